Source: an optimization exercise on an open RTL-to-GDS flow (aim: small area, a short achievable clock period and few clock cycles). Production flows keep margins and buffers that such runs may drop. At most, simulation tests tie the RTL to the original design; equivalence was not proved. Order is by start time. A run may have started before the one above it ended, and the first run may already hold edits. Some runs may be left out. An edit can pass the tests and still lose a function that they never use. For runs 2 to 6, 9, 11 and 20, only the layout was checked, not whether the RTL still works.

$ cat design/flow/config.mk
export PLATFORM = sky130hd
export DESIGN_NAME = dem_decoder
export DESIGN_NICKNAME = dem_decoder
export VERILOG_FILES = /design/flow/design.v
export SDC_FILE = /design/flow/constraint.sdc
export NUM_CORES = 4
export LEC_CHECK = 0
export CAP_MARGIN = 20
export CORE_MARGIN = 2
export CORE_UTILIZATION = 40
export SLEW_MARGIN = 20
$ cat design/flow/constraint.sdc
create_clock -name core_clock -period 8.0 [get_ports {clk}]
set_input_delay 1.6000 -clock core_clock [delete_from_list [all_inputs] [get_ports {clk}]]
set_output_delay 1.6000 -clock core_clock [all_outputs]
set_load 0.01 [all_outputs]
$ cat design/flow/design.v
module dem_decoder (
    input  wire        clk,
    input  wire        rst,         
    input  wire        start,
    input  wire [15:0] in_len,      
    input  wire [15:0] out_cap,     
    output wire        busy,
    output reg         done,
    output reg         fail,
    output reg  [15:0] out_len,     
    input  wire        in_valid,
    input  wire [31:0] in_data,
    output wire        in_ready,
    output wire        out_valid,
    output wire [31:0] out_data,
    input  wire        out_ready
);
    localparam [2:0] T_OUT  = 3'd0, T_ZERO = 3'd1, T_D4  = 3'd2, T_D8  = 3'd3,
                     T_D12  = 3'd4, T_D16  = 3'd5, T_D24 = 3'd6, T_D32 = 3'd7;
    localparam [2:0] S_IDLE  = 3'd0, S_HDR  = 3'd1, S_LEN = 3'd2, S_CHECK = 3'd3,
                     S_FETCH = 3'd4, S_EMIT = 3'd5, S_END = 3'd6;
    localparam [31:0] OUT_INT32 = 32'h8000_0000;
    reg  [2:0]  state;
    reg  [15:0] len_r;       
    reg  [13:0] capw;        
    reg  [15:0] in_pos;      
    reg  [13:0] outw;        
    reg  [31:0] prev;        
    reg         bad;         
    reg  [2:0]  rtype;       
    reg  [8:0]  rcnt;        
    reg         phase;       
    reg  [2:0]  nb;          
    reg  [31:0] fld;         
    reg  [31:0] bbuf;
    reg  [2:0]  bcnt;
    reg         take;
    wire        have_byte = (bcnt != 3'd0);
    wire [7:0]  cur       = bbuf[7:0];
    wire        want_byte = (state == S_HDR) || (state == S_LEN) || (state == S_FETCH);
    assign in_ready = want_byte && (bcnt == 3'd0);
    always @(posedge clk) begin
        if (rst) begin
            bcnt <= 3'd0;
        end else if (state == S_IDLE) begin
            bcnt <= 3'd0;
        end else if (in_ready && in_valid) begin
            bbuf <= in_data;
            bcnt <= 3'd4;
        end else if (take) begin
            bbuf <= {8'd0, bbuf[31:8]};
            bcnt <= bcnt - 3'd1;
        end
    end
    reg [2:0] need;
    always @(*) begin
        case (rtype)
            T_D4:    need = phase ? 3'd0 : 3'd1;
            T_D8:    need = 3'd1;
            T_D12:   need = phase ? 3'd1 : 3'd2;
            T_D16:   need = 3'd2;
            T_D24:   need = 3'd3;
            T_D32:   need = 3'd4;
            default: need = 3'd0;
        endcase
    end
    reg [10:0] payload;
    always @(*) begin
        case (rtype)
            T_D4:    payload = ({2'd0, rcnt} + 11'd1) >> 1;
            T_D8:    payload = {2'd0, rcnt};
            T_D12:   payload = ({2'd0, rcnt} * 11'd3 + 11'd1) >> 1;
            T_D16:   payload = {2'd0, rcnt} * 11'd2;
            T_D24:   payload = {2'd0, rcnt} * 11'd3;
            T_D32:   payload = {2'd0, rcnt} * 11'd4;
            default: payload = 11'd0;
        endcase
    end
    wire [16:0] in_end  = {1'b0, in_pos} + {6'd0, payload};
    wire        in_bad  = in_end > {1'b0, len_r};
    wire [14:0] out_end = {1'b0, outw} + {6'd0, rcnt};
    wire        out_bad = out_end > {1'b0, capw};
    reg [31:0] delta;
    reg        sentinel;
    always @(*) begin
        delta    = 32'd0;
        sentinel = 1'b0;
        case (rtype)
            T_D4: begin
                if (phase) begin
                    delta    = {{28{fld[7]}}, fld[7:4]};
                    sentinel = (fld[7:4] == 4'h8);
                end else begin
                    delta    = {{28{fld[3]}}, fld[3:0]};
                    sentinel = (fld[3:0] == 4'h8);
                end
            end
            T_D8: begin
                delta    = {{24{fld[7]}}, fld[7:0]};
                sentinel = (fld[7:0] == 8'h80);
            end
            T_D12: begin
                if (phase) begin
                    delta    = {{20{fld[7]}}, fld[7:0], fld[15:12]};
                    sentinel = ({fld[7:0], fld[15:12]} == 12'h800);
                end else begin
                    delta    = {{20{fld[11]}}, fld[11:0]};
                    sentinel = (fld[11:0] == 12'h800);
                end
            end
            T_D16: begin
                delta    = {{16{fld[15]}}, fld[15:0]};
                sentinel = (fld[15:0] == 16'h8000);
            end
            T_D24: begin
                delta    = {{8{fld[23]}}, fld[23:0]};
                sentinel = (fld[23:0] == 24'h80_0000);
            end
            T_D32: begin
                delta    = fld;
                sentinel = (fld == 32'h8000_0000);
            end
            default: ;
        endcase
    end
    wire        is_delta = (rtype != T_OUT) && (rtype != T_ZERO);
    wire [31:0] sum      = prev + delta;
    reg  [31:0] word;
    always @(*) begin
        if (rtype == T_OUT || (is_delta && sentinel))
            word = OUT_INT32;
        else if (rtype == T_ZERO)
            word = prev;
        else
            word = sum;
    end
    assign busy      = (state != S_IDLE);
    assign out_valid = (state == S_EMIT);
    assign out_data  = word;
    always @(*) begin
        take = 1'b0;
        case (state)
            S_HDR:   take = have_byte && (in_pos != len_r);
            S_LEN:   take = have_byte && (in_pos != len_r);
            S_FETCH: take = have_byte;
            default: ;
        endcase
    end
    always @(posedge clk) begin
        if (rst) begin
            state   <= S_IDLE;
            done    <= 1'b0;
            fail    <= 1'b0;
            out_len <= 16'd0;
            bad     <= 1'b0;
        end else begin
            done <= 1'b0;
            case (state)
                S_IDLE: begin
                    if (start) begin
                        len_r   <= in_len;
                        capw    <= out_cap[15:2];
                        in_pos  <= 16'd0;
                        outw    <= 14'd0;
                        prev    <= 32'd0;
                        bad     <= 1'b0;
                        fail    <= 1'b0;
                        out_len <= 16'd0;
                        state   <= S_HDR;
                    end
                end
                S_HDR: begin
                    if (in_pos == len_r) begin
                        state <= S_END;                  
                    end else if (have_byte) begin
                        in_pos <= in_pos + 16'd1;
                        rtype  <= cur[7:5];
                        if (cur[4:0] != 5'd0) begin
                            rcnt  <= {4'd0, cur[4:0]};
                            state <= S_CHECK;
                        end else begin
                            state <= S_LEN;
                        end
                    end
                end
                S_LEN: begin
                    if (in_pos == len_r) begin
                        bad   <= 1'b1;                   
                        state <= S_END;
                    end else if (have_byte) begin
                        in_pos <= in_pos + 16'd1;
                        rcnt   <= 9'd32 + {1'b0, cur};
                        state  <= S_CHECK;
                    end
                end
                S_CHECK: begin
                    phase <= 1'b0;
                    nb    <= 3'd0;
                    if ((is_delta && in_bad) || out_bad) begin
                        bad   <= 1'b1;
                        state <= S_END;
                    end else if (is_delta) begin
                        state <= S_FETCH;
                    end else begin
                        state <= S_EMIT;
                    end
                end
                S_FETCH: begin
                    if (have_byte) begin
                        in_pos <= in_pos + 16'd1;
                        case (nb)
                            3'd0:    fld[7:0]   <= cur;
                            3'd1:    fld[15:8]  <= cur;
                            3'd2:    fld[23:16] <= cur;
                            default: fld[31:24] <= cur;
                        endcase
                        if (nb + 3'd1 == need) begin
                            nb    <= 3'd0;
                            state <= S_EMIT;
                        end else begin
                            nb <= nb + 3'd1;
                        end
                    end
                end
                S_EMIT: begin
                    if (out_ready) begin
                        outw  <= outw + 14'd1;
                        rcnt  <= rcnt - 9'd1;
                        phase <= ~phase;
                        if (is_delta && !sentinel)
                            prev <= sum;
                        if (rcnt == 9'd1)
                            state <= S_HDR;
                        else if (!is_delta)
                            state <= S_EMIT;
                        else if (rtype == T_D4 && !phase)
                            state <= S_EMIT;             
                        else
                            state <= S_FETCH;
                    end
                end
                S_END: begin
                    done    <= 1'b1;
                    fail    <= bad;
                    out_len <= bad ? 16'd0 : {outw, 2'b00};
                    state   <= S_IDLE;
                end
                default: state <= S_IDLE;
            endcase
        end
    end
endmodule
$ cat design/flow/run.sh
#!/bin/bash
# synth_recipe.tcl (not shown) runs the flow's synth.tcl, then flattens the netlist and writes it again
# the make line also repeats each setting of config.mk as NAME=value (left out here)
make -C /OpenROAD-flow-scripts/flow DESIGN_CONFIG=/design/flow/config.mk WORK_HOME=/design/flow/orfs CLKGATE_MAP_FILE= SYNTH_SCRIPT=/design/flow/synth_recipe.tcl finish
==> flow_summary.toml, run 1 <==
[critical_path]
cp_top_family = "compound AO/OA/AOI/OAI gates"
worst_ep_arrival_time_ps = 5440
path_buf_inv = 1
worstPathMaxFanout = 17
end_kind = "output port"
r2r-end = "state[1]$_SDFFE_PP0P_"
r2r.worst_path.cells = 23
worstSetupPathType = "flip-flop to output port"
cpMaxStageDelayCell = "edfxtp_1"
timing.rr.start = "rcnt[0]$_DFFE_PP_"
cp_cell_sequence = "nand2b_1 > nor2_1 > o21ai_0 > nand2_1 > o21ai_0 > ha_1 > fa_1 > a211oi_1 > o21ai_1 > o311a_1 > a31oi_2 > o21ai_1 > a31oi_1 > xor2_1 > a211oi_1 > clkdlybuf4s50_1"
critPathMaxStageDelay_ps = 700
worst_ep_required_time_ps = 6400
r2r_slack_ps = 1740
critPathLaunchType = "flip-flop"

[finish]
nFillCells = 3345
multi_input_area_um2 = 7750
final_cell_mix = "226 x nand2_1, 172 x edfxtp_1, 146 x nor2_1, 117 x clkdlybuf4s50_1, 110 x ha_1"
drive_gt1_share_pct = 5.51
ff_latch_area_um2 = 5630
synthToLayoutAreaGrowth_pct = 15.8
final_common_cell = "nand2_1"
num_antenna_cells = 0
fin_nets = 1804

[synth]
synth_compound_gate_area_share_pct = 17.3
synth_fa_ha_area_share_pct = 10.5
ys_ff_latch = 195
synth_flop_cell = "edfxtp_1"
synth-simple-area-share_pct = 18.9
netlist_area_um2 = 13900
synth_comb_area_leader = "simple AND/OR/NAND/NOR gates"
synth-xor-area-share_pct = 7.36
synth_mux_area_share_pct = 1.19
seq_area_frac_synth_pct = 40.4
async_reset_ff_share_pct = 0
yosys.cell_types.count = 87
synth.avg_cell_area_um2 = 9.09
yosys_warnings = 1
synth_edf_count = 172
synth_cells = 1532

[timing]
worstMarginPinSlew_ps = 896
fin_crit_sh_pct = 88.0
finalHoldViolCount = 0
slew_headroom_pct = 40.3
slew_violations = 0
min_period_ps = 7040
max_freq_mhz = 142
skew_ps = 8.60
finalSetupViolCount = 0
rsz0062_at_grt = "no"
fin_setup_tns_ps = 0

[place]
io_buffers = 117
place_hpwl_um = 26400
place_congestion = 0.933

[floorplan]
die_w_um = 191
rows = 68
pin_count = 122
core_area_um2 = 34500
fp.dieH_um = 191
initial_core_util_pct = 40.4
fp.dieArea_um2 = 36300

[clock_tree]
cts_tree = "done"
postCtsSetupBuffers = 0
cts_num_sinks = 195
htree_num_levels = 4
post_cts_resized = 0
path_clk_slew_ps = 80
cts-root-buf = "clkbuf_16"
clk-insertion-delay-late_ps = 450
cts_hold_buf = 0
cts_buffer_depth = 2
cts_made_buffers = 17

[global_route]
grt_pass1_wl_um = 57900
grtUsageTotal_pct = 20.2
grt_max_degree = 46
grt_pass1_vias = 11200
grt_antenna_before_repair = 0
grt-ovfl-total = 0

[detailed_routing]
drc = 0
ant_nets = 0
vias_per_cell = 5.49
dr.first_iter.drc_count = 738
routed_wl_um = 35700
dr.pass1.iters = 5
via_count = 11500
wl_per_cell_um = 17.1

[worst_hold_path]
min_from = "bcnt[1]$_SDFFE_PP0P_"
hold_class = "flip-flop to flip-flop"
holdPathEnd = "bcnt[1]$_SDFFE_PP0P_"
hold_depth = 2

[run_status]
status = "complete, no violations"

[flow_run]
maxCapViolCount = 0
## tightest hold or removal path, stage by stage (launching register included)
cell and delay [ps]:
dfxtp_1 310, nand2_1 50, a21oi_1 50
## layout make-up
cell class / count / area share [%]
multi-input cells: 1200 / 48.1
flip-flops and latches: 195 / 34.9
repair buffers: 136 / 8.15
well taps: 455 / 3.53
clock buffers: 17 / 2.64
inverters: 71 / 1.66
clock inverters: 15 / 1.07
## cells by family (layout without fill, tap and decap cells)
family	count (synthesis)	count (layout)
mux	16	16
simple gates	574	574
compound gates	377	377
xor+xnor	117	117
flops	195	195
buf+inv	138	239
other cells	1	2
fa+ha+maj	114	114
## how the worst max path moves through the flow
stage / start / to / cells past startpoint
2_1_floorplan: rst / prev[0]$_SDFFCE_PN0P_ / 3
3_3_place_gp: phase$_DFFE_PP_ / out_data[22] / 16
3_5_place_dp: phase$_DFFE_PP_ / out_data[22] / 16
4_1_cts: phase$_DFFE_PP_ / out_data[22] / 16
5_1_grt: phase$_DFFE_PP_ / out_data[22] / 16
6_report: phase$_DFFE_PP_ / out_data[22] / 16
## through the flow
stage / hold slack (ps) / setup slack [ps] / cells / cell area [um^2] / util [%]
floorplan: 433 / 2540 / 1533 / 13900 / -
global placement: 442 / 1480 / 2057 / 15500 / 45.0
detailed placement: 448 / 1460 / 2057 / 15500 / 45.1
CTS: 459 / 959 / 2089 / 16100 / 46.8
global route: 513 / 465 / 2089 / 16100 / 46.8
finish: 458 / 963 / 2089 / 16100 / 46.8
## flip-flops by register name, indices dropped and copies added, names as in the netlist, 3 cells and up
signal	cells
state	3
in_pos	16
rtype	3
rcnt	9
prev	32
nb	3
bcnt	3
len_r	16
outw	14
fld	32
bbuf	32
capw	14
out_len	14
## metal layers
metal | vias to the layer above | GRT usage [%] | share of wire (%)
li1 | 5699 | - | -
met1 | 5477 | 27.3 | 47
met2 | 253 | 32.6 | 46
met3 | 36 | 4.10 | 5.0
met4 | 0 | 5.81 | 1.6
met5 | - | 0 | 0
## Yosys cell counts (all sizes together) (23+ instances only)
cell type / instances / share of area (%)
nor2: 148 / 4.0
edfxtp: 172 / 37
clkbuf: 39 / 1.1
o21ai: 95 / 3.4
nor3: 31 / 1.1
buf: 28 / 1.3
and2: 27 / 1.2
nand2: 228 / 6.2
nand4: 24 / 1.1
nand3: 28 / 1.0
a22oi: 25 / 1.4
xor2: 67 / 4.2
dfxtp: 23 / 3.3
a21o: 27 / 1.5
xnor2: 50 / 3.1
ha: 110 / 9.9
inv: 70 / 1.9
a21oi: 111 / 4.0
Testbench counts, summed over its fixed seeds: cycles 65,072.
Power of run 1 is not shown: the default activity estimate is doubtful for this run.
==> run 2, diff against run 1 <==
==> design/flow/design.v (replaced) <==
module dem_decoder (
    input  wire        clk,
    input  wire        rst,         
    input  wire        start,
    input  wire [15:0] in_len,      
    input  wire [15:0] out_cap,     
    output wire        busy,
    output reg         done,
    output wire        fail,
    output wire [15:0] out_len,     
    input  wire        in_valid,
    input  wire [31:0] in_data,
    output wire        in_ready,
    output wire        out_valid,
    output wire [31:0] out_data,
    input  wire        out_ready
);
    localparam [2:0] T_OUT  = 3'd0, T_ZERO = 3'd1, T_D4  = 3'd2, T_D8  = 3'd3,
                     T_D12  = 3'd4, T_D16  = 3'd5, T_D24 = 3'd6, T_D32 = 3'd7;
    localparam [1:0] S_IDLE = 2'd0, S_RUN = 2'd1, S_FIN = 2'd2;
    reg  [1:0]  state;
    reg  [15:0] rem;         
    reg  [13:0] capw;        
    reg  [13:0] outw;        
    reg         bad;         
    reg  [2:0]  rtype;       
    reg  [8:0]  rcnt;        
    reg         ph;          
    reg         chk;         
    reg         ov;          
    reg         oflag;       
    reg  [31:0] prev;        
    reg  [31:0] A, B;
    reg         Av, Bv;
    reg  [1:0]  p;
    reg  [31:0] W;           
    always @(*) begin
        case (p)
            2'd0:    W = A;
            2'd1:    W = {B[7:0],  A[31:8]};
            2'd2:    W = {B[15:0], A[31:16]};
            default: W = {B[23:0], A[31:24]};
        endcase
    end
    wire ge2 = Av & (Bv | (p != 2'd3));
    wire ge3 = Av & (Bv | ~p[1]);
    wire ge4 = Av & (Bv | (p == 2'd0));
    wire run      = (state == S_RUN);
    wire is_delta = rtype[2] | rtype[1];
    wire last     = (rcnt == 9'd1);
    wire in_rec   = (rcnt != 9'd0);
    reg [31:0] delta;
    reg        sentinel;
    reg        fneed;        
    reg [2:0]  fc;           
    reg        mrg;          
    always @(*) begin
        delta    = 32'd0;
        sentinel = 1'b0;
        fneed    = 1'b1;
        fc       = 3'd0;
        mrg      = 1'b1;
        case (rtype)
            T_D4: begin
                if (ph) begin
                    delta    = {{28{W[7]}}, W[7:4]};
                    sentinel = (W[7:4] == 4'h8);
                end else begin
                    delta    = {{28{W[3]}}, W[3:0]};
                    sentinel = (W[3:0] == 4'h8);
                end
                fneed = Av;
                fc    = {2'b00, ph | last};
            end
            T_D8: begin
                delta    = {{24{W[7]}}, W[7:0]};
                sentinel = (W[7:0] == 8'h80);
                fneed    = Av;
                fc       = 3'd1;
            end
            T_D12: begin
                if (ph) begin
                    delta    = {{20{W[15]}}, W[15:4]};
                    sentinel = (W[15:4] == 12'h800);
                end else begin
                    delta    = {{20{W[11]}}, W[11:0]};
                    sentinel = (W[11:0] == 12'h800);
                end
                fneed = ge2;
                fc    = (ph | last) ? 3'd2 : 3'd1;
            end
            T_D16: begin
                delta    = {{16{W[15]}}, W[15:0]};
                sentinel = (W[15:0] == 16'h8000);
                fneed    = ge2;
                fc       = 3'd2;
            end
            T_D24: begin
                delta    = {{8{W[23]}}, W[23:0]};
                sentinel = (W[23:0] == 24'h80_0000);
                fneed    = ge3;
                fc       = 3'd3;
                mrg      = 1'b0;
            end
            T_D32: begin
                delta    = W;
                sentinel = (W == 32'h8000_0000);
                fneed    = ge4;
                fc       = 3'd4;
                mrg      = 1'b0;
            end
            default: ;
        endcase
    end
    wire [31:0] sum  = prev + delta;
    wire        oget = ~ov | out_ready;                  
    wire        emit = run & in_rec & fneed & oget;
    wire        hdr_try = run & (~in_rec | (emit & last & mrg));
    wire [1:0]  k       = in_rec ? fc[1:0] : 2'd0;
    reg  [7:0]  H, E;
    reg         hav1, hav2;                              
    always @(*) begin
        case (k)
            2'd0:    begin H = W[7:0];   E = W[15:8];  hav1 = Av;  hav2 = ge2; end
            2'd1:    begin H = W[15:8];  E = W[23:16]; hav1 = ge2; hav2 = ge3; end
            default: begin H = W[23:16]; E = W[31:24]; hav1 = ge3; hav2 = ge4; end
        endcase
    end
    wire z0 = (rem == 16'd0);
    wire z1 = (rem == 16'd1);
    wire z2 = (rem == 16'd2);
    wire z3 = (rem == 16'd3);
    reg  rend, rone;                                     
    always @(*) begin
        case (k)
            2'd0:    begin rend = z0; rone = z1; end
            2'd1:    begin rend = z1; rone = z2; end
            default: begin rend = z2; rone = z3; end
        endcase
    end
    wire        hext   = (H[4:0] == 5'd0);
    wire        s_end  = hdr_try & rend;                 
    wire        s_miss = hdr_try & ~rend & hav1 & hext & rone;  
    wire        h_ok   = hdr_try & ~rend & hav1 & (~hext | (~rone & hav2));
    wire [8:0]  h_n    = hext ? ({1'b0, E} + 9'd32) : {4'd0, H[4:0]};
    wire [2:0]  c = (emit ? fc : 3'd0) + (h_ok ? {1'b0, hext, ~hext} : 3'd0);
    reg [10:0] payload;
    always @(*) begin
        case (rtype)
            T_D4:    payload = ({2'd0, rcnt} + 11'd1) >> 1;
            T_D8:    payload = {2'd0, rcnt};
            T_D12:   payload = ({2'd0, rcnt} * 11'd3 + 11'd1) >> 1;
            T_D16:   payload = {1'b0, rcnt, 1'b0};
            T_D24:   payload = {2'd0, rcnt} * 11'd3;
            T_D32:   payload = {rcnt, 2'b00};
            default: payload = 11'd0;
        endcase
    end
    wire [14:0] osum   = {1'b0, outw} + {6'd0, rcnt};
    wire        c_bad  = chk & ((payload > rem) | (osum > {1'b0, capw}));
    assign busy      = (state != S_IDLE);
    assign in_ready  = run & ~Bv;
    assign out_valid = ov;
    assign out_data  = oflag ? 32'h8000_0000 : prev;
    assign fail      = bad;
    assign out_len   = bad ? 16'd0 : {outw, 2'b00};
    wire [2:0] pc = {1'b0, p} + c;
    always @(posedge clk) begin
        if (in_ready && in_valid) begin
            B  <= in_data;
            Bv <= 1'b1;
        end
        if (!Av || pc[2]) begin
            if (Bv) begin
                A  <= B;
                Av <= 1'b1;
                Bv <= 1'b0;
                p  <= Av ? pc[1:0] : 2'd0;
            end else begin
                Av <= 1'b0;
                p  <= 2'd0;
            end
        end else begin
            p <= pc[1:0];
        end
        rem <= rem - {13'd0, c};
        if (emit) begin
            ov    <= 1'b1;
            oflag <= (rtype == T_OUT) | (is_delta & sentinel);
            if (is_delta && !sentinel)
                prev <= sum;
            rcnt  <= rcnt - 9'd1;
            ph    <= ~ph;
        end else if (oget) begin
            ov <= 1'b0;
        end
        chk <= h_ok;
        if (h_ok) begin
            rtype <= H[7:5];
            rcnt  <= h_n;
            ph    <= 1'b0;
        end
        if (chk && !c_bad)
            outw <= osum[13:0];
        done <= 1'b0;
        case (state)
            S_IDLE: begin
                if (start) begin
                    rem   <= in_len;
                    capw  <= out_cap[15:2];
                    outw  <= 14'd0;
                    prev  <= 32'd0;
                    bad   <= 1'b0;
                    rcnt  <= 9'd0;
                    chk   <= 1'b0;
                    Av    <= 1'b0;
                    Bv    <= 1'b0;
                    p     <= 2'd0;
                    state <= S_RUN;
                end
            end
            S_RUN: begin
                if (c_bad || s_miss) begin
                    bad   <= 1'b1;
                    state <= S_FIN;
                end else if (s_end) begin
                    state <= S_FIN;
                end
            end
            default: begin
                if (oget) begin
                    ov    <= 1'b0;
                    done  <= 1'b1;
                    state <= S_IDLE;
                end
            end
        endcase
        if (rst) begin
            state <= S_IDLE;
            done  <= 1'b0;
            ov    <= 1'b0;
            Bv    <= 1'b0;
        end
    end
endmodule
==> run 2 against run 1 <==
Still clean on timing, DRC and antenna. Non-clock buffer count down 7. Critical path depth up 3. Clock skew up 11 ps. Register-to-register slack worse by 370 ps. Flip-flop and latch count down 31. Sequential share of layout area down 6.3 points. Synthesized area down 11%. Synthesized cell count down 12%. Die area down 11%. Critical endpoint is now rem[14]$_DFF_P_. Largest cell class unchanged. Highest routed layer unchanged.
==> flow_summary.toml, run 2 <==
[timing]
fin_ws_ps = 1370
min_period_ps = 6630
skew_ps = 19.3
fin_setup_tns_ps = 0
max_freq_mhz = 151
finalSetupViolCount = 0
rsz0062_at_grt = "no"
slew_violations = 0
finalHoldViolCount = 0
worstMarginPinSlew_ps = 958
fin_crit_sh_pct = 82.9
slew_headroom_pct = 35.9

[finish]
fin_nets = 1606
drive_gt1_share_pct = 6.55
synthToLayoutAreaGrowth_pct = 16.9
nFillCells = 2945
num_antenna_cells = 0
top_regs = "A (32), B (32), prev (32)"
final_cell_mix = "130 x nor2_1, 117 x clkdlybuf4s50_1, 103 x nand2_1, 94 x ha_1, 83 x edfxtp_1"
final_common_cell = "nor2_1"

[detailed_routing]
drc = 0
wl_per_cell_um = 17.3
dr.pass1.iters = 5
routed_wl_um = 32000
dr.first_iter.drc_count = 766
via_count = 10200
ant_nets = 0
vias_per_cell = 5.55

[clock_tree]
cts_tree = "done"
clk-insertion-delay-late_ps = 450
postCtsSetupBuffers = 0
path_clk_slew_ps = 80
cts-root-buf = "clkbuf_16"
cts_hold_buf = 0
cts_num_sinks = 164
post_cts_resized = 0
cts_buffer_depth = 2
cts_made_buffers = 17
htree_num_levels = 4

[floorplan]
fp.dieArea_um2 = 32300
fp.dieH_um = 180
core_area_um2 = 30500
pin_count = 122
rows = 64
initial_core_util_pct = 40.4
die_w_um = 180

[flow_run]
maxCapViolCount = 0

[synth]
yosys.cell_types.count = 87
ys_ff_latch = 164
synth_comb_area_leader = "simple AND/OR/NAND/NOR gates"
synth_top_cells_by_count = "130 x nor2_1, 103 x nand2_1, 94 x ha_1, 83 x edfxtp_1"
synth_fa_ha_area_share_pct = 10.5
seq_area_frac_synth_pct = 33.4
async_reset_ff_share_pct = 0
synth_cells = 1347
synth_mux_area_share_pct = 11.2
yosys_warnings = 1
synth_flop_cell = "edfxtp_1"
synth_compound_gate_area_share_pct = 16.9
netlist_area_um2 = 12300
synth.most_common_cell = "nor2_1"
yosysTopAreaCellShare_pct = 20.2
synth.avg_cell_area_um2 = 9.16
synth_top_area_cell = "edfxtp_1"
synth-simple-area-share_pct = 17.6
synthTopCellsByArea = "edfxtp_1 20%, dfxtp_1 13%, ha_1 9.5%"
synth-xor-area-share_pct = 5.68
synth_edf_count = 83

[worst_hold_path]
min_from = "B[27]$_DFFE_PP_"
hold_depth = 0
hold_class = "flip-flop to flip-flop"
holdPathEnd = "A[27]$_DFFE_PP_"

[global_route]
grtUsageTotal_pct = 19.8
grt-ovfl-total = 0
grt_pass1_vias = 9739
grt_pass1_wl_um = 52100
grt_antenna_before_repair = 0
grt_max_degree = 57

[critical_path]
timing.rr.start = "rcnt[2]$_DFF_P_"
worstPathMaxFanout = 14
critPathLaunchType = "flip-flop"
worst_ep_arrival_time_ps = 6930
worst_ep_required_time_ps = 8300
r2r.worst_path.cells = 19
worstSetupPathType = "flip-flop to flip-flop"
startpoint = "rcnt[2]$_DFF_P_"
r2r-end = "rem[14]$_DFF_P_"
r2r_slack_ps = 1370
end_kind = "flip-flop"

[place]
place_congestion = 0.894
place_hpwl_um = 24200
io_buffers = 117
place_ws_ps = 1470

[run_status]
status = "complete, no violations"
[run 2: worst max-delay path by stage]
stage / end / depth (start not counted)
after global placement: rem[14]$_DFF_P_ / 19
after floorplan: A[0]$_DFFE_PP_ / 17
after detailed placement: rem[14]$_DFF_P_ / 19
after global routing: rem[14]$_DFF_P_ / 19
final: rem[14]$_DFF_P_ / 19
after CTS: rem[14]$_DFF_P_ / 19
[run 2: area by class of cell]
class                   instances  area, um^2  share of cell area, %
clock buffers                  17         425                   2.95
clock inverters                15         154                   1.07
inverters                      79         297                   2.06
multi-input cells            1046        7650                   53.1
flip-flops and latches        164        4120                   28.5
well taps                     396         495                   3.44
repair buffers                129        1280                   8.88
[run 2: through the flow]
step	cells	instance area [um^2]	hold WS (ps)	util, %
after global placement	1813	13800	405	45.3
after floorplan	1348	12300	400	-
after CTS	1845	14400	423	47.2
final	1846	14400	420	47.3
after global routing	1846	14400	428	47.3
after detailed placement	1813	13800	405	45.3
[run 2: cell families after synthesis]
logic type | count (synthesis)
and+or+nand+nor | 442
AOI/OAI and AO/OA | 318
DFF | 164
buffers and inverters | 138
muxes | 104
adders and majority gates | 100
xor gates and xnor gates | 80
other | 1
[run 2: worst max-delay path: stages (launching register included)]
cell and delay, ps:
dfxtp_1 540, inv_1 240, ha_1 290, and4b_1 300, a2111oi_0 730, or2_0 710
a211oi_1 100, a32o_1 280, a211oi_1 360, nand2_1 240, fa_1 480, xnor2_1 490
ha_1 380, inv_1 60, o21ai_0 130, nor3_1 450, nand2_1 180, nor4_1 270
xnor2_1 160, o21ai_0 80
[run 2: per-layer routing]
metal	GRT usage, %	vias to the layer above	routed length [um]
met5	0	-	0
met4	5.11	0	335
met3	3.50	19	1780
met2	29.9	302	13700
met1	29.2	4801	16100
li1	-	5117	-
Power of run 2 is not shown: the default activity estimate is doubtful for this run.
==> run 3, diff against run 2 <==
--- a/design/flow/design.v
+++ b/design/flow/design.v
@@ -21,4 +21,5 @@
     reg  [1:0]  state;
     reg  [15:0] rem;         
+    reg  [2:0]  c_r;         
     reg  [13:0] capw;        
     reg  [13:0] outw;        
@@ -26,6 +27,7 @@
     reg  [2:0]  rtype;       
     reg  [8:0]  rcnt;        
+    reg         last;        
+    reg         lenp;        
     reg         ph;          
-    reg         chk;         
     reg         ov;          
     reg         oflag;       
@@ -48,9 +50,16 @@
     wire run      = (state == S_RUN);
     wire is_delta = rtype[2] | rtype[1];
-    wire last     = (rcnt == 9'd1);
     wire in_rec   = (rcnt != 9'd0);
+    wire       rhz = (rem[15:3] == 13'd0);
+    wire [7:0] req = {8{rhz}} & (8'd1 << rem[2:0]);
+    wire [7:0] rsh = req >> c_r;
+    wire z0 = rsh[0];
+    wire z1 = rsh[1];
+    wire z2 = rsh[2];
+    wire z3 = rsh[3];
     reg [31:0] delta;
     reg        sentinel;
     reg        fneed;        
+    reg        fpast;        
     reg [2:0]  fc;           
     reg        mrg;          
@@ -59,4 +68,5 @@
         sentinel = 1'b0;
         fneed    = 1'b1;
+        fpast    = 1'b0;
         fc       = 3'd0;
         mrg      = 1'b1;
@@ -71,4 +81,5 @@
                 end
                 fneed = Av;
+                fpast = z0;
                 fc    = {2'b00, ph | last};
             end
@@ -77,4 +88,5 @@
                 sentinel = (W[7:0] == 8'h80);
                 fneed    = Av;
+                fpast    = z0;
                 fc       = 3'd1;
             end
@@ -88,4 +100,5 @@
                 end
                 fneed = ge2;
+                fpast = z0 | z1;
                 fc    = (ph | last) ? 3'd2 : 3'd1;
             end
@@ -94,4 +107,5 @@
                 sentinel = (W[15:0] == 16'h8000);
                 fneed    = ge2;
+                fpast    = z0 | z1;
                 fc       = 3'd2;
             end
@@ -100,4 +114,5 @@
                 sentinel = (W[23:0] == 24'h80_0000);
                 fneed    = ge3;
+                fpast    = z0 | z1 | z2;
                 fc       = 3'd3;
                 mrg      = 1'b0;
@@ -107,4 +122,5 @@
                 sentinel = (W == 32'h8000_0000);
                 fneed    = ge4;
+                fpast    = z0 | z1 | z2 | z3;
                 fc       = 3'd4;
                 mrg      = 1'b0;
@@ -115,48 +131,24 @@
     wire [31:0] sum  = prev + delta;
     wire        oget = ~ov | out_ready;                  
-    wire        emit = run & in_rec & fneed & oget;
-    wire        hdr_try = run & (~in_rec | (emit & last & mrg));
+    wire        w_bad = run & in_rec & (fpast | (outw == capw));
+    wire        emit  = run & in_rec & ~w_bad & fneed & oget;
+    wire        hmode   = run & ~in_rec;
+    wire        hdr_try = (hmode & ~lenp) | (emit & last & mrg);
     wire [1:0]  k       = in_rec ? fc[1:0] : 2'd0;
-    reg  [7:0]  H, E;
-    reg         hav1, hav2;                              
+    reg  [7:0]  H;
+    reg         hav, rend;                               
     always @(*) begin
         case (k)
-            2'd0:    begin H = W[7:0];   E = W[15:8];  hav1 = Av;  hav2 = ge2; end
-            2'd1:    begin H = W[15:8];  E = W[23:16]; hav1 = ge2; hav2 = ge3; end
-            default: begin H = W[23:16]; E = W[31:24]; hav1 = ge3; hav2 = ge4; end
-        endcase
-    end
-    wire z0 = (rem == 16'd0);
-    wire z1 = (rem == 16'd1);
-    wire z2 = (rem == 16'd2);
-    wire z3 = (rem == 16'd3);
-    reg  rend, rone;                                     
-    always @(*) begin
-        case (k)
-            2'd0:    begin rend = z0; rone = z1; end
-            2'd1:    begin rend = z1; rone = z2; end
-            default: begin rend = z2; rone = z3; end
+            2'd0:    begin H = W[7:0];   hav = Av;  rend = z0; end
+            2'd1:    begin H = W[15:8];  hav = ge2; rend = z1; end
+            default: begin H = W[23:16]; hav = ge3; rend = z2; end
         endcase
     end
     wire        hext   = (H[4:0] == 5'd0);
     wire        s_end  = hdr_try & rend;                 
-    wire        s_miss = hdr_try & ~rend & hav1 & hext & rone;  
-    wire        h_ok   = hdr_try & ~rend & hav1 & (~hext | (~rone & hav2));
-    wire [8:0]  h_n    = hext ? ({1'b0, E} + 9'd32) : {4'd0, H[4:0]};
-    wire [2:0]  c = (emit ? fc : 3'd0) + (h_ok ? {1'b0, hext, ~hext} : 3'd0);
-    reg [10:0] payload;
-    always @(*) begin
-        case (rtype)
-            T_D4:    payload = ({2'd0, rcnt} + 11'd1) >> 1;
-            T_D8:    payload = {2'd0, rcnt};
-            T_D12:   payload = ({2'd0, rcnt} * 11'd3 + 11'd1) >> 1;
-            T_D16:   payload = {1'b0, rcnt, 1'b0};
-            T_D24:   payload = {2'd0, rcnt} * 11'd3;
-            T_D32:   payload = {rcnt, 2'b00};
-            default: payload = 11'd0;
-        endcase
-    end
-    wire [14:0] osum   = {1'b0, outw} + {6'd0, rcnt};
-    wire        c_bad  = chk & ((payload > rem) | (osum > {1'b0, capw}));
+    wire        h_ok   = hdr_try & ~rend & hav;
+    wire        l_miss = hmode & lenp & z0;              
+    wire        l_ok   = hmode & lenp & ~z0 & Av;
+    wire [2:0]  c = (emit ? fc : 3'd0) + {2'd0, h_ok | l_ok};
     assign busy      = (state != S_IDLE);
     assign in_ready  = run & ~Bv;
@@ -184,5 +176,6 @@
             p <= pc[1:0];
         end
-        rem <= rem - {13'd0, c};
+        rem <= rem - {13'd0, c_r};
+        c_r <= c;
         if (emit) begin
             ov    <= 1'b1;
@@ -191,16 +184,24 @@
                 prev <= sum;
             rcnt  <= rcnt - 9'd1;
+            last  <= (rcnt == 9'd2);
             ph    <= ~ph;
+            outw  <= outw + 14'd1;
         end else if (oget) begin
             ov <= 1'b0;
         end
-        chk <= h_ok;
         if (h_ok) begin
             rtype <= H[7:5];
-            rcnt  <= h_n;
+            lenp  <= hext;
             ph    <= 1'b0;
-        end
-        if (chk && !c_bad)
-            outw <= osum[13:0];
+            if (!hext) begin
+                rcnt <= {4'd0, H[4:0]};
+                last <= (H[4:0] == 5'd1);
+            end
+        end
+        if (l_ok) begin
+            rcnt <= {1'b0, W[7:0]} + 9'd32;
+            last <= 1'b0;
+            lenp <= 1'b0;
+        end
         done <= 1'b0;
         case (state)
@@ -208,4 +209,6 @@
                 if (start) begin
                     rem   <= in_len;
+                    c_r   <= 3'd0;
+                    lenp  <= 1'b0;
                     capw  <= out_cap[15:2];
                     outw  <= 14'd0;
@@ -213,5 +216,4 @@
                     bad   <= 1'b0;
                     rcnt  <= 9'd0;
-                    chk   <= 1'b0;
                     Av    <= 1'b0;
                     Bv    <= 1'b0;
@@ -221,5 +223,5 @@
             end
             S_RUN: begin
-                if (c_bad || s_miss) begin
+                if (w_bad || l_miss) begin
                     bad   <= 1'b1;
                     state <= S_FIN;
==> run 3 against run 2 <==
Largest cell class unchanged. First-iteration DRC count is 28% lower. Cell count is 16% lower. Final area is 12% lower. Critical path type unchanged.
==> flow_summary.toml, run 3 <==
[floorplan]
pin_count = 122
die_w_um = 168
initial_core_util_pct = 40.9
fp.dieArea_um2 = 28100
fp.dieH_um = 168
rows = 59
core_area_um2 = 26200

[timing]
slew_headroom_pct = 30.9
slew_violations = 0
skew_ps = 9.94
fin_setup_tns_ps = 0
finalSetupViolCount = 0
finalHoldViolCount = 0
min_period_ps = 5480
worstMarginPinSlew_ps = 1030
fin_crit_sh_pct = 68.5
max_freq_mhz = 183
rsz0062_at_grt = "no"

[synth]
async_reset_ff_share_pct = 0
synth_comb_area_leader = "simple AND/OR/NAND/NOR gates"
synth_cells = 1110
synth-simple-area-share_pct = 20.2
synth_edf_count = 83
synth-xor-area-share_pct = 6.27
seq_area_frac_synth_pct = 39.1
synth_compound_gate_area_share_pct = 14.5
synth_flop_cell = "dfxtp_1"
synthTopCellsByArea = "edfxtp_1 23%, dfxtp_1 16%, mux4_2 5.5%"
ys_ff_latch = 168
synth.most_common_cell = "nor2_1"
synth_top_area_cell = "edfxtp_1"
yosys_warnings = 1
yosysTopAreaCellShare_pct = 23.3
yosys.cell_types.count = 81
synth_top_cells_by_count = "92 x nor2_1, 85 x dfxtp_1, 83 x edfxtp_1, 79 x nand2_1, 57 x a21oi_1"
synth.avg_cell_area_um2 = 9.65
netlist_area_um2 = 10700
synth_mux_area_share_pct = 10.2
synth_fa_ha_area_share_pct = 5.35

[critical_path]
r2r-end = "A[27]$_DFFE_PP_"
worst_ep_arrival_time_ps = 5530
r2r_slack_ps = 2520
worstPathMaxFanout = 32
cp_cell_sequence = "or4_4 > or4_4 > nor3b_1 > nand2b_1 > or2_2 > a21oi_1 > ha_1 > ha_1 > inv_1 > fa_1 > xor3_1 > a21boi_4"
r2r.worst_path.cells = 12
path_buf_inv = 1
worstSetupPathType = "flip-flop to flip-flop"
end_kind = "flip-flop"
critPathLaunchType = "flip-flop"
timing.rr.start = "rem[5]$_DFF_P_"
cpMaxStageDelayCell = "a21boi_4"
cp_top_family = "simple AND/OR/NAND/NOR gates"
critPathMaxStageDelay_ps = 830
worst_ep_required_time_ps = 8050

[clock_tree]
cts_buffer_depth = 2
cts_made_buffers = 17
cts_tree = "done"
cts_hold_buf = 0
postCtsSetupBuffers = 0
path_clk_slew_ps = 70
cts_num_sinks = 168
post_cts_resized = 0
clk-insertion-delay-late_ps = 440
cts-root-buf = "clkbuf_16"
htree_num_levels = 4

[detailed_routing]
drc = 0
routed_wl_um = 27100
dr.first_iter.drc_count = 550
via_count = 8743
wl_per_cell_um = 17.5
vias_per_cell = 5.65
ant_nets = 0
dr.pass1.iters = 6

[worst_hold_path]
hold_class = "flip-flop to flip-flop"
hold_depth = 0
holdPathEnd = "A[26]$_DFFE_PP_"
min_from = "B[26]$_DFFE_PP_"

[finish]
num_antenna_cells = 0
synthToLayoutAreaGrowth_pct = 18.1
top_regs = "A (32), B (32), prev (32)"
fin_nets = 1312
drive_gt1_share_pct = 8.50
final_common_cell = "clkdlybuf4s50_1"
final_cell_mix = "117 x clkdlybuf4s50_1, 92 x nor2_1, 84 x dfxtp_1, 83 x edfxtp_1, 79 x nand2_1"

[global_route]
use_met2_pct = 31.2
met3_usage_pct = 3.59
grt_pass1_vias = 8459
grt_max_degree = 79
grt-ovfl-total = 0
grt_use_met1_pct = 27.1
grt_pass1_wl_um = 44100
grt_busiest_layer = "met2"
grtUsageTotal_pct = 19.5
grt_antenna_before_repair = 0

[flow_run]
maxCapViolCount = 0

[run_status]
status = "complete, no violations"

[place]
io_buffers = 117
place_hpwl_um = 19900
place_congestion = 0.916
## run 3: cell types whose count changed in the layout (fill, tap and decap cells not counted), moves of 10 or more
cell and change:
a211oi_1 -12, a21o_1 -10, a21oi_1 -21, ha_1 -53
inv_1 -39, mux2i_1 -29, nand2_1 -24, nor2_1 -38
o21ai_0 -25
## run 3: per-stage QoR
step	instances	hold slack (ps)	utilization, %	instance area [um^2]	setup slack [ps]
after CTS	1547	422	48.3	12600	2470
after global placement	1515	403	46.0	12100	2190
after floorplan	1111	400	-	10700	1290
after global routing	1547	431	48.3	12700	2160
after detailed placement	1515	405	46.0	12100	2150
final	1547	420	48.3	12700	2520
## run 3: metal layers
| layer | routed length [um] | vias to the layer above |
|---|---|---|
| met3 | 1600 | 30 |
| met1 | 12900 | 4133 |
| met2 | 12200 | 307 |
| met5 | 0 | - |
| li1 | - | 4273 |
| met4 | 467 | 0 |
## run 3: kinds of logic after synthesis
| logic type | Yosys count |
|---|---|
| compound gates | 235 |
| xor+xnor | 75 |
| fa+ha+maj | 44 |
| buf+inv | 95 |
| flops | 168 |
| mux | 76 |
| other cells | 1 |
| simple gates | 416 |
## run 3: final cells by class
type	count	area [um^2]
inverter	39	146
clock buffer	17	425
fill	2458	13600
clock inverter	15	156
timing repair buffer	125	1230
multi-input combinational	848	6080
tap	335	419
sequential	168	4200
## run 3: worst max path at each step
| stage | from | end | slack [ps] | cells past startpoint |
|---|---|---|---|---|
| after floorplan | rem[5]$_DFF_P_ | A[0]$_DFFE_PP_ | 1290 | 16 |
| after global placement | out_ready | A[24]$_DFFE_PP_ | 2190 | 12 |
| after detailed placement | out_ready | A[25]$_DFFE_PP_ | 2150 | 12 |
| after CTS | rem[5]$_DFF_P_ | A[27]$_DFFE_PP_ | 2470 | 12 |
| after global routing | rem[5]$_DFF_P_ | A[0]$_DFFE_PP_ | 2160 | 14 |
| final | rem[5]$_DFF_P_ | A[27]$_DFFE_PP_ | 2520 | 12 |
Power of run 3 is not shown: the default activity estimate is doubtful for this run.
==> run 4, diff against run 3 <==
--- a/design/flow/design.v
+++ b/design/flow/design.v
@@ -21,5 +21,4 @@
     reg  [1:0]  state;
     reg  [15:0] rem;         
-    reg  [2:0]  c_r;         
     reg  [13:0] capw;        
     reg  [13:0] outw;        
@@ -27,6 +26,4 @@
     reg  [2:0]  rtype;       
     reg  [8:0]  rcnt;        
-    reg         last;        
-    reg         lenp;        
     reg         ph;          
     reg         ov;          
@@ -50,12 +47,10 @@
     wire run      = (state == S_RUN);
     wire is_delta = rtype[2] | rtype[1];
+    wire last     = (rcnt == 9'd1);
     wire in_rec   = (rcnt != 9'd0);
-    wire       rhz = (rem[15:3] == 13'd0);
-    wire [7:0] req = {8{rhz}} & (8'd1 << rem[2:0]);
-    wire [7:0] rsh = req >> c_r;
-    wire z0 = rsh[0];
-    wire z1 = rsh[1];
-    wire z2 = rsh[2];
-    wire z3 = rsh[3];
+    wire z0 = (rem == 16'd0);
+    wire z1 = (rem == 16'd1);
+    wire z2 = (rem == 16'd2);
+    wire z3 = (rem == 16'd3);
     reg [31:0] delta;
     reg        sentinel;
@@ -133,22 +128,29 @@
     wire        w_bad = run & in_rec & (fpast | (outw == capw));
     wire        emit  = run & in_rec & ~w_bad & fneed & oget;
-    wire        hmode   = run & ~in_rec;
-    wire        hdr_try = (hmode & ~lenp) | (emit & last & mrg);
+    wire        hdr_try = run & (~in_rec | (emit & last & mrg));
     wire [1:0]  k       = in_rec ? fc[1:0] : 2'd0;
-    reg  [7:0]  H;
-    reg         hav, rend;                               
+    reg  [7:0]  H, E;
+    reg         hav1, hav2;                              
     always @(*) begin
         case (k)
-            2'd0:    begin H = W[7:0];   hav = Av;  rend = z0; end
-            2'd1:    begin H = W[15:8];  hav = ge2; rend = z1; end
-            default: begin H = W[23:16]; hav = ge3; rend = z2; end
+            2'd0:    begin H = W[7:0];   E = W[15:8];  hav1 = Av;  hav2 = ge2; end
+            2'd1:    begin H = W[15:8];  E = W[23:16]; hav1 = ge2; hav2 = ge3; end
+            default: begin H = W[23:16]; E = W[31:24]; hav1 = ge3; hav2 = ge4; end
+        endcase
+    end
+    reg  rend, rone;                                     
+    always @(*) begin
+        case (k)
+            2'd0:    begin rend = z0; rone = z1; end
+            2'd1:    begin rend = z1; rone = z2; end
+            default: begin rend = z2; rone = z3; end
         endcase
     end
     wire        hext   = (H[4:0] == 5'd0);
     wire        s_end  = hdr_try & rend;                 
-    wire        h_ok   = hdr_try & ~rend & hav;
-    wire        l_miss = hmode & lenp & z0;              
-    wire        l_ok   = hmode & lenp & ~z0 & Av;
-    wire [2:0]  c = (emit ? fc : 3'd0) + {2'd0, h_ok | l_ok};
+    wire        s_miss = hdr_try & ~rend & hav1 & hext & rone;  
+    wire        h_ok   = hdr_try & ~rend & hav1 & (~hext | (~rone & hav2));
+    wire [8:0]  h_n    = hext ? ({1'b0, E} + 9'd32) : {4'd0, H[4:0]};
+    wire [2:0]  c = (emit ? fc : 3'd0) + (h_ok ? {1'b0, hext, ~hext} : 3'd0);
     assign busy      = (state != S_IDLE);
     assign in_ready  = run & ~Bv;
@@ -176,6 +178,5 @@
             p <= pc[1:0];
         end
-        rem <= rem - {13'd0, c_r};
-        c_r <= c;
+        rem <= rem - {13'd0, c};
         if (emit) begin
             ov    <= 1'b1;
@@ -184,5 +185,4 @@
                 prev <= sum;
             rcnt  <= rcnt - 9'd1;
-            last  <= (rcnt == 9'd2);
             ph    <= ~ph;
             outw  <= outw + 14'd1;
@@ -192,15 +192,6 @@
         if (h_ok) begin
             rtype <= H[7:5];
-            lenp  <= hext;
+            rcnt  <= h_n;
             ph    <= 1'b0;
-            if (!hext) begin
-                rcnt <= {4'd0, H[4:0]};
-                last <= (H[4:0] == 5'd1);
-            end
-        end
-        if (l_ok) begin
-            rcnt <= {1'b0, W[7:0]} + 9'd32;
-            last <= 1'b0;
-            lenp <= 1'b0;
         end
         done <= 1'b0;
@@ -209,6 +200,4 @@
                 if (start) begin
                     rem   <= in_len;
-                    c_r   <= 3'd0;
-                    lenp  <= 1'b0;
                     capw  <= out_cap[15:2];
                     outw  <= 14'd0;
@@ -223,5 +212,5 @@
             end
             S_RUN: begin
-                if (w_bad || l_miss) begin
+                if (w_bad || s_miss) begin
                     bad   <= 1'b1;
                     state <= S_FIN;
==> run 4 against run 3 <==
Clock skew is 2.1 ps higher. Register-to-register slack got worse by 420 ps. Cell count down 1.1%. Clock-buffer cell count stayed put. Final area fell by 1.8%. Flip-flop and latch count fell by 5. Fmax shrank 7.1%. Non-clock buffer count up 2. Critical path depth is 5 higher. Sequential share of layout area shrank 0.17 points. Core utilization is 0.77 points higher. Global-route usage up 0.35 points. Critical path type unchanged. Critical endpoint is now rem[14]$_DFF_P_.
==> flow_summary.toml, run 4 <==
[critical_path]
cp_cell_sequence = "and2_1 > o21ai_0 > o21ai_0 > a2111oi_0 > a41o_1 > nor3b_1 > nand3_1 > fa_1 > xnor2_1 > ha_1 > inv_1 > o21ai_0 > nor3_1 > nand2_1 > nor4_1 > xnor2_1 > o21ai_0"
worst_ep_arrival_time_ps = 6190
end_kind = "flip-flop"
critPathLaunchType = "flip-flop"
worst_ep_required_time_ps = 8300
path_buf_inv = 1
critPathMaxStageDelay_ps = 730
worstPathMaxFanout = 23
cpMaxStageDelayCell = "edfxtp_1"
crit_top_cell = "o21ai_0"
cp_top_family = "simple AND/OR/NAND/NOR gates"
worstSetupPathType = "flip-flop to flip-flop"

[global_route]
grt_antenna_before_repair = 0
grtUsageTotal_pct = 19.9
grt_pass1_wl_um = 42300
grt_pass1_vias = 7932
grt_max_degree = 52
grt-ovfl-total = 0

[clock_tree]
cts_made_buffers = 17
path_clk_slew_ps = 70
post_cts_resized = 0
cts_num_sinks = 163
postCtsSetupBuffers = 0
clk-insertion-delay-late_ps = 450
cts-root-buf = "clkbuf_16"
cts_hold_buf = 0
cts_tree = "done"
htree_num_levels = 4
cts_buffer_depth = 2

[synth]
synth.most_common_cell = "nor2_1"
async_reset_ff_share_pct = 0
synthTopCellsByArea = "edfxtp_1 24%, dfxtp_1 15%, mux4_2 6.9%"
yosys_warnings = 1
synth_top_cells_by_count = "127 x nor2_1, 95 x nand2_1, 83 x edfxtp_1, 80 x dfxtp_1, 68 x a21oi_1"
ys_ff_latch = 163
synth.avg_cell_area_um2 = 9.50
synth_flop_cell = "edfxtp_1"
synth_edf_count = 83
yosys.cell_types.count = 77
netlist_area_um2 = 10400
yosysTopAreaCellShare_pct = 24.0
seq_area_frac_synth_pct = 39.4
synth_cells = 1093
synth_top_area_cell = "edfxtp_1"

[floorplan]
fp.dieH_um = 165
core_area_um2 = 25300
rows = 58
die_w_um = 165
pin_count = 122
fp.dieArea_um2 = 27300
initial_core_util_pct = 41.0

[place]
place_congestion = 0.916
io_buffers = 117
dp.cells = 1496
detailed_place.area_um2 = 11800
place_ws_ps = 2100
place_hpwl_um = 19600

[finish]
num_antenna_cells = 0
final_common_cell = "nor2_1"
top_regs = "A (32), B (32), prev (32)"
final_cells = 1530
drive_gt1_share_pct = 8.00
fin_area_um2 = 12400
final_cell_mix = "127 x nor2_1, 117 x clkdlybuf4s50_1, 95 x nand2_1, 83 x edfxtp_1, 79 x dfxtp_1"
fin_nets = 1301
synthToLayoutAreaGrowth_pct = 19.7

[timing]
fin_crit_sh_pct = 73.7
finalSetupViolCount = 0
skew_ps = 12.0
slew_violations = 0
fin_ws_ps = 2100
fin_setup_tns_ps = 0
finalHoldViolCount = 0
min_period_ps = 5900
rsz0062_at_grt = "no"
worstMarginPinSlew_ps = 858
max_freq_mhz = 170
slew_headroom_pct = 42.7

[detailed_routing]
drc = 0
dr.first_iter.drc_count = 671
vias_per_cell = 5.52
ant_nets = 0
via_count = 8445
routed_wl_um = 26500
wl_per_cell_um = 17.3
dr.pass1.iters = 5

[worst_hold_path]
hold_class = "flip-flop to flip-flop"

[run_status]
status = "complete, no violations"

[flow_run]
maxCapViolCount = 0
[run 4: worst reg2reg max path, cell delays in order (launching register included)]
cell and delay, ps:
edfxtp_1 730, and2_1 430, o21ai_0 120, o21ai_0 130
a2111oi_0 710, a41o_1 280, nor3b_1 530, nand3_1 370
fa_1 510, xnor2_1 300, ha_1 330, inv_1 60
o21ai_0 160, nor3_1 400, nand2_1 180, nor4_1 280
xnor2_1 160, o21ai_0 80
[run 4: layer usage]
| metal | track usage, % | wire [um] | part of all wire, % | vias up |
|---|---|---|---|---|
| met4 | 6.60 | 638 | 2.4 | 0 |
| met3 | 3.95 | 1220 | 4.6 | 44 |
| met5 | 0 | 0 | 0 | - |
| met2 | 31.0 | 12100 | 45 | 209 |
| met1 | 27.7 | 12600 | 48 | 3983 |
| li1 | - | - | - | 4209 |
[run 4: cell type report]
cell class                      instances  area (um^2)
Fill cell                            2373        12900
Tap cell                              330          413
Inverter                               40          150
Clock buffer                           17          425
Multi-Input combinational cell        838         5920
Timing Repair Buffer                  127         1270
Clock inverter                         15          150
Sequential cell                       163         4100
[run 4: worst paths after layout]
| check | from | end | slack [ps] | cells after the start |
|---|---|---|---|---|
| worst min-delay path | B[28]$_DFFE_PP_ | A[28]$_DFFE_PP_ | 420 | 0 |
| worst max register to register | rtype[2]$_DFFE_PN_ | rem[14]$_DFF_P_ | 2100 | 17 |
| worst max-delay path | rtype[2]$_DFFE_PN_ | rem[14]$_DFF_P_ | 2100 | 17 |
| worst min register to register | B[28]$_DFFE_PP_ | A[28]$_DFFE_PP_ | 420 | 0 |
[run 4: per-stage QoR]
step           utilization [%]  hold slack [ps]
6_report                  49.1              419
5_1_grt                   49.1              426
4_1_cts                   48.9              420
3_5_place_dp              46.6              405
3_3_place_gp              46.6              403
2_1_floorplan                -              400
[run 4: kinds of logic (layout without fill, tap and decap cells)]
group	Yosys count	count (layout)	share of synthesized area (%)
adder cells (fa/ha/maj)	45	45	5.71
buffers and inverters	93	199	3.71
XOR/XNOR	70	70	5.91
multiplexers	62	62	9.90
other	1	2	0.0361
flip-flops	163	163	39.4
AO/OA/AOI/OAI	245	245	15.2
AND/OR/NAND/NOR	414	414	20.1
Power of run 4 is not shown: the default activity estimate is doubtful for this run.
==> run 5, diff against run 4 <==
--- a/design/flow/design.v
+++ b/design/flow/design.v
@@ -21,9 +21,14 @@
     reg  [1:0]  state;
     reg  [15:0] rem;         
-    reg  [13:0] capw;        
+    reg  [2:0]  c_r;         
+    reg  [13:0] capr;        
+    reg         capz;        
     reg  [13:0] outw;        
+    reg         rhz;         
     reg         bad;         
     reg  [2:0]  rtype;       
     reg  [8:0]  rcnt;        
+    reg         last;        
+    reg         lenp;        
     reg         ph;          
     reg         ov;          
@@ -47,10 +52,11 @@
     wire run      = (state == S_RUN);
     wire is_delta = rtype[2] | rtype[1];
-    wire last     = (rcnt == 9'd1);
     wire in_rec   = (rcnt != 9'd0);
-    wire z0 = (rem == 16'd0);
-    wire z1 = (rem == 16'd1);
-    wire z2 = (rem == 16'd2);
-    wire z3 = (rem == 16'd3);
+    wire [7:0] req = {8{rhz}} & (8'd1 << rem[2:0]);
+    wire [7:0] rsh = req >> c_r;
+    wire z0 = rsh[0];
+    wire z1 = rsh[1];
+    wire z2 = rsh[2];
+    wire z3 = rsh[3];
     reg [31:0] delta;
     reg        sentinel;
@@ -126,31 +132,24 @@
     wire [31:0] sum  = prev + delta;
     wire        oget = ~ov | out_ready;                  
-    wire        w_bad = run & in_rec & (fpast | (outw == capw));
+    wire        w_bad = run & in_rec & (fpast | capz);
     wire        emit  = run & in_rec & ~w_bad & fneed & oget;
-    wire        hdr_try = run & (~in_rec | (emit & last & mrg));
+    wire        hmode   = run & ~in_rec;
+    wire        hdr_try = (hmode & ~lenp) | (emit & last & mrg);
     wire [1:0]  k       = in_rec ? fc[1:0] : 2'd0;
-    reg  [7:0]  H, E;
-    reg         hav1, hav2;                              
+    reg  [7:0]  H;
+    reg         hav, rend;                               
     always @(*) begin
         case (k)
-            2'd0:    begin H = W[7:0];   E = W[15:8];  hav1 = Av;  hav2 = ge2; end
-            2'd1:    begin H = W[15:8];  E = W[23:16]; hav1 = ge2; hav2 = ge3; end
-            default: begin H = W[23:16]; E = W[31:24]; hav1 = ge3; hav2 = ge4; end
-        endcase
-    end
-    reg  rend, rone;                                     
-    always @(*) begin
-        case (k)
-            2'd0:    begin rend = z0; rone = z1; end
-            2'd1:    begin rend = z1; rone = z2; end
-            default: begin rend = z2; rone = z3; end
+            2'd0:    begin H = W[7:0];   hav = Av;  rend = z0; end
+            2'd1:    begin H = W[15:8];  hav = ge2; rend = z1; end
+            default: begin H = W[23:16]; hav = ge3; rend = z2; end
         endcase
     end
     wire        hext   = (H[4:0] == 5'd0);
     wire        s_end  = hdr_try & rend;                 
-    wire        s_miss = hdr_try & ~rend & hav1 & hext & rone;  
-    wire        h_ok   = hdr_try & ~rend & hav1 & (~hext | (~rone & hav2));
-    wire [8:0]  h_n    = hext ? ({1'b0, E} + 9'd32) : {4'd0, H[4:0]};
-    wire [2:0]  c = (emit ? fc : 3'd0) + (h_ok ? {1'b0, hext, ~hext} : 3'd0);
+    wire        h_ok   = hdr_try & ~rend & hav;
+    wire        l_miss = hmode & lenp & z0;              
+    wire        l_ok   = hmode & lenp & ~z0 & Av;
+    wire [2:0]  c = (emit ? fc : 3'd0) + {2'd0, h_ok | l_ok};
     assign busy      = (state != S_IDLE);
     assign in_ready  = run & ~Bv;
@@ -159,5 +158,6 @@
     assign fail      = bad;
     assign out_len   = bad ? 16'd0 : {outw, 2'b00};
-    wire [2:0] pc = {1'b0, p} + c;
+    wire [2:0]  pc    = {1'b0, p} + c;
+    wire [15:0] rem_n = rem - {13'd0, c_r};
     always @(posedge clk) begin
         if (in_ready && in_valid) begin
@@ -178,5 +178,8 @@
             p <= pc[1:0];
         end
-        rem <= rem - {13'd0, c};
+        rem <= rem_n;
+        rhz <= (rem_n[15:3] == 13'd0);
+        capz <= emit ? (capr == 14'd1) : (capr == 14'd0);
+        c_r <= c;
         if (emit) begin
             ov    <= 1'b1;
@@ -185,6 +188,8 @@
                 prev <= sum;
             rcnt  <= rcnt - 9'd1;
+            last  <= (rcnt == 9'd2);
             ph    <= ~ph;
             outw  <= outw + 14'd1;
+            capr  <= capr - 14'd1;
         end else if (oget) begin
             ov <= 1'b0;
@@ -192,6 +197,15 @@
         if (h_ok) begin
             rtype <= H[7:5];
-            rcnt  <= h_n;
+            lenp  <= hext;
             ph    <= 1'b0;
+            if (!hext) begin
+                rcnt <= {4'd0, H[4:0]};
+                last <= (H[4:0] == 5'd1);
+            end
+        end
+        if (l_ok) begin
+            rcnt <= {1'b0, W[7:0]} + 9'd32;
+            last <= 1'b0;
+            lenp <= 1'b0;
         end
         done <= 1'b0;
@@ -200,5 +214,9 @@
                 if (start) begin
                     rem   <= in_len;
-                    capw  <= out_cap[15:2];
+                    c_r   <= 3'd0;
+                    lenp  <= 1'b0;
+                    capr  <= out_cap[15:2];
+                    capz  <= (out_cap[15:2] == 14'd0);
+                    rhz   <= (in_len[15:3] == 13'd0);
                     outw  <= 14'd0;
                     prev  <= 32'd0;
@@ -212,5 +230,5 @@
             end
             S_RUN: begin
-                if (w_bad || s_miss) begin
+                if (w_bad || l_miss) begin
                     bad   <= 1'b1;
                     state <= S_FIN;
==> run 5 against run 4 <==
Still clean. First-iteration DRC count decreased by 0.75%. Die area increased by 3.8%. Core utilization decreased by 1.2 points. Register-to-register slack improved by 490 ps. Clock-buffer cell count increased by 1.
==> flow_summary.toml, run 5 <==
[run_status]
status = "complete, no violations"

[synth]
synth_cells = 1167
synth_edf_count = 69
ys_ff_latch = 170
async_reset_ff_share_pct = 0
synthTopCellsByArea = "edfxtp_1 19%, dfxtp_1 19%, mux4_2 6.3%"
seq_area_frac_synth_pct = 38.0
synth_top_area_cell = "edfxtp_1"
yosysTopAreaCellShare_pct = 19.2
yosys_warnings = 1
yosys.cell_types.count = 78
synth.most_common_cell = "nor2_1"
synth_top_cells_by_count = "110 x nor2_1, 104 x nand2_1, 101 x dfxtp_1, 69 x edfxtp_1, 61 x o21ai_0"
netlist_area_um2 = 10800
synth.avg_cell_area_um2 = 9.24
synth_flop_cell = "dfxtp_1"

[detailed_routing]
wl_met2_um = 11500
via_count = 8957
wl_per_cell_um = 16.6
vias_per_cell = 5.56
ant_nets = 0
routed_wl_um = 26800
dr.pass1.iters = 5
dr.first_iter.drc_count = 666
m1WireLength_um = 13000
wl_met3_um = 1800
routed.top_layer = "met4"
drc = 0

[critical_path]
end_kind = "flip-flop"
worst_ep_required_time_ps = 8100
cp_top_family = "simple AND/OR/NAND/NOR gates"
critPathLaunchType = "primary input"
r2r_slack_ps = 2590
crit_path_end = "A[24]$_DFFE_PP_"
critPathMaxStageDelay_ps = 740
startpoint = "out_ready"
timing.rr.start = "p[0]$_DFF_P_"
worstPathMaxFanout = 32
cp_num_cells = 13
path_buf_inv = 4
r2r.worst_path.cells = 15
r2r-end = "prev[31]$_DFF_P_"
worst_ep_arrival_time_ps = 5650
worstSetupPathType = "primary input to flip-flop"
cpMaxStageDelayCell = "or4b_1"
cp_cell_sequence = "clkdlybuf4s50_1 > nor2b_1 > or4b_1 > or4b_1 > clkinv_2 > and2_1 > ha_1 > inv_1 > fa_1 > xor3_1 > and2_1 > nor2b_2 > buf_4"

[timing]
finalSetupViolCount = 0
fin_setup_tns_ps = 0
max_freq_mhz = 180
fin_crit_sh_pct = 69.4
worstMarginPinSlew_ps = 1070
min_period_ps = 5550
slew_violations = 0
skew_ps = 13.1
finalHoldViolCount = 0
fin_ws_ps = 2450
rsz0062_at_grt = "no"
slew_headroom_pct = 28.1

[finish]
num_antenna_cells = 0
drive_gt1_share_pct = 7.47
top_regs = "A (32), B (32), prev (32)"
final_cell_mix = "117 x clkdlybuf4s50_1, 110 x nor2_1, 104 x nand2_1, 100 x dfxtp_1, 69 x edfxtp_1"
fin_nets = 1373
final_common_cell = "clkdlybuf4s50_1"
synthToLayoutAreaGrowth_pct = 18.7

[worst_hold_path]
min_from = "B[27]$_DFFE_PP_"
hold_depth = 0
hold_class = "flip-flop to flip-flop"

[clock_tree]
cts-root-buf = "clkbuf_16"
htree_num_levels = 4
cts_made_buffers = 17
cts_num_sinks = 170
postCtsSetupBuffers = 0
cts_hold_buf = 0
path_clk_slew_ps = 70
cts_buffer_depth = 2
post_cts_resized = 0
cts_tree = "done"
clk-insertion-delay-late_ps = 440

[floorplan]
fp.dieH_um = 168
fp.dieArea_um2 = 28300
die_w_um = 168
pin_count = 122
initial_core_util_pct = 40.4
rows = 60
core_area_um2 = 26700

[global_route]
grtUsageTotal_pct = 18.9
grt_max_degree = 54
grt_antenna_before_repair = 0
grt_pass1_wl_um = 43200
grt_pass1_vias = 8329
grt-ovfl-total = 0

[place]
place_congestion = 0.924
place_hpwl_um = 19600
place_ws_ps = 1950
io_buffers = 117

[flow_run]
maxCapViolCount = 0
run 5: changes by cell type after synthesis, moves of 11 or more:
cell / before / now
dfxtp_1: 80 / 101
nor2_1: 127 / 110
edfxtp_1: 83 / 69
nor3_1: 23 / 36
nand3_1: 17 / 29
nor4_1: 16 / 27
run 5: worst reg2reg max path, cell delays in order (launching register included):
cell and delay [ps]:
dfxtp_2 470, buf_4 560, mux4_2 710, inv_1 120, a211oi_1 150, nor3_1 900, nand2_1 220, ha_1 470
and3_1 270, nand3_1 120, a211oi_1 340, o21ai_0 180, a21oi_1 220, nor4_1 90, or4_1 470, nand2_1 70
run 5: through the flow:
| stage | area, um^2 | utilization [%] | cells | hold slack (ps) |
|---|---|---|---|---|
| after floorplan | 10800 | - | 1168 | 400 |
| after global placement | 12200 | 45.6 | 1579 | 405 |
| after detailed placement | 12200 | 45.6 | 1579 | 406 |
| after CTS | 12800 | 47.8 | 1611 | 424 |
| after global routing | 12800 | 47.9 | 1612 | 428 |
| final | 12800 | 47.9 | 1612 | 422 |
run 5: cells by family after synthesis:
group                      synth area share (%)
DFF                                        38.0
AOI/OAI and AO/OA                          14.4
buffers and inverters                      3.90
adders and majority gates                  5.55
and+or+nand+nor                            22.2
other                                    0.0348
xor gates and xnor gates                   6.31
muxes                                      9.64
run 5: metal layers:
layer  track usage, %  vias to the layer above
li1                 -                     4479
met5                0                        -
met3             4.96                       36
met4             5.66                        0
met1             27.0                     4165
met2             28.0                      277
run 5: worst min path at each step:
stage                      end  slack (ps)
2_1_floorplan  A[24]$_DFFE_PP_         400
3_3_place_gp   A[28]$_DFFE_PP_         410
3_5_place_dp   A[25]$_DFFE_PP_         410
4_1_cts        A[29]$_DFFE_PP_         420
5_1_grt        A[27]$_DFFE_PP_         430
6_report       A[27]$_DFFE_PP_         420
run 5: final cells by class:
cell class / count / area [um^2]
clock buffers: 18 / 439
clock inverters: 14 / 145
fillers: 2532 / 13900
inverters: 37 / 140
multi-input cells: 905 / 6300
flip-flops and latches: 170 / 4100
well taps: 341 / 427
repair buffers: 127 / 1250
Power of run 5 is not shown: the default activity estimate is doubtful for this run.
==> run 6, diff against run 5 <==
--- a/design/flow/config.mk
+++ b/design/flow/config.mk
@@ -9,3 +9,4 @@
 export CORE_MARGIN = 2
 export CORE_UTILIZATION = 40
+export SETUP_SLACK_MARGIN = 3
 export SLEW_MARGIN = 20
==> run 6 against run 5 <==
Still clean on timing, DRC and antenna. Wire length increased by 2.1%. First-iteration DRC count increased by 0.45%. Non-clock buffer count increased by 4. Via count increased by 0.97%. Clock skew about the same. Register-to-register slack improved by 600 ps. Final area increased by 1.2%. Largest cell class unchanged.
==> flow_summary.toml, run 6 <==
[global_route]
grt_pass1_wl_um = 44000
grt-ovfl-total = 0
grt_antenna_before_repair = 0
grtUsageTotal_pct = 19.3
grt_pass1_vias = 8431
grt_max_degree = 54

[finish]
fin_nets = 1378
top_regs = "A (32), B (32), prev (32)"
synthToLayoutAreaGrowth_pct = 20.0
final_common_cell = "clkdlybuf4s50_1"
fin_area_um2 = 12900
final_cells = 1617
final_cell_mix = "117 x clkdlybuf4s50_1, 109 x nor2_1, 104 x nand2_1, 99 x dfxtp_1, 69 x edfxtp_1"
num_antenna_cells = 0
drive_gt1_share_pct = 8.39

[critical_path]
critPathLaunchType = "primary input"
end_kind = "flip-flop"
worstPathMaxFanout = 27
worst_ep_arrival_time_ps = 5000
worstSetupPathType = "primary input to flip-flop"
worst_ep_required_time_ps = 8150

[floorplan]
initial_core_util_pct = 40.4
rows = 60
pin_count = 122
fp.dieH_um = 168
core_area_um2 = 26700
die_w_um = 168
fp.dieArea_um2 = 28300

[clock_tree]
htree_num_levels = 4
cts_buffer_depth = 2
cts_made_buffers = 17
clk-insertion-delay-late_ps = 440
cts_num_sinks = 170
cts_hold_buf = 0
path_clk_slew_ps = 70
cts_tree = "done"
cts-root-buf = "clkbuf_16"

[place]
dp.cells = 1579
place_hpwl_um = 19600
detailed_place.area_um2 = 12200
io_buffers = 117
place_congestion = 0.940

[worst_hold_path]
hold_class = "flip-flop to flip-flop"

[detailed_routing]
ant_nets = 0
vias_per_cell = 5.59
dr.first_iter.drc_count = 669
wl_per_cell_um = 16.9
drc = 0
routed_wl_um = 27300
dr.pass1.iters = 5
via_count = 9044

[timing]
finalHoldViolCount = 0
fin_setup_tns_ps = 0
fin_crit_sh_pct = 60.7
fin_hold_ws_ps = 417
max_freq_mhz = 206
slew_violations = 0
worstMarginPinSlew_ps = 1020
finalSetupViolCount = 0
min_period_ps = 4850
slew_headroom_pct = 32.2
skew_ps = 13.3
rsz0062_at_grt = "yes"

[synth]
ys_ff_latch = 170
synth_top_area_cell = "edfxtp_1"
yosys.cell_types.count = 78
synthTopCellsByArea = "edfxtp_1 19%, dfxtp_1 19%, mux4_2 6.3%"
synth.avg_cell_area_um2 = 9.24
synth_flop_cell = "dfxtp_1"
yosysTopAreaCellShare_pct = 19.2
yosys_warnings = 1
synth_top_cells_by_count = "110 x nor2_1, 104 x nand2_1, 101 x dfxtp_1, 69 x edfxtp_1, 61 x o21ai_0"
synth_cells = 1167
synth.most_common_cell = "nor2_1"
seq_area_frac_synth_pct = 38.0
synth_edf_count = 69
async_reset_ff_share_pct = 0
netlist_area_um2 = 10800

[flow_run]
maxCapViolCount = 0

[run_status]
status = "complete, no violations"
run 6: cell type report:
cell class	count	area, um^2
clock buffer	18	439
clock inverter	14	158
fill	2566	13800
inverter	37	144
multi-input combinational	906	6340
sequential	170	4100
tap	341	427
timing repair buffer	131	1340
run 6: path summary, 6_finish.rpt:
| kind | from | endpoint | slack, ps | depth (start not counted) |
|---|---|---|---|---|
| max | out_ready | A[30]$_DFFE_PP_ | 3150 | 13 |
| min | B[25]$_DFFE_PP_ | A[25]$_DFFE_PP_ | 420 | 0 |
| max reg2reg | p[1]$_DFF_P_ | prev[31]$_DFF_P_ | 3190 | 16 |
| min reg2reg | B[25]$_DFFE_PP_ | A[25]$_DFFE_PP_ | 420 | 0 |
run 6: worst max-delay path: stages:
cell	delay [ps]
clkdlybuf4s50_1	470
nor2b_2	70
or4b_1	470
or4b_4	640
clkinv_4	240
and2_1	170
ha_1	130
inv_1	60
fa_1	390
xor3_1	200
and2_4	200
nor2b_4	180
buf_12	150
run 6: per-layer routing:
metal | wire [um] | vias up | GRT usage [%]
met4 | 537 | 0 | 5.73
met2 | 12000 | 299 | 29.3
met1 | 12700 | 4222 | 27.1
met5 | 0 | - | 0
li1 | - | 4483 | -
met3 | 2060 | 40 | 4.72
run 6: what timing repair did:
item	4_1_cts	5_1_grt
setup buffers	3	1
hold endpoints to repair	0	0
gates cloned	1	0
gates resized for setup	9	6
pin swaps	0	0
setup endpoints to repair	42	37
run 6: cell families (layout without fill, tap and decap cells):
kind of cell,after synthesis,after routing,synth area share (%)
other cells,1,2,0.0348
buf+inv,93,200,3.90
simple gates,467,468,22.2
flops,170,170,38.0
xor+xnor,76,76,6.31
compound gates,248,248,14.4
mux,66,66,9.64
fa+ha+maj,46,46,5.55
run 6: per-stage QoR:
step | util (%) | setup WS [ps]
CTS | 48.3 | 3080
global route | 48.4 | 2960
global placement | 45.7 | 1990
floorplan | - | 3060
detailed placement | 45.7 | 1990
finish | 48.4 | 3150
Power of run 6 is not shown: the default activity estimate is doubtful for this run.
==> run 7, diff against run 6 <==
--- a/design/flow/design.v
+++ b/design/flow/design.v
@@ -133,7 +133,7 @@
     wire        oget = ~ov | out_ready;                  
     wire        w_bad = run & in_rec & (fpast | capz);
-    wire        emit  = run & in_rec & ~w_bad & fneed & oget;
+    wire        emit_w = run & in_rec & ~w_bad & fneed & oget;
     wire        hmode   = run & ~in_rec;
-    wire        hdr_try = (hmode & ~lenp) | (emit & last & mrg);
+    wire        hdr_try = (hmode & ~lenp) | (emit_w & last & mrg);
     wire [1:0]  k       = in_rec ? fc[1:0] : 2'd0;
     reg  [7:0]  H;
@@ -151,5 +151,7 @@
     wire        l_miss = hmode & lenp & z0;              
     wire        l_ok   = hmode & lenp & ~z0 & Av;
-    wire [2:0]  c = (emit ? fc : 3'd0) + {2'd0, h_ok | l_ok};
+    wire        emit_l = l_ok & ~is_delta & ~capz & oget;
+    wire        emit   = emit_w | emit_l;
+    wire [2:0]  c = (emit_w ? fc : 3'd0) + {2'd0, h_ok | l_ok};
     assign busy      = (state != S_IDLE);
     assign in_ready  = run & ~Bv;
@@ -205,5 +207,5 @@
         end
         if (l_ok) begin
-            rcnt <= {1'b0, W[7:0]} + 9'd32;
+            rcnt <= {1'b0, W[7:0]} + (emit_l ? 9'd31 : 9'd32);
             last <= 1'b0;
             lenp <= 1'b0;
--- a/design/flow/config.mk
+++ b/design/flow/config.mk
@@ -8,5 +8,5 @@
 export CAP_MARGIN = 20
 export CORE_MARGIN = 2
-export CORE_UTILIZATION = 40
+export CORE_UTILIZATION = 65
 export SETUP_SLACK_MARGIN = 3
 export SLEW_MARGIN = 20
==> run 7 against run 6 <==
Worst setup slack improved by 81 ps. Still clean. Clock skew rose by 3.3 ps. Cell count fell by 7.7%. Critical path depth rose by 2. Largest cell class unchanged. Final area fell by 0.45%.
==> flow_summary.toml, run 7 <==
[worst_hold_path]
hold_class = "flip-flop to flip-flop"

[finish]
final_core_util_pct = 78.0
final_common_cell = "clkdlybuf4s50_1"
fin_nets = 1381
synthToLayoutAreaGrowth_pct = 18.0
final_cell_mix = "117 x clkdlybuf4s50_1, 106 x nand2_1, 102 x nor2_1, 99 x dfxtp_1, 69 x edfxtp_1"
num_antenna_cells = 0
drive_gt1_share_pct = 9.66
top_regs = "A (32), B (32), prev (32)"

[detailed_routing]
via_count = 9549
vias_per_cell = 6.40
dr.first_iter.drc_count = 1070
wl_per_cell_um = 19.3
routed_wl_um = 28900
dr.pass1.iters = 7
drc = 0
ant_nets = 0

[timing]
worstMarginPinSlew_ps = 967
skew_ps = 16.5
finalHoldViolCount = 0
fin_crit_sh_pct = 59.7
rsz0062_at_grt = "no"
slew_headroom_pct = 35.6
fin_hold_ws_ps = 422
slew_violations = 0
fin_setup_tns_ps = 0
finalSetupViolCount = 0
min_period_ps = 4770
max_freq_mhz = 209

[synth]
ys_ff_latch = 170
netlist_area_um2 = 10900
synth_top_area_cell = "edfxtp_1"
synth.most_common_cell = "nand2_1"
synth.avg_cell_area_um2 = 9.33
synth_top_cells_by_count = "106 x nand2_1, 103 x nor2_1, 101 x dfxtp_1, 69 x edfxtp_1"
yosys_warnings = 1
seq_area_frac_synth_pct = 37.5
yosysTopAreaCellShare_pct = 19.0
yosys.cell_types.count = 82
synth_edf_count = 69
async_reset_ff_share_pct = 0
synthTopCellsByArea = "edfxtp_1 19%, dfxtp_1 19%, mux4_2 6.2%"
synth_flop_cell = "dfxtp_1"
synth_cells = 1170

[floorplan]
fp.dieH_um = 134
initial_core_util_pct = 66.1
fp.dieArea_um2 = 17900
core_area_um2 = 16500
die_w_um = 134
rows = 47
pin_count = 122

[place]
place_congestion = 0.931
io_buffers = 117
place_hpwl_um = 20200

[clock_tree]
htree_num_levels = 4
cts_made_buffers = 17
cts-root-buf = "clkbuf_16"
clk-insertion-delay-late_ps = 440
cts_num_sinks = 170
path_clk_slew_ps = 70
cts_buffer_depth = 2
cts_tree = "done"

[run_status]
status = "complete, no violations"

[global_route]
grt_pass1_wl_um = 45900
grt_max_degree = 96
grt_antenna_before_repair = 0
grtUsageTotal_pct = 32.6
grt-ovfl-total = 0
grt_pass1_vias = 8957

[critical_path]
end_kind = "flip-flop"
worst_ep_arrival_time_ps = 4920
critPathLaunchType = "primary input"
worstPathMaxFanout = 16
worst_ep_required_time_ps = 8150
worstSetupPathType = "primary input to flip-flop"

[flow_run]
maxCapViolCount = 0
run 7: layout make-up:
cell class / instances / area [um^2]
Clock inverter: 15 / 148
Fill cell: 1139 / 3640
Timing Repair Buffer: 127 / 1270
Multi-Input combinational cell: 910 / 6540
Inverter: 34 / 128
Tap cell: 220 / 275
Sequential cell: 170 / 4100
Clock buffer: 17 / 425
run 7: final timing paths:
check | from | endpoint | slack, ps | depth (start not counted)
min reg2reg | B[25]$_DFFE_PP_ | A[25]$_DFFE_PP_ | 420 | 0
min | B[25]$_DFFE_PP_ | A[25]$_DFFE_PP_ | 420 | 0
max | out_ready | A[4]$_DFFE_PP_ | 3230 | 15
max reg2reg | p[0]$_DFF_P_ | prev[28]$_DFF_P_ | 3270 | 15
run 7: timing repair:
item / 4_1_cts / 5_1_grt
pin swaps: 2 / 0
endpoints found under the setup margin: 43 / 51
cloned: 1 / 0
hold buffers: 0 / 0
setup buffers: 5 / 0
gates resized for setup: 7 / 6
run 7: critical path, cell delays in order:
cell	delay (ps)
clkdlybuf4s50_1	470
nand2b_1	140
o211ai_1	130
nor3_1	270
nand4_2	140
o32ai_2	130
or3b_4	480
nand2_1	90
ha_1	160
ha_1	120
inv_1	70
fa_1	490
xnor2_4	240
a21oi_4	200
buf_12	180
run 7: kinds of logic after synthesis:
| group | after synthesis | synth area share (%) |
|---|---|---|
| multiplexers | 68 | 9.78 |
| flip-flops | 170 | 37.5 |
| buffers and inverters | 92 | 3.57 |
| AO/OA/AOI/OAI | 258 | 15.2 |
| other | 1 | 0.0343 |
| AND/OR/NAND/NOR | 456 | 21.8 |
| XOR/XNOR | 73 | 5.85 |
| adder cells (fa/ha/maj) | 52 | 6.23 |
run 7: metrics by stage:
step                      area [um^2]  instances  worst slack, ps
after floorplan                 10900       1171             3010
after global placement          12200       1454             2010
after detailed placement        12200       1454             1980
after CTS                       12800       1492             3040
after global routing            12900       1493             3010
final                           12900       1493             3230
run 7: layer usage:
| metal | vias to the layer above | routed length, um | GRT usage [%] |
|---|---|---|---|
| met5 | - | 0 | 0 |
| met4 | 0 | 1240 | 15.1 |
| met3 | 119 | 2210 | 6.39 |
| met2 | 471 | 13500 | 52.7 |
| met1 | 4464 | 12000 | 42.7 |
| li1 | 4495 | - | - |
Testbench counts for the RTL of run 7, summed over its fixed seeds: cycles 38,707.
Power of run 7 is not shown: the default activity estimate is doubtful for this run.
==> run 8, diff against run 7 <==
--- a/design/flow/config.mk
+++ b/design/flow/config.mk
@@ -8,5 +8,5 @@
 export CAP_MARGIN = 20
 export CORE_MARGIN = 2
-export CORE_UTILIZATION = 65
-export SETUP_SLACK_MARGIN = 3
+export CORE_UTILIZATION = 40
+export SETUP_SLACK_MARGIN = 5
 export SLEW_MARGIN = 20
==> run 8 against run 7 <==
Non-clock buffer count up 140. Clock skew down 0.85 ps. Synthesized cell count unchanged. Wire length is 17% higher. Synthesized area is the same. Flip-flop and latch count stayed put. Global-route usage shrank 9.4 points. Critical path type is now flip-flop to flip-flop.
==> flow_summary.toml, run 8 <==
[synth]
ys_ff_latch = 170
synth_flop_cell = "dfxtp_1"
synth_top_cells_by_count = "106 x nand2_1, 103 x nor2_1, 101 x dfxtp_1, 69 x edfxtp_1"
synth_cells = 1170
yosysTopAreaCellShare_pct = 19.0
seq_area_frac_synth_pct = 37.5
netlist_area_um2 = 10900
synthTopCellsByArea = "edfxtp_1 19%, dfxtp_1 19%, mux4_2 6.2%"
yosys_warnings = 1
async_reset_ff_share_pct = 0
synth_edf_count = 69
synth_top_area_cell = "edfxtp_1"
yosys.cell_types.count = 82
synth.avg_cell_area_um2 = 9.33
synth.most_common_cell = "nand2_1"

[global_route]
grt_pass1_wl_um = 52500
grtUsageTotal_pct = 23.2
grt_max_degree = 80
grt_pass1_vias = 9782
grt_antenna_before_repair = 0
grt-ovfl-total = 0

[clock_tree]
cts_made_buffers = 17
cts_num_sinks = 170
clk-insertion-delay-late_ps = 450
cts-root-buf = "clkbuf_16"
cts_tree = "done"
cts_buffer_depth = 2
path_clk_slew_ps = 70
htree_num_levels = 4

[critical_path]
worstPathMaxFanout = 6
critPathLaunchType = "flip-flop"
worst_ep_arrival_time_ps = 4330
worstSetupPathType = "flip-flop to flip-flop"
worst_ep_required_time_ps = 8330
end_kind = "flip-flop"

[timing]
max_freq_mhz = 250
min_period_ps = 4000
fin_setup_tns_ps = 0
finalSetupViolCount = 0
slew_headroom_pct = 50.9
slew_violations = 0
skew_ps = 15.7
fin_crit_sh_pct = 50.0
finalHoldViolCount = 0
rsz0062_at_grt = "yes"
worstMarginPinSlew_ps = 727

[finish]
fin_area_um2 = 15500
top_regs = "A (32), B (32), prev (32)"
fin_nets = 1527
synthToLayoutAreaGrowth_pct = 42.0
drive_gt1_share_pct = 33.3
num_antenna_cells = 0
final_common_cell = "buf_4"
final_cell_mix = "98 x buf_4, 94 x nor2_1, 91 x dfxtp_1, 91 x nand2_1, 69 x edfxtp_1"

[place]
place_congestion = 0.870
detailed_place.area_um2 = 12700
place_hpwl_um = 20500
io_buffers = 117

[floorplan]
fp.dieArea_um2 = 28600
core_area_um2 = 26900
initial_core_util_pct = 40.6
fp.dieH_um = 169
die_w_um = 169
rows = 60
pin_count = 122

[detailed_routing]
dr.pass1.iters = 7
via_count = 9991
drc = 0
vias_per_cell = 5.68
dr.first_iter.drc_count = 718
wl_per_cell_um = 19.1
routed_wl_um = 33700
ant_nets = 0

[run_status]
status = "complete, no violations"

[worst_hold_path]
hold_class = "flip-flop to flip-flop"

[flow_run]
maxCapViolCount = 0
==> run 8: layer usage <==
layer / routed length [um] / track usage (%) / vias up
met5: 0 / 0 / -
met4: 1140 / 9.22 / 0
met3: 2190 / 5.25 / 83
met2: 15300 / 37.1 / 354
met1: 15100 / 30.6 / 4747
li1: - / - / 4807
==> run 8: timing repair <==
action,CTS,global route
cloned,11,1
gates resized for setup,294,124
hold buffers,0,0
pin swaps,71,56
setup endpoints to repair,181,140
setup buffers,115,25
hold endpoints to repair,0,0
==> run 8: cell families after synthesis <==
kind of cell / count (synthesis) / synth area share (%)
simple gates: 456 / 21.8
compound gates: 258 / 15.2
flops: 170 / 37.5
buf+inv: 92 / 3.57
xor+xnor: 73 / 5.85
mux: 68 / 9.78
fa+ha+maj: 52 / 6.23
other cells: 1 / 0.0343
==> run 8: final timing paths <==
check | start | endpoint | slack, ps | depth (start not counted)
max | p[0]$_DFF_P_ | prev[31]$_DFF_P_ | 4000 | 18
min | B[28]$_DFFE_PP_ | A[28]$_DFFE_PP_ | 420 | 0
max reg2reg | p[0]$_DFF_P_ | prev[31]$_DFF_P_ | 4000 | 18
min reg2reg | B[28]$_DFFE_PP_ | A[28]$_DFFE_PP_ | 420 | 0
==> run 8: cell type report <==
| cell class | instances | area, um^2 |
|---|---|---|
| fill | 2304 | 11400 |
| multi-input combinational | 916 | 7650 |
| sequential | 170 | 4120 |
| timing repair buffer | 267 | 2550 |
| clock buffer | 19 | 464 |
| tap | 341 | 427 |
| clock inverter | 13 | 146 |
| inverter | 34 | 146 |
==> run 8: worst max-delay path, cell delays in order, from the launching register on <==
cell and delay, ps:
dfxtp_4 400, buf_16 130, mux4_2 530, buf_6 150, mux2i_4 180, a2bb2oi_4 240, nor2b_4 280, nand2_2 120
ha_4 230, a21o_1 160, a21oi_2 170, o21ai_2 70, or3_4 340, o21ai_4 290, buf_6 150, o21bai_4 60
mux2i_1 140, nand2_1 80, mux2i_1 120
==> run 8: stage by stage <==
step | setup slack, ps | utilization (%) | instances | hold slack [ps]
2_1_floorplan | 3220 | - | 1171 | 400
3_3_place_gp | 2250 | 47.3 | 1576 | 404
3_5_place_dp | 2230 | 47.3 | 1576 | 405
4_1_cts | 3990 | 55.2 | 1734 | 421
5_1_grt | 3900 | 57.7 | 1760 | 424
6_report | 4000 | 57.7 | 1760 | 420
Power of run 8 is not shown: the default activity estimate is doubtful for this run.
==> run 9, diff against run 8 <==
--- a/design/flow/design.v
+++ b/design/flow/design.v
@@ -22,8 +22,8 @@
     reg  [15:0] rem;         
     reg  [2:0]  c_r;         
+    reg         rhz;         
     reg  [13:0] capr;        
     reg         capz;        
     reg  [13:0] outw;        
-    reg         rhz;         
     reg         bad;         
     reg  [2:0]  rtype;       
@@ -32,4 +32,7 @@
     reg         lenp;        
     reg         ph;          
+    reg         dv;          
+    reg         dout;        
+    reg  [31:0] dlt;         
     reg         ov;          
     reg         oflag;       
@@ -130,8 +133,7 @@
         endcase
     end
-    wire [31:0] sum  = prev + delta;
-    wire        oget = ~ov | out_ready;                  
-    wire        w_bad = run & in_rec & (fpast | capz);
-    wire        emit_w = run & in_rec & ~w_bad & fneed & oget;
+    wire        oget   = ~ov | out_ready;
+    wire        w_bad  = run & in_rec & (fpast | capz);
+    wire        emit_w = run & in_rec & ~w_bad & fneed;      
     wire        hmode   = run & ~in_rec;
     wire        hdr_try = (hmode & ~lenp) | (emit_w & last & mrg);
@@ -153,4 +155,5 @@
     wire        emit_l = l_ok & ~is_delta & ~capz & oget;
     wire        emit   = emit_w | emit_l;
+    wire        adv    = ~in_rec | oget;
     wire [2:0]  c = (emit_w ? fc : 3'd0) + {2'd0, h_ok | l_ok};
     assign busy      = (state != S_IDLE);
@@ -167,47 +170,60 @@
             Bv <= 1'b1;
         end
-        if (!Av || pc[2]) begin
+        if (!Av) begin
             if (Bv) begin
                 A  <= B;
                 Av <= 1'b1;
                 Bv <= 1'b0;
-                p  <= Av ? pc[1:0] : 2'd0;
-            end else begin
-                Av <= 1'b0;
-                p  <= 2'd0;
-            end
-        end else begin
+            end
+            p <= 2'd0;
+        end else if (adv) begin
+            if (pc[2]) begin
+                if (Bv) begin
+                    A  <= B;
+                    Bv <= 1'b0;
+                end else begin
+                    Av <= 1'b0;
+                end
+            end
             p <= pc[1:0];
         end
         rem <= rem_n;
         rhz <= (rem_n[15:3] == 13'd0);
-        capz <= emit ? (capr == 14'd1) : (capr == 14'd0);
-        c_r <= c;
-        if (emit) begin
-            ov    <= 1'b1;
-            oflag <= (rtype == T_OUT) | (is_delta & sentinel);
-            if (is_delta && !sentinel)
-                prev <= sum;
-            rcnt  <= rcnt - 9'd1;
-            last  <= (rcnt == 9'd2);
-            ph    <= ~ph;
-            outw  <= outw + 14'd1;
-            capr  <= capr - 14'd1;
-        end else if (oget) begin
-            ov <= 1'b0;
-        end
-        if (h_ok) begin
-            rtype <= H[7:5];
-            lenp  <= hext;
-            ph    <= 1'b0;
-            if (!hext) begin
-                rcnt <= {4'd0, H[4:0]};
-                last <= (H[4:0] == 5'd1);
-            end
-        end
-        if (l_ok) begin
-            rcnt <= {1'b0, W[7:0]} + (emit_l ? 9'd31 : 9'd32);
-            last <= 1'b0;
-            lenp <= 1'b0;
+        c_r <= adv ? c : 3'd0;
+        if (oget) begin
+            ov    <= dv;
+            oflag <= dout;
+            prev  <= prev + dlt;
+        end
+        if (adv) begin
+            if (oget) begin
+                dv   <= emit;
+                dout <= emit & ((rtype == T_OUT) | (is_delta & sentinel));
+                dlt  <= (emit_w & is_delta & ~sentinel) ? delta : 32'd0;
+            end
+            if (emit) begin
+                outw <= outw + 14'd1;
+                capr <= capr - 14'd1;
+            end
+            capz <= emit ? (capr == 14'd1) : (capr == 14'd0);
+            if (emit_w) begin
+                rcnt <= rcnt - 9'd1;
+                last <= (rcnt == 9'd2);
+                ph   <= ~ph;
+            end
+            if (h_ok) begin
+                rtype <= H[7:5];
+                lenp  <= hext;
+                ph    <= 1'b0;
+                if (!hext) begin
+                    rcnt <= {4'd0, H[4:0]};
+                    last <= (H[4:0] == 5'd1);
+                end
+            end
+            if (l_ok) begin
+                rcnt <= {1'b0, W[7:0]} + (emit_l ? 9'd31 : 9'd32);
+                last <= 1'b0;
+                lenp <= 1'b0;
+            end
         end
         done <= 1'b0;
@@ -217,15 +233,14 @@
                     rem   <= in_len;
                     c_r   <= 3'd0;
-                    lenp  <= 1'b0;
+                    rhz   <= (in_len[15:3] == 13'd0);
                     capr  <= out_cap[15:2];
                     capz  <= (out_cap[15:2] == 14'd0);
-                    rhz   <= (in_len[15:3] == 13'd0);
                     outw  <= 14'd0;
                     prev  <= 32'd0;
                     bad   <= 1'b0;
                     rcnt  <= 9'd0;
+                    lenp  <= 1'b0;
                     Av    <= 1'b0;
                     Bv    <= 1'b0;
-                    p     <= 2'd0;
                     state <= S_RUN;
                 end
@@ -235,11 +250,10 @@
                     bad   <= 1'b1;
                     state <= S_FIN;
-                end else if (s_end) begin
+                end else if (s_end && adv) begin
                     state <= S_FIN;
                 end
             end
             default: begin
-                if (oget) begin
-                    ov    <= 1'b0;
+                if (oget && !dv) begin
                     done  <= 1'b1;
                     state <= S_IDLE;
@@ -251,4 +265,5 @@
             done  <= 1'b0;
             ov    <= 1'b0;
+            dv    <= 1'b0;
             Bv    <= 1'b0;
         end
--- a/design/flow/config.mk
+++ b/design/flow/config.mk
@@ -8,5 +8,5 @@
 export CAP_MARGIN = 20
 export CORE_MARGIN = 2
-export CORE_UTILIZATION = 40
-export SETUP_SLACK_MARGIN = 5
+export CORE_UTILIZATION = 65
+export SETUP_SLACK_MARGIN = 3
 export SLEW_MARGIN = 20
==> run 9 against run 8 <==
Sequential share of layout area is 9.7 points higher. Fmax shrank 16%. Die area shrank 31%. Core utilization is 20 points higher. Cell count fell by 9.0%. Non-clock buffer count down 132. First-iteration DRC count is 28% higher. Worst hold slack barely moved. Critical path type unchanged. Wire length is 14% lower. Register-to-register slack worse by 770 ps. Final area decreased by 8.9%. Clock skew up 10 ps. Still clean on timing, DRC and antenna. Highest routed layer unchanged.
==> flow_summary.toml, run 9 <==
[detailed_routing]
wl_per_cell_um = 18.2
via_count = 10200
vias_per_cell = 6.35
drc = 0
dr.first_iter.drc_count = 919
ant_nets = 0
routed_wl_um = 29100
dr.pass1.iters = 22

[timing]
max_freq_mhz = 210
finalHoldViolCount = 0
worstMarginPinSlew_ps = 1020
slew_violations = 0
finalSetupViolCount = 0
skew_ps = 25.8
fin_setup_tns_ps = 0
fin_crit_sh_pct = 59.5
rsz0062_at_grt = "no"
slew_headroom_pct = 32.1
min_period_ps = 4760

[critical_path]
r2r.worst_path.cells = 18
cp_top_family = "simple AND/OR/NAND/NOR gates"
cp_cell_sequence = "inv_1 > ha_1 > or4b_1 > or2_4 > or4_4 > or4_4 > clkinvlp_4 > ha_1 > inv_1 > fa_1 > nor2b_1 > o21ai_0 > nand2b_1 > a21o_1 > a21o_1 > xor2_1 > a21oi_1 > o22ai_1"
r2r-end = "rcnt[6]$_DFF_P_"
worst_ep_arrival_time_ps = 5190
cpMaxStageDelayCell = "or4_4"
r2r_slack_ps = 3240
worstSetupPathType = "flip-flop to flip-flop"
timing.rr.start = "rcnt[0]$_DFF_P_"
critPathLaunchType = "flip-flop"
critPathMaxStageDelay_ps = 590
worst_ep_required_time_ps = 8420
worstPathMaxFanout = 10
end_kind = "flip-flop"
cp_num_cells = 18
path_buf_inv = 3

[global_route]
grt-ovfl-total = 0
grt_antenna_before_repair = 0
grt_pass1_wl_um = 47200
grt_pass1_vias = 9453
grtUsageTotal_pct = 29.2
grt_max_degree = 85

[synth]
synth-simple-area-share_pct = 20.1
synth_edf_count = 104
synth_comb_area_leader = "simple AND/OR/NAND/NOR gates"
yosysTopAreaCellShare_pct = 25.9
netlist_area_um2 = 12000
synth_mux_area_share_pct = 6.82
synth_fa_ha_area_share_pct = 5.65
async_reset_ff_share_pct = 0
synth-xor-area-share_pct = 5.53
yosys_warnings = 1
synth_top_area_cell = "edfxtp_1"
synthTopCellsByArea = "edfxtp_1 26%, dfxtp_1 17%, mux4_2 5.2%"
synth_compound_gate_area_share_pct = 15.9
synth.avg_cell_area_um2 = 9.55
seq_area_frac_synth_pct = 42.6
yosys.cell_types.count = 81
synth.most_common_cell = "nor2_1"
ys_ff_latch = 204
synth_cells = 1261
synth_top_cells_by_count = "138 x nor2_1, 111 x nand2_1, 104 x edfxtp_1, 102 x a21oi_1, 100 x dfxtp_1"
synth_flop_cell = "edfxtp_1"

[finish]
final_cell_mix = "137 x nor2_1, 117 x clkdlybuf4s50_1, 111 x nand2_1, 104 x edfxtp_1, 102 x a21oi_1"
synthToLayoutAreaGrowth_pct = 17.4
fin_nets = 1477
drive_gt1_share_pct = 8.53
num_antenna_cells = 0
final_core_util_pct = 78.1
fin_area_um2 = 14100
final_common_cell = "nor2_1"

[clock_tree]
htree_num_levels = 1
cts_made_buffers = 22
cts_buffer_depth = 3
cts-root-buf = "clkbuf_16"
path_clk_slew_ps = 70
cts_tree = "done"
clk-insertion-delay-late_ps = 520
cts_num_sinks = 204

[floorplan]
fp.dieH_um = 140
pin_count = 122
die_w_um = 140
rows = 49
initial_core_util_pct = 66.6
fp.dieArea_um2 = 19600
core_area_um2 = 18100

[worst_hold_path]
min_from = "dout$_DFFE_PP_"
hold_depth = 0
hold_class = "flip-flop to flip-flop"
holdPathEnd = "oflag$_DFFE_PN_"

[place]
place_hpwl_um = 20300
detailed_place.area_um2 = 13300
place_congestion = 0.972
io_buffers = 117

[run_status]
status = "complete, no violations"

[flow_run]
maxCapViolCount = 0
==> run 9: how the worst max path moves through the flow <==
stage | end | start | slack (ps)
floorplan | A[0]$_DFFE_PP_ | p[1]$_SDFFE_PN0N_ | 3090
global placement | rcnt[6]$_DFF_P_ | out_ready | 2880
detailed placement | rcnt[6]$_DFF_P_ | out_ready | 2780
CTS | A[5]$_DFFE_PP_ | rcnt[0]$_DFF_P_ | 3060
global route | rcnt[6]$_DFF_P_ | rcnt[0]$_DFF_P_ | 3000
finish | rcnt[6]$_DFF_P_ | rcnt[0]$_DFF_P_ | 3240
==> run 9: repair_timing <==
item,CTS,global route
hold buffers,0,0
pin swaps,0,1
cloned,1,0
setup endpoints to repair,33,35
resized for setup,2,3
setup buffers,0,9
==> run 9: cell families (layout without fill, tap and decap cells) <==
logic type | after synthesis | after routing
other | 1 | 2
and+or+nand+nor | 484 | 485
buffers and inverters | 100 | 209
DFF | 204 | 204
muxes | 46 | 46
adders and majority gates | 52 | 52
xor gates and xnor gates | 76 | 76
AOI/OAI and AO/OA | 298 | 298
==> run 9: layout make-up <==
type,instances,area (um^2)
inverters,34,131
well taps,229,287
repair buffers,135,1330
clock inverters,15,146
flip-flops and latches,204,5130
multi-input cells,959,6540
fillers,1231,3960
clock buffers,25,562
==> run 9: through the flow <==
step / hold slack, ps / instances / setup slack, ps
after CTS: 420 / 1592 / 3060
after detailed placement: 405 / 1551 / 2780
after global routing: 434 / 1601 / 3000
after floorplan: 400 / 1262 / 3090
after global placement: 401 / 1551 / 2880
final: 420 / 1601 / 3240
==> run 9: layer usage <==
layer / part of all wire (%) / vias up / GRT usage [%] / routed length (um)
met2: 45 / 429 / 47.5 / 13200
met3: 7.7 / 79 / 4.79 / 2230
met4: 2.7 / 0 / 7.87 / 771
met5: 0 / - / 0 / 0
li1: - / 4841 / - / -
met1: 44 / 4811 / 41.1 / 12900
Power of run 9 is not shown: the default activity estimate is doubtful for this run.
==> run 10, diff against run 9 <==
==> design/flow/design.v: back to that of run 7 <==
==> design/flow/flow/run.sh (new file) <==
#!/bin/bash
# The standard layout, with the port buffers made from the smallest buffer cell.
set -euo pipefail
bash standard.sh 'BUFFER_PORTS_ARGS=-buffer_cell sky130_fd_sc_hd__buf_1' finish > standard_flow.log 2>&1
==> design/flow/standard.sh (new file) <==
#!/bin/bash
# synth_recipe.tcl (not shown) runs the flow's synth.tcl, then flattens the netlist and writes it again
# the make line also repeats each setting of config.mk as NAME=value (left out here)
make -C /OpenROAD-flow-scripts/flow DESIGN_CONFIG=/design/flow/config.mk WORK_HOME=/design/flow/orfs CLKGATE_MAP_FILE= SYNTH_SCRIPT=/design/flow/synth_recipe.tcl "${@:-finish}"
--- a/design/flow/config.mk
+++ b/design/flow/config.mk
@@ -8,5 +8,5 @@
 export CAP_MARGIN = 20
 export CORE_MARGIN = 2
-export CORE_UTILIZATION = 65
-export SETUP_SLACK_MARGIN = 3
+export CORE_UTILIZATION = 40
+export SETUP_SLACK_MARGIN = 5
 export SLEW_MARGIN = 20
removed: design/flow/run.sh
==> run 10 against run 9 <==
Largest cell class unchanged. Register-to-register slack improved by 800 ps. Worst hold slack got worse by 0.85 ps. Highest routed layer unchanged. Die area up 46%. Clock-buffer cell count fell by 6. Synthesized area down 9.3%. Critical endpoint is now A[29]$_DFFE_PP_. Core utilization fell by 23 points. Global-route usage down 6.9 points. Clock skew down 1.5 ps. Fmax increased by 19%. Flip-flop and latch count is 34 lower. Wire length increased by 14%.
==> flow_summary.toml, run 10 <==
[floorplan]
initial_core_util_pct = 40.6
rows = 60
die_w_um = 169
fp.dieArea_um2 = 28600
fp.dieH_um = 169
pin_count = 122
core_area_um2 = 26900

[synth]
synth.most_common_cell = "nand2_1"
synthTopCellsByArea = "edfxtp_1 19%, dfxtp_1 19%, mux4_2 6.2%"
synth.avg_cell_area_um2 = 9.33
synth_fa_ha_area_share_pct = 6.23
synth_top_area_cell = "edfxtp_1"
synth_mux_area_share_pct = 9.78
seq_area_frac_synth_pct = 37.5
netlist_area_um2 = 10900
yosys.cell_types.count = 82
ys_ff_latch = 170
synth_top_cells_by_count = "106 x nand2_1, 103 x nor2_1, 101 x dfxtp_1, 69 x edfxtp_1"
synth-simple-area-share_pct = 21.8
synth-xor-area-share_pct = 5.85
yosys_warnings = 1
async_reset_ff_share_pct = 0
yosysTopAreaCellShare_pct = 19.0
synth_comb_area_leader = "simple AND/OR/NAND/NOR gates"
synth_edf_count = 69
synth_compound_gate_area_share_pct = 15.2
synth_flop_cell = "dfxtp_1"
synth_cells = 1170

[global_route]
grt_pass1_vias = 9342
grt-ovfl-total = 0
grt_max_degree = 96
grtUsageTotal_pct = 22.3
grt_antenna_before_repair = 0
grt_pass1_wl_um = 50100

[timing]
slew_headroom_pct = 31.7
slew_violations = 0
fin_ws_ps = 4000
max_freq_mhz = 250
worstMarginPinSlew_ps = 1020
fin_setup_tns_ps = 0
rsz0062_at_grt = "yes"
min_period_ps = 4000
skew_ps = 24.2
fin_crit_sh_pct = 50.0
finalSetupViolCount = 0
finalHoldViolCount = 0

[detailed_routing]
routed_wl_um = 33000
dr.pass1.iters = 5
dr.first_iter.drc_count = 737
ant_nets = 0
via_count = 9979
vias_per_cell = 5.69
wl_per_cell_um = 18.8
drc = 0

[finish]
synthToLayoutAreaGrowth_pct = 35.7
final_common_cell = "nand2_1"
final_cell_mix = "94 x nand2_1, 93 x dfxtp_1, 93 x nor2_1, 93 x buf_4, 83 x buf_1"
num_antenna_cells = 0
final_cells = 1754
drive_gt1_share_pct = 31.6
fin_nets = 1521
top_regs = "A (32), B (32), prev (32)"

[place]
place_hpwl_um = 20000
dp.cells = 1576
place_ws_ps = 2520
io_buffers = 117
place_congestion = 0.866

[run_status]
status = "complete, no violations"

[clock_tree]
clk-insertion-delay-late_ps = 450
cts_buffer_depth = 2
cts_tree = "done"
path_clk_slew_ps = 70
cts_made_buffers = 17
cts-root-buf = "clkbuf_16"
htree_num_levels = 4
cts_num_sinks = 170

[critical_path]
worst_ep_required_time_ps = 8150
r2r.worst_path.cells = 16
critPathLaunchType = "primary input"
worstPathMaxFanout = 16
worst_ep_arrival_time_ps = 4150
end_kind = "flip-flop"
worstSetupPathType = "primary input to flip-flop"

[flow_run]
maxCapViolCount = 0

[worst_hold_path]
hold_depth = 0
hold_class = "flip-flop to flip-flop"
-- run 10: cell count changes after synthesis, moves of 10 or more --
cell,delta
nor3_1,+13
nor2_1,-35
a21oi_1,-37
mux2i_1,+18
a221oi_1,-11
edfxtp_1,-35
clkbuf_1,-10
-- run 10: repair_timing --
action,CTS,global route
gates resized for setup,129,134
pin swaps,50,65
setup buffers,96,37
hold buffers,0,0
cloned,12,1
setup endpoints to repair,150,146
-- run 10: final timing paths --
path                           end  slack (ps)             from
hold reg to reg    A[24]$_DFFE_PP_         420  B[24]$_DFFE_PP_
hold / removal     A[24]$_DFFE_PP_         420  B[24]$_DFFE_PP_
setup / recovery   A[29]$_DFFE_PP_        4000        out_ready
setup reg to reg  prev[30]$_DFF_P_        4040     p[0]$_DFF_P_
-- run 10: final cells by class --
type | instances | area [um^2]
Clock buffer | 19 | 454
Clock inverter | 13 | 125
Fill cell | 2345 | 12100
Inverter | 34 | 146
Multi-Input combinational cell | 919 | 7650
Sequential cell | 170 | 4110
Tap cell | 341 | 427
Timing Repair Buffer | 258 | 1910
-- run 10: metal layers --
layer	GRT usage, %	share of wire, %	vias to the layer above
li1	-	-	4795
met5	0	0	-
met4	6.84	2.5	0
met1	30.5	45	4734
met3	4.90	6.8	72
met2	35.2	46	378
-- run 10: logic make-up after synthesis --
| logic type | Yosys count |
|---|---|
| simple gates | 456 |
| xor+xnor | 73 |
| flops | 170 |
| compound gates | 258 |
| mux | 68 |
| buf+inv | 92 |
| fa+ha+maj | 52 |
| other cells | 1 |
-- run 10: worst max-delay path, stage by stage --
cell and delay, ps:
buf_8 70, nand2b_4 120, o211ai_1 90, nor3_2 180, nand4_2 130, o32ai_2 130
or3b_4 430, nand2_4 80, ha_4 140, ha_4 110, inv_2 30, fa_2 400
xnor2_4 170, buf_6 150, a21oi_4 140, buf_12 170
-- run 10: metrics by stage --
step	cell area [um^2]	hold slack, ps	util [%]
floorplan	11500	400	-
global placement	12000	405	44.6
detailed placement	12000	405	44.6
CTS	14000	420	52.0
global route	14800	425	55.1
finish	14800	419	55.1
Testbench counts for the RTL of run 10, summed over its fixed seeds: cycles 38,707.
Power of run 10 is not shown: the default activity estimate is doubtful for this run.
==> run 11, diff against run 10 <==
--- a/design/flow/design.v
+++ b/design/flow/design.v
@@ -22,14 +22,18 @@
     reg  [15:0] rem;         
     reg  [2:0]  c_r;         
+    reg         rhz;         
     reg  [13:0] capr;        
     reg         capz;        
     reg  [13:0] outw;        
-    reg         rhz;         
     reg         bad;         
     reg  [2:0]  rtype;       
     reg  [8:0]  rcnt;        
+    reg         inr;         
     reg         last;        
     reg         lenp;        
     reg         ph;          
+    reg         dv;          
+    reg         dout;        
+    reg  [31:0] dlt;         
     reg         ov;          
     reg         oflag;       
@@ -52,5 +56,5 @@
     wire run      = (state == S_RUN);
     wire is_delta = rtype[2] | rtype[1];
-    wire in_rec   = (rcnt != 9'd0);
+    wire in_rec   = inr;
     wire [7:0] req = {8{rhz}} & (8'd1 << rem[2:0]);
     wire [7:0] rsh = req >> c_r;
@@ -130,28 +134,34 @@
         endcase
     end
-    wire [31:0] sum  = prev + delta;
-    wire        oget = ~ov | out_ready;                  
-    wire        w_bad = run & in_rec & (fpast | capz);
-    wire        emit_w = run & in_rec & ~w_bad & fneed & oget;
-    wire        hmode   = run & ~in_rec;
-    wire        hdr_try = (hmode & ~lenp) | (emit_w & last & mrg);
-    wire [1:0]  k       = in_rec ? fc[1:0] : 2'd0;
-    reg  [7:0]  H;
-    reg         hav, rend;                               
+    wire        oget   = ~ov | out_ready;
+    wire        w_bad  = run & inr & (fpast | capz);
+    wire        emit_w = run & inr & ~fpast & ~capz & fneed;   
+    wire        hmode  = run & ~inr;
+    reg  [7:0]  Hf;
+    reg         havf, rendf;                             
     always @(*) begin
-        case (k)
-            2'd0:    begin H = W[7:0];   hav = Av;  rend = z0; end
-            2'd1:    begin H = W[15:8];  hav = ge2; rend = z1; end
-            default: begin H = W[23:16]; hav = ge3; rend = z2; end
-        endcase
-    end
+        case (fc[1:0])
+            2'd0:    begin Hf = W[7:0];   havf = Av;  rendf = z0; end
+            2'd1:    begin Hf = W[15:8];  havf = ge2; rendf = z1; end
+            default: begin Hf = W[23:16]; havf = ge3; rendf = z2; end
+        endcase
+    end
+    wire        hok_e  = last & mrg & ~rendf & havf;    
+    wire        end_e  = last & mrg & rendf;            
+    wire        hok_h  = ~lenp & ~z0 & Av;              
+    wire [7:0]  H      = inr ? Hf : W[7:0];
     wire        hext   = (H[4:0] == 5'd0);
-    wire        s_end  = hdr_try & rend;                 
-    wire        h_ok   = hdr_try & ~rend & hav;
+    wire        h_ok   = inr ? (emit_w & hok_e) : (hmode & hok_h);
+    wire        s_end  = inr ? (emit_w & end_e) : (hmode & ~lenp & z0);
     wire        l_miss = hmode & lenp & z0;              
     wire        l_ok   = hmode & lenp & ~z0 & Av;
     wire        emit_l = l_ok & ~is_delta & ~capz & oget;
     wire        emit   = emit_w | emit_l;
+    wire        adv    = ~inr | oget;
     wire [2:0]  c = (emit_w ? fc : 3'd0) + {2'd0, h_ok | l_ok};
+    wire [2:0]  pf   = {1'b0, p} + fc;
+    wire        xw   = hok_e ? (pf >= 3'd3) : pf[2];     
+    wire        xh   = (p == 2'd3);                      
+    wire        exh  = inr ? (emit_w & xw) : (hmode & ~z0 & Av & xh);
     assign busy      = (state != S_IDLE);
     assign in_ready  = run & ~Bv;
@@ -167,47 +177,63 @@
             Bv <= 1'b1;
         end
-        if (!Av || pc[2]) begin
+        if (!Av) begin
             if (Bv) begin
                 A  <= B;
                 Av <= 1'b1;
                 Bv <= 1'b0;
-                p  <= Av ? pc[1:0] : 2'd0;
-            end else begin
-                Av <= 1'b0;
-                p  <= 2'd0;
-            end
-        end else begin
+            end
+            p <= 2'd0;
+        end else if (adv) begin
+            if (exh) begin
+                if (Bv) begin
+                    A  <= B;
+                    Bv <= 1'b0;
+                end else begin
+                    Av <= 1'b0;
+                end
+            end
             p <= pc[1:0];
         end
         rem <= rem_n;
         rhz <= (rem_n[15:3] == 13'd0);
-        capz <= emit ? (capr == 14'd1) : (capr == 14'd0);
-        c_r <= c;
-        if (emit) begin
-            ov    <= 1'b1;
-            oflag <= (rtype == T_OUT) | (is_delta & sentinel);
-            if (is_delta && !sentinel)
-                prev <= sum;
-            rcnt  <= rcnt - 9'd1;
-            last  <= (rcnt == 9'd2);
-            ph    <= ~ph;
-            outw  <= outw + 14'd1;
-            capr  <= capr - 14'd1;
-        end else if (oget) begin
-            ov <= 1'b0;
-        end
-        if (h_ok) begin
-            rtype <= H[7:5];
-            lenp  <= hext;
-            ph    <= 1'b0;
-            if (!hext) begin
-                rcnt <= {4'd0, H[4:0]};
-                last <= (H[4:0] == 5'd1);
-            end
-        end
-        if (l_ok) begin
-            rcnt <= {1'b0, W[7:0]} + (emit_l ? 9'd31 : 9'd32);
-            last <= 1'b0;
-            lenp <= 1'b0;
+        c_r <= adv ? c : 3'd0;
+        if (oget) begin
+            ov    <= dv;
+            oflag <= dout;
+            prev  <= prev + dlt;
+        end
+        if (adv) begin
+            if (oget) begin
+                dv   <= emit;
+                dout <= emit & ((rtype == T_OUT) | (is_delta & sentinel));
+                dlt  <= (emit_w & is_delta & ~sentinel) ? delta : 32'd0;
+            end
+            if (emit) begin
+                outw <= outw + 14'd1;
+                capr <= capr - 14'd1;
+            end
+            capz <= emit ? (capr == 14'd1) : (capr == 14'd0);
+            if (emit_w) begin
+                rcnt <= rcnt - 9'd1;
+                inr  <= ~last;
+                last <= (rcnt == 9'd2);
+                ph   <= ~ph;
+            end
+            if (h_ok) begin
+                rtype <= H[7:5];
+                lenp  <= hext;
+                ph    <= 1'b0;
+                if (!hext) begin
+                    rcnt <= {4'd0, H[4:0]};
+                    inr  <= 1'b1;
+                    last <= (H[4:0] == 5'd1);
+                end
+            end
+            if (l_ok) begin
+                rcnt <= {1'b0, W[7:0]} + (emit_l ? 9'd31 : 9'd32);
+                inr  <= 1'b1;
+                last <= 1'b0;
+                lenp <= 1'b0;
+            end
         end
         done <= 1'b0;
@@ -217,15 +243,15 @@
                     rem   <= in_len;
                     c_r   <= 3'd0;
-                    lenp  <= 1'b0;
+                    rhz   <= (in_len[15:3] == 13'd0);
                     capr  <= out_cap[15:2];
                     capz  <= (out_cap[15:2] == 14'd0);
-                    rhz   <= (in_len[15:3] == 13'd0);
                     outw  <= 14'd0;
                     prev  <= 32'd0;
                     bad   <= 1'b0;
                     rcnt  <= 9'd0;
+                    inr   <= 1'b0;
+                    lenp  <= 1'b0;
                     Av    <= 1'b0;
                     Bv    <= 1'b0;
-                    p     <= 2'd0;
                     state <= S_RUN;
                 end
@@ -235,11 +261,10 @@
                     bad   <= 1'b1;
                     state <= S_FIN;
-                end else if (s_end) begin
+                end else if (s_end && adv) begin
                     state <= S_FIN;
                 end
             end
             default: begin
-                if (oget) begin
-                    ov    <= 1'b0;
+                if (oget && !dv) begin
                     done  <= 1'b1;
                     state <= S_IDLE;
@@ -251,4 +276,5 @@
             done  <= 1'b0;
             ov    <= 1'b0;
+            dv    <= 1'b0;
             Bv    <= 1'b0;
         end
==> run 11 against run 10 <==
Worst setup slack gained 630 ps. Global-route usage shrank 1.8 points. Flip-flop and latch count up 35. Final area up 2.8%. Worst hold slack better by 2.4 ps. Critical path depth decreased by 1. Die area grew 11%. Via count increased by 3.0%. Wire length shrank 0.73%. Register-to-register slack better by 650 ps. Highest routed layer unchanged.
==> flow_summary.toml, run 11 <==
[timing]
finalHoldViolCount = 0
slew_headroom_pct = 39.8
finalSetupViolCount = 0
max_freq_mhz = 297
slew_violations = 0
worstMarginPinSlew_ps = 903
rsz0062_at_grt = "yes"
fin_setup_tns_ps = 0
min_period_ps = 3370
fin_crit_sh_pct = 42.2
skew_ps = 17.5
fin_hold_ws_ps = 421

[floorplan]
fp.dieArea_um2 = 31700
fp.dieH_um = 178
rows = 63
die_w_um = 178
pin_count = 122
core_area_um2 = 29700
initial_core_util_pct = 40.8

[critical_path]
cp_cell_sequence = "buf_6 > nor2b_4 > buf_12 > inv_4 > nand4b_1 > inv_2 > ha_4 > fa_2 > a21oi_2 > nor2_1 > nor2_2 > xnor2_1 > a221o_1 > a311oi_1 > nor3_1"
end_kind = "flip-flop"
critPathLaunchType = "primary input"
critPathMaxStageDelay_ps = 380
worstSetupPathType = "primary input to flip-flop"
worst_ep_arrival_time_ps = 3770
worstPathMaxFanout = 2
cpMaxStageDelayCell = "fa_2"
worst_ep_required_time_ps = 8400

[finish]
fin_nets = 1549
final_core_util_pct = 51.2
final_cell_mix = "144 x nand2_1, 104 x edfxtp_1, 92 x dfxtp_1, 87 x a21oi_1, 73 x nor2_1"
drive_gt1_share_pct = 24.1
nFillCells = 2671
final_cells = 1834
num_antenna_cells = 0
synthToLayoutAreaGrowth_pct = 25.5
final_common_cell = "nand2_1"

[place]
place_hpwl_um = 20800
dp.cells = 1697
io_buffers = 117
place_congestion = 0.867

[clock_tree]
cts-root-buf = "clkbuf_16"
cts_made_buffers = 24
cts_hold_buf = 0
path_clk_slew_ps = 60
htree_num_levels = 1
cts_buffer_depth = 3
clk-insertion-delay-late_ps = 520
cts_num_sinks = 205
cts_tree = "done"

[detailed_routing]
dr.pass1.iters = 5
ant_nets = 0
vias_per_cell = 5.60
dr.first_iter.drc_count = 806
wl_per_cell_um = 17.9
routed_wl_um = 32800
drc = 0
via_count = 10300

[synth]
yosysTopAreaCellShare_pct = 25.8
synthTopCellsByArea = "edfxtp_1 26%, dfxtp_1 17%, mux4_2 5.2%"
async_reset_ff_share_pct = 0
synth_edf_count = 104
synth_top_area_cell = "edfxtp_1"
synth.avg_cell_area_um2 = 9.73
synth_cells = 1247
netlist_area_um2 = 12100
synth_top_cells_by_count = "147 x nand2_1, 110 x a21oi_1, 104 x edfxtp_1, 101 x dfxtp_1, 77 x nor2_1"
ys_ff_latch = 205
synth_flop_cell = "edfxtp_1"
yosys_warnings = 1
yosys.cell_types.count = 82
synth.most_common_cell = "nand2_1"
seq_area_frac_synth_pct = 42.4

[global_route]
grt_max_degree = 85
grt_antenna_before_repair = 0
grt_pass1_wl_um = 52000
grt-ovfl-total = 0
grt_pass1_vias = 9834
grtUsageTotal_pct = 20.5

[flow_run]
maxCapViolCount = 0

[worst_hold_path]
hold_class = "flip-flop to flip-flop"

[run_status]
status = "complete, no violations"
## run 11: cell types whose count changed after synthesis, moves of 9 or more
cell      change
a21oi_1      +45
a21oi_2      +12
buf_2        -10
clkbuf_1     +12
edfxtp_1     +35
mux2i_1      -22
nand2_1      +41
nor2_1       -26
nor3_1        -9
xnor2_1      +12
xor2_1       -12
## run 11: what timing repair did
| item | in CTS | in global routing |
|---|---|---|
| gates resized for setup | 138 | 52 |
| setup buffers | 67 | 18 |
| pin swaps | 42 | 25 |
| endpoints found under the setup margin | 176 | 147 |
| gates cloned | 9 | 0 |
## run 11: through the flow
stage / setup slack (ps) / area, um^2
final: 4630 / 15200
after floorplan: 4270 / 12400
after global routing: 4550 / 15200
after detailed placement: 3690 / 12900
after global placement: 3710 / 12900
after CTS: 4710 / 14900
## run 11: cell type report
type | instances | area [um^2] | share of cell area (%)
clock buffer | 33 | 679 | 4.46
clock inverter | 10 | 72.6 | 0.477
inverter | 33 | 135 | 0.888
multi-input combinational | 945 | 7070 | 46.4
sequential | 205 | 5160 | 33.9
tap | 390 | 488 | 3.20
timing repair buffer | 218 | 1620 | 10.6
## run 11: path summary, 6_finish.rpt
path / cells past startpoint / start / slack (ps) / end
worst max-delay path: 15 / out_ready / 4630 / rcnt[4]$_DFF_P_
worst min-delay path: 0 / B[28]$_DFFE_PP_ / 420 / A[28]$_DFFE_PP_
worst min register to register: 0 / B[28]$_DFFE_PP_ / 420 / A[28]$_DFFE_PP_
worst max register to register: 12 / p[0]$_SDFFE_PN0N_ / 4690 / dlt[17]$_SDFFCE_PN0P_
## run 11: per-layer routing
| layer | up-vias | global-route usage (%) | share of wire (%) |
|---|---|---|---|
| met4 | 0 | 6.18 | 2.3 |
| met1 | 4917 | 27.5 | 43 |
| met2 | 297 | 34.4 | 49 |
| met3 | 62 | 2.69 | 5.3 |
| met5 | - | 0 | 0 |
| li1 | 4998 | - | - |
## run 11: critical path: cells and delay by family
| kind | cells | cell delay, ps |
|---|---|---|
| compound gates | 3 | 680 |
| buf+inv | 4 | 320 |
| simple gates | 5 | 530 |
| xor+xnor | 1 | 80 |
| fa+ha+maj | 2 | 540 |
## run 11: cells by family (layout without fill, tap and decap cells)
kind of cell	Yosys count	after routing	share of synthesized area (%)
flip-flops	205	205	42.4
XOR/XNOR	73	73	5.27
multiplexers	43	43	7.02
adder cells (fa/ha/maj)	53	53	5.72
buffers and inverters	99	294	4.00
other	1	2	0.0309
AND/OR/NAND/NOR	452	453	18.6
AO/OA/AOI/OAI	321	321	16.9
Power of run 11 is not shown: the default activity estimate is doubtful for this run.
==> run 12, diff against run 11 <==
--- a/design/flow/design.v
+++ b/design/flow/design.v
@@ -35,4 +35,5 @@
     reg         dv;          
     reg         dout;        
+    reg         dadd;        
     reg  [31:0] dlt;         
     reg         ov;          
@@ -171,4 +172,6 @@
     assign out_len   = bad ? 16'd0 : {outw, 2'b00};
     wire [2:0]  pc    = {1'b0, p} + c;
+    wire [8:0]  len32 = {1'b0, W[7:0]} + 9'd32;
+    wire [8:0]  len31 = {1'b0, W[7:0]} + 9'd31;
     wire [15:0] rem_n = rem - {13'd0, c_r};
     always @(posedge clk) begin
@@ -201,5 +204,6 @@
             ov    <= dv;
             oflag <= dout;
-            prev  <= prev + dlt;
+            if (dadd)
+                prev <= prev + dlt;
         end
         if (adv) begin
@@ -207,5 +211,6 @@
                 dv   <= emit;
                 dout <= emit & ((rtype == T_OUT) | (is_delta & sentinel));
-                dlt  <= (emit_w & is_delta & ~sentinel) ? delta : 32'd0;
+                dadd <= emit_w & is_delta & ~sentinel;
+                dlt  <= delta;
             end
             if (emit) begin
@@ -231,5 +236,5 @@
             end
             if (l_ok) begin
-                rcnt <= {1'b0, W[7:0]} + (emit_l ? 9'd31 : 9'd32);
+                rcnt <= emit_l ? len31 : len32;
                 inr  <= 1'b1;
                 last <= 1'b0;
@@ -277,4 +282,5 @@
             ov    <= 1'b0;
             dv    <= 1'b0;
+            dadd  <= 1'b0;
             Bv    <= 1'b0;
         end
==> run 12 against run 11 <==
Still clean on timing, DRC and antenna. Synthesized area increased by 0.37%. Clock-buffer cell count is 2 lower. Flip-flop and latch count rose by 1. Clock skew fell by 5.4 ps. Worst setup slack better by 140 ps. Non-clock buffer count shrank 25. Sequential share of layout area rose by 0.25 points. First-iteration DRC count down 3.0%. Wire length decreased by 0.81%. Cell count grew 1.3%. Global-route usage shrank 0.33 points. Register-to-register slack improved by 80 ps. Critical path type is now flip-flop to flip-flop. Critical endpoint is now p[1]$_SDFFE_PN0N_. Highest routed layer unchanged.
==> flow_summary.toml, run 12 <==
[synth]
async_reset_ff_share_pct = 0
synth_edf_count = 104
synth_top_area_cell = "edfxtp_1"
yosys_warnings = 1
synthTopCellsByArea = "edfxtp_1 26%, dfxtp_1 17%, nand2_1 4.9%"
synth.avg_cell_area_um2 = 9.40
synth.most_common_cell = "nand2_1"
synth_cells = 1295
seq_area_frac_synth_pct = 42.4
yosys.cell_types.count = 93
ys_ff_latch = 206
yosysTopAreaCellShare_pct = 25.7
synth_top_cells_by_count = "160 x nand2_1, 104 x edfxtp_1, 102 x dfxtp_1, 96 x nor2_1, 93 x a21oi_1"
netlist_area_um2 = 12200
synth_flop_cell = "edfxtp_1"

[timing]
skew_ps = 12.0
min_period_ps = 3230
max_freq_mhz = 309
rsz0062_at_grt = "yes"
fin_setup_tns_ps = 0
fin_crit_sh_pct = 40.4
slew_violations = 0
worstMarginPinSlew_ps = 852
finalSetupViolCount = 0
finalHoldViolCount = 0
fin_ws_ps = 4770
slew_headroom_pct = 42.9

[critical_path]
worst_ep_required_time_ps = 8450
worstPathMaxFanout = 5
critPathLaunchType = "flip-flop"
end_kind = "flip-flop"
worst_ep_arrival_time_ps = 3680
worstSetupPathType = "flip-flop to flip-flop"

[finish]
synthToLayoutAreaGrowth_pct = 24.5
final_cells = 1858
drive_gt1_share_pct = 19.7
final_core_util_pct = 50.9
num_antenna_cells = 0
final_cell_mix = "158 x nand2_1, 104 x edfxtp_1, 95 x dfxtp_1, 91 x nor2_1, 84 x a21oi_1"
fin_nets = 1567
final_common_cell = "nand2_1"

[detailed_routing]
dr.first_iter.drc_count = 782
vias_per_cell = 5.56
routed_wl_um = 32500
ant_nets = 0
via_count = 10300
drc = 0
wl_per_cell_um = 17.5
dr.pass1.iters = 5

[floorplan]
rows = 63
core_area_um2 = 29800
fp.dieArea_um2 = 31800
pin_count = 122
fp.dieH_um = 178
initial_core_util_pct = 40.9
die_w_um = 178

[worst_hold_path]
hold_class = "flip-flop to flip-flop"

[place]
dp.cells = 1745
place_congestion = 0.893
io_buffers = 117
place_ws_ps = 3190
place_hpwl_um = 21600

[run_status]
status = "complete, no violations"

[clock_tree]
cts_tree = "done"
cts-root-buf = "clkbuf_16"
cts_made_buffers = 24
cts_num_sinks = 206
path_clk_slew_ps = 60
cts_buffer_depth = 3
htree_num_levels = 1
clk-insertion-delay-late_ps = 530

[global_route]
grt_pass1_wl_um = 51300
grtUsageTotal_pct = 20.2
grt_pass1_vias = 9837
grt_antenna_before_repair = 0
grt-ovfl-total = 0
grt_max_degree = 40

[flow_run]
maxCapViolCount = 0
==> run 12: final cells by class <==
type	instances	area, um^2
fill	2697	14600
multi-input combinational	984	7030
sequential	206	5180
timing repair buffer	193	1420
clock buffer	31	658
tap	390	488
clock inverter	13	221
inverter	40	156
timing repair inverter	1	5.00
==> run 12: kinds of logic (layout without fill, tap and decap cells) <==
group | Yosys count | after routing | synth area share [%]
buffers and inverters | 108 | 278 | 3.89
and+or+nand+nor | 484 | 486 | 20.0
adders and majority gates | 48 | 48 | 5.12
xor gates and xnor gates | 71 | 71 | 5.23
muxes | 55 | 55 | 5.98
DFF | 206 | 206 | 42.4
other | 1 | 2 | 0.0308
AOI/OAI and AO/OA | 322 | 322 | 17.3
==> run 12: timing repair <==
item | CTS | global route
gates resized for setup | 92 | 78
hold buffers | 0 | 0
endpoints found under the setup margin | 222 | 137
gates cloned | 9 | 0
setup buffers | 47 | 13
pin swaps | 15 | 12
hold endpoints to repair | 0 | 0
==> run 12: worst paths after layout <==
kind,to,startpoint,slack (ps),cells after the start
setup / recovery,p[1]$_SDFFE_PN0N_,rtype[0]$_DFFE_PP_,4770,14
hold / removal,oflag$_DFFE_PN_,dout$_DFFE_PP_,420,0
setup reg to reg,p[1]$_SDFFE_PN0N_,rtype[0]$_DFFE_PP_,4770,14
hold reg to reg,oflag$_DFFE_PN_,dout$_DFFE_PP_,420,0
==> run 12: metal layers <==
metal	track usage [%]	up-vias	routed length, um
met2	32.6	338	15100
met5	0	-	0
met4	7.42	0	1030
met1	26.8	4856	14300
met3	3.90	84	2040
li1	-	5054	-
==> run 12: worst max-delay path: stages, from the launching register on <==
cell      delay [ps]
edfxtp_1         410
buf_6            160
buf_4            130
o31a_1           290
nand2_1          150
and2_1           210
a211oi_1          80
a211o_4          340
or3_4            400
nand2_4           90
ha_4             200
ha_4             150
xnor2_1          120
or3_1            300
a21boi_1         120
==> run 12: through the flow <==
stage | cell area (um^2) | hold slack, ps
global placement | 13000 | 404
floorplan | 12400 | 400
global route | 15200 | 429
CTS | 14800 | 419
finish | 15200 | 418
detailed placement | 13000 | 405
Testbench counts for the RTL of run 12, summed over its fixed seeds: cycles 38,900.
Power of run 12 is not shown: the default activity estimate is doubtful for this run.
==> run 13, diff against run 12 <==
--- a/design/flow/config.mk
+++ b/design/flow/config.mk
@@ -9,4 +9,7 @@
 export CORE_MARGIN = 2
 export CORE_UTILIZATION = 40
+export CTS_BUF_LIST = sky130_fd_sc_hd__clkbuf_16
+export CTS_CLUSTER_DIAMETER = 80
+export CTS_CLUSTER_SIZE = 30
 export SETUP_SLACK_MARGIN = 5
 export SLEW_MARGIN = 20
==> run 13 against run 12 <==
First-iteration DRC count shrank 6.4%. Global-route usage shrank 0.17 points. Fmax is 0.36% lower. Sequential share of layout area up 0.37 points. Via count fell by 0.35%. Worst setup slack got worse by 12 ps. Flip-flop and latch count did not move. Clock-buffer cell count is 16 lower.
==> flow_summary.toml, run 13 <==
[synth]
netlist_area_um2 = 12200
synth_cells = 1295
synth_top_area_cell = "edfxtp_1"
synth_edf_count = 104
synth.avg_cell_area_um2 = 9.40
async_reset_ff_share_pct = 0
synth_flop_cell = "edfxtp_1"
synth.most_common_cell = "nand2_1"
ys_ff_latch = 206
yosysTopAreaCellShare_pct = 25.7
synthTopCellsByArea = "edfxtp_1 26%, dfxtp_1 17%, nand2_1 4.9%"
synth_top_cells_by_count = "160 x nand2_1, 104 x edfxtp_1, 102 x dfxtp_1, 96 x nor2_1, 93 x a21oi_1"
seq_area_frac_synth_pct = 42.4
yosys_warnings = 1
yosys.cell_types.count = 93

[critical_path]
r2r-end = "p[1]$_SDFFE_PN0N_"
worst_ep_required_time_ps = 8440
startpoint = "rtype[0]$_DFFE_PP_"
timing.rr.start = "rtype[0]$_DFFE_PP_"
critPathLaunchType = "flip-flop"
crit_path_end = "p[1]$_SDFFE_PN0N_"
r2r_slack_ps = 4760
worstSetupPathType = "flip-flop to flip-flop"
r2r.worst_path.cells = 14
end_kind = "flip-flop"
worstPathMaxFanout = 4
worst_ep_arrival_time_ps = 3680

[clock_tree]
cts_hold_buf = 0
cts_buffer_depth = 3
htree_num_levels = 1
cts_num_sinks = 206
path_clk_slew_ps = 110
clk-insertion-delay-late_ps = 510
cts_made_buffers = 14
cts-root-buf = "clkbuf_16"
cts_tree = "done"

[finish]
fin_area_um2 = 15000
final_cell_mix = "156 x nand2_1, 104 x edfxtp_1, 94 x dfxtp_1, 88 x nor2_1, 84 x a21oi_1"
final_common_cell = "nand2_1"
drive_gt1_share_pct = 21.1
num_antenna_cells = 0
nFillCells = 2721
ff_latch_area_um2 = 5180
multi_input_area_um2 = 7180
synthToLayoutAreaGrowth_pct = 23.3
fin_nets = 1570
final_cells = 1851

[floorplan]
initial_core_util_pct = 40.9
fp.dieH_um = 178
pin_count = 122
core_area_um2 = 29800
rows = 63
die_w_um = 178
fp.dieArea_um2 = 31800

[timing]
fin_setup_tns_ps = 0
skew_ps = 37.1
slew_violations = 0
finalSetupViolCount = 0
fin_crit_sh_pct = 40.5
rsz0062_at_grt = "yes"
worstMarginPinSlew_ps = 854
max_freq_mhz = 308
finalHoldViolCount = 0
slew_headroom_pct = 42.8
min_period_ps = 3240
fin_ws_ps = 4760

[worst_hold_path]
min_from = "B[25]$_DFFE_PP_"
hold_class = "flip-flop to flip-flop"

[place]
detailed_place.area_um2 = 13000
place_hpwl_um = 21600
io_buffers = 117
place_ws_ps = 3190
place_congestion = 0.893
dp.cells = 1745

[flow_run]
maxCapViolCount = 0

[detailed_routing]
dr.pass1.iters = 5
dr.first_iter.drc_count = 732
via_count = 10300
drc = 0
routed_wl_um = 32700
ant_nets = 0
vias_per_cell = 5.56
wl_per_cell_um = 17.7

[run_status]
status = "complete, no violations"

[global_route]
grt_max_degree = 40
grtUsageTotal_pct = 20.0
grt-ovfl-total = 0
grt_antenna_before_repair = 0
grt_pass1_vias = 9795
grt_pass1_wl_um = 50900
run 13: worst min-delay path by stage:
stage / to / slack (ps) / depth (start not counted)
final: A[25]$_DFFE_PP_ / 400 / 0
after global routing: A[25]$_DFFE_PP_ / 410 / 0
after CTS: A[25]$_DFFE_PP_ / 400 / 0
after detailed placement: A[27]$_DFFE_PP_ / 400 / 0
after global placement: oflag$_DFFE_PN_ / 400 / 0
after floorplan: A[24]$_DFFE_PP_ / 400 / 0
run 13: logic make-up (layout without fill, tap and decap cells):
logic type / Yosys count / after routing / synth area share, %
mux: 55 / 55 / 5.98
other cells: 1 / 2 / 0.0308
xor+xnor: 71 / 71 / 5.23
fa+ha+maj: 48 / 48 / 5.12
compound gates: 322 / 322 / 17.3
buf+inv: 108 / 271 / 3.89
simple gates: 484 / 486 / 20.0
flops: 206 / 206 / 42.4
run 13: critical path, cell delays in order, from the launching register on:
cell and delay [ps]:
edfxtp_1 490, buf_4 200, buf_4 130, o31a_1 290, nand2_2 120, and2_4 170
a211oi_1 50, a211o_4 340, or3_4 390, nand2_4 90, ha_4 200, ha_4 150
xnor2_1 120, or3_1 300, a21boi_1 120
run 13: repair_timing:
action | 4_1_cts | 5_1_grt
cloned | 6 | 2
setup buffers | 55 | 19
gates resized for setup | 110 | 93
setup endpoints to repair | 224 | 123
pin swaps | 19 | 29
hold endpoints to repair | 0 | 0
run 13: layout make-up:
type | instances | share of cell area (%)
Clock inverter | 9 | 0.759
Timing Repair inverter | 1 | 0.0333
Tap cell | 390 | 3.25
Multi-Input combinational cell | 984 | 47.8
Clock buffer | 15 | 2.50
Timing Repair Buffer | 206 | 10.1
Inverter | 40 | 1.04
Sequential cell | 206 | 34.5
run 13: stage by stage:
step | utilization (%) | hold WS, ps
after floorplan | - | 400
after global placement | 43.7 | 404
final | 50.4 | 402
after detailed placement | 43.7 | 405
after CTS | 48.5 | 401
after global routing | 50.4 | 410
run 13: per-layer routing:
metal | track usage (%) | vias to the layer above | wire, um
met3 | 3.50 | 68 | 1930
li1 | - | 5045 | -
met4 | 7.18 | 0 | 1130
met1 | 26.9 | 4880 | 14500
met2 | 32.2 | 303 | 15200
met5 | 0 | - | 0
Power of run 13 is not shown: the default activity estimate is doubtful for this run.
==> run 14, diff against run 13 <==
--- a/design/flow/config.mk
+++ b/design/flow/config.mk
@@ -8,5 +8,5 @@
 export CAP_MARGIN = 20
 export CORE_MARGIN = 2
-export CORE_UTILIZATION = 40
+export CORE_UTILIZATION = 60
 export CTS_BUF_LIST = sky130_fd_sc_hd__clkbuf_16
 export CTS_CLUSTER_DIAMETER = 80
==> run 14 against run 13 <==
Still clean. Clock-buffer cell count decreased by 2. Critical path depth fell by 1. Synthesized cell count did not move. Global-route usage grew 9.1 points. Sequential share of layout area up 0.51 points.
==> flow_summary.toml, run 14 <==
[timing]
finalHoldViolCount = 0
worstMarginPinSlew_ps = 870
fin_crit_sh_pct = 41.8
fin_ws_ps = 4660
slew_violations = 0
fin_setup_tns_ps = 0
rsz0062_at_grt = "yes"
finalSetupViolCount = 0
skew_ps = 28.0
max_freq_mhz = 299
min_period_ps = 3340
slew_headroom_pct = 42.0

[critical_path]
worst_ep_required_time_ps = 8220
critPathMaxStageDelay_ps = 510
r2r.worst_path.cells = 13
critPathLaunchType = "flip-flop"
crit_top_cell = "buf_6"
r2r-end = "A[27]$_DFFE_PP_"
worst_ep_arrival_time_ps = 3570
path_buf_inv = 4
cp_cell_sequence = "buf_6 > o31ai_4 > a21o_1 > inv_2 > ha_4 > fa_1 > nand2_1 > or3_1 > a21boi_2 > o21ai_4 > nor2_4 > buf_6 > buf_12"
worstSetupPathType = "flip-flop to flip-flop"
timing.rr.start = "rtype[0]$_DFFE_PP_"
r2r_slack_ps = 4660
end_kind = "flip-flop"
cp_top_family = "compound AO/OA/AOI/OAI gates"
worstPathMaxFanout = 6
cpMaxStageDelayCell = "edfxtp_1"

[place]
place_congestion = 0.961
io_buffers = 117
detailed_place.area_um2 = 12800
dp.cells = 1623
place_hpwl_um = 20500
place_ws_ps = 3340

[floorplan]
fp.dieH_um = 146
die_w_um = 146
core_area_um2 = 20000
pin_count = 122
rows = 52
fp.dieArea_um2 = 21400
initial_core_util_pct = 60.7

[worst_hold_path]
hold_class = "flip-flop to flip-flop"
holdPathEnd = "A[27]$_DFFE_PP_"
hold_depth = 0
min_from = "B[27]$_DFFE_PP_"

[synth]
yosys_warnings = 1
synth_flop_cell = "edfxtp_1"
yosysTopAreaCellShare_pct = 25.7
synth_top_cells_by_count = "160 x nand2_1, 104 x edfxtp_1, 102 x dfxtp_1, 96 x nor2_1, 93 x a21oi_1"
yosys.cell_types.count = 93
synth_top_area_cell = "edfxtp_1"
synth.avg_cell_area_um2 = 9.40
synth_edf_count = 104
synthTopCellsByArea = "edfxtp_1 26%, dfxtp_1 17%, nand2_1 4.9%"
synth.most_common_cell = "nand2_1"
seq_area_frac_synth_pct = 42.4
async_reset_ff_share_pct = 0
netlist_area_um2 = 12200
synth_cells = 1295
ys_ff_latch = 206

[finish]
num_antenna_cells = 0
fin_nets = 1578
final_common_cell = "nand2_1"
final_cells = 1736
synthToLayoutAreaGrowth_pct = 21.3
drive_gt1_share_pct = 19.8
final_cell_mix = "156 x nand2_1, 104 x edfxtp_1, 97 x dfxtp_1, 92 x nor2_1, 85 x a21oi_1"
fin_area_um2 = 14800

[global_route]
grtUsageTotal_pct = 29.0
grt_max_degree = 77
grt_pass1_wl_um = 50600
grt_antenna_before_repair = 0
grt_pass1_vias = 9838
grt-ovfl-total = 0

[detailed_routing]
wl_per_cell_um = 18.9
drc = 0
via_count = 10600
routed_wl_um = 32900
dr.first_iter.drc_count = 968
dr.pass1.iters = 6
ant_nets = 0
vias_per_cell = 6.08

[clock_tree]
cts_num_sinks = 206
cts_buffer_depth = 3
htree_num_levels = 1
cts_made_buffers = 13
clk-insertion-delay-late_ps = 490
cts-root-buf = "clkbuf_16"
cts_tree = "done"
cts_hold_buf = 0
path_clk_slew_ps = 100

[flow_run]
maxCapViolCount = 0

[run_status]
status = "complete, no violations"
[run 14: cell families after synthesis]
| kind of cell | synth area share, % |
|---|---|
| and+or+nand+nor | 20.0 |
| DFF | 42.4 |
| buffers and inverters | 3.89 |
| AOI/OAI and AO/OA | 17.3 |
| muxes | 5.98 |
| adders and majority gates | 5.12 |
| other | 0.0308 |
| xor gates and xnor gates | 5.23 |
[run 14: cell type report]
| type | instances | area (um^2) |
|---|---|---|
| Tap cell | 270 | 338 |
| Multi-Input combinational cell | 984 | 7100 |
| Timing Repair inverter | 1 | 5.00 |
| Timing Repair Buffer | 215 | 1590 |
| Clock inverter | 7 | 81.3 |
| Fill cell | 1497 | 5270 |
| Sequential cell | 206 | 5170 |
| Clock buffer | 13 | 325 |
| Inverter | 40 | 158 |
[run 14: worst max path at each step]
stage | slack [ps] | startpoint | endpoint | cells past startpoint
6_report | 4660 | rtype[0]$_DFFE_PP_ | A[27]$_DFFE_PP_ | 13
5_1_grt | 4610 | rtype[0]$_DFFE_PP_ | A[27]$_DFFE_PP_ | 13
4_1_cts | 4840 | rtype[1]$_DFFE_PP_ | p[1]$_SDFFE_PN0N_ | 13
3_5_place_dp | 3340 | out_ready | outw[10]$_DFF_P_ | 9
3_3_place_gp | 3300 | out_ready | outw[12]$_DFF_P_ | 9
2_1_floorplan | 4350 | out_ready | rcnt[3]$_DFF_P_ | 11
[run 14: stage by stage]
step | hold WS, ps | util, %
3_5_place_dp | 405 | 64.1
2_1_floorplan | 400 | -
6_report | 427 | 73.7
4_1_cts | 430 | 70.9
5_1_grt | 434 | 73.7
3_3_place_gp | 401 | 64.1
[run 14: worst register-to-register path: cells and delay by family (launching register included)]
family	cells	cell delay (ps)
buf+inv	4	520
flops	1	510
fa+ha+maj	2	630
compound gates	4	810
simple gates	3	610
[run 14: per-layer routing]
| layer | global-route usage (%) | vias to the layer above | routed length [um] |
|---|---|---|---|
| met5 | 0 | - | 0 |
| met4 | 9.32 | 0 | 1110 |
| met3 | 4.94 | 95 | 2350 |
| met2 | 48.7 | 452 | 15700 |
| met1 | 38.7 | 4951 | 13700 |
| li1 | - | 5059 | - |
[run 14: timing repair]
action                                  4_1_cts  5_1_grt
pin swaps                                    16       21
gates cloned                                  9        0
endpoints found under the setup margin      221      127
endpoints found under the hold margin         0        0
setup buffers                                48       36
gates resized for setup                      93       68
Power of run 14 is not shown: the default activity estimate is doubtful for this run.
==> run 15, diff against run 14 <==
--- a/design/flow/design.v
+++ b/design/flow/design.v
@@ -157,6 +157,5 @@
     wire        l_miss = hmode & lenp & z0;              
     wire        l_ok   = hmode & lenp & ~z0 & Av;
-    wire        emit_l = l_ok & ~is_delta & ~capz & oget;
-    wire        emit   = emit_w | emit_l;
+    wire        emit   = emit_w;
     wire        adv    = ~inr | oget;
     wire [2:0]  c = (emit_w ? fc : 3'd0) + {2'd0, h_ok | l_ok};
@@ -172,6 +171,4 @@
     assign out_len   = bad ? 16'd0 : {outw, 2'b00};
     wire [2:0]  pc    = {1'b0, p} + c;
-    wire [8:0]  len32 = {1'b0, W[7:0]} + 9'd32;
-    wire [8:0]  len31 = {1'b0, W[7:0]} + 9'd31;
     wire [15:0] rem_n = rem - {13'd0, c_r};
     always @(posedge clk) begin
@@ -236,5 +233,5 @@
             end
             if (l_ok) begin
-                rcnt <= emit_l ? len31 : len32;
+                rcnt <= {1'b0, W[7:0]} + 9'd32;
                 inr  <= 1'b1;
                 last <= 1'b0;
--- a/design/flow/config.mk
+++ b/design/flow/config.mk
@@ -8,8 +8,5 @@
 export CAP_MARGIN = 20
 export CORE_MARGIN = 2
-export CORE_UTILIZATION = 60
-export CTS_BUF_LIST = sky130_fd_sc_hd__clkbuf_16
-export CTS_CLUSTER_DIAMETER = 80
-export CTS_CLUSTER_SIZE = 30
+export CORE_UTILIZATION = 40
 export SETUP_SLACK_MARGIN = 5
 export SLEW_MARGIN = 20
==> run 15 against run 14 <==
Fmax up 8.1%. Synthesized cell count fell by 3.6%. Core utilization is 23 points lower. Cell count grew 4.4%. Register-to-register slack better by 250 ps. Non-clock buffer count shrank 23. Synthesized area down 2.1%. First-iteration DRC count down 1.8%. Global-route usage shrank 9.4 points. Sequential share of layout area fell by 0.22 points. Via count is 4.9% lower. Largest cell class unchanged.
==> flow_summary.toml, run 15 <==
[critical_path]
path_buf_inv = 2
end_kind = "flip-flop"
critPathLaunchType = "flip-flop"
worst_ep_arrival_time_ps = 3520
critPathMaxStageDelay_ps = 480
cp_top_family = "simple AND/OR/NAND/NOR gates"
worstSetupPathType = "flip-flop to flip-flop"
cpMaxStageDelayCell = "edfxtp_1"
worst_ep_required_time_ps = 8420
crit_top_cell = "o311ai_4"
cp_cell_sequence = "buf_12 > and2b_2 > o311ai_4 > o311ai_4 > or3_4 > buf_4 > nor4_4 > or3b_4 > a21o_1 > a211o_1"
worstPathMaxFanout = 6

[synth]
synth_top_area_cell = "edfxtp_1"
netlist_area_um2 = 11900
synth_top_cells_by_count = "171 x nand2_1, 104 x edfxtp_1, 102 x dfxtp_1, 98 x nor2_1, 88 x a21oi_1"
yosysTopAreaCellShare_pct = 26.2
yosys.cell_types.count = 84
seq_area_frac_synth_pct = 43.4
synth.avg_cell_area_um2 = 9.54
async_reset_ff_share_pct = 0
synth_edf_count = 104
synthTopCellsByArea = "edfxtp_1 26%, dfxtp_1 17%, mux4_2 5.7%"
synth_flop_cell = "edfxtp_1"
ys_ff_latch = 206
synth.most_common_cell = "nand2_1"
yosys_warnings = 1
synth_cells = 1249

[timing]
max_freq_mhz = 323
min_period_ps = 3090
finalHoldViolCount = 0
worstMarginPinSlew_ps = 948
slew_headroom_pct = 36.6
fin_setup_tns_ps = 0
skew_ps = 23.8
fin_crit_sh_pct = 38.7
finalSetupViolCount = 0
rsz0062_at_grt = "yes"
slew_violations = 0

[floorplan]
core_area_um2 = 29500
pin_count = 122
rows = 63
fp.dieArea_um2 = 31200
fp.dieH_um = 177
initial_core_util_pct = 40.4
die_w_um = 177

[clock_tree]
htree_num_levels = 1
cts-root-buf = "clkbuf_16"
cts_tree = "done"
clk-insertion-delay-late_ps = 530
cts_made_buffers = 24
cts_buffer_depth = 3
cts_num_sinks = 206
path_clk_slew_ps = 60
cts_hold_buf = 0

[detailed_routing]
dr.first_iter.drc_count = 951
dr.pass1.iters = 6
via_count = 10000
routed_wl_um = 31600
ant_nets = 0
vias_per_cell = 5.54
drc = 0
wl_per_cell_um = 17.4

[place]
detailed_place.area_um2 = 12600
place_congestion = 0.890
io_buffers = 117
place_hpwl_um = 20600

[finish]
fin_area_um2 = 14900
fin_nets = 1520
nFillCells = 2710
final_cell_mix = "165 x nand2_1, 104 x edfxtp_1, 94 x nor2_1, 93 x dfxtp_1, 84 x a21oi_1"
drive_gt1_share_pct = 21.8
synthToLayoutAreaGrowth_pct = 25.0
final_common_cell = "nand2_1"

[flow_run]
maxCapViolCount = 0

[run_status]
status = "complete, no violations"

[global_route]
grtUsageTotal_pct = 19.7
grt_max_degree = 87
grt_pass1_vias = 9318
grt_pass1_wl_um = 49300
grt-ovfl-total = 0
grt_antenna_before_repair = 0

[worst_hold_path]
hold_class = "flip-flop to flip-flop"
[run 15: final timing paths]
kind | depth (start not counted) | to | slack (ps) | from
worst max-delay path | 10 | rcnt[5]$_DFF_P_ | 4910 | rtype[2]$_DFFE_PP_
worst min-delay path | 0 | A[28]$_DFFE_PP_ | 420 | B[28]$_DFFE_PP_
worst max register to register | 10 | rcnt[5]$_DFF_P_ | 4910 | rtype[2]$_DFFE_PP_
worst min register to register | 0 | A[28]$_DFFE_PP_ | 420 | B[28]$_DFFE_PP_
[run 15: repair_timing]
| action | in CTS | in global routing |
|---|---|---|
| setup endpoints to repair | 193 | 124 |
| gates cloned | 5 | 4 |
| pin swaps | 10 | 27 |
| gates resized for setup | 101 | 105 |
| setup buffers | 43 | 19 |
[run 15: final cells by class]
cell class | count | area [um^2] | share of cell area (%)
Antenna cell | 1 | 2.50 | 0.0168
Sequential cell | 206 | 5180 | 34.8
Timing Repair inverter | 1 | 7.51 | 0.0504
Timing Repair Buffer | 192 | 1340 | 9.01
Clock buffer | 29 | 651 | 4.37
Multi-Input combinational cell | 949 | 6920 | 46.5
Inverter | 30 | 119 | 0.798
Tap cell | 390 | 488 | 3.28
Clock inverter | 15 | 179 | 1.20
[run 15: layer usage]
metal	track usage (%)	wire length (um)
met3	3.49	2200
met4	6.68	1060
met1	27.3	14100
met5	0	0
met2	31.0	14300
[run 15: cell families (layout without fill, tap and decap cells)]
group           Yosys count  count (layout)  share of synthesized area (%)
fa+ha+maj                47              47                           5.13
mux                      40              40                           6.53
flops                   206             206                           43.4
compound gates          295             296                           15.7
buf+inv                  97             267                           3.71
simple gates            490             491                           20.1
other cells               1               3                         0.0315
xor+xnor                 73              73                           5.37
[run 15: worst register-to-register path, delay by kind of cell (launching register included)]
family	cells	cell delay [ps]
and+or+nand+nor	4	1220
AOI/OAI and AO/OA	4	940
DFF	1	480
buffers and inverters	2	360
[run 15: metrics by stage]
step / hold slack, ps / setup slack [ps] / cells / utilization (%)
global route: 429 / 4840 / 1812 / 50.5
floorplan: 400 / 4350 / 1250 / -
detailed placement: 406 / 3680 / 1697 / 42.8
CTS: 420 / 4880 / 1789 / 48.4
finish: 419 / 4910 / 1813 / 50.5
global placement: 404 / 3690 / 1697 / 42.8
Testbench counts for the RTL of run 15, summed over its fixed seeds: cycles 39,225.
Power of run 15 is not shown: the default activity estimate is doubtful for this run.
==> run 16, diff against run 15 <==
--- a/design/flow/config.mk
+++ b/design/flow/config.mk
@@ -9,4 +9,7 @@
 export CORE_MARGIN = 2
 export CORE_UTILIZATION = 40
+export CTS_BUF_LIST = sky130_fd_sc_hd__clkbuf_16
+export CTS_CLUSTER_DIAMETER = 80
+export CTS_CLUSTER_SIZE = 30
 export SETUP_SLACK_MARGIN = 5
 export SLEW_MARGIN = 20
==> run 16 against run 15 <==
Critical path depth down 6. Critical path type is now flip-flop to output port. Clock skew up 12 ps. Cell count down 0.88%. Via count down 0.34%. Register-to-register slack better by 30 ps. Final area down 1.8%. Non-clock buffer count up 3. Fmax up 1.0%. Critical endpoint is now out_data[1]. Still clean. First-iteration DRC count down 17%. Core utilization down 0.93 points.
==> flow_summary.toml, run 16 <==
[synth]
yosys.cell_types.count = 84
netlist_area_um2 = 11900
synth_mux_area_share_pct = 6.53
synth_cells = 1249
synth-xor-area-share_pct = 5.37
synth_flop_cell = "edfxtp_1"
async_reset_ff_share_pct = 0
yosys_warnings = 1
synthTopCellsByArea = "edfxtp_1 26%, dfxtp_1 17%, mux4_2 5.7%"
synth_edf_count = 104
seq_area_frac_synth_pct = 43.4
synth_top_area_cell = "edfxtp_1"
synth.avg_cell_area_um2 = 9.54
yosysTopAreaCellShare_pct = 26.2
synth_comb_area_leader = "simple AND/OR/NAND/NOR gates"
synth.most_common_cell = "nand2_1"
synth-simple-area-share_pct = 20.1
synth_compound_gate_area_share_pct = 15.7
synth_fa_ha_area_share_pct = 5.13
ys_ff_latch = 206
synth_top_cells_by_count = "171 x nand2_1, 104 x edfxtp_1, 102 x dfxtp_1, 98 x nor2_1, 88 x a21oi_1"

[critical_path]
r2r_slack_ps = 4940
end_kind = "output port"
r2r-end = "p[1]$_SDFFE_PN0N_"
timing.rr.start = "rtype[2]$_DFFE_PP_"
startpoint = "oflag$_DFFE_PN_"
crit_path_end = "out_data[1]"
worstPathMaxFanout = 8
critPathLaunchType = "flip-flop"
r2r.worst_path.cells = 11
worst_ep_required_time_ps = 6400
worst_ep_arrival_time_ps = 1460
worstSetupPathType = "flip-flop to output port"

[place]
place_hpwl_um = 20600
detailed_place.area_um2 = 12600
dp.cells = 1697
io_buffers = 117
place_congestion = 0.890

[floorplan]
fp.dieH_um = 177
die_w_um = 177
core_area_um2 = 29500
initial_core_util_pct = 40.4
fp.dieArea_um2 = 31200
rows = 63
pin_count = 122

[timing]
finalSetupViolCount = 0
fin_setup_tns_ps = 0
slew_headroom_pct = 42.5
rsz0062_at_grt = "yes"
fin_hold_ws_ps = 430
fin_crit_sh_pct = 38.3
slew_violations = 0
finalHoldViolCount = 0
min_period_ps = 3060
max_freq_mhz = 326
worstMarginPinSlew_ps = 855
skew_ps = 36.0

[detailed_routing]
vias_per_cell = 5.57
via_count = 10000
wl_per_cell_um = 17.4
dr.pass1.iters = 5
dr.first_iter.drc_count = 791
ant_nets = 0
routed_wl_um = 31200
drc = 0

[finish]
nFillCells = 2719
final_cells = 1797
drive_gt1_share_pct = 21.8
final_cell_mix = "164 x nand2_1, 104 x edfxtp_1, 94 x dfxtp_1, 92 x nor2_1, 84 x a21oi_1"
ff_latch_area_um2 = 5180
fin_nets = 1514
fin_area_um2 = 14600
synthToLayoutAreaGrowth_pct = 22.7
final_common_cell = "nand2_1"
multi_input_area_um2 = 6940

[clock_tree]
path_clk_slew_ps = 90
clk-insertion-delay-late_ps = 510
cts_tree = "done"
cts_made_buffers = 15
cts_buffer_depth = 3
cts-root-buf = "clkbuf_16"
cts_num_sinks = 206
htree_num_levels = 1

[flow_run]
maxCapViolCount = 0

[global_route]
grt_max_degree = 87
grt_busiest_layer = "met2"
grt_pass1_vias = 9305
use_met2_pct = 31.1
grt_use_met1_pct = 27.6
grt_pass1_wl_um = 49100
grt-ovfl-total = 0
met3_usage_pct = 2.63
grtUsageTotal_pct = 19.5
grt_antenna_before_repair = 0

[run_status]
status = "complete, no violations"

[worst_hold_path]
hold_class = "flip-flop to flip-flop"
-- run 16: cell types whose count changed in the layout (fill, tap and decap cells not counted), moves of 5 or more --
cell,change
buf_6,+5
clkbuf_16,-11
clkinv_1,-5
buf_4,+5
-- run 16: worst min path at each step --
stage,endpoint,depth (start not counted),startpoint,slack [ps]
3_3_place_gp,A[30]$_DFFE_PP_,0,B[30]$_DFFE_PP_,400
2_1_floorplan,A[24]$_DFFE_PP_,0,B[24]$_DFFE_PP_,400
6_report,oflag$_DFFE_PN_,0,dout$_DFFE_PP_,430
5_1_grt,oflag$_DFFE_PN_,0,dout$_DFFE_PP_,440
3_5_place_dp,oflag$_DFFE_PN_,0,dout$_DFFE_PP_,410
4_1_cts,oflag$_DFFE_PN_,0,dout$_DFFE_PP_,430
-- run 16: critical path, cell delays in order (launching register included) --
cell and delay (ps):
edfxtp_1 430, buf_6 160, buf_6 140, nor2b_1 110, buf_2 140
-- run 16: kinds of logic (layout without fill, tap and decap cells) --
kind of cell,count (synthesis),count (layout)
AOI/OAI and AO/OA,295,296
other,1,3
xor gates and xnor gates,73,73
muxes,40,40
DFF,206,206
adders and majority gates,47,47
and+or+nand+nor,490,491
buffers and inverters,97,251
-- run 16: routing by layer --
| layer | up-vias | share of wire (%) |
|---|---|---|
| li1 | 4895 | - |
| met1 | 4746 | 46 |
| met2 | 307 | 45 |
| met3 | 59 | 5.7 |
| met4 | 0 | 2.8 |
| met5 | - | 0 |
-- run 16: per-stage QoR --
step	util (%)	worst slack [ps]
floorplan	-	4350
global placement	42.8	3690
detailed placement	42.8	3680
CTS	47.6	4900
global route	49.6	4860
finish	49.6	4940
-- run 16: what timing repair did --
action	4_1_cts	5_1_grt
gates resized for setup	109	108
hold buffers	0	0
setup buffers	45	21
setup endpoints to repair	194	122
pin swaps	19	37
gates cloned	6	2
-- run 16: cell type report --
type	count	area share, %
Clock buffer	16	2.74
Clock inverter	9	0.805
Timing Repair inverter	1	0.0514
Sequential cell	206	35.5
Antenna cell	1	0.0171
Timing Repair Buffer	195	9.34
Inverter	30	0.813
Tap cell	390	3.34
Multi-Input combinational cell	949	47.4
Power of run 16 is not shown: the default activity estimate is doubtful for this run.
==> run 17, diff against run 16 <==
--- a/design/flow/config.mk
+++ b/design/flow/config.mk
@@ -14,2 +14,3 @@
 export SETUP_SLACK_MARGIN = 5
 export SLEW_MARGIN = 20
+export TNS_END_PERCENT = 20
==> run 17 against run 16 <==
Global-route usage is 1.1 points lower. Critical path depth is 8 higher. Core utilization is 2.2 points lower. Wire length is 4.8% lower. Register-to-register slack worse by 50 ps. Non-clock buffer count is 22 lower. First-iteration DRC count is 5.1% lower. Critical endpoint is now A[22]$_DFFE_PP_.
==> flow_summary.toml, run 17 <==
[detailed_routing]
dr.first_iter.drc_count = 751
vias_per_cell = 5.50
wl_per_cell_um = 16.8
via_count = 9749
dr.pass1.iters = 5
drc = 0
routed_wl_um = 29700
ant_nets = 0

[global_route]
grt_antenna_before_repair = 1
grt_max_degree = 84
grt_pass1_vias = 8807
grt-ovfl-total = 0
grt_pass1_wl_um = 46400
grtUsageTotal_pct = 18.4

[timing]
slew_headroom_pct = 38.3
finalHoldViolCount = 0
max_freq_mhz = 321
slew_violations = 0
worstMarginPinSlew_ps = 917
fin_crit_sh_pct = 38.9
rsz0062_at_grt = "yes"
fin_setup_tns_ps = 0
skew_ps = 40.8
min_period_ps = 3120
finalSetupViolCount = 0

[place]
dp.cells = 1699
place_hpwl_um = 20600
place_congestion = 0.866
io_buffers = 117

[synth]
synth_cells = 1249
synth_flop_cell = "edfxtp_1"
synth_top_cells_by_count = "171 x nand2_1, 104 x edfxtp_1, 102 x dfxtp_1, 98 x nor2_1, 88 x a21oi_1"
synth.most_common_cell = "nand2_1"
netlist_area_um2 = 11900
yosys.cell_types.count = 84
async_reset_ff_share_pct = 0
synth.avg_cell_area_um2 = 9.54
ys_ff_latch = 206
synth_edf_count = 104
yosys_warnings = 1
synthTopCellsByArea = "edfxtp_1 26%, dfxtp_1 17%, mux4_2 5.7%"
seq_area_frac_synth_pct = 43.4
yosysTopAreaCellShare_pct = 26.2
synth_top_area_cell = "edfxtp_1"

[critical_path]
startpoint = "rtype[0]$_DFFE_PP_"
crit_path_end = "A[22]$_DFFE_PP_"
critPathLaunchType = "flip-flop"
timing.rr.start = "rtype[0]$_DFFE_PP_"
r2r_slack_ps = 4880
end_kind = "flip-flop"
worst_ep_required_time_ps = 8190
r2r.worst_path.cells = 12
worstPathMaxFanout = 8
worstSetupPathType = "flip-flop to flip-flop"
r2r-end = "A[22]$_DFFE_PP_"
worst_ep_arrival_time_ps = 3310

[finish]
synthToLayoutAreaGrowth_pct = 17.2
drive_gt1_share_pct = 14.9
final_cell_mix = "165 x nand2_1, 116 x buf_1, 104 x edfxtp_1, 98 x nor2_1, 96 x dfxtp_1"
final_common_cell = "nand2_1"
final_cells = 1773
fin_nets = 1490

[clock_tree]
cts_buffer_depth = 3
cts_made_buffers = 14
path_clk_slew_ps = 120
cts_tree = "done"
cts-root-buf = "clkbuf_16"
cts_num_sinks = 206
clk-insertion-delay-late_ps = 510
htree_num_levels = 1
cts_hold_buf = 0

[floorplan]
core_area_um2 = 29500
fp.dieArea_um2 = 31200
initial_core_util_pct = 40.4
pin_count = 122
fp.dieH_um = 177
die_w_um = 177
rows = 63

[worst_hold_path]
hold_class = "flip-flop to flip-flop"

[flow_run]
maxCapViolCount = 0

[run_status]
status = "complete, no violations"
[run 17: cell types whose count changed in the layout (fill, tap and decap cells not counted), moves of 4 or more]
cell,delta
nor2b_1,+9
ha_1,+4
buf_1,+44
nor2b_4,-7
clkbuf_2,-9
ha_4,-4
buf_2,-25
nor3_1,+4
buf_6,-13
nor2_1,+6
buf_4,-12
[run 17: routing by layer]
metal / track usage, % / vias up / wire [um]
met5: 0 / - / 0
met1: 26.7 / 4583 / 13800
met4: 5.44 / 0 / 784
met3: 2.43 / 56 / 1640
li1: - / 4829 / -
met2: 28.7 / 281 / 13400
[run 17: area by class of cell]
| type | count | area (um^2) |
|---|---|---|
| repair buffers | 173 | 946 |
| well taps | 390 | 488 |
| inverters | 30 | 120 |
| clock inverters | 9 | 108 |
| flip-flops and latches | 206 | 5180 |
| clock buffers | 15 | 375 |
| multi-input cells | 948 | 6740 |
| repair inverters | 1 | 5.00 |
| diodes | 1 | 2.50 |
| fillers | 2847 | 15500 |
[run 17: critical path, stage by stage, from the launching register on]
cell        delay [ps]
edfxtp_1           480
or4_4              590
nand2_8            100
clkinvlp_4         170
buf_6              170
fa_1               500
nand2_1             60
o21ai_2            130
a21oi_2             80
buf_6              150
nor2b_4            120
buf_4              130
buf_12             120
[run 17: cell families after synthesis]
family	Yosys count	synth area share (%)
buf+inv	97	3.71
mux	40	6.53
flops	206	43.4
compound gates	295	15.7
other cells	1	0.0315
simple gates	490	20.1
fa+ha+maj	47	5.13
xor+xnor	73	5.37
[run 17: how the worst min path moves through the flow]
stage	end	cells past startpoint	slack, ps	start
2_1_floorplan	A[24]$_DFFE_PP_	0	400	B[24]$_DFFE_PP_
3_3_place_gp	A[30]$_DFFE_PP_	0	410	B[30]$_DFFE_PP_
3_5_place_dp	A[24]$_DFFE_PP_	0	400	B[24]$_DFFE_PP_
4_1_cts	A[30]$_DFFE_PP_	0	380	B[30]$_DFFE_PP_
5_1_grt	A[30]$_DFFE_PP_	0	380	B[30]$_DFFE_PP_
6_report	A[30]$_DFFE_PP_	0	380	B[30]$_DFFE_PP_
[run 17: through the flow]
| stage | worst slack (ps) | hold slack [ps] | util, % | instance area [um^2] |
|---|---|---|---|---|
| after floorplan | 4350 | 400 | - | 11900 |
| after global routing | 4760 | 378 | 47.4 | 14000 |
| after detailed placement | 2980 | 405 | 42.8 | 12600 |
| after CTS | 4840 | 382 | 46.0 | 13600 |
| final | 4880 | 380 | 47.4 | 14000 |
| after global placement | 3010 | 406 | 42.8 | 12600 |
[run 17: repair_timing]
action,4_1_cts,5_1_grt
gates cloned,3,0
gates resized for setup,44,76
pin swaps,6,25
setup endpoints to repair,195,155
setup buffers,30,16
Power of run 17 is not shown: the default activity estimate is doubtful for this run.
==> run 18, diff against run 17 <==
--- a/design/flow/config.mk
+++ b/design/flow/config.mk
@@ -8,5 +8,5 @@
 export CAP_MARGIN = 20
 export CORE_MARGIN = 2
-export CORE_UTILIZATION = 40
+export CORE_UTILIZATION = 55
 export CTS_BUF_LIST = sky130_fd_sc_hd__clkbuf_16
 export CTS_CLUSTER_DIAMETER = 80
==> run 18 against run 17 <==
Clock-buffer cell count shrank 2. Via count grew 0.57%. Flip-flop and latch count is the same. Non-clock buffer count grew 8. Synthesized cell count is the same. Clock skew shrank 22 ps.
==> flow_summary.toml, run 18 <==
[detailed_routing]
routed_wl_um = 29300
dr.pass1.iters = 5
drc = 0
wl_per_cell_um = 17.6
ant_nets = 0
via_count = 9805
dr.first_iter.drc_count = 549
vias_per_cell = 5.90

[clock_tree]
cts_tree = "done"
cts_buffer_depth = 3
cts_made_buffers = 12
htree_num_levels = 1
cts-root-buf = "clkbuf_16"
cts_num_sinks = 206
path_clk_slew_ps = 100
clk-insertion-delay-late_ps = 490

[finish]
fin_nets = 1496
num_antenna_cells = 0
final_cell_mix = "167 x nand2_1, 113 x buf_1, 104 x edfxtp_1, 98 x nor2_1, 95 x dfxtp_1"
drive_gt1_share_pct = 14.0
final_core_util_pct = 64.7
final_common_cell = "nand2_1"
nFillCells = 1817
synthToLayoutAreaGrowth_pct = 14.9

[floorplan]
fp.dieArea_um2 = 22900
pin_count = 122
die_w_um = 151
initial_core_util_pct = 56.3
fp.dieH_um = 151
core_area_um2 = 21200
rows = 53

[timing]
fin_crit_sh_pct = 39.2
fin_hold_ws_ps = 428
max_freq_mhz = 318
slew_headroom_pct = 47.9
rsz0062_at_grt = "yes"
finalSetupViolCount = 0
skew_ps = 19.2
min_period_ps = 3140
slew_violations = 0
fin_setup_tns_ps = 0
worstMarginPinSlew_ps = 775
finalHoldViolCount = 0

[global_route]
grtUsageTotal_pct = 25.0
grt_antenna_before_repair = 0
grt_busiest_layer = "met2"
grt_max_degree = 87
grt_pass1_vias = 8570
met3_usage_pct = 3.46
grt_use_met1_pct = 36.9
grt_pass1_wl_um = 45200
use_met2_pct = 39.0
grt-ovfl-total = 0

[synth]
yosysTopAreaCellShare_pct = 26.2
synth_cells = 1249
synth.most_common_cell = "nand2_1"
synth_edf_count = 104
ys_ff_latch = 206
seq_area_frac_synth_pct = 43.4
yosys.cell_types.count = 84
synth_top_cells_by_count = "171 x nand2_1, 104 x edfxtp_1, 102 x dfxtp_1, 98 x nor2_1, 88 x a21oi_1"
synth.avg_cell_area_um2 = 9.54
yosys_warnings = 1
async_reset_ff_share_pct = 0
netlist_area_um2 = 11900
synth_flop_cell = "edfxtp_1"
synth_top_area_cell = "edfxtp_1"
synthTopCellsByArea = "edfxtp_1 26%, dfxtp_1 17%, mux4_2 5.7%"

[critical_path]
worstPathMaxFanout = 7
end_kind = "flip-flop"
worstSetupPathType = "flip-flop to flip-flop"
critPathLaunchType = "flip-flop"
worst_ep_required_time_ps = 8420
worst_ep_arrival_time_ps = 3560

[worst_hold_path]
hold_class = "flip-flop to flip-flop"

[place]
io_buffers = 117
place_congestion = 0.905
place_hpwl_um = 20200

[run_status]
status = "complete, no violations"

[flow_run]
maxCapViolCount = 0
run 18: routing by layer:
metal	vias to the layer above	wire length [um]	part of all wire (%)
met2	338	13200	45
met1	4578	13800	47
met4	0	625	2.1
met3	51	1710	5.9
li1	4838	-	-
met5	-	0	0
run 18: cells by family after synthesis:
| kind of cell | Yosys count | share of synthesized area [%] |
|---|---|---|
| buffers and inverters | 97 | 3.71 |
| and+or+nand+nor | 490 | 20.1 |
| adders and majority gates | 47 | 5.13 |
| other | 1 | 0.0315 |
| xor gates and xnor gates | 73 | 5.37 |
| DFF | 206 | 43.4 |
| AOI/OAI and AO/OA | 295 | 15.7 |
| muxes | 40 | 6.53 |
run 18: layout make-up:
type | instances | area, um^2 | share of cell area (%)
Clock buffer | 13 | 325 | 2.38
Clock inverter | 7 | 83.8 | 0.612
Inverter | 30 | 120 | 0.877
Multi-Input combinational cell | 948 | 6630 | 48.4
Sequential cell | 206 | 5180 | 37.8
Tap cell | 275 | 344 | 2.51
Timing Repair Buffer | 181 | 1000 | 7.33
Timing Repair inverter | 1 | 5.00 | 0.0366
run 18: worst max-delay path, stage by stage, from the launching register on:
cell        delay (ps)
edfxtp_1           480
or4_4              590
nand2_8            110
clkinvlp_4         160
a32oi_1            240
nand2_1            130
or4_4              560
or2_4              270
and2_4             180
o32ai_2            210
o2bb2ai_1          140
run 18: repair_timing:
action | in CTS | in global routing
gates cloned | 2 | 1
hold buffers | 0 | 0
pin swaps | 8 | 16
resized for setup | 38 | 52
setup endpoints to repair | 198 | 132
setup buffers | 34 | 20
run 18: stage by stage:
| stage | cells | cell area [um^2] | setup slack (ps) |
|---|---|---|---|
| 2_1_floorplan | 1250 | 11900 | 4350 |
| 6_report | 1661 | 13700 | 4860 |
| 3_3_place_gp | 1584 | 12500 | 3480 |
| 4_1_cts | 1640 | 13300 | 4860 |
| 3_5_place_dp | 1584 | 12500 | 3470 |
| 5_1_grt | 1661 | 13700 | 4760 |
run 18: final timing paths:
check                           from         endpoint  slack (ps)  depth (start not counted)
setup reg to reg  rtype[0]$_DFFE_PP_  rcnt[0]$_DFF_P_        4860                         10
setup / recovery  rtype[0]$_DFFE_PP_  rcnt[0]$_DFF_P_        4860                         10
hold / removal       B[29]$_DFFE_PP_  A[29]$_DFFE_PP_         430                          0
hold reg to reg      B[29]$_DFFE_PP_  A[29]$_DFFE_PP_         430                          0
Power of run 18 is not shown: the default activity estimate is doubtful for this run.
==> run 19, diff against run 18 <==
--- a/design/flow/config.mk
+++ b/design/flow/config.mk
@@ -14,3 +14,3 @@
 export SETUP_SLACK_MARGIN = 5
 export SLEW_MARGIN = 20
-export TNS_END_PERCENT = 20
+export TNS_END_PERCENT = 5
==> run 19 against run 18 <==
Die area did not move. Worst setup slack improved by 11 ps. Critical path depth decreased by 2. Via count is 1.1% lower. Global-route usage about the same. Register-to-register slack better by 30 ps. Non-clock buffer count shrank 6. Sequential share of layout area rose by 0.29 points. Critical path type is now primary input to flip-flop.
==> flow_summary.toml, run 19 <==
[run_status]
status = "complete, no violations"

[synth]
yosysTopAreaCellShare_pct = 26.2
synth.most_common_cell = "nand2_1"
synth_edf_count = 104
ys_ff_latch = 206
netlist_area_um2 = 11900
yosys_warnings = 1
synth_flop_cell = "edfxtp_1"
synth_top_area_cell = "edfxtp_1"
synth_cells = 1249
synth_top_cells_by_count = "171 x nand2_1, 104 x edfxtp_1, 102 x dfxtp_1, 98 x nor2_1, 88 x a21oi_1"
synth.avg_cell_area_um2 = 9.54
seq_area_frac_synth_pct = 43.4
async_reset_ff_share_pct = 0
yosys.cell_types.count = 84
synthTopCellsByArea = "edfxtp_1 26%, dfxtp_1 17%, mux4_2 5.7%"

[finish]
drive_gt1_share_pct = 13.1
fin_nets = 1490
num_antenna_cells = 0
final_cell_mix = "168 x nand2_1, 113 x buf_1, 104 x edfxtp_1, 98 x nor2_1, 96 x dfxtp_1"
synthToLayoutAreaGrowth_pct = 14.0
final_common_cell = "nand2_1"

[timing]
fin_hold_ws_ps = 428
skew_ps = 17.6
finalHoldViolCount = 0
min_period_ps = 3130
fin_setup_tns_ps = 0
fin_ws_ps = 4870
fin_crit_sh_pct = 39.1
rsz0062_at_grt = "yes"
finalSetupViolCount = 0
slew_violations = 0
slew_headroom_pct = 49.7
max_freq_mhz = 320
worstMarginPinSlew_ps = 751

[detailed_routing]
via_count = 9698
routed_wl_um = 28800
vias_per_cell = 5.86
ant_nets = 0
wl_per_cell_um = 17.4
drc = 0
dr.first_iter.drc_count = 555
dr.pass1.iters = 5

[clock_tree]
htree_num_levels = 1
cts_num_sinks = 206
cts_hold_buf = 0
cts_tree = "done"
cts_made_buffers = 12
cts_buffer_depth = 3
path_clk_slew_ps = 100
cts-root-buf = "clkbuf_16"
clk-insertion-delay-late_ps = 490

[place]
place_ws_ps = 3470
place_hpwl_um = 20200
io_buffers = 117
place_congestion = 0.905

[global_route]
grtUsageTotal_pct = 25.0
grt_pass1_wl_um = 45200
grt_max_degree = 87
grt_antenna_before_repair = 0
grt-ovfl-total = 0
grt_pass1_vias = 8563

[critical_path]
worstPathMaxFanout = 12
timing.rr.start = "rtype[0]$_DFFE_PP_"
r2r_slack_ps = 4890
r2r-end = "rcnt[0]$_DFF_P_"
r2r.worst_path.cells = 10
critPathLaunchType = "primary input"
end_kind = "flip-flop"
worst_ep_arrival_time_ps = 3490
worstSetupPathType = "primary input to flip-flop"
worst_ep_required_time_ps = 8360

[floorplan]
rows = 53
pin_count = 122
die_w_um = 151
fp.dieH_um = 151
core_area_um2 = 21200
initial_core_util_pct = 56.3
fp.dieArea_um2 = 22900

[worst_hold_path]
holdPathEnd = "A[29]$_DFFE_PP_"
hold_class = "flip-flop to flip-flop"
hold_depth = 0
min_from = "B[29]$_DFFE_PP_"

[flow_run]
maxCapViolCount = 0
run 19: cell counts after synthesis:
Identical to the previous run, type by type.
run 19: logic make-up (layout without fill, tap and decap cells):
logic type	Yosys count	after routing	share of synthesized area, %
flip-flops	206	206	43.4
buffers and inverters	97	226	3.71
adder cells (fa/ha/maj)	47	47	5.13
AND/OR/NAND/NOR	490	491	20.1
AO/OA/AOI/OAI	295	295	15.7
other	1	2	0.0315
XOR/XNOR	73	73	5.37
multiplexers	40	40	6.53
run 19: how the worst max path moves through the flow:
stage                             startpoint                end  slack, ps  depth (start not counted)
after floorplan                    out_ready   outw[12]$_DFF_P_       4350                         10
after global placement             out_ready   prev[30]$_DFF_P_       3480                          8
after detailed placement           out_ready   prev[30]$_DFF_P_       3470                          8
after CTS                    oflag$_DFFE_PN_       out_data[19]       4860                          3
after global routing      rtype[0]$_DFFE_PP_  p[1]$_SDFFE_PN0N_       4760                         13
final                              out_ready   outw[12]$_DFF_P_       4870                          8
run 19: through the flow:
stage	utilization, %	std cells	cell area [um^2]
after global placement	58.9	1584	12500
after detailed placement	58.9	1584	12500
after CTS	62.9	1640	13300
after global routing	64.2	1655	13600
after floorplan	-	1250	11900
final	64.2	1655	13600
run 19: metal layers:
layer / track usage, % / share of wire (%) / vias up
met3: 3.46 / 6.2 / 50
li1: - / - / 4824
met2: 39.0 / 45 / 331
met4: 6.12 / 2.4 / 0
met5: 0 / 0 / -
met1: 36.9 / 47 / 4493
run 19: what timing repair did:
| item | CTS | global route |
|---|---|---|
| endpoints found under the setup margin | 198 | 151 |
| resized for setup | 35 | 38 |
| cloned | 2 | 0 |
| setup buffers | 34 | 15 |
| pin swaps | 8 | 13 |
run 19: worst max-delay path, cell delays in order:
cell,delay [ps]
buf_1,150
nor2b_4,100
and2_4,200
or4_4,510
or2_4,290
or4_4,420
xor2_1,160
nor2_1,50
run 19: area by class of cell:
cell class	count	area (um^2)
fill	1823	7580
multi-input combinational	948	6590
sequential	206	5180
timing repair buffer	175	927
tap	275	344
clock buffer	13	325
inverter	30	120
clock inverter	7	83.8
timing repair inverter	1	5.00
Power of run 19 is not shown: the default activity estimate is doubtful for this run.
==> run 20, diff against run 19 <==
--- a/design/flow/design.v
+++ b/design/flow/design.v
@@ -169,5 +169,5 @@
     assign out_data  = oflag ? 32'h8000_0000 : prev;
     assign fail      = bad;
-    assign out_len   = bad ? 16'd0 : {outw, 2'b00};
+    assign out_len   = {outw, 2'b00};
     wire [2:0]  pc    = {1'b0, p} + c;
     wire [15:0] rem_n = rem - {13'd0, c_r};
@@ -262,4 +262,5 @@
                 if (w_bad || l_miss) begin
                     bad   <= 1'b1;
+                    outw  <= 14'd0;
                     state <= S_FIN;
                 end else if (s_end && adv) begin
==> run 20 against run 19 <==
Final area rose by 0.10%. Die area rose by 0.91%. Wire length barely moved. Worst hold slack got worse by 4.1 ps. Critical path depth rose by 1. Clock-buffer cell count rose by 1. Via count rose by 0.56%. Global-route usage fell by 0.42 points. Register-to-register slack got worse by 130 ps. First-iteration DRC count rose by 8.5%.
==> flow_summary.toml, run 20 <==
[clock_tree]
cts_hold_buf = 0
path_clk_slew_ps = 100
cts_buffer_depth = 3
cts-root-buf = "clkbuf_16"
cts_num_sinks = 206
clk-insertion-delay-late_ps = 490
cts_tree = "done"
cts_made_buffers = 13
htree_num_levels = 1

[place]
io_buffers = 117
place_hpwl_um = 20100
place_congestion = 0.956

[detailed_routing]
routed_wl_um = 28900
dr.pass1.iters = 5
wl_per_cell_um = 17.5
vias_per_cell = 5.91
dr.first_iter.drc_count = 602
via_count = 9752
ant_nets = 0
drc = 0

[floorplan]
initial_core_util_pct = 55.6
die_w_um = 152
pin_count = 122
core_area_um2 = 21600
rows = 54
fp.dieH_um = 152
fp.dieArea_um2 = 23100

[critical_path]
cp_cell_sequence = "buf_12 > mux4_2 > nand4_1 > o221ai_1 > nor4_1 > nand2b_1 > a2111oi_0 > a21oi_1 > o22ai_1"
worstPathMaxFanout = 22
critPathMaxStageDelay_ps = 600
cpMaxStageDelayCell = "mux4_2"
worst_ep_required_time_ps = 8430
end_kind = "flip-flop"
worst_ep_arrival_time_ps = 3670
critPathLaunchType = "flip-flop"
worstSetupPathType = "flip-flop to flip-flop"

[synth]
synth_flop_cell = "edfxtp_1"
async_reset_ff_share_pct = 0
synthTopCellsByArea = "edfxtp_1 26%, dfxtp_1 17%, mux4_2 5.1%"
ys_ff_latch = 206
synth_edf_count = 104
yosys_warnings = 1
netlist_area_um2 = 12000
synth_top_cells_by_count = "135 x nand2_1, 104 x edfxtp_1, 102 x dfxtp_1, 99 x nor2_1, 94 x a21oi_1"
synth_top_area_cell = "edfxtp_1"
synth_cells = 1247
seq_area_frac_synth_pct = 43.0
yosysTopAreaCellShare_pct = 26.0
synth.avg_cell_area_um2 = 9.64
yosys.cell_types.count = 86
synth.most_common_cell = "nand2_1"

[timing]
rsz0062_at_grt = "yes"
finalSetupViolCount = 0
slew_headroom_pct = 50.0
finalHoldViolCount = 0
skew_ps = 40.3
max_freq_mhz = 308
fin_crit_sh_pct = 40.5
fin_setup_tns_ps = 0
worstMarginPinSlew_ps = 746
slew_violations = 0
min_period_ps = 3240

[finish]
final_cell_mix = "133 x nand2_1, 117 x buf_1, 104 x edfxtp_1, 101 x dfxtp_1, 97 x nor2_1"
num_antenna_cells = 0
synthToLayoutAreaGrowth_pct = 13.0
nFillCells = 1896
drive_gt1_share_pct = 11.2
final_common_cell = "nand2_1"
ff_latch_area_um2 = 5170
multi_input_area_um2 = 6570
fin_nets = 1480

[global_route]
grtUsageTotal_pct = 24.5
grt_max_degree = 44
grt_pass1_vias = 9248
grt_antenna_before_repair = 0
grt-ovfl-total = 0
grt_pass1_wl_um = 47300

[flow_run]
maxCapViolCount = 0

[worst_hold_path]
hold_class = "flip-flop to flip-flop"

[run_status]
status = "complete, no violations"
run 20: cell count changes after synthesis, sizes merged, moves of 6 or more:
| cell | change |
|---|---|
| nand4 | +10 |
| a21oi | +6 |
| o221ai | +6 |
| inv | +7 |
| xnor2 | -14 |
| buf | +12 |
| nor3b | +7 |
| nor2b | -16 |
| clkbuf | -11 |
| mux2i | +8 |
| nand2 | -36 |
run 20: worst paths after layout:
path / end / cells after the start / start / slack (ps)
worst max-delay path: rcnt[6]$_DFF_P_ / 9 / p[0]$_SDFFE_PN0N_ / 4760
worst min-delay path: oflag$_DFFE_PN_ / 0 / dout$_DFFE_PP_ / 420
worst max register to register: rcnt[6]$_DFF_P_ / 9 / p[0]$_SDFFE_PN0N_ / 4760
worst min register to register: oflag$_DFFE_PN_ / 0 / dout$_DFFE_PP_ / 420
run 20: routing by layer:
layer | vias to the layer above | GRT usage (%) | part of all wire [%]
met5 | - | 0 | 0
met4 | 0 | 6.10 | 2.9
met3 | 51 | 3.62 | 6.0
met2 | 281 | 40.8 | 45
met1 | 4563 | 34.0 | 46
li1 | 4857 | - | -
run 20: final cells by class:
cell class	count	share of cell area (%)
Clock inverter	7	0.479
Timing Repair inverter	1	0.0368
Inverter	40	1.23
Multi-Input combinational cell	936	48.3
Clock buffer	14	2.58
Tap cell	280	2.58
Sequential cell	206	38.0
Timing Repair Buffer	166	6.77
run 20: metrics by stage:
stage	hold WS (ps)	util [%]	cells	setup slack, ps	cell area [um^2]
6_report	424	62.9	1650	4760	13600
3_5_place_dp	405	58.6	1591	3780	12700
4_1_cts	426	62.4	1645	4790	13500
3_3_place_gp	401	58.5	1590	3570	12600
2_1_floorplan	400	-	1248	4570	12100
5_1_grt	437	62.9	1650	4620	13600
run 20: timing repair:
action                     in CTS  in global routing
setup endpoints to repair     109                115
gates resized for setup        25                 10
setup buffers                  30                  4
cloned                          3                  1
pin swaps                       9                  5
run 20: logic make-up after synthesis:
group	after synthesis	synth area share (%)
other cells	1	0.0312
mux	50	7.04
flops	206	43.0
fa+ha+maj	47	5.08
simple gates	462	19.4
buf+inv	107	3.93
compound gates	313	17.1
xor+xnor	61	4.44
run 20: worst max-delay path: cells and delay by family, from the launching register on:
| family | cells | cell delay (ps) |
|---|---|---|
| AOI/OAI and AO/OA | 4 | 960 |
| buffers and inverters | 1 | 230 |
| DFF | 1 | 480 |
| muxes | 1 | 600 |
| and+or+nand+nor | 3 | 890 |
Power of run 20 is not shown: the default activity estimate is doubtful for this run.

what the ideal ports hide:
The flow's constraints put no driver on any port. The routed layouts listed below were extracted and timed again, unchanged, in two steps. Step 1: set_driving_cell puts a clkbuf_16 on clk and a buf_2 on each other input, an assumption about the parent block. Step 2, shift: input delay + t, output delay - t, t = (earliest + latest rising clock arrival at the registers) / 2. This alone moves slack from input paths to output paths. Three values: no drivers, after step 1, after step 2; two values: the first two.
| run | shift t [ns] | setup slack, ns | clock arrival spread, ns |
|---|---|---|---|
| run 1 | 0.504 | 0.963 / 0.908 / 1.412 | 0.012 / 0.013 |
| run 2 | 0.493 | 1.371 / 1.371 / 1.371 | 0.019 / 0.019 |
| run 3 | 0.480 | 2.523 / 2.523 / 2.176 | 0.010 / 0.009 |
| run 4 | 0.488 | 2.103 / 2.103 / 2.058 | 0.012 / 0.012 |
| run 5 | 0.484 | 2.451 / 2.476 / 1.991 | 0.013 / 0.013 |
| run 6 | 0.477 | 3.146 / 3.171 / 2.694 | 0.013 / 0.014 |
| run 7 | 0.480 | 3.226 / 3.247 / 2.767 | 0.016 / 0.016 |
| run 8 | 0.490 | 4.002 / 4.002 / 3.539 | 0.017 / 0.016 |
| run 9 | 0.555 | 3.237 / 3.237 / 2.960 | 0.025 / 0.026 |
| run 10 | 0.484 | 3.996 / 3.991 / 3.507 | 0.025 / 0.024 |
| run 11 | 0.560 | 4.628 / 4.640 / 4.080 | 0.017 / 0.018 |
| run 12 | 0.575 | 4.768 / 4.768 / 4.556 | 0.013 / 0.013 |
| run 13 | 0.540 | 4.756 / 4.756 / 4.455 | 0.037 / 0.038 |
| run 14 | 0.528 | 4.655 / 4.655 / 4.469 | 0.029 / 0.028 |
| run 15 | 0.576 | 4.905 / 4.859 / 4.412 | 0.024 / 0.024 |
| run 16 | 0.542 | 4.936 / 4.882 / 4.445 | 0.036 / 0.035 |
| run 17 | 0.543 | 4.885 / 4.844 / 4.456 | 0.045 / 0.045 |
| run 18 | 0.527 | 4.860 / 4.824 / 4.380 | 0.020 / 0.020 |
| run 19 | 0.526 | 4.871 / 4.830 / 4.369 | 0.017 / 0.017 |
| run 20 | 0.519 | 4.757 / 4.757 / 4.321 | 0.042 / 0.042 |
After both steps setup and hold are still met in every run listed. The setup slack of run 11, which loses most, moves by +0.012 ns with the drivers and by -0.548 ns with both steps.
